Context: an optimization exercise on an open-source flow, tuned for small area, a short achievable clock period and few clock cycles. The choices shown serve that exercise and are no tape-out recipe. At most, simulation tests tie the RTL to the original design; equivalence was not proved. Runs are listed by start time; runs that overlapped did not see each other's results, and the first one shown may already differ from the original design. Some runs may be left out. An edit can pass the tests and still lose a function that they never use. Function not checked in runs 5 and 6: the RTL went through the layout flow alone. Power figures rest on the tool's default switching activity, not on a simulated workload.

==> flow/design.v <==
module sisb_alu (
    input  wire        clk,
    input  wire        rst,           
    input  wire        in_valid,
    output wire        in_ready,
    input  wire [3:0]  in_op,
    input  wire [15:0] in_a,
    input  wire [15:0] in_b,
    output reg         out_valid,
    output reg  [15:0] out_result,
    output reg         out_ovf,
    output reg         out_fatal,
    output reg  [1:0]  out_cause
);
    localparam OP_ADD = 4'h0, OP_SUB = 4'h1, OP_MUL = 4'h2, OP_DIV = 4'h3,
               OP_POW = 4'h4, OP_REM = 4'h5, OP_AND = 4'h6, OP_OR  = 4'h7,
               OP_XOR = 4'h8, OP_NOT = 4'h9, OP_SHL = 4'hA, OP_SHR = 4'hB;
    localparam C_DIV0 = 2'd0, C_SHIFT = 2'd1, C_NEGEXP = 2'd2, C_DECODE = 2'd3;
    localparam S_IDLE = 2'd0, S_DIV = 2'd1, S_POW = 2'd2;
    reg [1:0] state;
    assign in_ready = (state == S_IDLE);
    wire accept = in_valid && in_ready;
    wire signed [15:0] sa = in_a;
    wire signed [15:0] sb = in_b;
    wire [16:0] add_full = {in_a[15], in_a} + {in_b[15], in_b};
    wire [16:0] sub_full = {in_a[15], in_a} - {in_b[15], in_b};
    wire signed [31:0] mul_full = sa * sb;
    wire shift_bad = (in_b[15:4] != 12'd0);    
    wire [15:0] shl_res = in_a << in_b[3:0];
    wire [15:0] shr_res = sa >>> in_b[3:0];
    reg [15:0] q_result;
    reg        q_ovf;
    reg        q_fatal;
    reg [1:0]  q_cause;
    always @(*) begin
        q_result = 16'd0;
        q_ovf    = 1'b0;
        q_fatal  = 1'b0;
        q_cause  = 2'd0;
        case (in_op)
            OP_ADD: begin
                q_result = add_full[15:0];
                q_ovf    = add_full[16] != add_full[15];
            end
            OP_SUB: begin
                q_result = sub_full[15:0];
                q_ovf    = sub_full[16] != sub_full[15];
            end
            OP_MUL: begin
                q_result = mul_full[15:0];
                q_ovf    = (mul_full[31:15] != 17'h00000) && (mul_full[31:15] != 17'h1FFFF);
            end
            OP_AND: q_result = in_a & in_b;
            OP_OR:  q_result = in_a | in_b;
            OP_XOR: q_result = in_a ^ in_b;
            OP_NOT: q_result = ~in_a;
            OP_SHL: begin
                if (shift_bad) begin
                    q_fatal = 1'b1;
                    q_cause = C_SHIFT;
                end else begin
                    q_result = shl_res;
                end
            end
            OP_SHR: begin
                if (shift_bad) begin
                    q_fatal = 1'b1;
                    q_cause = C_SHIFT;
                end else begin
                    q_result = shr_res;
                end
            end
            OP_DIV, OP_REM: begin
                if (in_b == 16'd0) begin
                    q_fatal = 1'b1;
                    q_cause = C_DIV0;
                end
            end
            OP_POW: begin
                if (in_b[15]) begin
                    q_fatal = 1'b1;
                    q_cause = C_NEGEXP;
                end
            end
            default: begin
                q_fatal = 1'b1;
                q_cause = C_DECODE;
            end
        endcase
    end
    wire start_div = accept && (in_op == OP_DIV || in_op == OP_REM) && (in_b != 16'd0);
    wire start_pow = accept && (in_op == OP_POW) && !in_b[15];
    reg [15:0] d_rem;         
    reg [15:0] d_quo;         
    reg [15:0] d_div;         
    reg        d_qneg;        
    reg        d_rneg;        
    reg        d_is_rem;
    reg [3:0]  d_cnt;
    wire [15:0] a_mag = in_a[15] ? (16'd0 - in_a) : in_a;
    wire [15:0] b_mag = in_b[15] ? (16'd0 - in_b) : in_b;
    wire [16:0] d_shift = {d_rem, d_quo[15]};
    wire [16:0] d_trial = d_shift - {1'b0, d_div};
    wire        d_fits  = !d_trial[16];
    wire [15:0] d_rem_n = d_fits ? d_trial[15:0] : d_shift[15:0];
    wire [15:0] d_quo_n = {d_quo[14:0], d_fits};
    wire [15:0] d_q_res = d_qneg ? (16'd0 - d_quo_n) : d_quo_n;
    wire [15:0] d_r_res = d_rneg ? (16'd0 - d_rem_n) : d_rem_n;
    wire        d_q_ovf = !d_qneg && d_quo_n[15];
    reg [15:0] p_res;
    reg [15:0] p_base;
    reg        p_res_big;
    reg        p_base_big;
    reg [14:0] p_exp;
    reg [3:0]  p_cnt;
    wire signed [31:0] p_mul = $signed(p_res) * $signed(p_base);
    wire signed [31:0] p_sq  = $signed(p_base) * $signed(p_base);
    wire p_mul_out = (p_mul[31:15] != 17'h00000) && (p_mul[31:15] != 17'h1FFFF);
    wire p_sq_out  = (p_sq[31:15]  != 17'h00000) && (p_sq[31:15]  != 17'h1FFFF);
    wire [15:0] p_res_n     = p_exp[0] ? p_mul[15:0] : p_res;
    wire        p_res_big_n = p_res_big | (p_exp[0] & (p_base_big | p_mul_out));
    always @(posedge clk) begin
        if (rst) begin
            state      <= S_IDLE;
            out_valid  <= 1'b0;
            out_result <= 16'd0;
            out_ovf    <= 1'b0;
            out_fatal  <= 1'b0;
            out_cause  <= 2'd0;
            d_cnt      <= 4'd0;
            p_cnt      <= 4'd0;
        end else begin
            out_valid <= 1'b0;
            case (state)
                S_IDLE: begin
                    if (start_div) begin
                        d_rem    <= 16'd0;
                        d_quo    <= a_mag;
                        d_div    <= b_mag;
                        d_qneg   <= in_a[15] ^ in_b[15];
                        d_rneg   <= in_a[15];
                        d_is_rem <= (in_op == OP_REM);
                        d_cnt    <= 4'd0;
                        state    <= S_DIV;
                    end else if (start_pow) begin
                        p_res      <= 16'd1;
                        p_base     <= in_a;
                        p_res_big  <= 1'b0;
                        p_base_big <= 1'b0;
                        p_exp      <= in_b[14:0];
                        p_cnt      <= 4'd0;
                        state      <= S_POW;
                    end else if (accept) begin
                        out_valid  <= 1'b1;
                        out_result <= q_result;
                        out_ovf    <= q_ovf;
                        out_fatal  <= q_fatal;
                        out_cause  <= q_cause;
                    end
                end
                S_DIV: begin
                    d_rem <= d_rem_n;
                    d_quo <= d_quo_n;
                    d_cnt <= d_cnt + 4'd1;
                    if (d_cnt == 4'd15) begin
                        state      <= S_IDLE;
                        out_valid  <= 1'b1;
                        out_result <= d_is_rem ? d_r_res : d_q_res;
                        out_ovf    <= d_is_rem ? 1'b0 : d_q_ovf;
                        out_fatal  <= 1'b0;
                        out_cause  <= 2'd0;
                    end
                end
                S_POW: begin
                    p_res      <= p_res_n;
                    p_res_big  <= p_res_big_n;
                    p_base     <= p_sq[15:0];
                    p_base_big <= p_base_big | p_sq_out;
                    p_exp      <= {1'b0, p_exp[14:1]};
                    p_cnt      <= p_cnt + 4'd1;
                    if (p_cnt == 4'd14) begin
                        state      <= S_IDLE;
                        out_valid  <= 1'b1;
                        out_result <= p_res_n;
                        out_ovf    <= p_res_big_n;
                        out_fatal  <= 1'b0;
                        out_cause  <= 2'd0;
                    end
                end
                default: state <= S_IDLE;
            endcase
        end
    end
endmodule
==> flow/run.sh <==
#!/bin/bash
# synth_recipe.tcl (not shown) runs the flow's synth.tcl, then flattens the netlist and writes it again
# the make line also repeats each setting of config.mk as NAME=value (left out here)
make -C /OpenROAD-flow-scripts/flow DESIGN_CONFIG=/design/flow/config.mk WORK_HOME=/design/flow/orfs CLKGATE_MAP_FILE= SYNTH_SCRIPT=/design/flow/synth_recipe.tcl finish
==> flow/config.mk <==
export PLATFORM = sky130hd
export DESIGN_NAME = sisb_alu
export DESIGN_NICKNAME = sisb_alu
export VERILOG_FILES = /design/flow/design.v
export SDC_FILE = /design/flow/constraint.sdc
export NUM_CORES = 4
export LEC_CHECK = 0
export CAP_MARGIN = 20
export CORE_MARGIN = 2
export CORE_UTILIZATION = 40
export SLEW_MARGIN = 20
==> flow/constraint.sdc <==
create_clock -name core_clock -period 11.0 [get_ports {clk}]
set_input_delay 2.2000 -clock core_clock [delete_from_list [all_inputs] [get_ports {clk}]]
set_output_delay 2.2000 -clock core_clock [all_outputs]
set_load 0.01 [all_outputs]
==> impl_metrics.yaml, run 1 <==
power_and_ir_drop:
  powerDensity_mw_per_mm2: 203
  irDropWorstVdd_mv: 0.979
  power_leakage_nw: 19.3
  total_power_w: 0.00877
sta:
  worst_pin_slew_ns: 0.969
  fmax_mhz: 103
  skew_ns: 0.0226
  drv_slew: 0
  rsz0062_at_grt: "no"
  fin_crit_ns: 9.66
  slew_headroom: 0.354
  setup_viol: 0
  finalHoldViolations: 0
  finalSetupTns_ns: 0
  period_share: 0.878
clock_tree:
  cts_setup_buffers: 0
  cts-root-buf: "clkbuf_16"
  clkLatencyLatePin_ns: 0.48
  clockBufferDepth: 2
  cts_resized: 0
  clkTransAtPathRegs_ns: 0.08
  hold_buffers: 0
  cts.sinks: 131
  h-tree-depth: 4
  cts_tree: "built"
  numCtsBuffers: 17
route:
  vias: 32600
  drt_first_pass_iters: 6
  postRouteAntennaNets: 0
  drt_wl_total_um: 122000
  avgRoutedWirePerCell_um: 20.5
  route.detailed.drc: 0
  dr.first_iter.drc_count: 2899
  via_per_inst: 5.46
die:
  start_util: 0.404
  core.rowCount: 116
  die_w_um: 323
  design.portCount: 61
  fp.dieH_um: 323
  core_area_mm2: 0.100
  dieArea_mm2: 0.104
min_path:
  hold_start: "out_result[2]"
  whs_endpoint: "out_result[2]"
  whs_path_depth: 2
  hold_class: "flip-flop to flip-flop"
synthesis:
  async_reset_ff_frac: 0
  ys_seq_elements: 131
  yosysSeqAreaShare: 0.0892
  yosysWarnings: 1
  syn_avg_cell_area_um2: 8.73
  synth_cells: 4651
  syn_nets: 5782
  synth-main-ff-cell: "edfxtp_1"
  netlist_area_mm2: 0.0406
  synth.distinct_cells: 93
  synth_edf_count: 100
finish:
  layout_commonest_cell: "inv_1"
  final_cell_mix: "inv_1, fa_1, nand2_1, nor2_1, ha_1"
  syn_to_final_growth_pct: 6.60
  fin_area_mm2: 0.0433
  fin_util: 0.431
  fill_cells: 10000
  layout.nets: 5726
  layout-drive-gt1-share: 0.0399
  fin_cells: 5966
worst_setup_path:
  critPathCaptureType: "flip-flop"
  crit_fanout: 13
  required_ns: 11.34
  r2r_start: "p_base[2]"
  reg2regPathDepth: 22
  rr_endpoint: "p_base_big"
  worstSetupPathType: "input pin to flip-flop"
  startpoint_type: "input pin"
  r2r_slack_ns: 2.32
  arrival_ns: 10.00
placement:
  hpwl_um: 98800
  place_congestion: 0.989
  port_buffers: 60
  post_dp_cell_area_mm2: 0.0427
  place_inst: 5933
outcome:
  status: "finished clean"
job:
  max_cap_violations: 0
global_routing:
  grt_pass1_wl_um: 196000
  grt_pass1_vias: 33800
  grt_max_degree: 61
  antenna_found_initial: 3
  grt_usage: 0.243
  grt.overflow.total: 0
-- worst max-delay path by stage --
| stage | from | endpoint | slack [ns] |
|---|---|---|---|
| 4_1_cts | in_a[6] | out_ovf | 1.46 |
| 2_1_floorplan | in_b[1] | out_ovf | 1.73 |
| 5_1_grt | in_b[3] | out_ovf | 1.05 |
| 3_5_place_dp | in_a[6] | out_ovf | 0.95 |
| 3_3_place_gp | in_a[6] | out_ovf | 1.03 |
| 6_report | in_b[3] | out_ovf | 1.34 |
-- cells in the mapped netlist, drive strengths merged (24+ instances only) --
cell,n,share of area
a211oi,35,0.0065
a21o,33,0.0061
a21oi,150,0.018
a31oi,24,0.0037
and2,195,0.030
clkbuf,198,0.018
dfxtp,31,0.015
edfxtp,100,0.074
fa,767,0.38
ha,325,0.10
inv,893,0.083
mux2i,34,0.0084
nand2,463,0.043
nand2b,43,0.0066
nand3,58,0.0071
nor2,363,0.034
nor3,66,0.0083
nor4,24,0.0037
o211ai,35,0.0065
o21a,24,0.0044
o21ai,183,0.023
o22ai,27,0.0042
o31ai,36,0.0067
or3,30,0.0048
xnor2,119,0.026
xor2,56,0.012
-- final cells by class --
class,count,area [um2],share of cell area
antenna,1,2.50,0.0000578
inverter,905,3400,0.0785
sequential,131,3620,0.0837
tap,1357,1700,0.0392
clock buffer,18,429,0.00991
timing repair buffer,144,1230,0.0283
multi-input combinational,3396,32800,0.757
clock inverter,14,139,0.00321
-- power by group --
part	switching, W	internal (W)
clock	0.000281	0.000300
combinational	0.00455	0.00308
sequential	0.0000113	0.000544
total	0.00485	0.00393
-- critical path, stage by stage --
cell             delay, ns
clkdlybuf4s50_1       1.00
inv_1                 0.47
nor2_1                0.23
fa_1                  0.46
fa_1                  0.46
fa_1                  0.43
inv_1                 0.07
fa_1                  0.41
inv_1                 0.09
fa_1                  0.41
fa_1                  0.44
ha_1                  0.32
and2_1                0.23
a221o_1               0.41
a31o_2                0.29
a22oi_1               0.28
o21ai_0               0.36
o31ai_1               0.34
or4b_1                0.48
nor4_1                0.28
nand4_1               0.12
o211ai_1              0.11
nand3_1               0.09
-- layer usage --
| layer | vias to the layer above | GRT usage | wire [um] |
|---|---|---|---|
| li1 | 14700 | - | - |
| met1 | 16400 | 0.328 | 51900 |
| met2 | 1223 | 0.397 | 57000 |
| met3 | 233 | 0.0422 | 9100 |
| met4 | 2 | 0.0797 | 4420 |
| met5 | - | 0 | 7 |
-- flip-flops by register name, summed over array words and instances (netlist names), 2 cells and up --
name,cells
p_base,16
p_res,16
p_cnt,4
state,2
out_result,16
out_cause,2
d_rem,16
d_cnt,4
d_div,16
d_quo,16
p_exp,15
-- through the flow --
stage,setup slack [ns],hold WS [ns]
2_1_floorplan,1.73,0.480
3_3_place_gp,1.03,0.478
3_5_place_dp,0.953,0.486
4_1_cts,1.46,0.506
5_1_grt,1.05,0.520
6_report,1.34,0.505
-- cell families (layout without fill, tap and decap cells) --
group           after synthesis  after routing  share of synthesized area
simple gates               1360           1360                      0.157
fa+ha+maj                  1092           1092                      0.478
mux                          55             55                     0.0170
other cells                   0              1                          0
flops                       131            131                     0.0892
buf+inv                    1124           1081                      0.104
compound gates              714            714                      0.116
xor+xnor                    175            175                     0.0381
Testbench counts, summed over its fixed seeds: cycles 60,708.
==> run 2, diff against run 1 <==
==> flow/design.v (replaced) <==
module sisb_alu (
    input  wire        clk,
    input  wire        rst,           
    input  wire        in_valid,
    output wire        in_ready,
    input  wire [3:0]  in_op,
    input  wire [15:0] in_a,
    input  wire [15:0] in_b,
    output reg         out_valid,
    output reg  [15:0] out_result,
    output reg         out_ovf,
    output reg         out_fatal,
    output reg  [1:0]  out_cause
);
    function [4:0] bitlen16(input [15:0] x);
        integer i;
        begin
            bitlen16 = 5'd0;
            for (i = 0; i < 16; i = i + 1)
                if (x[i]) bitlen16 = i + 1;
        end
    endfunction
    function [1:0] ndig(input [15:0] x);
        begin
            if (x[15:3] == {13{x[15]}})      ndig = 2'd0;
            else if (x[15:7] == {9{x[15]}})  ndig = 2'd1;
            else if (x[15:11] == {5{x[15]}}) ndig = 2'd2;
            else                             ndig = 2'd3;
        end
    endfunction
    reg        xv;           
    reg        xfirst;       
    reg        m_mul, m_div, m_pow;    
    reg        s_add, s_log, s_shl, s_shr;   
    reg        x_sub;        
    reg  [1:0] x_lsel;       
    reg        x_fatal;
    reg  [1:0] x_cause;
    reg        x_ovfc;       
    reg        d_sa, d_sb, d_rem;      
    reg [15:0] xa, xb, xm;
    reg  [4:0] cnt;          
    reg  [1:0] dc;           
    reg        mfirst;       
    reg        ph;           
    wire [17:0] shl_out = {{2{xb[15]}}, xb} << cnt[3:0];
    wire        a_sub   = m_div ? (d_sa == d_sb) : x_sub;
    wire [17:0] add_y   = a_sub ? ~shl_out : shl_out;
    wire [17:0] add_x   = {{2{xa[15]}}, xa};
    wire [17:0] sum     = add_x + add_y + {17'd0, a_sub};
    wire        add_ovf = sum[16] ^ sum[15];
    wire [17:0] z_t = add_x ^ add_y;
    wire [17:0] z_c = {add_x[16:0] | add_y[16:0], a_sub};
    wire        sum_zero = (z_t == z_c);
    wire [15:0] shr_out = $signed(xb) >>> cnt[3:0];
    reg  [15:0] log_out;
    always @(*) begin
        case (x_lsel)
            2'd0:    log_out = xa & xb;
            2'd1:    log_out = xa | xb;
            default: log_out = xa ^ xb;
        endcase
    end
    wire        d_acc = d_sa ? (sum[17] | sum_zero) : ~sum[17];
    wire [15:0] d_r_n = d_acc ? sum[15:0] : xa;
    wire [15:0] q_in  = xfirst ? 16'd0 : out_result;
    wire [15:0] q_n   = {q_in[14:0], d_acc};
    wire [14:0] q_neg_hi = ~q_in[14:0] + 15'd1;
    wire [15:0] q_neg = d_acc ? {~q_in[14:0], 1'b1} : {q_neg_hi, 1'b0};
    wire        qneg  = d_sa ^ d_sb;
    wire [15:0] d_res = d_rem ? d_r_n : (qneg ? q_neg : q_n);
    wire        d_ovf = ~d_rem & ~qneg & q_n[15];
    wire        d_last = (cnt == 5'd0);
    wire [15:0] msrc  = (m_pow & ~ph) ? xm : xa;
    wire [1:0]  dce   = mfirst ? ndig(msrc) : dc;
    reg  [3:0]  dig;
    always @(*) begin
        case (dce)
            2'd0: dig = msrc[3:0];
            2'd1: dig = msrc[7:4];
            2'd2: dig = msrc[11:8];
            default: dig = msrc[15:12];
        endcase
    end
    wire signed [4:0]  sdig = {mfirst & dig[3], dig};
    wire signed [15:0] p_in = mfirst ? 16'sd0 : $signed(out_result);
    wire signed [21:0] mac  = ($signed(p_in) * 22'sd16) + ($signed(xm) * sdig);
    wire        mac_oor = (mac[21:15] != {7{mac[15]}});
    wire        st_in   = xfirst ? 1'b0 : out_ovf;
    wire        mac_ovf = st_in | mac_oor;
    wire        m_end   = (dce == 2'd0);           
    wire        p_bit   = xb[cnt[3:0]];
    wire        pow_last = m_end & (ph | ~p_bit) & (cnt == 5'd0);
    wire x_done = ~(m_mul | m_div | m_pow) | (m_mul & m_end) | (m_div & d_last)
                | (m_pow & pow_last);
    assign in_ready = ~xv | x_done;
    wire accept = in_valid & in_ready;
    wire i_add = (in_op == 4'h0), i_sub = (in_op == 4'h1), i_mul = (in_op == 4'h2);
    wire i_div = (in_op == 4'h3), i_pow = (in_op == 4'h4), i_rem = (in_op == 4'h5);
    wire i_and = (in_op == 4'h6), i_or  = (in_op == 4'h7), i_xor = (in_op == 4'h8);
    wire i_not = (in_op == 4'h9), i_shl = (in_op == 4'hA), i_shr = (in_op == 4'hB);
    wire i_rsv = (in_op[3:2] == 2'b11);
    wire i_dr  = i_div | i_rem;
    wire i_sh  = i_shl | i_shr;
    wire b_zero    = (in_b == 16'd0);
    wire b_one     = (in_b == 16'd1);
    wire shift_bad = (in_b[15:4] != 12'd0);
    wire fat_div   = i_dr & b_zero;
    wire fat_pow   = i_pow & in_b[15];
    wire fat_sh    = i_sh & shift_bad;
    wire i_fatal   = fat_div | fat_pow | fat_sh | i_rsv;
    wire [1:0] i_cause = i_rsv ? 2'd3 : fat_pow ? 2'd2 : fat_sh ? 2'd1 : 2'd0;
    wire        a_p2 = in_a[15] & ~|(~in_a[15:1] & in_a[14:0]);    
    wire        b_p2 = in_b[15] & ~|(~in_b[15:1] & in_b[14:0]);
    wire [4:0]  bl_a = bitlen16(in_a ^ {16{in_a[15]}}) + {4'd0, a_p2};
    wire [4:0]  bl_b = bitlen16(in_b ^ {16{in_b[15]}}) + {4'd0, b_p2};
    wire [5:0]  d_s  = {1'b0, bl_a} - {1'b0, bl_b};
    wire        d_quick = d_s[5];                    
    wire a_zero  = (in_a == 16'd0);
    wire a_one   = (in_a == 16'd1);
    wire a_mone  = (in_a == 16'hFFFF);
    wire p_small = b_zero | b_one | a_zero | a_one | a_mone;
    wire p_evbig = ~in_a[0] & (in_b[15:4] != 12'd0);    
    wire p_gen   = i_pow & ~in_b[15] & ~p_small & ~p_evbig;
    wire [1:0] na = ndig(in_a);
    wire [1:0] nb = ndig(in_b);
    wire       mswap = (nb < na);
    wire [15:0] pow_small_val = b_zero ? 16'd1 : a_mone ? {{15{in_b[0]}}, 1'b1} : in_a;
    always @(posedge clk) begin
        if (rst) begin
            xv <= 1'b0;
            out_valid <= 1'b0;
        end else begin
            out_valid <= xv & x_done;
            if (accept) xv <= 1'b1;
            else if (x_done) xv <= 1'b0;
        end
    end
    always @(posedge clk) begin
        if (accept) begin
            xfirst  <= 1'b1;
            mfirst  <= 1'b1;
            ph      <= 1'b0;
            dc      <= 2'd0;
            m_mul   <= i_mul;
            m_div   <= i_dr & ~b_zero & ~d_quick;
            m_pow   <= p_gen;
            s_add   <= i_add | i_sub;
            s_shl   <= i_shl & ~shift_bad;
            s_shr   <= i_shr & ~shift_bad;
            s_log   <= i_and | i_or | i_xor | i_not
                     | (i_pow & ~in_b[15] & ~p_gen) | (i_dr & ~b_zero & d_quick);
            x_sub   <= i_sub;
            x_lsel  <= i_and ? 2'd0 : (i_xor | i_not) ? 2'd2 : 2'd1;
            x_fatal <= i_fatal;
            x_cause <= i_cause;
            x_ovfc  <= i_pow & ~in_b[15] & ~p_small & p_evbig;
            d_sa    <= in_a[15];
            d_sb    <= in_b[15];
            d_rem   <= i_rem;
            if (i_mul)
                xa <= mswap ? in_b : in_a;
            else if (i_pow)
                xa <= p_gen ? in_a : (p_evbig & ~p_small) ? 16'd0 : pow_small_val;
            else if (i_dr & d_quick & ~i_rem)
                xa <= 16'd0;
            else
                xa <= in_a;
            if (i_sh)
                xb <= in_a;
            else if (i_not)
                xb <= 16'hFFFF;
            else if ((i_pow & ~p_gen) | (i_dr & d_quick))
                xb <= 16'd0;
            else
                xb <= in_b;
            xm <= (i_mul & ~mswap) ? in_b : in_a;
            if (i_sh)
                cnt <= {1'b0, in_b[3:0]};
            else if (i_dr)
                cnt <= d_s[4:0];
            else if (i_pow)
                cnt <= bl_b - 5'd2;
            else
                cnt <= 5'd0;
        end else begin
            xfirst <= 1'b0;
            if (m_div) begin
                xa  <= d_r_n;
                cnt <= cnt - 5'd1;
            end
            if (m_mul | m_pow) begin
                dc     <= dce - 2'd1;
                mfirst <= m_end;
                if (m_pow & m_end) begin
                    xm <= mac[15:0];
                    if (~ph & p_bit) begin
                        ph <= 1'b1;
                    end else begin
                        ph  <= 1'b0;
                        cnt <= cnt - 5'd1;
                    end
                end
            end
        end
    end
    always @(posedge clk) begin
        if (m_mul | m_pow) begin
            out_result <= mac[15:0];
            out_ovf    <= mac_ovf;
            out_fatal  <= 1'b0;
            out_cause  <= 2'd0;
        end else if (m_div) begin
            out_result <= d_last ? d_res : q_n;
            out_ovf    <= d_ovf;
            out_fatal  <= 1'b0;
            out_cause  <= 2'd0;
        end else begin
            out_result <= x_fatal ? 16'd0 :
                          s_add ? sum[15:0] :
                          s_shl ? shl_out[15:0] :
                          s_shr ? shr_out :
                          s_log ? log_out : 16'd0;
            out_ovf    <= ~x_fatal & (s_add ? add_ovf : x_ovfc);
            out_fatal  <= x_fatal;
            out_cause  <= x_fatal ? x_cause : 2'd0;
        end
    end
endmodule
==> impl_metrics.yaml, run 2 <==
worst_setup_path:
  worstSetupPathType: "flip-flop to flip-flop"
  crit_path_top_delay_cell: "nor2b_2"
  reg2regPathDepth: 34
  required_ns: 11.23
  critPathMaxStageDelay_ns: 0.92
  crit_fanout: 32
  r2r_slack_ns: 0.91
  startpoint_type: "flip-flop"
  critPathCaptureType: "flip-flop"
  r2r_start: "m_pow"
  cp_common_cell: "fa_1"
  rr_endpoint: "out_ovf"
  arrival_ns: 10.33
clock_tree:
  clkTransAtPathRegs_ns: 0.08
  cts_setup_buffers: 0
  clkLatencyLatePin_ns: 0.36
  h-tree-depth: 3
  cts_resized: 0
  clockBufferDepth: 2
  cts-root-buf: "clkbuf_16"
  cts_tree: "built"
  numCtsBuffers: 9
  cts.sinks: 97
  hold_buffers: 0
global_routing:
  grt_usage: 0.281
  antenna_found_initial: 0
  grt_max_degree: 64
  grt_pass1_wl_um: 81800
  grt_pass1_vias: 13300
  grt.overflow.total: 0
sta:
  rsz0062_at_grt: "no"
  fin_ws_ns: 0.907
  skew_ns: 0.0112
  period_share: 0.918
  setup_viol: 0
  finalSetupTns_ns: 0
  fin_crit_ns: 10.09
  worst_pin_slew_ns: 1.13
  finalHoldViolations: 0
  slew_headroom: 0.247
  drv_slew: 0
  fmax_mhz: 99.1
die:
  start_util: 0.407
  die_w_um: 194
  core_area_mm2: 0.0357
  fp.dieH_um: 194
  dieArea_mm2: 0.0378
  core.rowCount: 69
  design.portCount: 61
min_path:
  whs_path_depth: 2
  hold_class: "flip-flop to flip-flop"
  hold_start: "dc[1]"
  whs_endpoint: "dc[1]"
synthesis:
  ys_top_cells_by_count: "nor2_1, a21oi_1, nand2_1"
  yosysWarnings: 1
  async_reset_ff_frac: 0
  synth.distinct_cells: 83
  post-synth-top-count-cell: "nor2_1"
  yosys.area.top_type: "edfxtp_1"
  netlist_area_mm2: 0.0145
  synth_edf_count: 65
  ys_seq_elements: 97
  syn_nets: 2083
  synth.top_cell.area_share: 0.135
  synth_cells: 1845
  synthTopCellsByArea: "edfxtp_1, ha_1, fa_1, a21oi_1, nor2_1"
  syn_avg_cell_area_um2: 7.86
  synth-main-ff-cell: "edfxtp_1"
  yosysSeqAreaShare: 0.179
finish:
  layout-drive-gt1-share: 0.0516
  layout.nets: 2054
  final_cell_mix: "nor2_1, a21oi_1, nand2_1, inv_1, ha_1"
  layout_commonest_cell: "nor2_1"
  antenna_cells: 0
  fin_cells: 2282
  syn_to_final_growth_pct: 8.16
route:
  vias: 14100
  route.detailed.drc: 0
  via_per_inst: 6.16
  avgRoutedWirePerCell_um: 23.4
  postRouteAntennaNets: 0
  drt_wl_total_um: 53500
  dr.first_iter.drc_count: 1745
  drt_first_pass_iters: 16
job:
  max_cap_violations: 0
outcome:
  status: "finished clean"
placement:
  port_buffers: 60
  hpwl_um: 41600
  place_inst: 2265
  place_congestion: 0.998
  pre_cts_ws_ns: 1.11
==> run 2: cell count changes after synthesis, sizes merged, moves of 99 or more <==
cell,change
inv,-756
clkbuf,-99
fa,-697
and2,-133
nand2,-298
nor2,-162
ha,-196
==> run 2: logic make-up (layout without fill, tap and decap cells) <==
logic type | count (synthesis) | in the layout | synth area share
AOI/OAI and AO/OA | 489 | 489 | 0.211
xor gates and xnor gates | 83 | 83 | 0.0506
adders and majority gates | 199 | 199 | 0.208
buffers and inverters | 252 | 228 | 0.0663
DFF | 97 | 97 | 0.179
muxes | 81 | 81 | 0.0725
and+or+nand+nor | 644 | 644 | 0.213
==> run 2: cell type report <==
class	count	area, um2
multi-input combinational	1496	11000
inverter	137	514
clock buffer	9	225
clock inverter	7	78.8
timing repair buffer	75	711
sequential	97	2590
tap	461	577
fill	3626	20000
==> run 2: worst max-delay path: cells and delay by family, from the launching register on <==
| kind | cells | cell delay [ns] |
|---|---|---|
| buf+inv | 4 | 0.43 |
| xor+xnor | 1 | 0.18 |
| flops | 1 | 0.39 |
| compound gates | 12 | 2.95 |
| fa+ha+maj | 7 | 2.67 |
| simple gates | 10 | 3.31 |
==> run 2: worst max-delay path by stage <==
stage | startpoint | endpoint | slack, ns | cells past startpoint
after floorplan | m_pow | out_ovf | 2.94 | 33
after detailed placement | m_pow | out_ovf | 1.11 | 34
after global placement | m_pow | out_ovf | 1.46 | 34
after CTS | m_pow | out_ovf | 1.10 | 34
after global routing | m_pow | out_ovf | 0.32 | 34
final | m_pow | out_ovf | 0.91 | 34
==> run 2: metrics by stage <==
stage,hold WS [ns],util,area [um2]
floorplan,0.426,-,14500
global placement,0.442,0.431,15400
detailed placement,0.446,0.431,15400
CTS,0.456,0.439,15700
global route,0.497,0.440,15700
finish,0.456,0.440,15700
==> run 2: routing by layer <==
metal	GRT usage	share of wire	vias up
met5	0	0	-
met4	0.0869	0.036	0
met3	0.0423	0.081	112
met2	0.447	0.45	694
met1	0.392	0.43	6789
li1	-	-	6461
Testbench counts for the RTL of run 2, summed over its fixed seeds: cycles 28,382.
Power of run 2 is left out: the tool's default activity adds up to more than one toggle a clock period on the data nets, which glitch-free logic cannot reach.
==> run 3, diff against run 2 <==
--- a/flow/config.mk
+++ b/flow/config.mk
@@ -5,7 +5,9 @@
 export SDC_FILE = /design/flow/constraint.sdc
 export NUM_CORES = 4
 export LEC_CHECK = 0
+export ABC_CLOCK_PERIOD_IN_PS = 4000
 export CAP_MARGIN = 20
 export CORE_MARGIN = 2
 export CORE_UTILIZATION = 40
+export SETUP_SLACK_MARGIN = 5
 export SLEW_MARGIN = 20
==> impl_metrics.yaml, run 3 <==
synthesis:
  post-synth-top-count-cell: "nor2_1"
  async_reset_ff_frac: 0
  synth-main-ff-cell: "edfxtp_1"
  synth_edf_count: 65
  synth.top_cell.area_share: 0.135
  ys_seq_elements: 97
  synth_cells: 1845
  synth_fa_ha_area_frac: 0.208
  netlist_area_mm2: 0.0145
  yosysSeqAreaShare: 0.179
  yosysWarnings: 1
  ys_top_cells_by_count: "nor2_1, a21oi_1, nand2_1"
  yosys.area_share.simple: 0.213
  yosys.area.top_type: "edfxtp_1"
  synthMuxAreaShare: 0.0725
  synth-compound-area-share: 0.211
  synth.distinct_cells: 83
  synth_comb_area_leader: "simple AND/OR/NAND/NOR gates"
  syn_nets: 2083
  synthXorXnorAreaFrac: 0.0506
  synthTopCellsByArea: "edfxtp_1, ha_1, fa_1, a21oi_1, nor2_1"
  syn_avg_cell_area_um2: 7.86
sta:
  fmax_mhz: 128
  skew_ns: 0.0102
  fin_crit_ns: 7.83
  worst_pin_slew_ns: 1.18
  finalHoldViolations: 0
  slew_headroom: 0.215
  period_share: 0.711
  drv_slew: 0
  rsz0062_at_grt: "yes"
  finalSetupTns_ns: 0
  setup_viol: 0
clock_tree:
  clkTransAtPathRegs_ns: 0.07
  cts.sinks: 97
  numCtsBuffers: 9
  hold_buffers: 0
  cts-root-buf: "clkbuf_16"
  cts_tree: "built"
  clkLatencyLatePin_ns: 0.37
  h-tree-depth: 3
  clockBufferDepth: 2
route:
  drt_wl_total_um: 57000
  via_per_inst: 6.28
  vias: 14800
  route.detailed.drc: 2
  postRouteAntennaNets: 0
  dr.first_iter.drc_count: 1805
  avgRoutedWirePerCell_um: 24.1
  drt_first_pass_iters: 49
die:
  dieArea_mm2: 0.0378
  core_area_mm2: 0.0357
  die_w_um: 194
  core.rowCount: 69
  start_util: 0.407
  fp.dieH_um: 194
  design.portCount: 61
job:
  max_cap_violations: 0
finish:
  syn_to_final_growth_pct: 21.6
  layout_commonest_cell: "nor2_1"
  layout.nets: 2135
  fill_cells: 3397
  final_cell_mix: "nor2_1, nand2_1, a21oi_1, inv_1, ha_1"
  fin_util: 0.495
  layout-drive-gt1-share: 0.188
  antenna_cells: 0
worst_setup_path:
  endpoint: "out_ovf"
  crit_path_start: "xa[13]"
  crit_fanout: 6
  rr_endpoint: "out_ovf"
  cp_common_cell: "fa_1"
  startpoint_type: "flip-flop"
  critPathCaptureType: "flip-flop"
  reg2regPathDepth: 33
  required_ns: 11.24
  arrival_ns: 8.06
  critPathMaxStageDelay_ns: 0.54
  crit_path_top_delay_cell: "or4_4"
  r2r_slack_ns: 3.17
  r2r_start: "xa[13]"
  worstSetupPathType: "flip-flop to flip-flop"
outcome:
  status: "complete, but fails checks"
  violations: "DRC"
min_path:
  whs_path_depth: 2
  hold_class: "flip-flop to flip-flop"
global_routing:
  grt_pass1_wl_um: 84600
  grt.overflow.total: 0
  grt_usage: 0.292
  antenna_found_initial: 0
  grt_pass1_vias: 13800
  grt_max_degree: 54
placement:
  port_buffers: 60
  place_congestion: 0.983
  hpwl_um: 42900
run 3: cell counts after synthesis:
Identical to the previous run, type by type.
run 3: worst min path at each step:
stage / endpoint / slack [ns] / from
floorplan: out_valid / 0.43 / xv
global placement: out_valid / 0.44 / xv
detailed placement: out_valid / 0.45 / xv
CTS: dc[1] / 0.47 / dc[1]
global route: out_cause[0] / 0.50 / x_cause[0]
finish: dc[1] / 0.46 / dc[1]
run 3: metal layers:
layer	global-route usage	vias up	routed length, um
met4	0.107	0	2230
met5	0	-	0
met1	0.399	7190	23300
met3	0.0474	144	5630
met2	0.466	865	25900
li1	-	6630	-
run 3: kinds of logic (layout without fill, tap and decap cells):
| family | Yosys count | count (layout) |
|---|---|---|
| AND/OR/NAND/NOR | 644 | 646 |
| adder cells (fa/ha/maj) | 199 | 199 |
| buffers and inverters | 252 | 305 |
| multiplexers | 81 | 81 |
| AO/OA/AOI/OAI | 489 | 491 |
| XOR/XNOR | 83 | 83 |
| flip-flops | 97 | 97 |
run 3: area by class of cell:
type,instances,area (um2),area share
multi-input combinational,1500,12200,0.691
sequential,97,2600,0.147
timing repair buffer,152,1420,0.0805
tap,461,577,0.0327
inverter,137,538,0.0305
clock buffer,9,225,0.0128
clock inverter,7,98.8,0.00561
run 3: metrics by stage:
step / hold WS (ns) / worst slack [ns] / instances / instance area, um2
finish: 0.464 / 3.17 / 2363 / 17600
floorplan: 0.426 / 3.66 / 1845 / 14800
global route: 0.498 / 2.91 / 2363 / 17600
global placement: 0.436 / 2.02 / 2264 / 15600
CTS: 0.466 / 3.38 / 2341 / 17100
detailed placement: 0.446 / 1.93 / 2265 / 15600
run 3: worst max-delay path, delay by kind of cell, from the launching register on:
family	cells	cell delay [ns]
flops	1	0.48
buf+inv	6	0.82
xor+xnor	1	0.17
fa+ha+maj	7	2.49
simple gates	10	2.31
compound gates	9	1.38
run 3: what timing repair did:
action	4_1_cts	5_1_grt
resized for setup	242	90
setup buffers	57	21
pin swaps	74	82
endpoints found under the setup margin	65	45
cloned	3	1
Power of run 3 is left out for the same reason.
==> run 4, diff against run 3 <==
--- a/flow/design.v
+++ b/flow/design.v
@@ -38,6 +38,7 @@
     reg  [1:0] x_cause;
     reg        x_ovfc;       
     reg        d_sa, d_sb, d_rem;      
+    reg        x_fill;       
     reg [15:0] xa, xb, xm;
     reg  [4:0] cnt;          
     reg  [1:0] dc;           
@@ -52,7 +53,11 @@
     wire [17:0] z_t = add_x ^ add_y;
     wire [17:0] z_c = {add_x[16:0] | add_y[16:0], a_sub};
     wire        sum_zero = (z_t == z_c);
-    wire [15:0] shr_out = $signed(xb) >>> cnt[3:0];
+    wire [15:0] fill_mask = ~(16'hFFFF << cnt[3:0]);
+    wire [15:0] shr_rev = shl_out[15:0] | (fill_mask & {16{x_fill}});
+    reg  [15:0] shr_out;
+    integer ri;
+    always @(*) for (ri = 0; ri < 16; ri = ri + 1) shr_out[ri] = shr_rev[15 - ri];
     reg  [15:0] log_out;
     always @(*) begin
         case (x_lsel)
@@ -72,23 +77,33 @@
     wire        d_ovf = ~d_rem & ~qneg & q_n[15];
     wire        d_last = (cnt == 5'd0);
     wire [15:0] msrc  = (m_pow & ~ph) ? xm : xa;
-    wire [1:0]  dce   = mfirst ? ndig(msrc) : dc;
-    reg  [3:0]  dig;
+    wire [16:0] msrcx = {msrc, 1'b0};
+    reg  [4:0]  win;
     always @(*) begin
-        case (dce)
-            2'd0: dig = msrc[3:0];
-            2'd1: dig = msrc[7:4];
-            2'd2: dig = msrc[11:8];
-            default: dig = msrc[15:12];
+        case (dc)
+            2'd0: win = msrcx[4:0];
+            2'd1: win = msrcx[8:4];
+            2'd2: win = msrcx[12:8];
+            default: win = msrcx[16:12];
         endcase
     end
-    wire signed [4:0]  sdig = {mfirst & dig[3], dig};
-    wire signed [15:0] p_in = mfirst ? 16'sd0 : $signed(out_result);
-    wire signed [21:0] mac  = ($signed(p_in) * 22'sd16) + ($signed(xm) * sdig);
+    wire        bh_one = win[3] ^ win[2];
+    wire        bh_two = (win[4] & ~win[3] & ~win[2]) | (~win[4] & win[3] & win[2]);
+    wire        bh_neg = win[4];
+    wire        bl_one = win[1] ^ win[0];
+    wire        bl_two = (win[2] & ~win[1] & ~win[0]) | (~win[2] & win[1] & win[0]);
+    wire        bl_neg = win[2];
+    wire [21:0] mx  = {{6{xm[15]}}, xm};
+    wire [21:0] mx2 = {{5{xm[15]}}, xm, 1'b0};
+    wire [21:0] pph = ((bh_one ? mx : 22'd0) | (bh_two ? mx2 : 22'd0)) ^ {22{bh_neg}};
+    wire [21:0] ppl = ((bl_one ? mx : 22'd0) | (bl_two ? mx2 : 22'd0)) ^ {22{bl_neg}};
+    wire [15:0] p_in = mfirst ? 16'd0 : out_result;
+    wire [21:0] pacc = {{2{p_in[15]}}, p_in, 1'b0, bh_neg, 1'b0, bl_neg};
+    wire [21:0] mac  = pacc + {pph[19:0], 2'b00} + ppl;
     wire        mac_oor = (mac[21:15] != {7{mac[15]}});
     wire        st_in   = xfirst ? 1'b0 : out_ovf;
     wire        mac_ovf = st_in | mac_oor;
-    wire        m_end   = (dce == 2'd0);           
+    wire        m_end   = (dc == 2'd0);           
     wire        p_bit   = xb[cnt[3:0]];
     wire        pow_last = m_end & (ph | ~p_bit) & (cnt == 5'd0);
     wire x_done = ~(m_mul | m_div | m_pow) | (m_mul & m_end) | (m_div & d_last)
@@ -122,9 +137,12 @@
     wire p_small = b_zero | b_one | a_zero | a_one | a_mone;
     wire p_evbig = ~in_a[0] & (in_b[15:4] != 12'd0);    
     wire p_gen   = i_pow & ~in_b[15] & ~p_small & ~p_evbig;
+    reg [15:0] a_rev;
+    integer ai;
+    always @(*) for (ai = 0; ai < 16; ai = ai + 1) a_rev[ai] = in_a[15 - ai];
     wire [1:0] na = ndig(in_a);
     wire [1:0] nb = ndig(in_b);
-    wire       mswap = (nb < na);
+    wire       mswap = (nb < na);    
     wire [15:0] pow_small_val = b_zero ? 16'd1 : a_mone ? {{15{in_b[0]}}, 1'b1} : in_a;
     always @(posedge clk) begin
         if (rst) begin
@@ -141,7 +159,7 @@
             xfirst  <= 1'b1;
             mfirst  <= 1'b1;
             ph      <= 1'b0;
-            dc      <= 2'd0;
+            dc      <= i_mul ? (mswap ? nb : na) : na;
             m_mul   <= i_mul;
             m_div   <= i_dr & ~b_zero & ~d_quick;
             m_pow   <= p_gen;
@@ -158,6 +176,7 @@
             d_sa    <= in_a[15];
             d_sb    <= in_b[15];
             d_rem   <= i_rem;
+            x_fill  <= in_a[15];
             if (i_mul)
                 xa <= mswap ? in_b : in_a;
             else if (i_pow)
@@ -166,8 +185,10 @@
                 xa <= 16'd0;
             else
                 xa <= in_a;
-            if (i_sh)
+            if (i_shl)
                 xb <= in_a;
+            else if (i_shr)
+                xb <= a_rev;
             else if (i_not)
                 xb <= 16'hFFFF;
             else if ((i_pow & ~p_gen) | (i_dr & d_quick))
@@ -190,15 +211,17 @@
                 cnt <= cnt - 5'd1;
             end
             if (m_mul | m_pow) begin
-                dc     <= dce - 2'd1;
+                dc     <= dc - 2'd1;
                 mfirst <= m_end;
                 if (m_pow & m_end) begin
                     xm <= mac[15:0];
                     if (~ph & p_bit) begin
                         ph <= 1'b1;
+                        dc <= ndig(xa);
                     end else begin
                         ph  <= 1'b0;
                         cnt <= cnt - 5'd1;
+                        dc  <= ndig(mac[15:0]);
                     end
                 end
             end
--- a/flow/config.mk
+++ b/flow/config.mk
@@ -5,7 +5,6 @@
 export SDC_FILE = /design/flow/constraint.sdc
 export NUM_CORES = 4
 export LEC_CHECK = 0
-export ABC_CLOCK_PERIOD_IN_PS = 4000
 export CAP_MARGIN = 20
 export CORE_MARGIN = 2
 export CORE_UTILIZATION = 40
==> impl_metrics.yaml, run 4 <==
outcome:
  status: "finished clean"
global_routing:
  grt_pass1_vias: 13700
  grt_max_degree: 69
  antenna_found_initial: 0
  grt_pass1_wl_um: 84400
  grt_usage: 0.299
  grt.overflow.total: 0
synthesis:
  synth-main-ff-cell: "edfxtp_1"
  yosysSeqAreaShare: 0.183
  async_reset_ff_frac: 0
  ys_top_cells_by_count: "nand2_1, nor2_1, a21oi_1"
  synth_edf_count: 67
  post-synth-top-count-cell: "nand2_1"
  ys_seq_elements: 97
  yosysWarnings: 1
  syn_nets: 2051
  synth.top_cell.area_share: 0.141
  syn_avg_cell_area_um2: 7.58
  netlist_area_mm2: 0.0143
  synth_cells: 1881
  synthTopCellsByArea: "edfxtp_1, ha_1, a21oi_1, nand2_1, o21ai_0"
  synth.distinct_cells: 93
  yosys.area.top_type: "edfxtp_1"
clock_tree:
  clockBufferDepth: 2
  hold_buffers: 0
  cts_tree: "built"
  numCtsBuffers: 9
  h-tree-depth: 3
  clkTransAtPathRegs_ns: 0.08
  clkLatencyLatePin_ns: 0.37
  cts.sinks: 97
  cts-root-buf: "clkbuf_16"
worst_setup_path:
  worstSetupPathType: "input pin to flip-flop"
  critPathCaptureType: "flip-flop"
  cp_cell_sequence: "dlygate4sd2_1 -> or3_1 -> o21ai_0 -> a221oi_1 -> o31ai_1 -> a21o_1 -> ha_4 -> inv_4 -> ha_4 -> nor2b_4 -> o21ai_1 -> nand2b_1 -> a21o_1 -> a21o_1 -> or2_4 -> nor2_4 -> o32ai_2 -> buf_4 -> buf_6 -> nand3_1 -> a32oi_1"
  cp_common_cell: "a21o_1"
  crit_fanout: 10
  crit_path_top_delay_cell: "dlygate4sd2_1"
  startpoint_type: "input pin"
  rr_endpoint: "dc[0]"
  r2r_slack_ns: 5.05
  r2r_start: "dc[0]"
  required_ns: 11.09
  critPathMaxStageDelay_ns: 0.65
  arrival_ns: 6.14
  reg2regPathDepth: 25
die:
  core.rowCount: 69
  fp.dieH_um: 193
  core_area_mm2: 0.0353
  die_w_um: 193
  dieArea_mm2: 0.0372
  design.portCount: 61
  start_util: 0.404
finish:
  syn_to_final_growth_pct: 16.9
  antenna_cells: 0
  layout-drive-gt1-share: 0.173
  layout_commonest_cell: "nand2_1"
  final_cell_mix: "nand2_1, nor2_1, o21ai_0, a21oi_1, inv_1"
  layout.nets: 2056
  fill_cells: 3463
sta:
  skew_ns: 0.0103
  finalSetupTns_ns: 0
  worst_pin_slew_ns: 1.09
  fin_crit_ns: 6.06
  finalHoldViolations: 0
  rsz0062_at_grt: "yes"
  setup_viol: 0
  period_share: 0.551
  slew_headroom: 0.269
  drv_slew: 0
  fmax_mhz: 165
route:
  met1_length_um: 23500
  avgRoutedWirePerCell_um: 24.4
  postRouteAntennaNets: 0
  top_layer_used: "met4"
  dr.first_iter.drc_count: 2101
  route.detailed.drc: 0
  drt_first_pass_iters: 7
  met3_length_um: 5490
  dr_wl_met2_um: 25800
  vias: 15300
  via_per_inst: 6.49
  drt_wl_total_um: 57400
min_path:
  hold_class: "flip-flop to flip-flop"
  whs_path_depth: 1
  hold_start: "x_cause[0]"
  whs_endpoint: "out_cause[0]"
placement:
  hpwl_um: 42400
  port_buffers: 60
  place_congestion: 1.03
job:
  max_cap_violations: 0
-- run 4: worst max path at each step --
stage | startpoint | cells after the start | slack [ns] | end
4_1_cts | in_b[1] | 28 | 4.96 | xa[5]
2_1_floorplan | in_b[1] | 28 | 4.81 | xb[11]
3_3_place_gp | in_b[15] | 21 | 3.68 | xa[5]
3_5_place_dp | in_b[15] | 21 | 3.61 | xa[5]
5_1_grt | in_b[1] | 28 | 4.81 | xa[5]
6_report | in_b[8] | 21 | 4.94 | xa[15]
-- run 4: cell families after synthesis --
logic type	count (synthesis)	synth area share
buffers and inverters	273	0.0753
AOI/OAI and AO/OA	583	0.274
muxes	105	0.0902
xor gates and xnor gates	76	0.0467
adders and majority gates	131	0.124
and+or+nand+nor	616	0.206
DFF	97	0.183
-- run 4: area by class of cell --
cell class / count / area, um2 / area share
inverters: 124 / 487 / 0.0292
well taps: 461 / 577 / 0.0346
flip-flops and latches: 97 / 2610 / 0.157
clock inverters: 7 / 119 / 0.00713
repair buffers: 142 / 1280 / 0.0767
multi-input cells: 1512 / 11400 / 0.682
clock buffers: 9 / 225 / 0.0135
-- run 4: per-stage QoR --
step / setup slack [ns] / utilization / instances / instance area (um2) / hold WS (ns)
after floorplan: 4.81 / - / 1881 / 14500 / 0.420
after global placement: 3.68 / 0.430 / 2273 / 15200 / 0.430
after detailed placement: 3.61 / 0.430 / 2273 / 15200 / 0.442
after CTS: 4.96 / 0.451 / 2318 / 15900 / 0.460
after global routing: 4.81 / 0.472 / 2352 / 16700 / 0.482
final: 4.94 / 0.472 / 2352 / 16700 / 0.457
-- run 4: worst max-delay path: cells and delay by family --
kind,cells,cell delay [ns]
AOI/OAI and AO/OA,9,1.55
adders and majority gates,2,0.49
and+or+nand+nor,6,0.87
buffers and inverters,4,1.03
-- run 4: per-layer routing --
metal / vias to the layer above / track usage
li1: 6900 / -
met1: 7271 / 0.406
met2: 930 / 0.479
met3: 167 / 0.0407
met4: 0 / 0.119
met5: - / 0
-- run 4: repair_timing --
item | in CTS | in global routing
pin swaps | 25 | 59
setup buffers | 28 | 32
endpoints found under the setup margin | 56 | 37
cloned | 1 | 2
resized for setup | 146 | 113
hold endpoints to repair | 0 | 0
Testbench counts for the RTL of run 4, summed over its fixed seeds: cycles 28,382.
Power of run 4 is left out for the same reason.
==> run 5, diff against run 4 <==
--- a/flow/design.v
+++ b/flow/design.v
@@ -12,12 +12,27 @@
     output reg         out_fatal,
     output reg  [1:0]  out_cause
 );
-    function [4:0] bitlen16(input [15:0] x);
+    function [3:0] msb16(input [15:0] x);
+        reg h8, h4, h2, h1;
+        reg [7:0] y8;
+        reg [3:0] y4;
+        reg [1:0] y2;
+        begin
+            h8 = |x[15:8];  y8 = h8 ? x[15:8] : x[7:0];
+            h4 = |y8[7:4];  y4 = h4 ? y8[7:4] : y8[3:0];
+            h2 = |y4[3:2];  y2 = h2 ? y4[3:2] : y4[1:0];
+            h1 = y2[1];
+            msb16 = {h8, h4, h2, h1};
+        end
+    endfunction
+    function [15:0] lenval(input [15:0] x);
+        reg [15:0] n, pre;
         integer i;
         begin
-            bitlen16 = 5'd0;
-            for (i = 0; i < 16; i = i + 1)
-                if (x[i]) bitlen16 = i + 1;
+            n = ~x;
+            pre[0] = 1'b1;
+            for (i = 1; i < 16; i = i + 1) pre[i] = pre[i-1] & n[i-1];
+            lenval = x[15] ? (n | pre) : x;
         end
     endfunction
     function [1:0] ndig(input [15:0] x);
@@ -40,11 +55,16 @@
     reg        d_sa, d_sb, d_rem;      
     reg        x_fill;       
     reg [15:0] xa, xb, xm;
-    reg  [4:0] cnt;          
+    reg  [3:0] cnt;          
+    reg  [3:0] d_ia;         
+    reg        d_nza;        
     reg  [1:0] dc;           
     reg        mfirst;       
     reg        ph;           
-    wire [17:0] shl_out = {{2{xb[15]}}, xb} << cnt[3:0];
+    wire [4:0]  d_diff = {1'b0, d_ia} - {1'b0, cnt};
+    wire [3:0]  d_cnt0 = (d_nza & ~d_diff[4]) ? d_diff[3:0] : 4'd0;
+    wire [3:0]  cnt_e  = (m_div & xfirst) ? d_cnt0 : cnt;
+    wire [17:0] shl_out = {{2{xb[15]}}, xb} << cnt_e;
     wire        a_sub   = m_div ? (d_sa == d_sb) : x_sub;
     wire [17:0] add_y   = a_sub ? ~shl_out : shl_out;
     wire [17:0] add_x   = {{2{xa[15]}}, xa};
@@ -53,7 +73,7 @@
     wire [17:0] z_t = add_x ^ add_y;
     wire [17:0] z_c = {add_x[16:0] | add_y[16:0], a_sub};
     wire        sum_zero = (z_t == z_c);
-    wire [15:0] fill_mask = ~(16'hFFFF << cnt[3:0]);
+    wire [15:0] fill_mask = ~(16'hFFFF << cnt);
     wire [15:0] shr_rev = shl_out[15:0] | (fill_mask & {16{x_fill}});
     reg  [15:0] shr_out;
     integer ri;
@@ -75,8 +95,8 @@
     wire        qneg  = d_sa ^ d_sb;
     wire [15:0] d_res = d_rem ? d_r_n : (qneg ? q_neg : q_n);
     wire        d_ovf = ~d_rem & ~qneg & q_n[15];
-    wire        d_last = (cnt == 5'd0);
-    wire [15:0] msrc  = (m_pow & ~ph) ? xm : xa;
+    wire        d_last = (cnt_e == 4'd0);
+    wire [15:0] msrc  = ph ? xa : xm;
     wire [16:0] msrcx = {msrc, 1'b0};
     reg  [4:0]  win;
     always @(*) begin
@@ -104,8 +124,9 @@
     wire        st_in   = xfirst ? 1'b0 : out_ovf;
     wire        mac_ovf = st_in | mac_oor;
     wire        m_end   = (dc == 2'd0);           
-    wire        p_bit   = xb[cnt[3:0]];
-    wire        pow_last = m_end & (ph | ~p_bit) & (cnt == 5'd0);
+    wire [15:0] xbl     = {xb[14:0], 1'b0};
+    wire        p_bit   = xbl[cnt];               
+    wire        pow_last = m_end & (ph | ~p_bit) & (cnt == 4'd1);
     wire x_done = ~(m_mul | m_div | m_pow) | (m_mul & m_end) | (m_div & d_last)
                 | (m_pow & pow_last);
     assign in_ready = ~xv | x_done;
@@ -125,24 +146,22 @@
     wire fat_sh    = i_sh & shift_bad;
     wire i_fatal   = fat_div | fat_pow | fat_sh | i_rsv;
     wire [1:0] i_cause = i_rsv ? 2'd3 : fat_pow ? 2'd2 : fat_sh ? 2'd1 : 2'd0;
-    wire        a_p2 = in_a[15] & ~|(~in_a[15:1] & in_a[14:0]);    
-    wire        b_p2 = in_b[15] & ~|(~in_b[15:1] & in_b[14:0]);
-    wire [4:0]  bl_a = bitlen16(in_a ^ {16{in_a[15]}}) + {4'd0, a_p2};
-    wire [4:0]  bl_b = bitlen16(in_b ^ {16{in_b[15]}}) + {4'd0, b_p2};
-    wire [5:0]  d_s  = {1'b0, bl_a} - {1'b0, bl_b};
-    wire        d_quick = d_s[5];                    
+    wire [15:0] la = lenval(in_a);
+    wire [15:0] lb = lenval(in_b);
+    wire [3:0]  ia = msb16(la);
+    wire [3:0]  ib = msb16(lb);
     wire a_zero  = (in_a == 16'd0);
     wire a_one   = (in_a == 16'd1);
     wire a_mone  = (in_a == 16'hFFFF);
     wire p_small = b_zero | b_one | a_zero | a_one | a_mone;
     wire p_evbig = ~in_a[0] & (in_b[15:4] != 12'd0);    
     wire p_gen   = i_pow & ~in_b[15] & ~p_small & ~p_evbig;
+    wire [1:0] na = ndig(in_a);
+    wire [1:0] nb = ndig(in_b);
+    wire       mswap = (nb < na);    
     reg [15:0] a_rev;
     integer ai;
     always @(*) for (ai = 0; ai < 16; ai = ai + 1) a_rev[ai] = in_a[15 - ai];
-    wire [1:0] na = ndig(in_a);
-    wire [1:0] nb = ndig(in_b);
-    wire       mswap = (nb < na);    
     wire [15:0] pow_small_val = b_zero ? 16'd1 : a_mone ? {{15{in_b[0]}}, 1'b1} : in_a;
     always @(posedge clk) begin
         if (rst) begin
@@ -158,16 +177,15 @@
         if (accept) begin
             xfirst  <= 1'b1;
             mfirst  <= 1'b1;
-            ph      <= 1'b0;
+            ph      <= i_mul;
             dc      <= i_mul ? (mswap ? nb : na) : na;
             m_mul   <= i_mul;
-            m_div   <= i_dr & ~b_zero & ~d_quick;
+            m_div   <= i_dr & ~b_zero;
             m_pow   <= p_gen;
             s_add   <= i_add | i_sub;
             s_shl   <= i_shl & ~shift_bad;
             s_shr   <= i_shr & ~shift_bad;
-            s_log   <= i_and | i_or | i_xor | i_not
-                     | (i_pow & ~in_b[15] & ~p_gen) | (i_dr & ~b_zero & d_quick);
+            s_log   <= i_and | i_or | i_xor | i_not | (i_pow & ~in_b[15] & ~p_gen);
             x_sub   <= i_sub;
             x_lsel  <= i_and ? 2'd0 : (i_xor | i_not) ? 2'd2 : 2'd1;
             x_fatal <= i_fatal;
@@ -176,13 +194,13 @@
             d_sa    <= in_a[15];
             d_sb    <= in_b[15];
             d_rem   <= i_rem;
+            d_ia    <= ia;
+            d_nza   <= ~a_zero;
             x_fill  <= in_a[15];
             if (i_mul)
                 xa <= mswap ? in_b : in_a;
-            else if (i_pow)
-                xa <= p_gen ? in_a : (p_evbig & ~p_small) ? 16'd0 : pow_small_val;
-            else if (i_dr & d_quick & ~i_rem)
-                xa <= 16'd0;
+            else if (i_pow & ~p_gen)
+                xa <= (p_evbig & ~p_small) ? 16'd0 : pow_small_val;
             else
                 xa <= in_a;
             if (i_shl)
@@ -191,25 +209,23 @@
                 xb <= a_rev;
             else if (i_not)
                 xb <= 16'hFFFF;
-            else if ((i_pow & ~p_gen) | (i_dr & d_quick))
+            else if (i_pow & ~p_gen)
                 xb <= 16'd0;
             else
                 xb <= in_b;
             xm <= (i_mul & ~mswap) ? in_b : in_a;
             if (i_sh)
-                cnt <= {1'b0, in_b[3:0]};
-            else if (i_dr)
-                cnt <= d_s[4:0];
-            else if (i_pow)
-                cnt <= bl_b - 5'd2;
+                cnt <= in_b[3:0];
+            else if (i_dr | i_pow)
+                cnt <= ib;
             else
-                cnt <= 5'd0;
+                cnt <= 4'd0;
         end else begin
             xfirst <= 1'b0;
-            if (m_div) begin
+            if (m_div)
                 xa  <= d_r_n;
-                cnt <= cnt - 5'd1;
-            end
+            if (m_div)
+                cnt <= cnt_e - 4'd1;
             if (m_mul | m_pow) begin
                 dc     <= dc - 2'd1;
                 mfirst <= m_end;
@@ -220,7 +236,7 @@
                         dc <= ndig(xa);
                     end else begin
                         ph  <= 1'b0;
-                        cnt <= cnt - 5'd1;
+                        cnt <= cnt - 4'd1;
                         dc  <= ndig(mac[15:0]);
                     end
                 end
--- a/flow/config.mk
+++ b/flow/config.mk
@@ -5,6 +5,7 @@
 export SDC_FILE = /design/flow/constraint.sdc
 export NUM_CORES = 4
 export LEC_CHECK = 0
+export ABC_AREA = 1
 export CAP_MARGIN = 20
 export CORE_MARGIN = 2
 export CORE_UTILIZATION = 40
==> impl_metrics.yaml, run 5 <==
global_routing:
  grt_max_degree: 93
  antenna_found_initial: 0
  grt.overflow.total: 0
  grt_pass1_wl_um: 89000
  grt_usage: 0.322
  grt_pass1_vias: 15000
die:
  core.rowCount: 68
  design.portCount: 61
  dieArea_mm2: 0.0369
  core_area_mm2: 0.0347
  die_w_um: 192
  start_util: 0.408
  fp.dieH_um: 192
synthesis:
  syn_nets: 2413
  ys_seq_elements: 101
  synth_edf_count: 73
  synth-main-ff-cell: "edfxtp_1"
  post-synth-top-count-cell: "nand2_1"
  synth_cells: 2249
  yosysSeqAreaShare: 0.195
  synth.top_cell.area_share: 0.155
  ys_top_cells_by_count: "nand2_1, inv_1, nor2_1"
  synthTopCellsByArea: "edfxtp_1, nand2_1, ha_1, inv_1, nand3_1"
  async_reset_ff_frac: 0
  yosys.area.top_type: "edfxtp_1"
  synth.distinct_cells: 57
  netlist_area_mm2: 0.0141
  syn_avg_cell_area_um2: 6.29
  yosysWarnings: 1
finish:
  layout_commonest_cell: "nand2_1"
  fin_area_mm2: 0.0157
  layout.nets: 2431
  layout-drive-gt1-share: 0.0651
  final_cell_mix: "nand2_1, inv_1, nor2_1, nand3_1, a21oi_1"
  antenna_cells: 0
  syn_to_final_growth_pct: 10.9
min_path:
  hold_class: "flip-flop to flip-flop"
worst_setup_path:
  crit_path_start: "cnt[1]"
  rr_endpoint: "xa[9]"
  worstSetupPathType: "flip-flop to primary output"
  reg2regPathDepth: 27
  required_ns: 8.80
  r2r_slack_ns: 5.38
  critPathCaptureType: "primary output"
  cp_cell_sequence: "clkinvlp_4 -> fa_1 -> nand2_1 -> nand2_1 -> nand3_1 -> nand3b_1 -> nand2_4 -> inv_4 -> nand3_1 -> nor2_4 -> inv_6 -> nor2_1 -> a311oi_2 -> nand2_1 -> clkdlybuf4s50_1"
  critPathMaxStageDelay_ns: 0.55
  r2r_start: "cnt[1]"
  startpoint_type: "flip-flop"
  crit_fanout: 20
  cp_common_cell: "nand2_1"
  arrival_ns: 3.58
  crit_path_top_delay_cell: "clkdlybuf4s50_1"
  endpoint: "in_ready"
sta:
  finalHoldViolations: 0
  fin_crit_ns: 5.78
  fmax_mhz: 173
  drv_slew: 0
  worst_pin_slew_ns: 1.02
  rsz0062_at_grt: "no"
  skew_ns: 0.0233
  setup_viol: 0
  slew_headroom: 0.323
  period_share: 0.526
  fin_ws_ns: 5.22
  finalSetupTns_ns: 0
route:
  drt_wl_total_um: 59600
  vias: 16100
  route.detailed.drc: 0
  dr.first_iter.drc_count: 2067
  drt_first_pass_iters: 7
  met1_length_um: 25700
  via_per_inst: 5.90
  dr_wl_met2_um: 25100
  postRouteAntennaNets: 0
  met3_length_um: 6310
  top_layer_used: "met4"
  avgRoutedWirePerCell_um: 21.8
clock_tree:
  clkTransAtPathRegs_ns: 0.06
  clockBufferDepth: 2
  numCtsBuffers: 9
  cts-root-buf: "clkbuf_16"
  cts.sinks: 101
  cts_tree: "built"
  h-tree-depth: 3
  clkLatencyLatePin_ns: 0.37
placement:
  hpwl_um: 47300
  port_buffers: 60
  pre_cts_ws_ns: 4.08
  post_dp_cell_area_mm2: 0.0150
  place_congestion: 0.985
outcome:
  status: "finished clean"
job:
  max_cap_violations: 0
==> run 5: cell types whose count changed in the layout (fill, tap and decap cells not counted), moves of 30 or more <==
cell and change:
o22ai_1 +42, a21o_1 -30, nand3_1 +143, xor2_1 +33, nand2_1 +368, a21oi_1 +45, inv_1 +172, mux2i_1 -61
buf_4 -35
==> run 5: worst min path at each step <==
stage	cells after the start	start	slack [ns]	end
4_1_cts	1	xv	0.48	out_valid
2_1_floorplan	2	x_cause[0]	0.44	out_cause[0]
5_1_grt	1	xv	0.51	out_valid
3_5_place_dp	2	x_cause[1]	0.46	out_cause[1]
3_3_place_gp	2	x_cause[1]	0.46	out_cause[1]
6_report	1	xv	0.48	out_valid
==> run 5: logic make-up (layout without fill, tap and decap cells) <==
| kind of cell | count (synthesis) | count (layout) | synth area share |
|---|---|---|---|
| AND/OR/NAND/NOR | 1028 | 1029 | 0.310 |
| AO/OA/AOI/OAI | 509 | 509 | 0.211 |
| buffers and inverters | 397 | 419 | 0.109 |
| adder cells (fa/ha/maj) | 125 | 125 | 0.120 |
| flip-flops | 101 | 101 | 0.195 |
| XOR/XNOR | 88 | 88 | 0.0545 |
| multiplexers | 1 | 1 | 0.000708 |
==> run 5: what timing repair did <==
action,CTS,global route
cloned,0,1
endpoints found under the setup margin,50,36
gates resized for setup,17,44
pin swaps,4,6
hold buffers,0,0
setup buffers,10,19
==> run 5: metal layers <==
layer | GRT usage | vias up
li1 | - | 7588
met1 | 0.446 | 7486
met2 | 0.480 | 867
met3 | 0.0753 | 144
met4 | 0.127 | 0
met5 | 0 | -
==> run 5: through the flow <==
stage / util / std cells / hold slack (ns)
finish: 0.452 / 2727 / 0.483
global route: 0.452 / 2727 / 0.507
CTS: 0.443 / 2706 / 0.482
detailed placement: 0.431 / 2680 / 0.456
global placement: 0.431 / 2680 / 0.461
floorplan: - / 2249 / 0.439
==> run 5: final cells by class <==
cell class | count | area, um2
Clock buffer | 12 | 256
Tap cell | 455 | 569
Clock inverter | 4 | 28.8
Fill cell | 3745 | 19000
Timing Repair Buffer | 98 | 887
Sequential cell | 101 | 2760
Multi-Input combinational cell | 1752 | 10000
Inverter | 305 | 1160
==> run 5: critical path, delay by kind of cell, from the launching register on <==
family	cells	cell delay, ns
AND/OR/NAND/NOR	9	1.28
buffers and inverters	4	0.97
adder cells (fa/ha/maj)	1	0.45
flip-flops	1	0.43
AO/OA/AOI/OAI	1	0.08
Power of run 5 is left out for the same reason.
==> run 6, diff against run 5 <==
--- a/flow/design.v
+++ b/flow/design.v
@@ -35,6 +35,28 @@
             lenval = x[15] ? (n | pre) : x;
         end
     endfunction
+    function [5:0] booth(input [4:0] w);
+        begin
+            booth[5] = w[3] ^ w[2];
+            booth[4] = (w[4] & ~w[3] & ~w[2]) | (~w[4] & w[3] & w[2]);
+            booth[3] = w[4];
+            booth[2] = w[1] ^ w[0];
+            booth[1] = (w[2] & ~w[1] & ~w[0]) | (~w[2] & w[1] & w[0]);
+            booth[0] = w[2];
+        end
+    endfunction
+    function [4:0] window(input [15:0] v, input [1:0] g);
+        reg [16:0] vx;
+        begin
+            vx = {v, 1'b0};
+            case (g)
+                2'd0: window = vx[4:0];
+                2'd1: window = vx[8:4];
+                2'd2: window = vx[12:8];
+                default: window = vx[16:12];
+            endcase
+        end
+    endfunction
     function [1:0] ndig(input [15:0] x);
         begin
             if (x[15:3] == {13{x[15]}})      ndig = 2'd0;
@@ -54,19 +76,21 @@
     reg        x_ovfc;       
     reg        d_sa, d_sb, d_rem;      
     reg        x_fill;       
-    reg [15:0] xa, xb, xm;
+    reg [15:0] xa, xm;
+    reg [17:0] xb;           
     reg  [3:0] cnt;          
     reg  [3:0] d_ia;         
     reg        d_nza;        
     reg  [1:0] dc;           
+    reg  [5:0] bsel;         
     reg        mfirst;       
     reg        ph;           
-    wire [4:0]  d_diff = {1'b0, d_ia} - {1'b0, cnt};
-    wire [3:0]  d_cnt0 = (d_nza & ~d_diff[4]) ? d_diff[3:0] : 4'd0;
-    wire [3:0]  cnt_e  = (m_div & xfirst) ? d_cnt0 : cnt;
-    wire [17:0] shl_out = {{2{xb[15]}}, xb} << cnt_e;
+    wire [4:0]  d_diff  = {1'b0, d_ia} - {1'b0, cnt};
+    wire        d_quick = ~d_nza | d_diff[4];           
+    wire [3:0]  sh_amt  = m_div ? d_diff[3:0] : cnt;
+    wire [17:0] shl_out = {{2{xb[15]}}, xb[15:0]} << sh_amt;
     wire        a_sub   = m_div ? (d_sa == d_sb) : x_sub;
-    wire [17:0] add_y   = a_sub ? ~shl_out : shl_out;
+    wire [17:0] add_y   = a_sub ? ~xb : xb;
     wire [17:0] add_x   = {{2{xa[15]}}, xa};
     wire [17:0] sum     = add_x + add_y + {17'd0, a_sub};
     wire        add_ovf = sum[16] ^ sum[15];
@@ -81,38 +105,25 @@
     reg  [15:0] log_out;
     always @(*) begin
         case (x_lsel)
-            2'd0:    log_out = xa & xb;
-            2'd1:    log_out = xa | xb;
-            default: log_out = xa ^ xb;
+            2'd0:    log_out = xa & xb[15:0];
+            2'd1:    log_out = xa | xb[15:0];
+            default: log_out = xa ^ xb[15:0];
         endcase
     end
-    wire        d_acc = d_sa ? (sum[17] | sum_zero) : ~sum[17];
-    wire [15:0] d_r_n = d_acc ? sum[15:0] : xa;
-    wire [15:0] q_in  = xfirst ? 16'd0 : out_result;
-    wire [15:0] q_n   = {q_in[14:0], d_acc};
+    wire        d_acc  = d_sa ? (sum[17] | sum_zero) : ~sum[17];
+    wire [15:0] d_r_n  = d_acc ? sum[15:0] : xa;
+    wire [15:0] q_in   = out_result;
     wire [14:0] q_neg_hi = ~q_in[14:0] + 15'd1;
-    wire [15:0] q_neg = d_acc ? {~q_in[14:0], 1'b1} : {q_neg_hi, 1'b0};
-    wire        qneg  = d_sa ^ d_sb;
-    wire [15:0] d_res = d_rem ? d_r_n : (qneg ? q_neg : q_n);
-    wire        d_ovf = ~d_rem & ~qneg & q_n[15];
-    wire        d_last = (cnt_e == 4'd0);
-    wire [15:0] msrc  = ph ? xa : xm;
-    wire [16:0] msrcx = {msrc, 1'b0};
-    reg  [4:0]  win;
-    always @(*) begin
-        case (dc)
-            2'd0: win = msrcx[4:0];
-            2'd1: win = msrcx[8:4];
-            2'd2: win = msrcx[12:8];
-            default: win = msrcx[16:12];
-        endcase
-    end
-    wire        bh_one = win[3] ^ win[2];
-    wire        bh_two = (win[4] & ~win[3] & ~win[2]) | (~win[4] & win[3] & win[2]);
-    wire        bh_neg = win[4];
-    wire        bl_one = win[1] ^ win[0];
-    wire        bl_two = (win[2] & ~win[1] & ~win[0]) | (~win[2] & win[1] & win[0]);
-    wire        bl_neg = win[2];
+    wire        qneg   = d_sa ^ d_sb;
+    wire        d_last = (cnt == 4'd0);
+    wire [15:0] d_res1 = (d_last & d_rem) ? sum[15:0] :
+                         (d_last & qneg)  ? {~q_in[14:0], 1'b1} : {q_in[14:0], 1'b1};
+    wire [15:0] d_res0 = (d_last & d_rem) ? xa :
+                         (d_last & qneg)  ? {q_neg_hi, 1'b0} : {q_in[14:0], 1'b0};
+    wire [15:0] d_res  = d_acc ? d_res1 : d_res0;
+    wire        d_ovf  = ~d_rem & ~qneg & q_in[14];
+    wire        bh_one = bsel[5], bh_two = bsel[4], bh_neg = bsel[3];
+    wire        bl_one = bsel[2], bl_two = bsel[1], bl_neg = bsel[0];
     wire [21:0] mx  = {{6{xm[15]}}, xm};
     wire [21:0] mx2 = {{5{xm[15]}}, xm, 1'b0};
     wire [21:0] pph = ((bh_one ? mx : 22'd0) | (bh_two ? mx2 : 22'd0)) ^ {22{bh_neg}};
@@ -124,10 +135,13 @@
     wire        st_in   = xfirst ? 1'b0 : out_ovf;
     wire        mac_ovf = st_in | mac_oor;
     wire        m_end   = (dc == 2'd0);           
+    wire [15:0] msrc    = ph ? xa : xm;           
     wire [15:0] xbl     = {xb[14:0], 1'b0};
     wire        p_bit   = xbl[cnt];               
     wire        pow_last = m_end & (ph | ~p_bit) & (cnt == 4'd1);
-    wire x_done = ~(m_mul | m_div | m_pow) | (m_mul & m_end) | (m_div & d_last)
+    wire [1:0]  nd_xa   = ndig(xa);
+    wire x_done = ~(m_mul | m_div | m_pow) | (m_mul & m_end)
+                | (m_div & (xfirst ? d_quick : d_last))
                 | (m_pow & pow_last);
     assign in_ready = ~xv | x_done;
     wire accept = in_valid & in_ready;
@@ -159,6 +173,8 @@
     wire [1:0] na = ndig(in_a);
     wire [1:0] nb = ndig(in_b);
     wire       mswap = (nb < na);    
+    wire [5:0] bs_a  = booth(window(in_a, na));
+    wire [5:0] bs_b  = booth(window(in_b, nb));
     reg [15:0] a_rev;
     integer ai;
     always @(*) for (ai = 0; ai < 16; ai = ai + 1) a_rev[ai] = in_a[15 - ai];
@@ -178,7 +194,8 @@
             xfirst  <= 1'b1;
             mfirst  <= 1'b1;
             ph      <= i_mul;
-            dc      <= i_mul ? (mswap ? nb : na) : na;
+            dc      <= (i_mul & mswap) ? nb : na;
+            bsel    <= (i_mul & mswap) ? bs_b : bs_a;
             m_mul   <= i_mul;
             m_div   <= i_dr & ~b_zero;
             m_pow   <= p_gen;
@@ -204,15 +221,15 @@
             else
                 xa <= in_a;
             if (i_shl)
-                xb <= in_a;
+                xb <= {2'b00, in_a};
             else if (i_shr)
-                xb <= a_rev;
+                xb <= {2'b00, a_rev};
             else if (i_not)
-                xb <= 16'hFFFF;
+                xb <= 18'h0FFFF;
             else if (i_pow & ~p_gen)
-                xb <= 16'd0;
+                xb <= 18'd0;
             else
-                xb <= in_b;
+                xb <= {{2{in_b[15]}}, in_b};
             xm <= (i_mul & ~mswap) ? in_b : in_a;
             if (i_sh)
                 cnt <= in_b[3:0];
@@ -222,22 +239,31 @@
                 cnt <= 4'd0;
         end else begin
             xfirst <= 1'b0;
-            if (m_div)
-                xa  <= d_r_n;
-            if (m_div)
-                cnt <= cnt_e - 4'd1;
+            if (m_div) begin
+                if (xfirst) begin
+                    xb  <= shl_out;
+                    cnt <= d_diff[3:0];
+                end else begin
+                    xa  <= d_r_n;
+                    xb  <= {xb[17], xb[17:1]};
+                    cnt <= cnt - 4'd1;
+                end
+            end
             if (m_mul | m_pow) begin
                 dc     <= dc - 2'd1;
+                bsel   <= booth(window(msrc, dc - 2'd1));
                 mfirst <= m_end;
                 if (m_pow & m_end) begin
                     xm <= mac[15:0];
                     if (~ph & p_bit) begin
-                        ph <= 1'b1;
-                        dc <= ndig(xa);
+                        ph   <= 1'b1;
+                        dc   <= nd_xa;
+                        bsel <= booth(window(xa, nd_xa));
                     end else begin
-                        ph  <= 1'b0;
-                        cnt <= cnt - 4'd1;
-                        dc  <= ndig(mac[15:0]);
+                        ph   <= 1'b0;
+                        cnt  <= cnt - 4'd1;
+                        dc   <= 2'd3;
+                        bsel <= booth(mac[15:11]);
                     end
                 end
             end
@@ -250,8 +276,8 @@
             out_fatal  <= 1'b0;
             out_cause  <= 2'd0;
         end else if (m_div) begin
-            out_result <= d_last ? d_res : q_n;
-            out_ovf    <= d_ovf;
+            out_result <= xfirst ? ((d_quick & d_rem) ? xa : 16'd0) : d_res;
+            out_ovf    <= ~xfirst & d_ovf;
             out_fatal  <= 1'b0;
             out_cause  <= 2'd0;
         end else begin
--- a/flow/config.mk
+++ b/flow/config.mk
@@ -5,7 +5,6 @@
 export SDC_FILE = /design/flow/constraint.sdc
 export NUM_CORES = 4
 export LEC_CHECK = 0
-export ABC_AREA = 1
 export CAP_MARGIN = 20
 export CORE_MARGIN = 2
 export CORE_UTILIZATION = 40
==> impl_metrics.yaml, run 6 <==
outcome:
  status: "finished clean"
synthesis:
  syn_nets: 2044
  syn_avg_cell_area_um2: 7.88
  async_reset_ff_frac: 0
  synth_edf_count: 81
  synthTopCellsByArea: "edfxtp_1, ha_1, mux2i_1, xnor2_1, a21oi_1"
  yosys.area.top_type: "edfxtp_1"
  netlist_area_mm2: 0.0148
  synth-main-ff-cell: "edfxtp_1"
  ys_top_cells_by_count: "nand2_1, a21oi_1, nor2_1"
  synth_cells: 1883
  ys_seq_elements: 109
  synth.top_cell.area_share: 0.164
  yosysSeqAreaShare: 0.202
  post-synth-top-count-cell: "nand2_1"
  synth.distinct_cells: 89
  yosysWarnings: 1
min_path:
  hold_class: "flip-flop to flip-flop"
  hold_start: "x_cause[1]"
worst_setup_path:
  crit_path_start: "cnt[1]"
  crit_path_top_delay_cell: "dfxtp_1"
  crit_fanout: 14
  required_ns: 8.80
  worstSetupPathType: "flip-flop to primary output"
  r2r_start: "d_sa"
  path_delay_family: "buffers and inverters"
  startpoint_type: "flip-flop"
  arrival_ns: 3.59
  cp_cell_sequence: "inv_1 -> fa_1 -> a21oi_1 -> nor2_1 -> o21a_1 -> mux2i_1 -> a221oi_2 -> o211ai_1 -> clkdlybuf4s50_1"
  critPathCaptureType: "primary output"
  cp.buffers_inverters: 2
  critPathMaxStageDelay_ns: 0.66
  r2r_slack_ns: 5.46
job:
  max_cap_violations: 0
clock_tree:
  numCtsBuffers: 9
  clockBufferDepth: 2
  clkLatencyLatePin_ns: 0.37
  cts-root-buf: "clkbuf_16"
  hold_buffers: 0
  h-tree-depth: 3
  cts_setup_buffers: 0
  cts.sinks: 109
  cts_tree: "built"
  clkTransAtPathRegs_ns: 0.08
route:
  dr_wl_met2_um: 26300
  postRouteAntennaNets: 0
  route.detailed.drc: 0
  via_per_inst: 6.58
  top_layer_used: "met4"
  vias: 15100
  drt_wl_total_um: 60600
  avgRoutedWirePerCell_um: 26.3
  drt_first_pass_iters: 7
  dr.first_iter.drc_count: 2303
  met1_length_um: 26000
  met3_length_um: 5900
die:
  core_area_mm2: 0.0365
  fp.dieH_um: 197
  die_w_um: 197
  start_util: 0.406
  design.portCount: 61
  core.rowCount: 70
  dieArea_mm2: 0.0386
finish:
  top_register: "xb"
  largest_register_ffs: 18
  multiInputGateArea_mm2: 0.0109
  final_cell_mix: "nand2_1, a21oi_1, nor2_1, o21ai_0, ha_1"
  antenna_cells: 0
  layout_commonest_cell: "nand2_1"
  layout.nets: 1991
  syn_to_final_growth_pct: 7.15
  fill_cells: 3712
  layout-drive-gt1-share: 0.0578
  regArea_mm2: 0.00299
sta:
  worst_pin_slew_ns: 1.02
  finalSetupTns_ns: 0
  drv_slew: 0
  fmax_mhz: 173
  slew_headroom: 0.317
  skew_ns: 0.00651
  fin_crit_ns: 5.79
  setup_viol: 0
  period_share: 0.526
  finalHoldViolations: 0
  rsz0062_at_grt: "no"
global_routing:
  grt_max_degree: 83
  grt.overflow.total: 0
  antenna_found_initial: 0
  grt_pass1_wl_um: 90600
  grt_pass1_vias: 14100
  grt_usage: 0.310
placement:
  port_buffers: 60
  place_congestion: 0.994
  hpwl_um: 46100
==> run 6: changes by cell type in the layout (fill, tap and decap cells not counted), moves of 44 or more <==
cell / change
o22ai_1: -44
inv_1: -190
nand3_1: -144
nand2_1: -382
mux2i_1: +91
xnor2_1: +76
nor2_1: -48
==> run 6: per-stage QoR <==
stage	util	hold slack [ns]	cells	worst slack, ns	area (um2)
2_1_floorplan	-	0.420	1883	5.70	14800
3_5_place_dp	0.427	0.433	2286	4.05	15600
5_1_grt	0.435	0.460	2303	5.04	15900
6_report	0.435	0.449	2303	5.21	15900
4_1_cts	0.435	0.450	2303	5.06	15900
3_3_place_gp	0.427	0.442	2286	4.17	15600
==> run 6: layout make-up <==
class / instances / area share
Clock inverter: 7 / 0.00362
Clock buffer: 9 / 0.0142
Tap cell: 468 / 0.0369
Timing Repair Buffer: 82 / 0.0483
Multi-Input combinational cell: 1533 / 0.686
Inverter: 95 / 0.0224
Sequential cell: 109 / 0.188
==> run 6: kinds of logic (layout without fill, tap and decap cells) <==
| family | Yosys count | count (layout) | synth area share |
|---|---|---|---|
| muxes | 121 | 121 | 0.0931 |
| buffers and inverters | 242 | 193 | 0.0651 |
| and+or+nand+nor | 555 | 556 | 0.180 |
| adders and majority gates | 122 | 122 | 0.112 |
| AOI/OAI and AO/OA | 599 | 599 | 0.267 |
| DFF | 109 | 109 | 0.202 |
| xor gates and xnor gates | 135 | 135 | 0.0807 |
==> run 6: repair_timing <==
action / 4_1_cts / 5_1_grt
cloned: 1 / 0
resized for setup: 3 / 3
setup endpoints to repair: 40 / 21
pin swaps: 1 / 0
==> run 6: final timing paths <==
kind,end,cells past startpoint
hold reg to reg,out_cause[1],1
setup reg to reg,out_result[1],17
setup / recovery,in_ready,9
hold / removal,out_cause[1],1
==> run 6: metal layers <==
layer / track usage / vias to the layer above
met1: 0.441 / 7234
met3: 0.0438 / 131
li1: - / 6860
met4: 0.115 / 0
met5: 0 / -
met2: 0.477 / 921
Power of run 6 is left out for the same reason.
==> run 7, diff against run 6 <==
--- a/flow/design.v
+++ b/flow/design.v
@@ -76,21 +76,15 @@
     reg        x_ovfc;       
     reg        d_sa, d_sb, d_rem;      
     reg        x_fill;       
-    reg [15:0] xa, xm;
-    reg [17:0] xb;           
+    reg [15:0] xa, xb, xm;
     reg  [3:0] cnt;          
-    reg  [3:0] d_ia;         
-    reg        d_nza;        
     reg  [1:0] dc;           
     reg  [5:0] bsel;         
     reg        mfirst;       
     reg        ph;           
-    wire [4:0]  d_diff  = {1'b0, d_ia} - {1'b0, cnt};
-    wire        d_quick = ~d_nza | d_diff[4];           
-    wire [3:0]  sh_amt  = m_div ? d_diff[3:0] : cnt;
-    wire [17:0] shl_out = {{2{xb[15]}}, xb[15:0]} << sh_amt;
+    wire [17:0] shl_out = {{2{xb[15]}}, xb} << cnt;
     wire        a_sub   = m_div ? (d_sa == d_sb) : x_sub;
-    wire [17:0] add_y   = a_sub ? ~xb : xb;
+    wire [17:0] add_y   = a_sub ? ~shl_out : shl_out;
     wire [17:0] add_x   = {{2{xa[15]}}, xa};
     wire [17:0] sum     = add_x + add_y + {17'd0, a_sub};
     wire        add_ovf = sum[16] ^ sum[15];
@@ -105,14 +99,14 @@
     reg  [15:0] log_out;
     always @(*) begin
         case (x_lsel)
-            2'd0:    log_out = xa & xb[15:0];
-            2'd1:    log_out = xa | xb[15:0];
-            default: log_out = xa ^ xb[15:0];
+            2'd0:    log_out = xa & xb;
+            2'd1:    log_out = xa | xb;
+            default: log_out = xa ^ xb;
         endcase
     end
     wire        d_acc  = d_sa ? (sum[17] | sum_zero) : ~sum[17];
     wire [15:0] d_r_n  = d_acc ? sum[15:0] : xa;
-    wire [15:0] q_in   = out_result;
+    wire [15:0] q_in   = xfirst ? 16'd0 : out_result;
     wire [14:0] q_neg_hi = ~q_in[14:0] + 15'd1;
     wire        qneg   = d_sa ^ d_sb;
     wire        d_last = (cnt == 4'd0);
@@ -140,8 +134,9 @@
     wire        p_bit   = xbl[cnt];               
     wire        pow_last = m_end & (ph | ~p_bit) & (cnt == 4'd1);
     wire [1:0]  nd_xa   = ndig(xa);
+    wire [1:0]  nd_mac  = ndig(mac[15:0]);
     wire x_done = ~(m_mul | m_div | m_pow) | (m_mul & m_end)
-                | (m_div & (xfirst ? d_quick : d_last))
+                | (m_div & d_last)
                 | (m_pow & pow_last);
     assign in_ready = ~xv | x_done;
     wire accept = in_valid & in_ready;
@@ -164,6 +159,8 @@
     wire [15:0] lb = lenval(in_b);
     wire [3:0]  ia = msb16(la);
     wire [3:0]  ib = msb16(lb);
+    wire [4:0]  d_s  = {1'b0, ia} - {1'b0, ib};
+    wire        d_quick = a_zero | d_s[4];           
     wire a_zero  = (in_a == 16'd0);
     wire a_one   = (in_a == 16'd1);
     wire a_mone  = (in_a == 16'hFFFF);
@@ -211,8 +208,6 @@
             d_sa    <= in_a[15];
             d_sb    <= in_b[15];
             d_rem   <= i_rem;
-            d_ia    <= ia;
-            d_nza   <= ~a_zero;
             x_fill  <= in_a[15];
             if (i_mul)
                 xa <= mswap ? in_b : in_a;
@@ -221,33 +216,29 @@
             else
                 xa <= in_a;
             if (i_shl)
-                xb <= {2'b00, in_a};
+                xb <= in_a;
             else if (i_shr)
-                xb <= {2'b00, a_rev};
+                xb <= a_rev;
             else if (i_not)
-                xb <= 18'h0FFFF;
+                xb <= 16'hFFFF;
             else if (i_pow & ~p_gen)
-                xb <= 18'd0;
+                xb <= 16'd0;
             else
-                xb <= {{2{in_b[15]}}, in_b};
+                xb <= in_b;
             xm <= (i_mul & ~mswap) ? in_b : in_a;
             if (i_sh)
                 cnt <= in_b[3:0];
-            else if (i_dr | i_pow)
+            else if (i_dr)
+                cnt <= d_quick ? 4'd0 : d_s[3:0];
+            else if (i_pow)
                 cnt <= ib;
             else
                 cnt <= 4'd0;
         end else begin
             xfirst <= 1'b0;
             if (m_div) begin
-                if (xfirst) begin
-                    xb  <= shl_out;
-                    cnt <= d_diff[3:0];
-                end else begin
-                    xa  <= d_r_n;
-                    xb  <= {xb[17], xb[17:1]};
-                    cnt <= cnt - 4'd1;
-                end
+                xa  <= d_r_n;
+                cnt <= cnt - 4'd1;
             end
             if (m_mul | m_pow) begin
                 dc     <= dc - 2'd1;
@@ -262,8 +253,8 @@
                     end else begin
                         ph   <= 1'b0;
                         cnt  <= cnt - 4'd1;
-                        dc   <= 2'd3;
-                        bsel <= booth(mac[15:11]);
+                        dc   <= nd_mac;
+                        bsel <= booth(window(mac[15:0], nd_mac));
                     end
                 end
             end
@@ -276,8 +267,8 @@
             out_fatal  <= 1'b0;
             out_cause  <= 2'd0;
         end else if (m_div) begin
-            out_result <= xfirst ? ((d_quick & d_rem) ? xa : 16'd0) : d_res;
-            out_ovf    <= ~xfirst & d_ovf;
+            out_result <= d_res;
+            out_ovf    <= d_ovf;
             out_fatal  <= 1'b0;
             out_cause  <= 2'd0;
         end else begin
==> impl_metrics.yaml, run 7 <==
sta:
  hold_ws_ns: 0.446
  fin_crit_ns: 6.02
  skew_ns: 0.0237
  drv_slew: 0
  period_share: 0.547
  setup_viol: 0
  finalHoldViolations: 0
  fmax_mhz: 166
  slew_headroom: 0.198
  rsz0062_at_grt: "yes"
  worst_pin_slew_ns: 1.19
  finalSetupTns_ns: 0
worst_setup_path:
  worstSetupPathType: "input pin to flip-flop"
  r2r_start: "cnt[1]"
  reg2regPathDepth: 17
  cp_cell_sequence: "buf_12 -> or4_4 -> or3_4 -> and4_1 -> o211ai_1 -> buf_4 -> nor2_4 -> a22oi_1 -> nor2_1 -> nor3_2 -> a21boi_2 -> nor2_2 -> a21boi_2 -> ha_2 -> inv_2 -> fa_2 -> a21o_1 -> a21oi_2 -> nor3_4 -> a222oi_1 -> o21ai_1"
  cp.buffers_inverters: 3
  required_ns: 11.23
  startpoint_type: "input pin"
  cp_common_cell: "a21boi_2"
  endpoint: "cnt[2]"
  crit_path_start: "in_a[0]"
  critPathCaptureType: "flip-flop"
  crit_fanout: 6
  rr_endpoint: "out_result[11]"
  path_delay_family: "simple AND/OR/NAND/NOR gates"
  r2r_slack_ns: 5.48
  arrival_ns: 6.25
  cp.depth: 21
  crit_path_top_delay_cell: "or4_4"
  critPathMaxStageDelay_ns: 0.55
global_routing:
  grt_max_degree: 67
  grt.overflow.total: 0
  grt_pass1_vias: 13500
  grt_pass1_wl_um: 82600
  grt_usage: 0.282
  antenna_found_initial: 0
synthesis:
  syn_avg_cell_area_um2: 7.74
  synthTopCellsByArea: "edfxtp_1, ha_1, a21oi_1, mux2i_1, xnor2_1"
  post-synth-top-count-cell: "nand2_1"
  ys_top_cells_by_count: "nand2_1, a21oi_1, nor2_1"
  yosys.area.top_type: "edfxtp_1"
  synth-main-ff-cell: "edfxtp_1"
  syn_nets: 2021
  synth_cells: 1859
  ys_seq_elements: 102
  yosysSeqAreaShare: 0.193
  async_reset_ff_frac: 0
  yosysWarnings: 1
  synth.top_cell.area_share: 0.154
  netlist_area_mm2: 0.0144
  synth_edf_count: 74
  synth.distinct_cells: 92
outcome:
  status: "finished clean"
clock_tree:
  numCtsBuffers: 9
  cts-root-buf: "clkbuf_16"
  cts_tree: "built"
  cts.sinks: 102
  clkLatencyLatePin_ns: 0.38
  h-tree-depth: 3
  clkTransAtPathRegs_ns: 0.08
  clockBufferDepth: 2
  hold_buffers: 0
die:
  core_area_mm2: 0.0355
  die_w_um: 194
  core.rowCount: 69
  dieArea_mm2: 0.0375
  start_util: 0.406
  design.portCount: 61
  fp.dieH_um: 194
finish:
  antenna_cells: 0
  layout-drive-gt1-share: 0.0822
  regArea_mm2: 0.00278
  layout_commonest_cell: "nand2_1"
  final_cell_mix: "nand2_1, a21oi_1, nor2_1, o21ai_0, inv_1"
  multiInputGateArea_mm2: 0.0107
  fill_cells: 3575
  layout.nets: 1981
  fin_cells: 2285
  syn_to_final_growth_pct: 8.62
route:
  via_per_inst: 6.44
  drt_wl_total_um: 54400
  vias: 14700
  avgRoutedWirePerCell_um: 23.8
  postRouteAntennaNets: 0
  route.detailed.drc: 0
  dr.first_iter.drc_count: 2051
  drt_first_pass_iters: 6
placement:
  port_buffers: 60
  hpwl_um: 41800
  place_inst: 2256
  place_congestion: 0.998
min_path:
  hold_class: "flip-flop to flip-flop"
job:
  max_cap_violations: 0
run 7: per-stage QoR:
stage                      util  setup WS [ns]  area (um2)
after global routing      0.440           4.81       15600
after global placement    0.428           3.72       15200
after detailed placement  0.428           3.70       15200
after floorplan               -           4.97       14400
final                     0.440           4.98       15600
after CTS                 0.436           4.97       15500
run 7: final cells by class:
class | count | area share
clock inverters | 6 | 0.00320
multi-input cells | 1503 | 0.687
inverters | 114 | 0.0279
clock buffers | 10 | 0.0147
repair buffers | 89 | 0.0522
flip-flops and latches | 102 | 0.178
well taps | 461 | 0.0369
run 7: worst min-delay path by stage:
stage | startpoint | end | slack (ns) | depth (start not counted)
after global placement | x_cause[0] | out_cause[0] | 0.43 | 1
after floorplan | xv | out_valid | 0.41 | 2
after detailed placement | x_cause[0] | out_cause[0] | 0.44 | 1
final | xv | out_valid | 0.45 | 2
after global routing | x_cause[0] | out_cause[0] | 0.47 | 1
after CTS | x_cause[0] | out_cause[0] | 0.45 | 1
run 7: worst register-to-register path: cells and delay by family, from the launching register on:
family / cells / cell delay [ns]
multiplexers: 5 / 1.84
adder cells (fa/ha/maj): 1 / 0.35
AO/OA/AOI/OAI: 6 / 1.90
buffers and inverters: 2 / 0.44
flip-flops: 1 / 0.32
XOR/XNOR: 1 / 0.20
AND/OR/NAND/NOR: 2 / 0.37
run 7: kinds of logic after synthesis:
group / synth area share
muxes: 0.0898
adders and majority gates: 0.116
buffers and inverters: 0.0685
AOI/OAI and AO/OA: 0.275
and+or+nand+nor: 0.181
xor gates and xnor gates: 0.0766
DFF: 0.193
run 7: repair_timing:
action                                  4_1_cts  5_1_grt
pin swaps                                     4       18
resized for setup                            68       57
setup buffers                                 2       11
endpoints found under the setup margin       38       20
run 7: per-layer routing:
metal | GRT usage | wire [um] | up-vias
met3 | 0.0257 | 4090 | 115
met4 | 0.0981 | 1920 | 0
li1 | - | - | 6775
met1 | 0.395 | 23700 | 7071
met2 | 0.455 | 24700 | 756
met5 | 0 | 0 | -
Testbench counts for the RTL of run 7, summed over its fixed seeds: cycles 28,382.
Power of run 7 is left out for the same reason.
==> run 8, diff against run 7 <==
--- a/flow/design.v
+++ b/flow/design.v
@@ -75,7 +75,6 @@
     reg  [1:0] x_cause;
     reg        x_ovfc;       
     reg        d_sa, d_sb, d_rem;      
-    reg        x_fill;       
     reg [15:0] xa, xb, xm;
     reg  [3:0] cnt;          
     reg  [1:0] dc;           
@@ -92,7 +91,7 @@
     wire [17:0] z_c = {add_x[16:0] | add_y[16:0], a_sub};
     wire        sum_zero = (z_t == z_c);
     wire [15:0] fill_mask = ~(16'hFFFF << cnt);
-    wire [15:0] shr_rev = shl_out[15:0] | (fill_mask & {16{x_fill}});
+    wire [15:0] shr_rev = shl_out[15:0] | (fill_mask & {16{xb[0]}});    
     reg  [15:0] shr_out;
     integer ri;
     always @(*) for (ri = 0; ri < 16; ri = ri + 1) shr_out[ri] = shr_rev[15 - ri];
@@ -107,7 +106,16 @@
     wire        d_acc  = d_sa ? (sum[17] | sum_zero) : ~sum[17];
     wire [15:0] d_r_n  = d_acc ? sum[15:0] : xa;
     wire [15:0] q_in   = xfirst ? 16'd0 : out_result;
-    wire [14:0] q_neg_hi = ~q_in[14:0] + 15'd1;
+    reg  [14:0] q_neg_hi;                         
+    reg         qc;
+    integer qi;
+    always @(*) begin
+        qc = 1'b1;
+        for (qi = 0; qi < 15; qi = qi + 1) begin
+            q_neg_hi[qi] = ~q_in[qi] ^ qc;
+            qc = qc & ~q_in[qi];
+        end
+    end
     wire        qneg   = d_sa ^ d_sb;
     wire        d_last = (cnt == 4'd0);
     wire [15:0] d_res1 = (d_last & d_rem) ? sum[15:0] :
@@ -133,8 +141,9 @@
     wire [15:0] xbl     = {xb[14:0], 1'b0};
     wire        p_bit   = xbl[cnt];               
     wire        pow_last = m_end & (ph | ~p_bit) & (cnt == 4'd1);
-    wire [1:0]  nd_xa   = ndig(xa);
-    wire [1:0]  nd_mac  = ndig(mac[15:0]);
+    wire        to_ma   = ~ph & p_bit;
+    wire [15:0] n_src   = ~m_end ? msrc : to_ma ? xa : mac[15:0];
+    wire [1:0]  n_dc    = ~m_end ? dc - 2'd1 : to_ma ? ndig(xa) : ndig(mac[15:0]);
     wire x_done = ~(m_mul | m_div | m_pow) | (m_mul & m_end)
                 | (m_div & d_last)
                 | (m_pow & pow_last);
@@ -170,8 +179,8 @@
     wire [1:0] na = ndig(in_a);
     wire [1:0] nb = ndig(in_b);
     wire       mswap = (nb < na);    
-    wire [5:0] bs_a  = booth(window(in_a, na));
-    wire [5:0] bs_b  = booth(window(in_b, nb));
+    wire       dsw   = i_mul & mswap;   
+    wire [5:0] bs_in = booth(window(dsw ? in_b : in_a, dsw ? nb : na));
     reg [15:0] a_rev;
     integer ai;
     always @(*) for (ai = 0; ai < 16; ai = ai + 1) a_rev[ai] = in_a[15 - ai];
@@ -191,8 +200,8 @@
             xfirst  <= 1'b1;
             mfirst  <= 1'b1;
             ph      <= i_mul;
-            dc      <= (i_mul & mswap) ? nb : na;
-            bsel    <= (i_mul & mswap) ? bs_b : bs_a;
+            dc      <= dsw ? nb : na;
+            bsel    <= bs_in;
             m_mul   <= i_mul;
             m_div   <= i_dr & ~b_zero;
             m_pow   <= p_gen;
@@ -208,7 +217,6 @@
             d_sa    <= in_a[15];
             d_sb    <= in_b[15];
             d_rem   <= i_rem;
-            x_fill  <= in_a[15];
             if (i_mul)
                 xa <= mswap ? in_b : in_a;
             else if (i_pow & ~p_gen)
@@ -241,20 +249,16 @@
                 cnt <= cnt - 4'd1;
             end
             if (m_mul | m_pow) begin
-                dc     <= dc - 2'd1;
-                bsel   <= booth(window(msrc, dc - 2'd1));
+                dc     <= n_dc;
+                bsel   <= booth(window(n_src, n_dc));
                 mfirst <= m_end;
                 if (m_pow & m_end) begin
                     xm <= mac[15:0];
                     if (~ph & p_bit) begin
                         ph   <= 1'b1;
-                        dc   <= nd_xa;
-                        bsel <= booth(window(xa, nd_xa));
                     end else begin
                         ph   <= 1'b0;
                         cnt  <= cnt - 4'd1;
-                        dc   <= nd_mac;
-                        bsel <= booth(window(mac[15:0], nd_mac));
                     end
                 end
             end
==> impl_metrics.yaml, run 8 <==
sta:
  slew_headroom: 0.268
  hold_ws_ns: 0.461
  period_share: 0.558
  fin_crit_ns: 6.14
  fmax_mhz: 163
  worst_pin_slew_ns: 1.10
  setup_viol: 0
  fin_ws_ns: 4.86
  drv_slew: 0
  skew_ns: 0.0139
  finalSetupTns_ns: 0
  finalHoldViolations: 0
  rsz0062_at_grt: "yes"
route:
  avgRoutedWirePerCell_um: 23.0
  via_per_inst: 6.29
  drt_first_pass_iters: 6
  dr.first_iter.drc_count: 1783
  top_layer_used: "met4"
  drt_wl_total_um: 51900
  vias: 14200
  route.detailed.drc: 0
  met1_length_um: 22900
  met3_length_um: 3790
  dr_wl_met2_um: 23300
  postRouteAntennaNets: 0
global_routing:
  grt_max_degree: 72
  grt_pass1_vias: 13100
  grt.overflow.total: 0
  grt_pass1_wl_um: 79200
  antenna_found_initial: 0
  grt_usage: 0.279
worst_setup_path:
  reg2regPathDepth: 19
  path_delay_family: "simple AND/OR/NAND/NOR gates"
  startpoint_type: "input pin"
  r2r_start: "bsel[2]"
  worstSetupPathType: "input pin to flip-flop"
  required_ns: 11.22
  arrival_ns: 6.36
  crit_fanout: 8
  rr_endpoint: "bsel[4]"
  cp_cell_sequence: "buf_12 -> or4_4 -> nor3_4 -> nor4_1 -> o22a_2 -> a211oi_2 -> a31oi_1 -> or4_4 -> nor2_4 -> nor2_4 -> nand2_2 -> a21oi_2 -> a211oi_2 -> ha_2 -> inv_2 -> fa_2 -> a21o_1 -> a21oi_2 -> nor2_1 -> o21ai_2 -> o22ai_2 -> a211oi_2 -> a21oi_1"
  cp_common_cell: "a211oi_2"
  critPathMaxStageDelay_ns: 0.59
  cp.buffers_inverters: 2
  critPathCaptureType: "flip-flop"
  r2r_slack_ns: 5.34
  crit_path_top_delay_cell: "or4_4"
  cp.depth: 23
synthesis:
  yosys.area.top_type: "edfxtp_1"
  syn_avg_cell_area_um2: 7.79
  synth-main-ff-cell: "edfxtp_1"
  synth.distinct_cells: 86
  synth_cells: 1816
  post-synth-top-count-cell: "nand2_1"
  yosysSeqAreaShare: 0.197
  netlist_area_mm2: 0.0142
  synthTopCellsByArea: "edfxtp_1, ha_1, mux2i_1, a21oi_1, xnor2_1"
  ys_top_cells_by_count: "nand2_1, a21oi_1, nor2_1"
  ys_seq_elements: 102
  synth_edf_count: 74
  synth.top_cell.area_share: 0.157
  async_reset_ff_frac: 0
  syn_nets: 1986
  yosysWarnings: 1
placement:
  pre_cts_ws_ns: 3.43
  place_congestion: 0.956
  port_buffers: 60
  hpwl_um: 39100
min_path:
  whs_path_depth: 1
  hold_class: "flip-flop to flip-flop"
  hold_start: "x_cause[1]"
  whs_endpoint: "out_cause[1]"
finish:
  antenna_cells: 0
  layout.nets: 1970
  fin_util: 0.458
  final_cell_mix: "nand2_1, a21oi_1, nor2_1, o21ai_0, ha_1"
  layout_commonest_cell: "nand2_1"
  syn_to_final_growth_pct: 12.3
  layout-drive-gt1-share: 0.108
clock_tree:
  cts_tree: "built"
  cts-root-buf: "clkbuf_16"
  clockBufferDepth: 2
  cts.sinks: 102
  hold_buffers: 0
  h-tree-depth: 3
  clkTransAtPathRegs_ns: 0.07
  numCtsBuffers: 9
  clkLatencyLatePin_ns: 0.36
die:
  dieArea_mm2: 0.0369
  start_util: 0.408
  core.rowCount: 68
  core_area_mm2: 0.0347
  design.portCount: 61
  fp.dieH_um: 192
  die_w_um: 192
outcome:
  status: "finished clean"
job:
  max_cap_violations: 0
-- run 8: worst max-delay path by stage --
stage	startpoint	to
floorplan	in_a[3]	cnt[0]
global placement	in_a[0]	cnt[3]
detailed placement	in_a[0]	cnt[0]
CTS	in_a[1]	cnt[0]
global route	in_a[0]	cnt[3]
finish	in_a[0]	cnt[3]
-- run 8: layout make-up --
class	instances	area [um2]
Multi-Input combinational cell	1460	10600
Timing Repair Buffer	123	1190
Tap cell	455	569
Fill cell	3519	18800
Sequential cell	102	2780
Clock inverter	3	21.3
Clock buffer	13	287
Inverter	104	398
-- run 8: layer usage --
layer / track usage / up-vias
met1: 0.393 / 6808
met3: 0.0287 / 125
met2: 0.443 / 704
met4: 0.0986 / 0
met5: 0 / -
li1: - / 6587
-- run 8: timing repair --
item / CTS / global route
cloned: 0 / 2
pin swaps: 22 / 21
setup buffers: 17 / 25
gates resized for setup: 109 / 42
endpoints found under the hold margin: 0 / 0
setup endpoints to repair: 28 / 25
-- run 8: cells by family (layout without fill, tap and decap cells) --
logic type	Yosys count	after routing	share of synthesized area
AO/OA/AOI/OAI	569	569	0.259
AND/OR/NAND/NOR	513	513	0.169
buffers and inverters	254	243	0.0696
adder cells (fa/ha/maj)	131	131	0.125
XOR/XNOR	126	126	0.0790
multiplexers	121	121	0.101
flip-flops	102	102	0.197
-- run 8: metrics by stage --
step / area (um2) / instances
5_1_grt: 15900 / 2260
3_3_place_gp: 14900 / 2199
3_5_place_dp: 14900 / 2199
4_1_cts: 15500 / 2232
6_report: 15900 / 2260
2_1_floorplan: 14200 / 1816
Testbench counts for the RTL of run 8, summed over its fixed seeds: cycles 28,382.
Power of run 8 is left out for the same reason.
==> run 9, diff against run 8 <==
--- a/flow/design.v
+++ b/flow/design.v
@@ -82,13 +82,14 @@
     reg        mfirst;       
     reg        ph;           
     wire [17:0] shl_out = {{2{xb[15]}}, xb} << cnt;
+    wire        m_mac   = m_mul | m_pow;
     wire        a_sub   = m_div ? (d_sa == d_sb) : x_sub;
-    wire [17:0] add_y   = a_sub ? ~shl_out : shl_out;
-    wire [17:0] add_x   = {{2{xa[15]}}, xa};
-    wire [17:0] sum     = add_x + add_y + {17'd0, a_sub};
+    wire [21:0] add_y   = {{4{shl_out[17]}}, shl_out} ^ {22{a_sub}};
+    wire [21:0] add_x   = {{6{xm[15]}}, xm};
+    wire [21:0] sum;
     wire        add_ovf = sum[16] ^ sum[15];
-    wire [17:0] z_t = add_x ^ add_y;
-    wire [17:0] z_c = {add_x[16:0] | add_y[16:0], a_sub};
+    wire [21:0] z_t = add_x ^ add_y;
+    wire [21:0] z_c = {add_x[20:0] | add_y[20:0], a_sub};
     wire        sum_zero = (z_t == z_c);
     wire [15:0] fill_mask = ~(16'hFFFF << cnt);
     wire [15:0] shr_rev = shl_out[15:0] | (fill_mask & {16{xb[0]}});    
@@ -98,13 +99,13 @@
     reg  [15:0] log_out;
     always @(*) begin
         case (x_lsel)
-            2'd0:    log_out = xa & xb;
-            2'd1:    log_out = xa | xb;
-            default: log_out = xa ^ xb;
+            2'd0:    log_out = xm & xb;
+            2'd1:    log_out = xm | xb;
+            default: log_out = xm ^ xb;
         endcase
     end
-    wire        d_acc  = d_sa ? (sum[17] | sum_zero) : ~sum[17];
-    wire [15:0] d_r_n  = d_acc ? sum[15:0] : xa;
+    wire        d_acc  = d_sa ? (sum[21] | sum_zero) : ~sum[21];
+    wire [15:0] d_r_n  = d_acc ? sum[15:0] : xm;
     wire [15:0] q_in   = xfirst ? 16'd0 : out_result;
     reg  [14:0] q_neg_hi;                         
     reg         qc;
@@ -120,7 +121,7 @@
     wire        d_last = (cnt == 4'd0);
     wire [15:0] d_res1 = (d_last & d_rem) ? sum[15:0] :
                          (d_last & qneg)  ? {~q_in[14:0], 1'b1} : {q_in[14:0], 1'b1};
-    wire [15:0] d_res0 = (d_last & d_rem) ? xa :
+    wire [15:0] d_res0 = (d_last & d_rem) ? xm :
                          (d_last & qneg)  ? {q_neg_hi, 1'b0} : {q_in[14:0], 1'b0};
     wire [15:0] d_res  = d_acc ? d_res1 : d_res0;
     wire        d_ovf  = ~d_rem & ~qneg & q_in[14];
@@ -131,8 +132,9 @@
     wire [21:0] pph = ((bh_one ? mx : 22'd0) | (bh_two ? mx2 : 22'd0)) ^ {22{bh_neg}};
     wire [21:0] ppl = ((bl_one ? mx : 22'd0) | (bl_two ? mx2 : 22'd0)) ^ {22{bl_neg}};
     wire [15:0] p_in = mfirst ? 16'd0 : out_result;
-    wire [21:0] pacc = {{2{p_in[15]}}, p_in, 1'b0, bh_neg, 1'b0, bl_neg};
-    wire [21:0] mac  = pacc + {pph[19:0], 2'b00} + ppl;
+    wire [21:0] pacc = m_mac ? {{2{p_in[15]}}, p_in, 1'b0, bh_neg, 1'b0, bl_neg} : add_y;
+    wire [21:0] mac  = pacc + {pph[19:0], 2'b00} + ppl + {21'd0, ~m_mac & a_sub};
+    assign sum = mac;
     wire        mac_oor = (mac[21:15] != {7{mac[15]}});
     wire        st_in   = xfirst ? 1'b0 : out_ovf;
     wire        mac_ovf = st_in | mac_oor;
@@ -201,7 +203,7 @@
             mfirst  <= 1'b1;
             ph      <= i_mul;
             dc      <= dsw ? nb : na;
-            bsel    <= bs_in;
+            bsel    <= (i_mul | i_pow) ? bs_in : 6'b000100;
             m_mul   <= i_mul;
             m_div   <= i_dr & ~b_zero;
             m_pow   <= p_gen;
@@ -217,12 +219,7 @@
             d_sa    <= in_a[15];
             d_sb    <= in_b[15];
             d_rem   <= i_rem;
-            if (i_mul)
-                xa <= mswap ? in_b : in_a;
-            else if (i_pow & ~p_gen)
-                xa <= (p_evbig & ~p_small) ? 16'd0 : pow_small_val;
-            else
-                xa <= in_a;
+            xa <= dsw ? in_b : in_a;
             if (i_shl)
                 xb <= in_a;
             else if (i_shr)
@@ -233,7 +230,12 @@
                 xb <= 16'd0;
             else
                 xb <= in_b;
-            xm <= (i_mul & ~mswap) ? in_b : in_a;
+            if (i_mul & ~mswap)
+                xm <= in_b;
+            else if (i_pow & ~p_gen)
+                xm <= (p_evbig & ~p_small) ? 16'd0 : pow_small_val;
+            else
+                xm <= in_a;
             if (i_sh)
                 cnt <= in_b[3:0];
             else if (i_dr)
@@ -245,7 +247,7 @@
         end else begin
             xfirst <= 1'b0;
             if (m_div) begin
-                xa  <= d_r_n;
+                xm  <= d_r_n;
                 cnt <= cnt - 4'd1;
             end
             if (m_mul | m_pow) begin
==> impl_metrics.yaml, run 9 <==
outcome:
  status: "finished clean"
route:
  postRouteAntennaNets: 0
  route.detailed.drc: 0
  dr.first_iter.drc_count: 1760
  vias: 13900
  drt_wl_total_um: 53500
  avgRoutedWirePerCell_um: 24.6
  drt_first_pass_iters: 8
  via_per_inst: 6.41
clock_tree:
  numCtsBuffers: 9
  clockBufferDepth: 2
  clkTransAtPathRegs_ns: 0.08
  cts_tree: "built"
  clkLatencyLatePin_ns: 0.37
  cts-root-buf: "clkbuf_16"
  hold_buffers: 0
  cts.sinks: 102
  h-tree-depth: 3
placement:
  place_congestion: 0.989
  place_inst: 2056
  post_dp_cell_area_mm2: 0.0136
  port_buffers: 60
  hpwl_um: 37900
die:
  die_w_um: 183
  dieArea_mm2: 0.0336
  start_util: 0.407
  design.portCount: 61
  core_area_mm2: 0.0316
  core.rowCount: 65
  fp.dieH_um: 183
finish:
  fill_cells: 3026
  antenna_cells: 0
  layout-drive-gt1-share: 0.201
  syn_to_final_growth_pct: 22.9
  final_cell_mix: "a21oi_1, nand2_1, o21ai_0, nor2_1, buf_4"
  layout_commonest_cell: "a21oi_1"
  layout.nets: 1920
  fin_area_mm2: 0.0158
  fin_cells: 2170
worst_setup_path:
  critPathMaxStageDelay_ns: 0.58
  worstSetupPathType: "flip-flop to flip-flop"
  crit_path_top_delay_cell: "or4_4"
  critPathCaptureType: "flip-flop"
  crit_fanout: 6
  required_ns: 11.24
  path_delay_family: "simple AND/OR/NAND/NOR gates"
  cp.buffers_inverters: 2
  startpoint_type: "flip-flop"
  arrival_ns: 6.41
  r2r_slack_ns: 4.83
  cp_cell_sequence: "nand2_1 -> o21ai_4 -> a21oi_2 -> nand2b_2 -> xnor2_1 -> or2_2 -> fa_1 -> inv_1 -> ha_2 -> nor2b_2 -> o2111ai_2 -> a21oi_2 -> nor3b_2 -> xnor2_2 -> or4_4 -> mux2i_4 -> buf_4 -> a31oi_4 -> o21a_4 -> a211oi_4 -> o32ai_4 -> or4_4 -> nand3_2"
synthesis:
  yosysWarnings: 1
  synth_edf_count: 58
  post-synth-top-count-cell: "a21oi_1"
  ys_seq_elements: 102
  synth_cells: 1712
  yosys.area.top_type: "edfxtp_1"
  synth.distinct_cells: 86
  synth-main-ff-cell: "edfxtp_1"
  netlist_area_mm2: 0.0129
  synthTopCellsByArea: "edfxtp_1, ha_1, a21oi_1, dfxtp_1, o21ai_0"
  synth.top_cell.area_share: 0.135
  syn_nets: 1869
  syn_avg_cell_area_um2: 7.52
  ys_top_cells_by_count: "a21oi_1, nand2_1, o21ai_0"
  yosysSeqAreaShare: 0.204
  async_reset_ff_frac: 0
min_path:
  hold_class: "flip-flop to flip-flop"
global_routing:
  grt_pass1_vias: 12900
  grt_usage: 0.309
  grt_max_degree: 71
  grt.overflow.total: 0
  antenna_found_initial: 0
  grt_pass1_wl_um: 78700
sta:
  finalHoldViolations: 0
  period_share: 0.561
  finalSetupTns_ns: 0
  setup_viol: 0
  fmax_mhz: 162
  fin_crit_ns: 6.17
  hold_ws_ns: 0.445
  worst_pin_slew_ns: 1.21
  rsz0062_at_grt: "yes"
  drv_slew: 0
  skew_ns: 0.0129
  slew_headroom: 0.192
job:
  max_cap_violations: 0
[run 9: through the flow]
step / util / setup slack [ns]
2_1_floorplan: - / 4.84
3_3_place_gp: 0.431 / 3.52
3_5_place_dp: 0.431 / 3.45
4_1_cts: 0.470 / 4.90
5_1_grt: 0.500 / 4.59
6_report: 0.500 / 4.83
[run 9: path summary, 6_finish.rpt]
kind	from	endpoint	cells after the start
worst max-delay path	xb[0]	bsel[1]	23
worst min-delay path	x_cause[1]	out_cause[1]	1
worst max register to register	xb[0]	bsel[1]	23
worst min register to register	x_cause[1]	out_cause[1]	1
[run 9: layer usage]
metal	GRT usage	share of wire
met1	0.400	0.40
met2	0.508	0.46
met3	0.0365	0.080
met4	0.162	0.059
met5	0	0
[run 9: cell families after synthesis]
group / synth area share
flops: 0.204
xor+xnor: 0.0814
simple gates: 0.177
buf+inv: 0.0673
compound gates: 0.286
fa+ha+maj: 0.127
mux: 0.0573
[run 9: final cells by class]
cell class | instances | area [um2] | area share
Timing Repair Buffer | 176 | 1670 | 0.105
Inverter | 88 | 338 | 0.0214
Sequential cell | 102 | 2630 | 0.167
Tap cell | 402 | 503 | 0.0318
Clock buffer | 9 | 225 | 0.0142
Multi-Input combinational cell | 1386 | 10400 | 0.657
Clock inverter | 7 | 63.8 | 0.00403
[run 9: repair_timing]
item                                    CTS  global route
setup buffers                            51            42
resized for setup                       185           128
endpoints found under the setup margin   44            42
pin swaps                                43            47
cloned                                    3             2
Testbench counts for the RTL of run 9, summed over its fixed seeds: cycles 28,382.
Power of run 9 is left out for the same reason.
==> run 10, diff against run 9 <==
==> flow/design.v: back to that of run 7 <==
--- a/flow/config.mk
+++ b/flow/config.mk
@@ -5,6 +5,7 @@
 export SDC_FILE = /design/flow/constraint.sdc
 export NUM_CORES = 4
 export LEC_CHECK = 0
+export ABC_AREA = 1
 export CAP_MARGIN = 20
 export CORE_MARGIN = 2
 export CORE_UTILIZATION = 40
==> impl_metrics.yaml, run 10 <==
synthesis:
  post-synth-top-count-cell: "nand2_1"
  ys_top_cells_by_count: "nand2_1, inv_1, nor2_1"
  synthTopCellsByArea: "edfxtp_1, nand2_1, ha_1, inv_1, o21ai_0"
  async_reset_ff_frac: 0
  synth_edf_count: 74
  synth.distinct_cells: 70
  synth_cells: 2267
  yosysSeqAreaShare: 0.190
  synth-main-ff-cell: "edfxtp_1"
  synth.top_cell.area_share: 0.152
  syn_avg_cell_area_um2: 6.45
  syn_nets: 2429
  netlist_area_mm2: 0.0146
  yosysWarnings: 1
  ys_seq_elements: 102
  yosys.area.top_type: "edfxtp_1"
route:
  drt_wl_total_um: 59900
  route.detailed.drc: 0
  vias: 16400
  avgRoutedWirePerCell_um: 21.9
  drt_first_pass_iters: 6
  dr.first_iter.drc_count: 2109
  postRouteAntennaNets: 0
  via_per_inst: 5.98
global_routing:
  grt_pass1_vias: 15100
  grt_max_degree: 103
  grt_usage: 0.311
  grt.overflow.total: 0
  antenna_found_initial: 0
  grt_pass1_wl_um: 91000
outcome:
  status: "finished clean"
clock_tree:
  clkLatencyLatePin_ns: 0.37
  cts-root-buf: "clkbuf_16"
  clockBufferDepth: 2
  numCtsBuffers: 9
  h-tree-depth: 3
  hold_buffers: 0
  cts_tree: "built"
  clkTransAtPathRegs_ns: 0.08
  cts.sinks: 102
worst_setup_path:
  crit_fanout: 8
  required_ns: 11.20
  critPathCaptureType: "flip-flop"
  arrival_ns: 6.02
  startpoint_type: "input pin"
  worstSetupPathType: "input pin to flip-flop"
placement:
  pre_cts_ws_ns: 4.13
  port_buffers: 60
  place_congestion: 1.02
  hpwl_um: 47500
finish:
  antenna_cells: 0
  syn_to_final_growth_pct: 8.38
  layout_commonest_cell: "nand2_1"
  layout-drive-gt1-share: 0.0555
  layout.nets: 2426
  fin_util: 0.436
  final_cell_mix: "nand2_1, inv_1, nor2_1, o21ai_0, a21oi_1"
min_path:
  hold_class: "flip-flop to flip-flop"
sta:
  finalHoldViolations: 0
  fin_ws_ns: 5.18
  setup_viol: 0
  worst_pin_slew_ns: 1.09
  fmax_mhz: 172
  fin_crit_ns: 5.82
  slew_headroom: 0.272
  finalSetupTns_ns: 0
  drv_slew: 0
  rsz0062_at_grt: "yes"
  period_share: 0.529
  skew_ns: 0.0191
die:
  core_area_mm2: 0.0363
  dieArea_mm2: 0.0381
  design.portCount: 61
  die_w_um: 195
  fp.dieH_um: 195
  start_util: 0.402
  core.rowCount: 70
job:
  max_cap_violations: 0
run 10: cell count changes after synthesis, sizes merged, moves of 38 or more:
cell / change
o21ai: +49
nand2: +320
nand3: +98
o22ai: +49
nor2: +73
clkbuf: -68
a21oi: -38
inv: +229
run 10: path summary, 6_finish.rpt:
check,endpoint,cells after the start,slack [ns],startpoint
min,out_cause[1],2,0.46,x_cause[1]
min reg2reg,out_cause[1],2,0.46,x_cause[1]
max reg2reg,bsel[1],26,5.78,bsel[0]
max,cnt[3],25,5.18,in_b[4]
run 10: worst max-delay path: stages:
cell and delay, ns:
clkdlybuf4s50_1 0.69, nor4_1 0.36, nand3_1 0.14, o21ai_0 0.19, inv_1 0.10, nand3_2 0.16
inv_2 0.08, nand2_1 0.06, nand2_1 0.06, nor2_1 0.17, nand2_1 0.09, inv_2 0.08
nand2_1 0.06, nand2_1 0.07, inv_1 0.05, nand2_2 0.08, ha_1 0.14, inv_1 0.06
fa_1 0.46, nand3_1 0.12, a211oi_2 0.10, a22oi_1 0.21, o21ai_0 0.11, nand2_1 0.08
o21ai_0 0.09
run 10: repair_timing:
action,4_1_cts,5_1_grt
hold endpoints to repair,0,0
resized for setup,8,28
setup buffers,0,6
endpoints found under the setup margin,32,25
pin swaps,0,1
run 10: stage by stage:
step           hold WS [ns]  cell area (um2)  std cells
2_1_floorplan         0.417            14600       2267
3_3_place_gp          0.450            15400       2715
3_5_place_dp          0.453            15400       2715
4_1_cts               0.465            15700       2731
5_1_grt               0.490            15800       2737
6_report              0.457            15800       2737
run 10: area by class of cell:
| cell class | instances | area [um2] |
|---|---|---|
| well taps | 468 | 586 |
| flip-flops and latches | 102 | 2790 |
| clock inverters | 7 | 67.6 |
| repair buffers | 77 | 761 |
| fillers | 3830 | 20500 |
| clock buffers | 9 | 225 |
| multi-input cells | 1752 | 10200 |
| inverters | 322 | 1220 |
run 10: layer usage:
| metal | share of wire | up-vias | global-route usage |
|---|---|---|---|
| met5 | 0 | - | 0 |
| met4 | 0.039 | 0 | 0.108 |
| met3 | 0.093 | 153 | 0.0396 |
| met2 | 0.44 | 950 | 0.499 |
| met1 | 0.43 | 7614 | 0.432 |
| li1 | - | 7649 | - |
run 10: kinds of logic after synthesis:
| kind of cell | synth area share |
|---|---|
| AND/OR/NAND/NOR | 0.265 |
| AO/OA/AOI/OAI | 0.247 |
| buffers and inverters | 0.113 |
| adder cells (fa/ha/maj) | 0.114 |
| XOR/XNOR | 0.0670 |
| flip-flops | 0.190 |
| multiplexers | 0.00282 |
Testbench counts for the RTL of run 10, summed over its fixed seeds: cycles 28,382.
Power of run 10 is left out for the same reason.
==> run 11, diff against run 10 <==
--- a/flow/config.mk
+++ b/flow/config.mk
@@ -5,9 +5,8 @@
 export SDC_FILE = /design/flow/constraint.sdc
 export NUM_CORES = 4
 export LEC_CHECK = 0
-export ABC_AREA = 1
 export CAP_MARGIN = 20
 export CORE_MARGIN = 2
-export CORE_UTILIZATION = 40
+export CORE_UTILIZATION = 60
 export SETUP_SLACK_MARGIN = 5
 export SLEW_MARGIN = 20
==> impl_metrics.yaml, run 11 <==
finish:
  final_cell_mix: "nand2_1, a21oi_1, nor2_1, o21ai_0, inv_1"
  syn_to_final_growth_pct: 8.51
  layout-drive-gt1-share: 0.0903
  layout.nets: 1984
  fin_util: 0.663
  fin_cells: 2147
  fin_area_mm2: 0.0156
  layout_commonest_cell: "nand2_1"
synthesis:
  ys_seq_elements: 102
  synth_edf_count: 74
  synth.top_cell.area_share: 0.154
  syn_nets: 2021
  ys_top_cells_by_count: "nand2_1, a21oi_1, nor2_1"
  yosysSeqAreaShare: 0.193
  syn_avg_cell_area_um2: 7.74
  synth-main-ff-cell: "edfxtp_1"
  synth_cells: 1859
  yosys.area.top_type: "edfxtp_1"
  yosysWarnings: 1
  async_reset_ff_frac: 0
  synth.distinct_cells: 92
  post-synth-top-count-cell: "nand2_1"
  synthTopCellsByArea: "edfxtp_1, ha_1, a21oi_1, mux2i_1, xnor2_1"
  netlist_area_mm2: 0.0144
route:
  avgRoutedWirePerCell_um: 24.9
  vias: 15200
  drt_first_pass_iters: 18
  dr.first_iter.drc_count: 2584
  drt_wl_total_um: 53600
  via_per_inst: 7.08
  route.detailed.drc: 0
  postRouteAntennaNets: 0
clock_tree:
  clockBufferDepth: 2
  clkTransAtPathRegs_ns: 0.08
  numCtsBuffers: 9
  cts_tree: "built"
  cts.sinks: 102
  h-tree-depth: 3
  clkLatencyLatePin_ns: 0.36
  cts-root-buf: "clkbuf_16"
worst_setup_path:
  required_ns: 11.21
  critPathCaptureType: "flip-flop"
  arrival_ns: 6.16
  worstSetupPathType: "input pin to flip-flop"
  startpoint_type: "input pin"
  crit_fanout: 4
sta:
  fin_crit_ns: 5.95
  period_share: 0.541
  slew_headroom: 0.237
  drv_slew: 0
  setup_viol: 0
  finalSetupTns_ns: 0
  rsz0062_at_grt: "yes"
  worst_pin_slew_ns: 1.14
  fmax_mhz: 168
  skew_ns: 0.0168
  finalHoldViolations: 0
die:
  core.rowCount: 56
  design.portCount: 61
  start_util: 0.611
  die_w_um: 159
  dieArea_mm2: 0.0252
  core_area_mm2: 0.0235
  fp.dieH_um: 159
global_routing:
  grt_max_degree: 67
  grt_pass1_vias: 13700
  grt_pass1_wl_um: 80500
  grt_usage: 0.407
  grt.overflow.total: 0
  antenna_found_initial: 0
outcome:
  status: "finished clean"
placement:
  port_buffers: 60
  place_congestion: 1.05
  post_dp_cell_area_mm2: 0.0150
  place_inst: 2113
  hpwl_um: 40200
job:
  max_cap_violations: 0
min_path:
  hold_class: "flip-flop to flip-flop"
-- run 11: logic make-up after synthesis --
family                   Yosys count  synth area share
XOR/XNOR                         121            0.0766
multiplexers                     106            0.0898
AND/OR/NAND/NOR                  548             0.181
adder cells (fa/ha/maj)          123             0.116
AO/OA/AOI/OAI                    605             0.275
flip-flops                       102             0.193
buffers and inverters            254            0.0685
-- run 11: per-layer routing --
metal  global-route usage  wire length [um]  vias to the layer above
met5                    0                 0                        -
li1                     -                 -                     6782
met3               0.0624              6530                      192
met1                0.571             21100                     7090
met2                0.626             23200                     1134
met4                0.167              2650                        0
-- run 11: worst max-delay path, stage by stage --
cell      delay (ns)
buf_12          0.10
or4_4           0.55
or3_4           0.42
and4_1          0.16
o211ai_1        0.16
buf_4           0.16
nor2_1          0.05
nor2_1          0.17
nand3_1         0.11
nor3_2          0.23
a21boi_2        0.20
nor2_2          0.07
a21boi_4        0.14
ha_2            0.19
inv_2           0.04
fa_2            0.39
a21o_1          0.18
a21oi_2         0.18
nor3_4          0.07
a222oi_1        0.29
a21oi_1         0.11
-- run 11: path summary, 6_finish.rpt --
check,startpoint,cells after the start,slack (ns),endpoint
setup reg to reg,cnt[0],19,5.28,out_result[11]
hold / removal,x_cause[1],1,0.46,out_cause[1]
setup / recovery,in_a[8],21,5.05,cnt[0]
hold reg to reg,x_cause[1],1,0.46,out_cause[1]
-- run 11: cell type report --
| cell class | instances | area [um2] |
|---|---|---|
| inverters | 114 | 435 |
| clock buffers | 9 | 225 |
| fillers | 2056 | 7930 |
| diodes | 1 | 2.50 |
| well taps | 319 | 399 |
| multi-input cells | 1503 | 10800 |
| repair buffers | 92 | 865 |
| clock inverters | 7 | 73.8 |
| flip-flops and latches | 102 | 2780 |
-- run 11: repair_timing --
action	in CTS	in global routing
setup endpoints to repair	19	21
setup buffers	7	9
resized for setup	82	57
hold endpoints to repair	0	0
hold buffers	0	0
cloned	0	1
pin swaps	10	20
-- run 11: stage by stage --
stage	setup slack (ns)	hold WS, ns
floorplan	4.97	0.415
global placement	3.81	0.445
detailed placement	3.69	0.428
CTS	5.01	0.471
global route	4.80	0.470
finish	5.05	0.458
Power of run 11 is left out for the same reason.
==> run 12, diff against run 11 <==
--- a/flow/design.v
+++ b/flow/design.v
@@ -75,7 +75,6 @@
     reg  [1:0] x_cause;
     reg        x_ovfc;       
     reg        d_sa, d_sb, d_rem;      
-    reg        x_fill;       
     reg [15:0] xa, xb, xm;
     reg  [3:0] cnt;          
     reg  [1:0] dc;           
@@ -92,7 +91,7 @@
     wire [17:0] z_c = {add_x[16:0] | add_y[16:0], a_sub};
     wire        sum_zero = (z_t == z_c);
     wire [15:0] fill_mask = ~(16'hFFFF << cnt);
-    wire [15:0] shr_rev = shl_out[15:0] | (fill_mask & {16{x_fill}});
+    wire [15:0] shr_rev = shl_out[15:0] | (fill_mask & {16{xb[0]}});    
     reg  [15:0] shr_out;
     integer ri;
     always @(*) for (ri = 0; ri < 16; ri = ri + 1) shr_out[ri] = shr_rev[15 - ri];
@@ -107,7 +106,16 @@
     wire        d_acc  = d_sa ? (sum[17] | sum_zero) : ~sum[17];
     wire [15:0] d_r_n  = d_acc ? sum[15:0] : xa;
     wire [15:0] q_in   = xfirst ? 16'd0 : out_result;
-    wire [14:0] q_neg_hi = ~q_in[14:0] + 15'd1;
+    reg  [14:0] q_neg_hi;                         
+    reg         qc;
+    integer qi;
+    always @(*) begin
+        qc = 1'b1;
+        for (qi = 0; qi < 15; qi = qi + 1) begin
+            q_neg_hi[qi] = ~q_in[qi] ^ qc;
+            qc = qc & ~q_in[qi];
+        end
+    end
     wire        qneg   = d_sa ^ d_sb;
     wire        d_last = (cnt == 4'd0);
     wire [15:0] d_res1 = (d_last & d_rem) ? sum[15:0] :
@@ -196,19 +204,9 @@
             m_mul   <= i_mul;
             m_div   <= i_dr & ~b_zero;
             m_pow   <= p_gen;
-            s_add   <= i_add | i_sub;
-            s_shl   <= i_shl & ~shift_bad;
-            s_shr   <= i_shr & ~shift_bad;
-            s_log   <= i_and | i_or | i_xor | i_not | (i_pow & ~in_b[15] & ~p_gen);
-            x_sub   <= i_sub;
-            x_lsel  <= i_and ? 2'd0 : (i_xor | i_not) ? 2'd2 : 2'd1;
-            x_fatal <= i_fatal;
-            x_cause <= i_cause;
-            x_ovfc  <= i_pow & ~in_b[15] & ~p_small & p_evbig;
             d_sa    <= in_a[15];
             d_sb    <= in_b[15];
             d_rem   <= i_rem;
-            x_fill  <= in_a[15];
             if (i_mul)
                 xa <= mswap ? in_b : in_a;
             else if (i_pow & ~p_gen)
@@ -261,6 +259,17 @@
         end
     end
     always @(posedge clk) begin
+            s_add   <= i_add | i_sub;
+            s_shl   <= i_shl & ~shift_bad;
+            s_shr   <= i_shr & ~shift_bad;
+            s_log   <= i_and | i_or | i_xor | i_not | (i_pow & ~in_b[15] & ~p_gen);
+            x_sub   <= i_sub;
+            x_lsel  <= i_and ? 2'd0 : (i_xor | i_not) ? 2'd2 : 2'd1;
+            x_fatal <= i_fatal;
+            x_cause <= i_cause;
+            x_ovfc  <= i_pow & ~in_b[15] & ~p_small & p_evbig;
+    end
+    always @(posedge clk) begin
         if (m_mul | m_pow) begin
             out_result <= mac[15:0];
             out_ovf    <= mac_ovf;
--- a/flow/config.mk
+++ b/flow/config.mk
@@ -5,8 +5,9 @@
 export SDC_FILE = /design/flow/constraint.sdc
 export NUM_CORES = 4
 export LEC_CHECK = 0
+export ABC_AREA = 1
 export CAP_MARGIN = 20
 export CORE_MARGIN = 2
-export CORE_UTILIZATION = 60
+export CORE_UTILIZATION = 40
 export SETUP_SLACK_MARGIN = 5
 export SLEW_MARGIN = 20
==> impl_metrics.yaml, run 12 <==
worst_setup_path:
  cp_cell_sequence: "clkdlybuf4s50_1 -> nor3_2 -> inv_1 -> nor2_1 -> nand2_2 -> nand2_2 -> o21bai_1 -> nand2_1 -> nand2_1 -> inv_2 -> o22ai_1 -> nand2_1 -> o21ai_0"
  reg2regPathDepth: 18
  crit_fanout: 21
  r2r_start: "cnt[0]"
  critPathMaxStageDelay_ns: 0.86
  startpoint_type: "input pin"
  arrival_ns: 6.08
  worstSetupPathType: "input pin to flip-flop"
  crit_path_start: "in_op[0]"
  cp.buffers_inverters: 3
  r2r_slack_ns: 5.46
  critPathCaptureType: "flip-flop"
  rr_endpoint: "xa[6]"
  cp_common_cell: "nand2_1"
  path_delay_family: "simple AND/OR/NAND/NOR gates"
  required_ns: 11.20
  crit_path_top_delay_cell: "clkdlybuf4s50_1"
synthesis:
  synth.distinct_cells: 75
  ys_top_cells_by_count: "nand2_1, inv_1, nor2_1"
  synth_fa_ha_area_frac: 0.124
  yosys.area.top_type: "edfxtp_1"
  post-synth-top-count-cell: "nand2_1"
  synthTopCellsByArea: "edfxtp_1, nand2_1, ha_1, inv_1, o21ai_0"
  synth_comb_area_leader: "simple AND/OR/NAND/NOR gates"
  yosys.area_share.simple: 0.286
  synth-compound-area-share: 0.233
  synth-main-ff-cell: "edfxtp_1"
  synthXorXnorAreaFrac: 0.0623
  synth_edf_count: 63
  synth.top_cell.area_share: 0.128
  yosysWarnings: 1
  async_reset_ff_frac: 0
  syn_nets: 2446
  synth_cells: 2272
  yosysSeqAreaShare: 0.181
  syn_avg_cell_area_um2: 6.48
  netlist_area_mm2: 0.0147
  ys_seq_elements: 102
  synthMuxAreaShare: 0.00136
placement:
  port_buffers: 60
  place_congestion: 1.11
  hpwl_um: 50200
route:
  avgRoutedWirePerCell_um: 23.2
  drt_first_pass_iters: 6
  via_per_inst: 6.03
  route.detailed.drc: 0
  vias: 16500
  postRouteAntennaNets: 0
  dr.first_iter.drc_count: 2102
  drt_wl_total_um: 63600
sta:
  setup_viol: 0
  slew_headroom: 0.217
  drv_slew: 0
  fin_crit_ns: 5.87
  worst_pin_slew_ns: 1.17
  period_share: 0.534
  rsz0062_at_grt: "yes"
  fmax_mhz: 170
  finalSetupTns_ns: 0
  finalHoldViolations: 0
  skew_ns: 0.0246
die:
  die_w_um: 196
  fp.dieH_um: 196
  dieArea_mm2: 0.0384
  core_area_mm2: 0.0364
  start_util: 0.404
  core.rowCount: 70
  design.portCount: 61
global_routing:
  antenna_found_initial: 0
  grt.overflow.total: 0
  grt_max_degree: 81
  grt_pass1_vias: 15800
  grt_usage: 0.331
  grt_pass1_wl_um: 96000
clock_tree:
  cts.sinks: 102
  numCtsBuffers: 9
  cts-root-buf: "clkbuf_16"
  cts_tree: "built"
  h-tree-depth: 3
  clockBufferDepth: 2
  clkTransAtPathRegs_ns: 0.09
  clkLatencyLatePin_ns: 0.37
min_path:
  whs_path_depth: 2
  hold_start: "x_cause[0]"
  hold_class: "flip-flop to flip-flop"
  whs_endpoint: "out_cause[0]"
finish:
  fill_cells: 3894
  antenna_cells: 0
  final_cell_mix: "nand2_1, inv_1, nor2_1, o21ai_0, nand3_1"
  syn_to_final_growth_pct: 8.32
  layout-drive-gt1-share: 0.0621
  layout_commonest_cell: "nand2_1"
  layout.nets: 2438
outcome:
  status: "finished clean"
job:
  max_cap_violations: 0
-- run 12: changes by cell type after synthesis, sizes merged, moves of 33 or more --
cell,before,now
a21oi,155,116
mux2i,72,2
nor2,144,197
a22oi,44,11
clkbuf,120,54
nand2,167,516
xor2,42,77
inv,112,307
o22ai,18,68
xnor2,77,27
nand3,39,168
o21ai,137,205
-- run 12: worst reg2reg max path, delay by kind of cell (launching register included) --
kind	cells	cell delay, ns
AOI/OAI and AO/OA	7	2.42
and+or+nand+nor	6	0.98
DFF	1	0.57
buffers and inverters	3	0.52
adders and majority gates	1	0.44
xor gates and xnor gates	1	0.27
-- run 12: layer usage --
metal | GRT usage | part of all wire | vias to the layer above
met3 | 0.0569 | 0.085 | 188
met5 | 0 | 0 | -
li1 | - | - | 7700
met2 | 0.526 | 0.44 | 872
met1 | 0.426 | 0.41 | 7738
met4 | 0.185 | 0.062 | 0
-- run 12: cells by family after synthesis --
group / after synthesis
AO/OA/AOI/OAI: 563
XOR/XNOR: 104
multiplexers: 2
adder cells (fa/ha/maj): 135
flip-flops: 102
buffers and inverters: 405
AND/OR/NAND/NOR: 961
-- run 12: what timing repair did --
| item | in CTS | in global routing |
|---|---|---|
| setup buffers | 0 | 5 |
| pin swaps | 1 | 4 |
| endpoints found under the setup margin | 5 | 35 |
| hold buffers | 0 | 0 |
| resized for setup | 8 | 47 |
-- run 12: stage by stage --
stage                      util  hold slack, ns  setup slack (ns)  instances  cell area, um2
after floorplan               -           0.394              5.72       2272           14700
after global placement    0.426           0.414              4.24       2716           15500
after detailed placement  0.426           0.404              4.23       2716           15500
after CTS                 0.435           0.430              5.04       2732           15800
after global routing      0.438           0.449              4.94       2737           16000
final                     0.438           0.428              5.13       2737           16000
-- run 12: final cells by class --
class	instances	area, um2	share of cell area
clock inverters	6	75.1	0.00470
repair buffers	75	733	0.0459
inverters	311	1180	0.0737
clock buffers	10	250	0.0157
flip-flops and latches	102	2680	0.168
well taps	468	586	0.0367
multi-input cells	1765	10500	0.655
-- run 12: worst max path at each step --
stage | to | slack (ns) | cells past startpoint
floorplan | cnt[2] | 5.72 | 25
global placement | cnt[0] | 4.24 | 32
CTS | cnt[2] | 5.04 | 27
global route | cnt[3] | 4.94 | 24
finish | xa[11] | 5.13 | 13
detailed placement | cnt[1] | 4.23 | 30
Testbench counts for the RTL of run 12, summed over its fixed seeds: cycles 28,382.
Power of run 12 is left out for the same reason.
==> run 13, diff against run 12 <==
--- a/flow/config.mk
+++ b/flow/config.mk
@@ -9,5 +9,6 @@
 export CAP_MARGIN = 20
 export CORE_MARGIN = 2
 export CORE_UTILIZATION = 40
+export GPL_TIMING_DRIVEN = 0
 export SETUP_SLACK_MARGIN = 5
 export SLEW_MARGIN = 20
==> impl_metrics.yaml, run 13 <==
global_routing:
  grt.overflow.total: 0
  antenna_found_initial: 1
  grt_pass1_vias: 16100
  grt_max_degree: 33
  grt_usage: 0.343
  grt_pass1_wl_um: 99000
route:
  dr.first_iter.drc_count: 1910
  via_per_inst: 6.00
  route.detailed.drc: 0
  met3_length_um: 6180
  met1_length_um: 28600
  top_layer_used: "met5"
  vias: 16900
  dr_wl_met2_um: 28700
  drt_first_pass_iters: 5
  avgRoutedWirePerCell_um: 23.5
  postRouteAntennaNets: 0
  drt_wl_total_um: 66300
clock_tree:
  cts-root-buf: "clkbuf_16"
  cts.sinks: 102
  clkTransAtPathRegs_ns: 0.08
  numCtsBuffers: 9
  clockBufferDepth: 2
  cts_tree: "built"
  h-tree-depth: 3
  clkLatencyLatePin_ns: 0.36
synthesis:
  synth_cells: 2272
  async_reset_ff_frac: 0
  ys_top_cells_by_count: "nand2_1, inv_1, nor2_1"
  synth.distinct_cells: 75
  synth_comb_area_leader: "simple AND/OR/NAND/NOR gates"
  synthTopCellsByArea: "edfxtp_1, nand2_1, ha_1, inv_1, o21ai_0"
  synth_fa_ha_area_frac: 0.124
  synth-main-ff-cell: "edfxtp_1"
  synth-compound-area-share: 0.233
  ys_seq_elements: 102
  netlist_area_mm2: 0.0147
  yosys.area_share.simple: 0.286
  synthMuxAreaShare: 0.00136
  synth_edf_count: 63
  yosys.area.top_type: "edfxtp_1"
  post-synth-top-count-cell: "nand2_1"
  synthXorXnorAreaFrac: 0.0623
  syn_nets: 2446
  syn_avg_cell_area_um2: 6.48
  yosysSeqAreaShare: 0.181
  yosysWarnings: 1
  synth.top_cell.area_share: 0.128
die:
  start_util: 0.404
  design.portCount: 61
  die_w_um: 196
  fp.dieH_um: 196
  core.rowCount: 70
  core_area_mm2: 0.0364
  dieArea_mm2: 0.0384
sta:
  slew_headroom: 0.322
  finalSetupTns_ns: 0
  fmax_mhz: 175
  rsz0062_at_grt: "no"
  drv_slew: 0
  skew_ns: 0.0107
  finalHoldViolations: 0
  setup_viol: 0
  fin_crit_ns: 5.71
  period_share: 0.519
  worst_pin_slew_ns: 1.00
job:
  max_cap_violations: 0
worst_setup_path:
  reg2regPathDepth: 18
  critPathCaptureType: "flip-flop"
  worstSetupPathType: "input pin to flip-flop"
  startpoint_type: "input pin"
  required_ns: 11.24
  arrival_ns: 5.96
  crit_fanout: 7
finish:
  fill_cells: 3911
  final_cell_mix: "nand2_1, inv_1, nor2_1, o21ai_0, nand3_1"
  syn_to_final_growth_pct: 10.9
  layout_commonest_cell: "nand2_1"
  layout-drive-gt1-share: 0.0715
  fin_cells: 2819
  layout.nets: 2519
min_path:
  hold_class: "flip-flop to flip-flop"
  whs_path_depth: 2
placement:
  place_congestion: 1.00
  place_inst: 2796
  hpwl_um: 53600
  port_buffers: 55
outcome:
  status: "finished clean"
==> run 13: cells by family (layout without fill, tap and decap cells) <==
| kind of cell | Yosys count | count (layout) |
|---|---|---|
| compound gates | 563 | 563 |
| fa+ha+maj | 135 | 135 |
| other cells | 0 | 1 |
| simple gates | 961 | 961 |
| flops | 102 | 102 |
| mux | 2 | 2 |
| xor+xnor | 104 | 104 |
| buf+inv | 405 | 483 |
==> run 13: worst paths after layout <==
check	start	to	slack [ns]
max	in_a[8]	cnt[2]	5.29
min	x_cause[1]	out_cause[1]	0.42
max reg2reg	xb[0]	xa[10]	5.77
min reg2reg	x_cause[1]	out_cause[1]	0.42
==> run 13: through the flow <==
| stage | instance area, um2 | setup slack, ns | hold WS, ns | util |
|---|---|---|---|---|
| floorplan | 14700 | 5.72 | 0.394 | - |
| global placement | 15900 | 3.88 | 0.404 | 0.436 |
| detailed placement | 15900 | 3.93 | 0.410 | 0.436 |
| CTS | 16200 | 5.01 | 0.426 | 0.446 |
| global route | 16300 | 5.00 | 0.451 | 0.448 |
| finish | 16300 | 5.29 | 0.420 | 0.449 |
==> run 13: layout make-up <==
cell class                 instances  area (um2)  share of cell area
timing repair buffer              62         594              0.0364
clock buffer                      10         250              0.0153
buffer                            94         502              0.0307
clock inverter                     6        57.6             0.00352
inverter                         311        1180              0.0720
sequential                       102        2670               0.164
antenna                            1        2.50            0.000153
tap                              468         586              0.0358
multi-input combinational       1765       10500               0.643
==> run 13: layer usage <==
metal | GRT usage | vias to the layer above
met2 | 0.541 | 939
li1 | - | 7869
met4 | 0.136 | 2
met3 | 0.0554 | 164
met1 | 0.468 | 7928
met5 | 0 | -
==> run 13: timing repair <==
action | 4_1_cts | 5_1_grt
endpoints found under the setup margin | 4 | 4
setup buffers | 3 | 3
pin swaps | 3 | 6
resized for setup | 32 | 30
hold buffers | 0 | 0
gates cloned | 0 | 0
==> run 13: critical path: stages <==
cell             delay [ns]
clkdlybuf4s50_1        0.72
inv_1                  0.27
nor2_1                 0.16
a22oi_1                0.12
nor4_4                 0.35
nand2_2                0.18
o21bai_2               0.20
nor2_4                 0.06
nand2_2                0.11
nand2_1                0.06
nand2_1                0.05
nor2_1                 0.04
nor2_2                 0.16
ha_1                   0.17
inv_1                  0.06
fa_2                   0.41
nand3_2                0.09
a211oi_4               0.08
a221oi_2               0.35
o21ai_1                0.11
Power of run 13 is left out for the same reason.
==> run 14, diff against run 13 <==
--- a/flow/config.mk
+++ b/flow/config.mk
@@ -9,6 +9,6 @@
 export CAP_MARGIN = 20
 export CORE_MARGIN = 2
 export CORE_UTILIZATION = 40
-export GPL_TIMING_DRIVEN = 0
 export SETUP_SLACK_MARGIN = 5
 export SLEW_MARGIN = 20
+export TNS_END_PERCENT = 20
==> impl_metrics.yaml, run 14 <==
outcome:
  status: "finished clean"
sta:
  rsz0062_at_grt: "yes"
  fin_crit_ns: 5.87
  hold_ws_ns: 0.427
  skew_ns: 0.0258
  slew_headroom: 0.199
  finalSetupTns_ns: 0
  period_share: 0.534
  fmax_mhz: 170
  finalHoldViolations: 0
  drv_slew: 0
  worst_pin_slew_ns: 1.20
  setup_viol: 0
worst_setup_path:
  crit_fanout: 21
  crit_path_top_delay_cell: "clkdlybuf4s50_1"
  path_delay_family: "simple AND/OR/NAND/NOR gates"
  worstSetupPathType: "input pin to flip-flop"
  critPathMaxStageDelay_ns: 0.87
  cp.buffers_inverters: 3
  startpoint_type: "input pin"
  critPathCaptureType: "flip-flop"
  reg2regPathDepth: 18
  required_ns: 11.20
  r2r_start: "cnt[0]"
  r2r_slack_ns: 5.56
  rr_endpoint: "xa[6]"
  cp_cell_sequence: "clkdlybuf4s50_1 -> nor3_2 -> inv_1 -> nor2_1 -> nand2_2 -> nand2_2 -> o21bai_1 -> nand2_1 -> nand2_1 -> inv_2 -> o22ai_1 -> nand2_1 -> o21ai_0"
  arrival_ns: 6.07
  cp_common_cell: "nand2_1"
global_routing:
  grt.overflow.total: 0
  grt_usage: 0.331
  antenna_found_initial: 0
  grt_pass1_wl_um: 96100
  grt_max_degree: 81
  grt_pass1_vias: 15800
route:
  avgRoutedWirePerCell_um: 23.3
  route.detailed.drc: 0
  vias: 16400
  dr.first_iter.drc_count: 2152
  drt_first_pass_iters: 7
  via_per_inst: 6.00
  drt_wl_total_um: 63700
  postRouteAntennaNets: 0
synthesis:
  syn_avg_cell_area_um2: 6.48
  ys_top_cells_by_count: "nand2_1, inv_1, nor2_1"
  netlist_area_mm2: 0.0147
  synth_edf_count: 63
  synth.distinct_cells: 75
  syn_nets: 2446
  yosys.area.top_type: "edfxtp_1"
  async_reset_ff_frac: 0
  synthTopCellsByArea: "edfxtp_1, nand2_1, ha_1, inv_1, o21ai_0"
  synth-main-ff-cell: "edfxtp_1"
  yosysSeqAreaShare: 0.181
  synth_cells: 2272
  synth.top_cell.area_share: 0.128
  ys_seq_elements: 102
  post-synth-top-count-cell: "nand2_1"
  yosysWarnings: 1
finish:
  fin_area_mm2: 0.0159
  layout_commonest_cell: "nand2_1"
  layout.nets: 2436
  syn_to_final_growth_pct: 8.22
  final_cell_mix: "nand2_1, inv_1, nor2_1, o21ai_0, nand3_1"
  antenna_cells: 0
  layout-drive-gt1-share: 0.0609
die:
  dieArea_mm2: 0.0384
  start_util: 0.404
  die_w_um: 196
  core_area_mm2: 0.0364
  design.portCount: 61
  fp.dieH_um: 196
  core.rowCount: 70
clock_tree:
  clockBufferDepth: 2
  cts_tree: "built"
  hold_buffers: 0
  cts-root-buf: "clkbuf_16"
  clkLatencyLatePin_ns: 0.38
  cts.sinks: 102
  clkTransAtPathRegs_ns: 0.10
  numCtsBuffers: 9
  h-tree-depth: 3
placement:
  post_dp_cell_area_mm2: 0.0155
  port_buffers: 60
  hpwl_um: 50200
  place_congestion: 1.11
min_path:
  whs_endpoint: "out_cause[0]"
  hold_start: "x_cause[0]"
  whs_path_depth: 2
  hold_class: "flip-flop to flip-flop"
job:
  max_cap_violations: 0
run 14: cell counts after synthesis:
No cell type changed its count.
run 14: kinds of logic after synthesis:
logic type,after synthesis,share of synthesized area
flip-flops,102,0.181
AO/OA/AOI/OAI,563,0.233
AND/OR/NAND/NOR,961,0.286
XOR/XNOR,104,0.0623
adder cells (fa/ha/maj),135,0.124
buffers and inverters,405,0.112
multiplexers,2,0.00136
run 14: tightest hold or removal path: stages, from the launching register on:
cell and delay [ns]:
dfxtp_1 0.32, inv_1 0.04, nor2_1 0.04
run 14: timing repair:
item                                    4_1_cts  5_1_grt
gates resized for setup                       3       46
setup buffers                                 0        3
pin swaps                                     0        3
endpoints found under the setup margin        5       35
run 14: final cells by class:
class,instances,area (um2)
fill,3896,20500
inverter,311,1170
timing repair buffer,73,721
clock inverter,6,75.1
sequential,102,2680
tap,468,586
multi-input combinational,1765,10500
clock buffer,10,250
run 14: through the flow:
stage / std cells / util / setup WS, ns
2_1_floorplan: 2272 / - / 5.72
3_3_place_gp: 2716 / 0.426 / 4.24
3_5_place_dp: 2716 / 0.426 / 4.23
4_1_cts: 2732 / 0.435 / 4.86
5_1_grt: 2735 / 0.438 / 4.93
6_report: 2735 / 0.438 / 5.13
run 14: worst max path at each step:
| stage | startpoint | endpoint | slack (ns) | cells past startpoint |
|---|---|---|---|---|
| after floorplan | in_a[0] | cnt[2] | 5.72 | 25 |
| after global placement | in_a[0] | cnt[0] | 4.24 | 32 |
| after detailed placement | in_a[0] | cnt[1] | 4.23 | 30 |
| after CTS | in_a[0] | cnt[1] | 4.86 | 30 |
| after global routing | in_a[15] | cnt[3] | 4.93 | 24 |
| final | in_op[0] | xa[11] | 5.13 | 13 |
run 14: routing by layer:
layer,track usage,vias to the layer above,wire length [um]
met5,0,-,0
met4,0.188,0,3870
met3,0.0578,180,5520
met2,0.525,889,28000
met1,0.426,7646,26300
li1,-,7695,-
Power of run 14 is left out for the same reason.
==> run 15, diff against run 14 <==
==> flow/design.v: back to that of run 7 <==
==> flow/flow/run.sh (new file) <==
#!/bin/bash
# The standard layout (standard.sh, all steps unchanged), except that the
# port buffers that buffer_ports inserts on every input and output are plain
# buffers (buf_2) instead of the delay cells it picks by default.
# The full output of the flow goes to standard.log; ORFS keeps each step's
# log under orfs/logs/.
set -e
export BUFFER_PORTS_ARGS="-buffer_cell sky130_fd_sc_hd__buf_2"
bash standard.sh > standard.log 2>&1
==> flow/standard.sh (new file) <==
#!/bin/bash
# synth_recipe.tcl (not shown) runs the flow's synth.tcl, then flattens the netlist and writes it again
# the make line also repeats each setting of config.mk as NAME=value (left out here)
make -C /OpenROAD-flow-scripts/flow DESIGN_CONFIG=/design/flow/config.mk WORK_HOME=/design/flow/orfs CLKGATE_MAP_FILE= SYNTH_SCRIPT=/design/flow/synth_recipe.tcl "${@:-finish}"
--- a/flow/config.mk
+++ b/flow/config.mk
@@ -11,4 +11,3 @@
 export CORE_UTILIZATION = 40
 export SETUP_SLACK_MARGIN = 5
 export SLEW_MARGIN = 20
-export TNS_END_PERCENT = 20
removed: flow/run.sh
==> impl_metrics.yaml, run 15 <==
outcome:
  status: "finished clean"
worst_setup_path:
  critPathMaxStageDelay_ns: 0.46
  critPathCaptureType: "flip-flop"
  required_ns: 11.21
  crit_path_top_delay_cell: "fa_1"
  cp_common_cell: "nand2_1"
  arrival_ns: 5.84
  crit_fanout: 6
  worstSetupPathType: "input pin to flip-flop"
  startpoint_type: "input pin"
synthesis:
  syn_nets: 2429
  synth_cells: 2267
  synth.distinct_cells: 70
  yosys.area_share.simple: 0.265
  ys_top_cells_by_count: "nand2_1, inv_1, nor2_1"
  yosysSeqAreaShare: 0.190
  netlist_area_mm2: 0.0146
  post-synth-top-count-cell: "nand2_1"
  synthMuxAreaShare: 0.00282
  synthTopCellsByArea: "edfxtp_1, nand2_1, ha_1, inv_1, o21ai_0"
  synthXorXnorAreaFrac: 0.0670
  synth_comb_area_leader: "simple AND/OR/NAND/NOR gates"
  syn_avg_cell_area_um2: 6.45
  synth_edf_count: 74
  synth-main-ff-cell: "edfxtp_1"
  synth_fa_ha_area_frac: 0.114
  synth-compound-area-share: 0.247
  synth.top_cell.area_share: 0.152
  async_reset_ff_frac: 0
  ys_seq_elements: 102
  yosysWarnings: 1
  yosys.area.top_type: "edfxtp_1"
sta:
  finalHoldViolations: 0
  fin_ws_ns: 5.37
  rsz0062_at_grt: "no"
  worst_pin_slew_ns: 1.03
  setup_viol: 0
  fin_crit_ns: 5.63
  period_share: 0.512
  fmax_mhz: 178
  slew_headroom: 0.313
  drv_slew: 0
  skew_ns: 0.0159
  finalSetupTns_ns: 0
clock_tree:
  hold_buffers: 0
  cts-root-buf: "clkbuf_16"
  h-tree-depth: 3
  clkTransAtPathRegs_ns: 0.08
  cts_tree: "built"
  numCtsBuffers: 9
  cts.sinks: 102
  clkLatencyLatePin_ns: 0.37
  clockBufferDepth: 2
route:
  drt_first_pass_iters: 8
  vias: 16300
  drt_wl_total_um: 61200
  route.detailed.drc: 0
  avgRoutedWirePerCell_um: 22.4
  via_per_inst: 5.94
  postRouteAntennaNets: 0
  dr.first_iter.drc_count: 2133
finish:
  final_cell_mix: "nand2_1, inv_1, nor2_1, o21ai_0, a21oi_1"
  layout.nets: 2426
  fill_cells: 3924
  fin_cells: 2737
  syn_to_final_growth_pct: 6.18
  antenna_cells: 0
  regArea_mm2: 0.00278
  layout-drive-gt1-share: 0.0784
  multiInputGateArea_mm2: 0.0102
  fin_area_mm2: 0.0155
  layout_commonest_cell: "nand2_1"
die:
  core.rowCount: 70
  fp.dieH_um: 195
  die_w_um: 195
  dieArea_mm2: 0.0381
  start_util: 0.402
  core_area_mm2: 0.0363
  design.portCount: 61
job:
  max_cap_violations: 0
placement:
  place_congestion: 1.09
  port_buffers: 60
  place_inst: 2716
  hpwl_um: 48800
  pre_cts_ws_ns: 4.85
  post_dp_cell_area_mm2: 0.0152
global_routing:
  grt.overflow.total: 0
  grt_pass1_wl_um: 92500
  grt_max_degree: 99
  grt_pass1_vias: 15100
  grt_usage: 0.318
  antenna_found_initial: 0
min_path:
  hold_class: "flip-flop to flip-flop"
==> run 15: cell count changes after synthesis, sizes merged, moves of 8 or more <==
cell	delta
a21oi	+41
edfxtp	+11
o21ai	+14
nor2	+24
nand2	-29
dfxtp	-11
ha	-12
nand4	-8
o211ai	+8
a31oi	-13
nand3	-39
inv	+9
==> run 15: metal layers <==
| metal | vias up | global-route usage | wire (um) | share of wire |
|---|---|---|---|---|
| met1 | 7666 | 0.430 | 26000 | 0.42 |
| met3 | 152 | 0.0375 | 4980 | 0.081 |
| li1 | 7646 | - | - | - |
| met2 | 804 | 0.513 | 27500 | 0.45 |
| met4 | 0 | 0.136 | 2760 | 0.045 |
| met5 | - | 0 | 0 | 0 |
==> run 15: repair_timing <==
| item | in CTS | in global routing |
|---|---|---|
| endpoints found under the setup margin | 0 | 18 |
| gates resized for setup | 0 | 7 |
| setup buffers | 0 | 5 |
| endpoints found under the hold margin | 0 | 0 |
==> run 15: logic make-up (layout without fill, tap and decap cells) <==
group / Yosys count / after routing
xor gates and xnor gates: 111 / 111
buffers and inverters: 413 / 415
adders and majority gates: 123 / 123
muxes: 4 / 4
AOI/OAI and AO/OA: 607 / 607
and+or+nand+nor: 907 / 907
DFF: 102 / 102
==> run 15: path summary, 6_finish.rpt <==
check	startpoint	to	slack [ns]	depth (start not counted)
worst max-delay path	in_b[3]	cnt[3]	5.37	29
worst min-delay path	x_cause[0]	out_cause[0]	0.47	2
worst max register to register	cnt[1]	xa[9]	5.68	21
worst min register to register	x_cause[0]	out_cause[0]	0.47	2
==> run 15: layout make-up <==
class	instances	area share
clock buffers	9	0.0145
clock inverters	7	0.00548
inverters	322	0.0781
multi-input cells	1752	0.657
flip-flops and latches	102	0.179
well taps	468	0.0377
repair buffers	77	0.0276
==> run 15: stage by stage <==
step	util	hold WS, ns
after global placement	0.417	0.448
after floorplan	-	0.417
final	0.427	0.469
after CTS	0.425	0.473
after global routing	0.427	0.501
after detailed placement	0.417	0.451
==> run 15: worst max-delay path: cells and delay by family <==
family                     cells  cell delay [ns]
buffers and inverters          8             0.88
and+or+nand+nor               15             1.68
adders and majority gates      2             0.61
AOI/OAI and AO/OA              4             0.49
Testbench counts for the RTL of run 15, summed over its fixed seeds: cycles 28,382.
Power of run 15 is left out for the same reason.
==> run 16, diff against run 15 <==
--- a/flow/design.v
+++ b/flow/design.v
@@ -77,12 +77,13 @@
     reg        d_sa, d_sb, d_rem;      
     reg        x_fill;       
     reg [15:0] xa, xb, xm;
-    reg  [3:0] cnt;          
+    reg  [4:0] cnt;          
     reg  [1:0] dc;           
     reg  [5:0] bsel;         
     reg        mfirst;       
     reg        ph;           
-    wire [17:0] shl_out = {{2{xb[15]}}, xb} << cnt;
+    wire [3:0]  cnt_e   = cnt[3:0] & {4{~cnt[4]}};
+    wire [17:0] shl_out = {{2{xb[15]}}, xb} << cnt_e;
     wire        a_sub   = m_div ? (d_sa == d_sb) : x_sub;
     wire [17:0] add_y   = a_sub ? ~shl_out : shl_out;
     wire [17:0] add_x   = {{2{xa[15]}}, xa};
@@ -91,7 +92,7 @@
     wire [17:0] z_t = add_x ^ add_y;
     wire [17:0] z_c = {add_x[16:0] | add_y[16:0], a_sub};
     wire        sum_zero = (z_t == z_c);
-    wire [15:0] fill_mask = ~(16'hFFFF << cnt);
+    wire [15:0] fill_mask = ~(16'hFFFF << cnt[3:0]);
     wire [15:0] shr_rev = shl_out[15:0] | (fill_mask & {16{x_fill}});
     reg  [15:0] shr_out;
     integer ri;
@@ -109,7 +110,7 @@
     wire [15:0] q_in   = xfirst ? 16'd0 : out_result;
     wire [14:0] q_neg_hi = ~q_in[14:0] + 15'd1;
     wire        qneg   = d_sa ^ d_sb;
-    wire        d_last = (cnt == 4'd0);
+    wire        d_last = (cnt_e == 4'd0);
     wire [15:0] d_res1 = (d_last & d_rem) ? sum[15:0] :
                          (d_last & qneg)  ? {~q_in[14:0], 1'b1} : {q_in[14:0], 1'b1};
     wire [15:0] d_res0 = (d_last & d_rem) ? xa :
@@ -131,8 +132,8 @@
     wire        m_end   = (dc == 2'd0);           
     wire [15:0] msrc    = ph ? xa : xm;           
     wire [15:0] xbl     = {xb[14:0], 1'b0};
-    wire        p_bit   = xbl[cnt];               
-    wire        pow_last = m_end & (ph | ~p_bit) & (cnt == 4'd1);
+    wire        p_bit   = xbl[cnt[3:0]];          
+    wire        pow_last = m_end & (ph | ~p_bit) & (cnt[3:0] == 4'd1);
     wire [1:0]  nd_xa   = ndig(xa);
     wire [1:0]  nd_mac  = ndig(mac[15:0]);
     wire x_done = ~(m_mul | m_div | m_pow) | (m_mul & m_end)
@@ -160,7 +161,6 @@
     wire [3:0]  ia = msb16(la);
     wire [3:0]  ib = msb16(lb);
     wire [4:0]  d_s  = {1'b0, ia} - {1'b0, ib};
-    wire        d_quick = a_zero | d_s[4];           
     wire a_zero  = (in_a == 16'd0);
     wire a_one   = (in_a == 16'd1);
     wire a_mone  = (in_a == 16'hFFFF);
@@ -227,18 +227,18 @@
                 xb <= in_b;
             xm <= (i_mul & ~mswap) ? in_b : in_a;
             if (i_sh)
-                cnt <= in_b[3:0];
+                cnt <= {1'b0, in_b[3:0]};
             else if (i_dr)
-                cnt <= d_quick ? 4'd0 : d_s[3:0];
+                cnt <= d_s;                  
             else if (i_pow)
-                cnt <= ib;
+                cnt <= {1'b0, ib};
             else
-                cnt <= 4'd0;
+                cnt <= 5'd0;
         end else begin
             xfirst <= 1'b0;
             if (m_div) begin
                 xa  <= d_r_n;
-                cnt <= cnt - 4'd1;
+                cnt <= {1'b0, cnt_e - 4'd1};
             end
             if (m_mul | m_pow) begin
                 dc     <= dc - 2'd1;
@@ -252,7 +252,7 @@
                         bsel <= booth(window(xa, nd_xa));
                     end else begin
                         ph   <= 1'b0;
-                        cnt  <= cnt - 4'd1;
+                        cnt  <= {1'b0, cnt[3:0] - 4'd1};
                         dc   <= nd_mac;
                         bsel <= booth(window(mac[15:0], nd_mac));
                     end
==> impl_metrics.yaml, run 16 <==
outcome:
  status: "finished clean"
global_routing:
  grt.overflow.total: 0
  grt_pass1_vias: 15300
  antenna_found_initial: 1
  grt_pass1_wl_um: 92800
  grt_usage: 0.319
  grt_max_degree: 93
clock_tree:
  clockBufferDepth: 2
  cts_tree: "built"
  clkLatencyLatePin_ns: 0.37
  cts_setup_buffers: 0
  clkTransAtPathRegs_ns: 0.07
  numCtsBuffers: 9
  h-tree-depth: 3
  cts.sinks: 103
  cts-root-buf: "clkbuf_16"
finish:
  final_cell_mix: "nand2_1, inv_1, nor2_1, o21ai_0, a21oi_1"
  multiInputGateArea_mm2: 0.0103
  syn_to_final_growth_pct: 5.62
  layout.nets: 2467
  regArea_mm2: 0.00280
  layout_commonest_cell: "nand2_1"
  fill_cells: 3906
  layout-drive-gt1-share: 0.0715
  antenna_cells: 0
worst_setup_path:
  critPathMaxStageDelay_ns: 0.65
  reg2regPathDepth: 20
  cp_cell_sequence: "inv_1 -> o21ai_0 -> a21oi_1 -> o311ai_1 -> nand2_1 -> inv_2 -> nor2_1 -> a31oi_1 -> nand2_1 -> buf_2"
  cp_common_cell: "nand2_1"
  r2r_start: "cnt[3]"
  startpoint_type: "flip-flop"
  required_ns: 8.80
  crit_fanout: 11
  critPathCaptureType: "primary output"
  arrival_ns: 3.53
  path_delay_family: "compound AO/OA/AOI/OAI gates"
  rr_endpoint: "xa[7]"
  r2r_slack_ns: 5.53
  crit_path_top_delay_cell: "dfxtp_1"
  cp.buffers_inverters: 3
  worstSetupPathType: "flip-flop to primary output"
sta:
  finalHoldViolations: 0
  fmax_mhz: 175
  period_share: 0.521
  drv_slew: 0
  rsz0062_at_grt: "no"
  slew_headroom: 0.291
  finalSetupTns_ns: 0
  fin_crit_ns: 5.73
  setup_viol: 0
  skew_ns: 0.0218
  worst_pin_slew_ns: 1.05
synthesis:
  yosysSeqAreaShare: 0.189
  yosysWarnings: 1
  synth.distinct_cells: 66
  synth_edf_count: 74
  syn_nets: 2479
  post-synth-top-count-cell: "nand2_1"
  yosys.area.top_type: "edfxtp_1"
  ys_seq_elements: 103
  synth-main-ff-cell: "edfxtp_1"
  ys_top_cells_by_count: "nand2_1, inv_1, nor2_1"
  syn_avg_cell_area_um2: 6.39
  netlist_area_mm2: 0.0148
  synth_cells: 2316
  synthTopCellsByArea: "edfxtp_1, nand2_1, ha_1, inv_1, o21ai_0"
  synth.top_cell.area_share: 0.150
  async_reset_ff_frac: 0
route:
  drt_first_pass_iters: 8
  avgRoutedWirePerCell_um: 22.5
  via_per_inst: 5.98
  postRouteAntennaNets: 0
  dr.first_iter.drc_count: 1929
  route.detailed.drc: 0
  drt_wl_total_um: 62400
  vias: 16600
min_path:
  whs_endpoint: "out_cause[0]"
  hold_start: "x_cause[0]"
  hold_class: "flip-flop to flip-flop"
  whs_path_depth: 2
die:
  design.portCount: 61
  core.rowCount: 70
  core_area_mm2: 0.0365
  start_util: 0.405
  dieArea_mm2: 0.0386
  die_w_um: 196
  fp.dieH_um: 196
placement:
  place_congestion: 1.04
  hpwl_um: 49400
  port_buffers: 60
job:
  max_cap_violations: 0
-- run 16: logic make-up after synthesis --
logic type,synth area share
buf+inv,0.114
flops,0.189
xor+xnor,0.0708
fa+ha+maj,0.113
mux,0.00270
simple gates,0.274
compound gates,0.235
-- run 16: final cells by class --
class	count	share of cell area
Inverter	336	0.0808
Clock buffer	10	0.0146
Timing Repair Buffer	70	0.0240
Clock inverter	6	0.00328
Sequential cell	103	0.179
Tap cell	468	0.0374
Multi-Input combinational cell	1784	0.661
-- run 16: timing repair --
action,CTS,global route
gates resized for setup,0,5
endpoints found under the setup margin,0,31
hold endpoints to repair,0,0
hold buffers,0,0
-- run 16: worst max path at each step --
stage / startpoint / endpoint / slack [ns] / cells past startpoint
global placement: in_a[15] / xa[12] / 4.73 / 15
finish: cnt[1] / in_ready / 5.27 / 10
floorplan: in_a[15] / xa[15] / 6.01 / 16
global route: cnt[1] / in_ready / 5.05 / 10
CTS: cnt[3] / xa[8] / 5.05 / 20
detailed placement: in_a[15] / xa[12] / 4.73 / 15
-- run 16: per-stage QoR --
step           utilization  setup WS [ns]  cells  area [um2]  hold WS, ns
6_report             0.428           5.27   2777       15600        0.477
4_1_cts              0.428           5.05   2777       15600        0.481
3_5_place_dp         0.420           4.73   2761       15300        0.462
3_3_place_gp         0.420           4.73   2761       15300        0.455
5_1_grt              0.428           5.05   2777       15600        0.499
2_1_floorplan            -           6.01   2316       14800        0.439
-- run 16: worst min-delay path: stages, from the launching register on --
cell,delay (ns)
edfxtp_1,0.33
inv_1,0.04
nor2_1,0.08
-- run 16: layer usage --
layer / vias to the layer above / track usage / wire (um)
met5: - / 0 / 0
met4: 0 / 0.172 / 3550
met3: 187 / 0.0329 / 5010
met2: 900 / 0.512 / 27600
met1: 7765 / 0.422 / 26300
li1: 7756 / - / -
Testbench counts for the RTL of run 16, summed over its fixed seeds: cycles 28,382.
Power of run 16 is left out for the same reason.
==> run 17, diff against run 16 <==
==> flow/design.v: back to that of run 7 <==
==> flow/flow/run.sh (replaced) <==
#!/bin/bash
# The standard layout (standard.sh, all steps unchanged), except that the
# port buffers that buffer_ports inserts on every input and output are plain
# buffers (buf_2) instead of the delay cells it picks by default, and
# repair_timing aims for 5.5 ns of setup slack (the SDC is unchanged).
# The full output of the flow goes to standard.log; ORFS keeps each step's
# log under orfs/logs/.
set -e
export SETUP_SLACK_MARGIN=5.5
export BUFFER_PORTS_ARGS="-buffer_cell sky130_fd_sc_hd__buf_2"
bash standard.sh > standard.log 2>&1
--- a/flow/config.mk
+++ b/flow/config.mk
@@ -9,5 +9,4 @@
 export CAP_MARGIN = 20
 export CORE_MARGIN = 2
 export CORE_UTILIZATION = 40
-export SETUP_SLACK_MARGIN = 5
 export SLEW_MARGIN = 20
==> impl_metrics.yaml, run 17 <==
outcome:
  status: "finished clean"
route:
  postRouteAntennaNets: 0
  avgRoutedWirePerCell_um: 22.3
  via_per_inst: 5.95
  vias: 16400
  dr.first_iter.drc_count: 2139
  drt_wl_total_um: 61500
  route.detailed.drc: 0
  drt_first_pass_iters: 8
global_routing:
  grt_usage: 0.318
  grt_pass1_vias: 15200
  grt_max_degree: 99
  grt.overflow.total: 0
  grt_pass1_wl_um: 92600
  antenna_found_initial: 0
sta:
  fmax_mhz: 186
  setup_viol: 0
  finalHoldViolations: 0
  skew_ns: 0.0138
  rsz0062_at_grt: "yes"
  drv_slew: 0
  fin_crit_ns: 5.37
  period_share: 0.488
  worst_pin_slew_ns: 1.03
  finalSetupTns_ns: 0
  slew_headroom: 0.311
  hold_ws_ns: 0.469
synthesis:
  synth-main-ff-cell: "edfxtp_1"
  yosysSeqAreaShare: 0.190
  synthTopCellsByArea: "edfxtp_1, nand2_1, ha_1, inv_1, o21ai_0"
  yosysWarnings: 1
  ys_seq_elements: 102
  synth.top_cell.area_share: 0.152
  syn_nets: 2429
  syn_avg_cell_area_um2: 6.45
  synth_edf_count: 74
  synth_cells: 2267
  netlist_area_mm2: 0.0146
  async_reset_ff_frac: 0
  synth.distinct_cells: 70
  yosys.area.top_type: "edfxtp_1"
  post-synth-top-count-cell: "nand2_1"
  ys_top_cells_by_count: "nand2_1, inv_1, nor2_1"
finish:
  fin_cells: 2753
  layout_commonest_cell: "nand2_1"
  fill_cells: 3912
  final_cell_mix: "nand2_1, inv_1, nor2_1, o21ai_0, a21oi_1"
  fin_util: 0.435
  layout-drive-gt1-share: 0.0958
  antenna_cells: 0
  layout.nets: 2442
  syn_to_final_growth_pct: 8.03
worst_setup_path:
  crit_fanout: 7
  worstSetupPathType: "input pin to flip-flop"
  required_ns: 11.21
  startpoint_type: "input pin"
  critPathCaptureType: "flip-flop"
  arrival_ns: 5.58
min_path:
  hold_class: "flip-flop to flip-flop"
clock_tree:
  cts.sinks: 102
  clkTransAtPathRegs_ns: 0.08
  cts-root-buf: "clkbuf_16"
  numCtsBuffers: 9
  hold_buffers: 0
  h-tree-depth: 3
  cts_tree: "built"
  clockBufferDepth: 2
  clkLatencyLatePin_ns: 0.37
die:
  core.rowCount: 70
  design.portCount: 61
  die_w_um: 195
  start_util: 0.402
  core_area_mm2: 0.0363
  fp.dieH_um: 195
  dieArea_mm2: 0.0381
placement:
  port_buffers: 60
  hpwl_um: 48800
  place_congestion: 1.09
  place_inst: 2716
job:
  max_cap_violations: 0
==> run 17: cell families after synthesis <==
kind of cell	share of synthesized area
muxes	0.00282
and+or+nand+nor	0.265
DFF	0.190
xor gates and xnor gates	0.0670
buffers and inverters	0.113
AOI/OAI and AO/OA	0.247
adders and majority gates	0.114
==> run 17: what timing repair did <==
item                                    in CTS  in global routing
setup buffers                                6                 15
pin swaps                                    3                 23
resized for setup                           14                 45
endpoints found under the setup margin      27                 47
gates cloned                                 0                  0
==> run 17: layout make-up <==
| cell class | instances | area (um2) | share of cell area |
|---|---|---|---|
| clock buffer | 9 | 225 | 0.0143 |
| clock inverter | 7 | 85.1 | 0.00539 |
| inverter | 322 | 1220 | 0.0771 |
| multi-input combinational | 1752 | 10300 | 0.653 |
| sequential | 102 | 2790 | 0.176 |
| tap | 468 | 586 | 0.0371 |
| timing repair buffer | 93 | 577 | 0.0365 |
==> run 17: worst paths after layout <==
kind / startpoint / slack [ns] / cells past startpoint / to
max reg2reg: bsel[0] / 5.96 / 26 / bsel[1]
min reg2reg: x_cause[0] / 0.47 / 2 / out_cause[0]
max: in_a[5] / 5.63 / 25 / cnt[3]
min: x_cause[0] / 0.47 / 2 / out_cause[0]
==> run 17: critical path, stage by stage <==
cell and delay (ns):
buf_2 0.14, inv_1 0.26, nand2_2 0.13, nor2_4 0.13, nand2_2 0.07, nor2_4 0.13
nand4_1 0.16, o21ai_2 0.22, nor2_2 0.05, nand2_2 0.10, buf_4 0.14, buf_4 0.11
nor3_1 0.05, o211ai_1 0.24, nand2_1 0.09, nor2_2 0.10, ha_2 0.17, inv_2 0.04
fa_2 0.38, nand3_2 0.11, a211oi_4 0.07, a22oi_1 0.22, o21ai_1 0.09, nand2_1 0.08
o21ai_0 0.09
==> run 17: metal layers <==
metal | global-route usage | part of all wire | wire length (um) | vias up
li1 | - | - | - | 7683
met1 | 0.430 | 0.42 | 26000 | 7711
met2 | 0.514 | 0.45 | 27700 | 842
met3 | 0.0366 | 0.081 | 5010 | 155
met4 | 0.138 | 0.046 | 2830 | 0
met5 | 0 | 0 | 0 | -
==> run 17: stage by stage <==
stage	worst slack, ns	instance area [um2]
final	5.63	15800
after floorplan	5.76	14600
after global placement	4.87	15200
after CTS	5.50	15500
after global routing	5.39	15800
after detailed placement	4.85	15200
Testbench counts for the RTL of run 17, summed over its fixed seeds: cycles 28,382.
Power of run 17 is left out for the same reason.
==> run 18, diff against run 17 <==
==> flow/flow/run.sh (replaced) <==
#!/bin/bash
# The standard layout (standard.sh, all steps unchanged), except that the
# port buffers that buffer_ports inserts on every input and output are plain
# buffers (buf_2) instead of the delay cells it picks by default, and
# repair_timing aims for 6 ns of setup slack (the SDC is unchanged).
# The full output of the flow goes to standard.log; ORFS keeps each step's
# log under orfs/logs/.
set -e
export SETUP_SLACK_MARGIN=6
export BUFFER_PORTS_ARGS="-buffer_cell sky130_fd_sc_hd__buf_2"
bash standard.sh > standard.log 2>&1
==> impl_metrics.yaml, run 18 <==
finish:
  final_cell_mix: "nand2_1, inv_1, nor2_1, o21ai_0, a21oi_1"
  regArea_mm2: 0.00279
  syn_to_final_growth_pct: 10.9
  antenna_cells: 0
  multiInputGateArea_mm2: 0.0104
  layout_commonest_cell: "nand2_1"
  layout-drive-gt1-share: 0.122
  fill_cells: 3849
  layout.nets: 2478
route:
  avgRoutedWirePerCell_um: 22.2
  drt_first_pass_iters: 8
  dr.first_iter.drc_count: 1818
  postRouteAntennaNets: 0
  vias: 16600
  route.detailed.drc: 0
  via_per_inst: 5.95
  drt_wl_total_um: 62100
die:
  core.rowCount: 70
  start_util: 0.402
  fp.dieH_um: 195
  core_area_mm2: 0.0363
  die_w_um: 195
  design.portCount: 61
  dieArea_mm2: 0.0381
clock_tree:
  cts.sinks: 102
  cts-root-buf: "clkbuf_16"
  numCtsBuffers: 9
  h-tree-depth: 3
  clockBufferDepth: 2
  clkLatencyLatePin_ns: 0.37
  cts_tree: "built"
  clkTransAtPathRegs_ns: 0.07
  hold_buffers: 0
synthesis:
  yosysWarnings: 1
  synth.top_cell.area_share: 0.152
  async_reset_ff_frac: 0
  yosysSeqAreaShare: 0.190
  yosys.area.top_type: "edfxtp_1"
  syn_nets: 2429
  ys_seq_elements: 102
  post-synth-top-count-cell: "nand2_1"
  synthTopCellsByArea: "edfxtp_1, nand2_1, ha_1, inv_1, o21ai_0"
  synth-main-ff-cell: "edfxtp_1"
  synth.distinct_cells: 70
  netlist_area_mm2: 0.0146
  synth_edf_count: 74
  ys_top_cells_by_count: "nand2_1, inv_1, nor2_1"
  synth_cells: 2267
  syn_avg_cell_area_um2: 6.45
global_routing:
  grt_usage: 0.318
  grt_max_degree: 100
  grt_pass1_vias: 15400
  antenna_found_initial: 0
  grt_pass1_wl_um: 92600
  grt.overflow.total: 0
job:
  max_cap_violations: 0
sta:
  worst_pin_slew_ns: 1.03
  fmax_mhz: 188
  slew_headroom: 0.312
  skew_ns: 0.0125
  finalHoldViolations: 0
  drv_slew: 0
  fin_crit_ns: 5.33
  setup_viol: 0
  finalSetupTns_ns: 0
  rsz0062_at_grt: "yes"
  period_share: 0.484
placement:
  hpwl_um: 48600
  port_buffers: 60
  place_congestion: 1.01
worst_setup_path:
  reg2regPathDepth: 23
  critPathCaptureType: "flip-flop"
  worstSetupPathType: "input pin to flip-flop"
  startpoint_type: "input pin"
  rr_endpoint: "xa[15]"
  crit_fanout: 6
  r2r_start: "cnt[0]"
  arrival_ns: 5.55
  r2r_slack_ns: 6.13
  required_ns: 11.22
min_path:
  hold_class: "flip-flop to flip-flop"
  whs_path_depth: 2
  whs_endpoint: "out_valid"
  hold_start: "xv"
outcome:
  status: "finished clean"
[run 18: worst max path at each step]
stage                  start  endpoint  slack (ns)  cells past startpoint
global placement    in_a[15]    xa[13]        5.14                     13
global route         in_a[2]    cnt[3]        5.42                     27
CTS                  in_a[1]    cnt[3]        5.68                     32
finish               in_a[7]    cnt[3]        5.67                     23
floorplan            in_a[0]    cnt[3]        5.91                     30
detailed placement  in_a[15]    xa[13]        4.99                     13
[run 18: what timing repair did]
action                     CTS  global route
setup endpoints to repair   70            62
setup buffers               32            20
gates cloned                 1             3
gates resized for setup     46            50
pin swaps                   23            22
[run 18: final cells by class]
| type | instances | share of cell area |
|---|---|---|
| Clock buffer | 9 | 0.0139 |
| Clock inverter | 7 | 0.00424 |
| Inverter | 322 | 0.0765 |
| Multi-Input combinational cell | 1752 | 0.643 |
| Sequential cell | 102 | 0.172 |
| Tap cell | 468 | 0.0361 |
| Timing Repair Buffer | 125 | 0.0525 |
| Timing Repair inverter | 4 | 0.00185 |
[run 18: cell families (layout without fill, tap and decap cells)]
logic type,after synthesis,count (layout),synth area share
AOI/OAI and AO/OA,607,607,0.247
buffers and inverters,413,467,0.113
and+or+nand+nor,907,907,0.265
DFF,102,102,0.190
xor gates and xnor gates,111,111,0.0670
adders and majority gates,123,123,0.114
muxes,4,4,0.00282
[run 18: metal layers]
metal	global-route usage	share of wire	routed length, um
met2	0.528	0.45	28000
met1	0.425	0.42	26100
met4	0.124	0.044	2750
met5	0	0	0
met3	0.0340	0.084	5240
[run 18: metrics by stage]
stage	std cells	util	cell area [um2]	hold WS (ns)	setup slack [ns]
4_1_cts	2766	0.437	15900	0.451	5.68
3_5_place_dp	2717	0.418	15200	0.441	4.99
6_report	2789	0.446	16200	0.455	5.67
3_3_place_gp	2717	0.418	15200	0.426	5.14
5_1_grt	2789	0.446	16200	0.469	5.42
2_1_floorplan	2267	-	14700	0.417	5.91
[run 18: critical path, cell delays in order]
cell and delay, ns:
buf_2 0.19, inv_1 0.21, nand2_2 0.15, nor2_4 0.05
nand4_1 0.14, nand3_1 0.12, nor3_1 0.27, nand2_2 0.14
o21bai_1 0.28, nor2_4 0.08, buf_4 0.13, o211ai_1 0.11
nand2_1 0.08, nor2_1 0.12, ha_2 0.18, inv_2 0.04
fa_2 0.40, nand3_2 0.11, a211oi_4 0.08, a22oi_1 0.21
o21ai_1 0.09, nand2_1 0.08, o21ai_1 0.08
Power of run 18 is left out for the same reason.
==> run 19, diff against run 18 <==
--- a/flow/design.v
+++ b/flow/design.v
@@ -77,12 +77,12 @@
     reg        d_sa, d_sb, d_rem;      
     reg        x_fill;       
     reg [15:0] xa, xb, xm;
-    reg  [3:0] cnt;          
+    reg  [4:0] cnt;          
     reg  [1:0] dc;           
     reg  [5:0] bsel;         
     reg        mfirst;       
     reg        ph;           
-    wire [17:0] shl_out = {{2{xb[15]}}, xb} << cnt;
+    wire [17:0] shl_out = {{2{xb[15]}}, xb} << cnt[3:0];
     wire        a_sub   = m_div ? (d_sa == d_sb) : x_sub;
     wire [17:0] add_y   = a_sub ? ~shl_out : shl_out;
     wire [17:0] add_x   = {{2{xa[15]}}, xa};
@@ -91,7 +91,7 @@
     wire [17:0] z_t = add_x ^ add_y;
     wire [17:0] z_c = {add_x[16:0] | add_y[16:0], a_sub};
     wire        sum_zero = (z_t == z_c);
-    wire [15:0] fill_mask = ~(16'hFFFF << cnt);
+    wire [15:0] fill_mask = ~(16'hFFFF << cnt[3:0]);
     wire [15:0] shr_rev = shl_out[15:0] | (fill_mask & {16{x_fill}});
     reg  [15:0] shr_out;
     integer ri;
@@ -104,12 +104,13 @@
             default: log_out = xa ^ xb;
         endcase
     end
-    wire        d_acc  = d_sa ? (sum[17] | sum_zero) : ~sum[17];
+    wire        d_neg  = cnt[4];                   
+    wire        d_acc  = ~d_neg & (d_sa ? (sum[17] | sum_zero) : ~sum[17]);
     wire [15:0] d_r_n  = d_acc ? sum[15:0] : xa;
     wire [15:0] q_in   = xfirst ? 16'd0 : out_result;
     wire [14:0] q_neg_hi = ~q_in[14:0] + 15'd1;
     wire        qneg   = d_sa ^ d_sb;
-    wire        d_last = (cnt == 4'd0);
+    wire        d_last = d_neg | (cnt[3:0] == 4'd0);
     wire [15:0] d_res1 = (d_last & d_rem) ? sum[15:0] :
                          (d_last & qneg)  ? {~q_in[14:0], 1'b1} : {q_in[14:0], 1'b1};
     wire [15:0] d_res0 = (d_last & d_rem) ? xa :
@@ -131,8 +132,8 @@
     wire        m_end   = (dc == 2'd0);           
     wire [15:0] msrc    = ph ? xa : xm;           
     wire [15:0] xbl     = {xb[14:0], 1'b0};
-    wire        p_bit   = xbl[cnt];               
-    wire        pow_last = m_end & (ph | ~p_bit) & (cnt == 4'd1);
+    wire        p_bit   = xbl[cnt[3:0]];          
+    wire        pow_last = m_end & (ph | ~p_bit) & (cnt[3:0] == 4'd1);
     wire [1:0]  nd_xa   = ndig(xa);
     wire [1:0]  nd_mac  = ndig(mac[15:0]);
     wire x_done = ~(m_mul | m_div | m_pow) | (m_mul & m_end)
@@ -160,7 +161,6 @@
     wire [3:0]  ia = msb16(la);
     wire [3:0]  ib = msb16(lb);
     wire [4:0]  d_s  = {1'b0, ia} - {1'b0, ib};
-    wire        d_quick = a_zero | d_s[4];           
     wire a_zero  = (in_a == 16'd0);
     wire a_one   = (in_a == 16'd1);
     wire a_mone  = (in_a == 16'hFFFF);
@@ -227,18 +227,18 @@
                 xb <= in_b;
             xm <= (i_mul & ~mswap) ? in_b : in_a;
             if (i_sh)
-                cnt <= in_b[3:0];
+                cnt <= {1'b0, in_b[3:0]};
             else if (i_dr)
-                cnt <= d_quick ? 4'd0 : d_s[3:0];
+                cnt <= d_s;                  
             else if (i_pow)
-                cnt <= ib;
+                cnt <= {1'b0, ib};
             else
-                cnt <= 4'd0;
+                cnt <= 5'd0;
         end else begin
             xfirst <= 1'b0;
             if (m_div) begin
                 xa  <= d_r_n;
-                cnt <= cnt - 4'd1;
+                cnt <= {1'b0, cnt[3:0] - 4'd1};
             end
             if (m_mul | m_pow) begin
                 dc     <= dc - 2'd1;
@@ -252,7 +252,7 @@
                         bsel <= booth(window(xa, nd_xa));
                     end else begin
                         ph   <= 1'b0;
-                        cnt  <= cnt - 4'd1;
+                        cnt  <= {1'b0, cnt[3:0] - 4'd1};
                         dc   <= nd_mac;
                         bsel <= booth(window(mac[15:0], nd_mac));
                     end
==> flow/flow/run.sh (replaced) <==
#!/bin/bash
# The standard layout (standard.sh, all steps unchanged), except that the
# port buffers that buffer_ports inserts on every input and output are plain
# buffers (buf_2) instead of the delay cells it picks by default, and
# repair_timing aims for 5.5 ns of setup slack (the SDC is unchanged).
# The full output of the flow goes to standard.log; ORFS keeps each step's
# log under orfs/logs/.
set -e
export SETUP_SLACK_MARGIN=5.5
export BUFFER_PORTS_ARGS="-buffer_cell sky130_fd_sc_hd__buf_2"
bash standard.sh > standard.log 2>&1
==> impl_metrics.yaml, run 19 <==
outcome:
  status: "finished clean"
global_routing:
  grt_max_degree: 98
  antenna_found_initial: 1
  grt_pass1_vias: 15000
  grt.overflow.total: 0
  grt_usage: 0.313
  grt_pass1_wl_um: 91000
synthesis:
  yosys.area_share.simple: 0.263
  synth.distinct_cells: 70
  synth_fa_ha_area_frac: 0.114
  synth_edf_count: 74
  yosysSeqAreaShare: 0.193
  synthXorXnorAreaFrac: 0.0797
  ys_seq_elements: 103
  synth-main-ff-cell: "edfxtp_1"
  syn_nets: 2406
  synth-compound-area-share: 0.236
  netlist_area_mm2: 0.0145
  post-synth-top-count-cell: "nand2_1"
  synth_comb_area_leader: "simple AND/OR/NAND/NOR gates"
  yosysWarnings: 1
  synthMuxAreaShare: 0.00215
  syn_avg_cell_area_um2: 6.48
  async_reset_ff_frac: 0
  ys_top_cells_by_count: "nand2_1, inv_1, nor2_1"
  synth.top_cell.area_share: 0.153
  synth_cells: 2245
  yosys.area.top_type: "edfxtp_1"
  synthTopCellsByArea: "edfxtp_1, nand2_1, ha_1, inv_1, o21ai_0"
worst_setup_path:
  crit_path_top_delay_cell: "dfxtp_2"
  critPathCaptureType: "primary output"
  arrival_ns: 3.15
  critPathMaxStageDelay_ns: 0.60
  cp_cell_sequence: "inv_2 -> ha_1 -> a21oi_1 -> nor2_1 -> a221oi_1 -> nand3_1 -> buf_2"
  crit_fanout: 21
  path_delay_family: "compound AO/OA/AOI/OAI gates"
  required_ns: 8.80
  cp.buffers_inverters: 2
  worstSetupPathType: "flip-flop to primary output"
  startpoint_type: "flip-flop"
sta:
  hold_ws_ns: 0.448
  fin_ws_ns: 5.65
  rsz0062_at_grt: "yes"
  setup_viol: 0
  worst_pin_slew_ns: 1.05
  finalSetupTns_ns: 0
  finalHoldViolations: 0
  drv_slew: 0
  fin_crit_ns: 5.35
  skew_ns: 0.0233
  period_share: 0.486
  slew_headroom: 0.302
  fmax_mhz: 187
die:
  core_area_mm2: 0.0357
  start_util: 0.408
  die_w_um: 195
  design.portCount: 61
  core.rowCount: 69
  dieArea_mm2: 0.0379
  fp.dieH_um: 195
finish:
  layout_commonest_cell: "nand2_1"
  syn_to_final_growth_pct: 5.99
  fill_cells: 3806
  fin_area_mm2: 0.0154
  layout-drive-gt1-share: 0.0700
  layout.nets: 2399
  antenna_cells: 0
  final_cell_mix: "nand2_1, inv_1, nor2_1, o21ai_0, a21oi_1"
min_path:
  hold_class: "flip-flop to flip-flop"
placement:
  place_congestion: 1.02
  post_dp_cell_area_mm2: 0.0151
  hpwl_um: 47600
  pre_cts_ws_ns: 5.33
  port_buffers: 60
clock_tree:
  clkTransAtPathRegs_ns: 0.09
  h-tree-depth: 3
  cts_setup_buffers: 0
  cts_tree: "built"
  cts.sinks: 103
  numCtsBuffers: 9
  clockBufferDepth: 2
  clkLatencyLatePin_ns: 0.38
  cts-root-buf: "clkbuf_16"
route:
  vias: 16200
  postRouteAntennaNets: 0
  via_per_inst: 6.01
  avgRoutedWirePerCell_um: 22.3
  drt_first_pass_iters: 8
  route.detailed.drc: 0
  drt_wl_total_um: 60200
  dr.first_iter.drc_count: 2254
job:
  max_cap_violations: 0
[run 19: changes by cell type after synthesis, sizes merged, moves of 7 or more]
cell    delta
a21oi     -19
nand2     -17
nand4     +13
nor2      +13
o21ai     -13
xor2      +13
o221ai     +9
o22ai      -7
[run 19: through the flow]
step	util	std cells
3_5_place_dp	0.423	2688
5_1_grt	0.433	2704
3_3_place_gp	0.423	2688
2_1_floorplan	-	2245
6_report	0.433	2704
4_1_cts	0.432	2704
[run 19: cell families after synthesis]
group | Yosys count
AOI/OAI and AO/OA | 571
xor gates and xnor gates | 130
adders and majority gates | 122
buffers and inverters | 410
DFF | 103
muxes | 3
and+or+nand+nor | 906
[run 19: worst paths after layout]
| path | startpoint | end | slack [ns] | cells past startpoint |
|---|---|---|---|---|
| worst max-delay path | cnt[1] | in_ready | 5.65 | 7 |
| worst min register to register | xv | out_valid | 0.45 | 2 |
| worst max register to register | bsel[2] | bsel[0] | 6.02 | 26 |
| worst min-delay path | xv | out_valid | 0.45 | 2 |
[run 19: area by class of cell]
| class | count | area [um2] | area share |
|---|---|---|---|
| repair buffers | 69 | 373 | 0.0242 |
| inverters | 323 | 1220 | 0.0791 |
| multi-input cells | 1732 | 10100 | 0.656 |
| flip-flops and latches | 103 | 2810 | 0.182 |
| clock inverters | 7 | 97.6 | 0.00633 |
| clock buffers | 9 | 225 | 0.0146 |
| well taps | 461 | 577 | 0.0374 |
[run 19: layer usage]
layer,vias up,track usage,share of wire
li1,7574,-,-
met1,7623,0.434,0.43
met2,900,0.488,0.44
met3,144,0.0477,0.10
met4,2,0.122,0.037
met5,-,0,0.00022
[run 19: worst min-delay path, stage by stage (launching register included)]
cell and delay (ns):
dfxtp_1 0.32, nand2_1 0.06, nor2_1 0.03
[run 19: timing repair]
item,4_1_cts,5_1_grt
hold buffers,0,0
setup endpoints to repair,1,48
pin swaps,0,0
endpoints found under the hold margin,0,0
gates resized for setup,2,4
Testbench counts for the RTL of run 19, summed over its fixed seeds: cycles 28,382.
Power of run 19 is left out for the same reason.
==> run 20, diff against run 19 <==
==> flow/flow/run.sh (replaced) <==
#!/bin/bash
# The standard layout (standard.sh, all steps unchanged), except that the
# port buffers that buffer_ports inserts on every input and output are plain
# buffers (buf_2) instead of the delay cells it picks by default, and
# repair_timing aims for 6 ns of setup slack (the SDC is unchanged).
# The full output of the flow goes to standard.log; ORFS keeps each step's
# log under orfs/logs/.
set -e
export SETUP_SLACK_MARGIN=6
export BUFFER_PORTS_ARGS="-buffer_cell sky130_fd_sc_hd__buf_2"
bash standard.sh > standard.log 2>&1
==> impl_metrics.yaml, run 20 <==
worst_setup_path:
  critPathMaxStageDelay_ns: 0.50
  startpoint_type: "flip-flop"
  cp_cell_sequence: "nor2_2 -> inv_1 -> o32ai_1 -> a21oi_1 -> nand2_1 -> nand2_2 -> nand4_1 -> nand3_1 -> buf_2"
  arrival_ns: 2.84
  reg2regPathDepth: 19
  critPathCaptureType: "primary output"
  crit_fanout: 21
  required_ns: 8.80
  worstSetupPathType: "flip-flop to primary output"
  crit_path_top_delay_cell: "nor2_2"
sta:
  slew_headroom: 0.309
  drv_slew: 0
  rsz0062_at_grt: "yes"
  fin_crit_ns: 5.04
  period_share: 0.458
  finalSetupTns_ns: 0
  finalHoldViolations: 0
  setup_viol: 0
  skew_ns: 0.0209
  fmax_mhz: 199
  worst_pin_slew_ns: 1.04
clock_tree:
  cts.sinks: 103
  clockBufferDepth: 2
  cts_tree: "built"
  h-tree-depth: 3
  cts-root-buf: "clkbuf_16"
  hold_buffers: 0
  clkLatencyLatePin_ns: 0.37
  numCtsBuffers: 9
  clkTransAtPathRegs_ns: 0.09
global_routing:
  grt.overflow.total: 0
  grt_max_degree: 98
  grt_pass1_wl_um: 92200
  grt_pass1_vias: 15100
  grt_usage: 0.319
  antenna_found_initial: 0
die:
  fp.dieH_um: 195
  die_w_um: 195
  dieArea_mm2: 0.0379
  design.portCount: 61
  core_area_mm2: 0.0357
  start_util: 0.408
  core.rowCount: 69
synthesis:
  synth.top_cell.area_share: 0.153
  syn_avg_cell_area_um2: 6.48
  yosysWarnings: 1
  syn_nets: 2406
  post-synth-top-count-cell: "nand2_1"
  yosys.area.top_type: "edfxtp_1"
  yosysSeqAreaShare: 0.193
  synth_edf_count: 74
  synth.distinct_cells: 70
  async_reset_ff_frac: 0
  synth_cells: 2245
  ys_seq_elements: 103
  netlist_area_mm2: 0.0145
  synthTopCellsByArea: "edfxtp_1, nand2_1, ha_1, inv_1, o21ai_0"
  ys_top_cells_by_count: "nand2_1, inv_1, nor2_1"
  synth-main-ff-cell: "edfxtp_1"
finish:
  final_cell_mix: "nand2_1, inv_1, nor2_1, o21ai_0, a21oi_1"
  layout_commonest_cell: "nand2_1"
  layout.nets: 2427
  antenna_cells: 0
  fill_cells: 3798
  layout-drive-gt1-share: 0.0956
  syn_to_final_growth_pct: 8.58
job:
  max_cap_violations: 0
route:
  avgRoutedWirePerCell_um: 22.8
  drt_first_pass_iters: 7
  via_per_inst: 5.98
  dr.first_iter.drc_count: 1820
  vias: 16300
  drt_wl_total_um: 62300
  route.detailed.drc: 0
  postRouteAntennaNets: 0
placement:
  port_buffers: 60
  place_congestion: 1.02
  hpwl_um: 48600
min_path:
  hold_class: "flip-flop to flip-flop"
  whs_path_depth: 2
outcome:
  status: "finished clean"
[run 20: cell type report]
cell class | instances | area (um2) | share of cell area
multi-input cells | 1732 | 10300 | 0.649
inverters | 323 | 1250 | 0.0793
well taps | 461 | 577 | 0.0365
clock inverters | 7 | 65.1 | 0.00412
repair buffers | 95 | 602 | 0.0381
clock buffers | 9 | 225 | 0.0143
repair inverters | 2 | 15.0 | 0.000950
flip-flops and latches | 103 | 2810 | 0.178
[run 20: routing by layer]
layer  routed length (um)  vias to the layer above  share of wire  GRT usage
met5                    0                        -              0          0
met4                 2540                        0          0.041      0.121
met3                 6240                      139           0.10     0.0547
met2                27100                      898           0.43      0.499
met1                26500                     7699           0.42      0.439
li1                     -                     7613              -          -
[run 20: repair_timing]
action,4_1_cts,5_1_grt
cloned,0,2
setup buffers,1,27
resized for setup,9,50
endpoints found under the setup margin,77,76
pin swaps,1,4
[run 20: worst paths after layout]
kind / start / end / slack (ns)
worst min register to register: xv / out_valid / 0.46
worst max register to register: m_div / xa[7] / 6.21
worst min-delay path: xv / out_valid / 0.46
worst max-delay path: cnt[2] / in_ready / 5.96
[run 20: cells by family after synthesis]
| family | share of synthesized area |
|---|---|
| simple gates | 0.263 |
| compound gates | 0.236 |
| buf+inv | 0.112 |
| xor+xnor | 0.0797 |
| fa+ha+maj | 0.114 |
| flops | 0.193 |
| mux | 0.00215 |
[run 20: critical path: cells and delay by family, from the launching register on]
kind                   cells  cell delay, ns
DFF                        1            0.47
buffers and inverters      2            0.36
and+or+nand+nor            5            1.39
AOI/OAI and AO/OA          2            0.26
[run 20: per-stage QoR]
| stage | utilization | hold slack [ns] | worst slack, ns | area [um2] | instances |
|---|---|---|---|---|---|
| final | 0.443 | 0.461 | 5.96 | 15800 | 2732 |
| after global routing | 0.443 | 0.474 | 5.86 | 15800 | 2732 |
| after CTS | 0.432 | 0.454 | 5.82 | 15400 | 2703 |
| after detailed placement | 0.423 | 0.444 | 5.27 | 15100 | 2686 |
| after global placement | 0.423 | 0.438 | 5.40 | 15100 | 2686 |
| after floorplan | - | 0.417 | 6.32 | 14500 | 2245 |
Power of run 20 is left out for the same reason.
==> run 21, diff against run 20 <==
==> flow/flow/run.sh (replaced) <==
#!/bin/bash
# The standard layout (standard.sh, all steps unchanged), except that the
# port buffers that buffer_ports inserts on every input and output are plain
# buffers (buf_2) instead of the delay cells it picks by default, and
# repair_timing aims for 6.5 ns of setup slack (the SDC is unchanged).
# The full output of the flow goes to standard.log; ORFS keeps each step's
# log under orfs/logs/.
set -e
export SETUP_SLACK_MARGIN=6.5
export BUFFER_PORTS_ARGS="-buffer_cell sky130_fd_sc_hd__buf_2"
bash standard.sh > standard.log 2>&1
==> impl_metrics.yaml, run 21 <==
route:
  drt_first_pass_iters: 8
  route.detailed.drc: 0
  via_per_inst: 6.03
  dr.first_iter.drc_count: 1880
  drt_wl_total_um: 63400
  postRouteAntennaNets: 0
  avgRoutedWirePerCell_um: 22.5
  vias: 17000
global_routing:
  grt.overflow.total: 0
  grt_max_degree: 98
  antenna_found_initial: 0
  grt_pass1_wl_um: 92600
  grt_usage: 0.319
  grt_pass1_vias: 15400
worst_setup_path:
  worstSetupPathType: "input pin to flip-flop"
  startpoint_type: "input pin"
  r2r_slack_ns: 6.56
  crit_path_top_delay_cell: "a21oi_2"
  cp.buffers_inverters: 4
  cp_cell_sequence: "clkbuf_4 -> clkinvlp_4 -> nand2_2 -> nor2_4 -> a21oi_2 -> nand2_1 -> nor2_4 -> nand3_4 -> buf_4 -> o21ai_0 -> o21bai_1 -> a21oi_2 -> ha_4 -> inv_2 -> ha_4 -> a21oi_4 -> nor2_1 -> nand2_1 -> nand4_1 -> o31ai_1"
  arrival_ns: 4.79
  path_delay_family: "compound AO/OA/AOI/OAI gates"
  critPathMaxStageDelay_ns: 0.19
  crit_fanout: 6
  reg2regPathDepth: 24
  rr_endpoint: "bsel[5]"
  critPathCaptureType: "flip-flop"
  required_ns: 11.29
  r2r_start: "bsel[1]"
synthesis:
  yosysWarnings: 1
  syn_nets: 2406
  netlist_area_mm2: 0.0145
  yosysSeqAreaShare: 0.193
  synth.top_cell.area_share: 0.153
  async_reset_ff_frac: 0
  syn_avg_cell_area_um2: 6.48
  synth.distinct_cells: 70
  synth_cells: 2245
  yosys.area.top_type: "edfxtp_1"
  synth-main-ff-cell: "edfxtp_1"
  ys_top_cells_by_count: "nand2_1, inv_1, nor2_1"
  ys_seq_elements: 103
  synthTopCellsByArea: "edfxtp_1, nand2_1, ha_1, inv_1, o21ai_0"
  synth_edf_count: 74
  post-synth-top-count-cell: "nand2_1"
finish:
  layout.nets: 2508
  layout_commonest_cell: "nand2_1"
  final_cell_mix: "nand2_1, inv_1, nor2_1, o21ai_0, a21oi_1"
  antenna_cells: 0
  syn_to_final_growth_pct: 22.8
  layout-drive-gt1-share: 0.210
  fill_cells: 3584
sta:
  worst_pin_slew_ns: 1.04
  rsz0062_at_grt: "yes"
  skew_ns: 0.0169
  fmax_mhz: 222
  setup_viol: 0
  finalSetupTns_ns: 0
  finalHoldViolations: 0
  slew_headroom: 0.307
  drv_slew: 0
  fin_crit_ns: 4.50
  period_share: 0.409
clock_tree:
  clkLatencyLatePin_ns: 0.37
  clkTransAtPathRegs_ns: 0.09
  hold_buffers: 0
  cts_tree: "built"
  cts.sinks: 103
  h-tree-depth: 3
  clockBufferDepth: 2
  cts-root-buf: "clkbuf_16"
  numCtsBuffers: 9
placement:
  port_buffers: 60
  hpwl_um: 47200
  place_congestion: 0.997
min_path:
  whs_path_depth: 2
  whs_endpoint: "out_valid"
  hold_class: "flip-flop to flip-flop"
  hold_start: "xv"
die:
  core_area_mm2: 0.0357
  fp.dieH_um: 195
  design.portCount: 61
  core.rowCount: 69
  dieArea_mm2: 0.0379
  die_w_um: 195
  start_util: 0.408
job:
  max_cap_violations: 0
outcome:
  status: "finished clean"
## run 21: per-layer routing
| metal | wire [um] | global-route usage | vias up |
|---|---|---|---|
| li1 | - | - | 7777 |
| met1 | 25700 | 0.425 | 7941 |
| met2 | 28200 | 0.501 | 1032 |
| met3 | 6440 | 0.0633 | 213 |
| met4 | 3100 | 0.137 | 0 |
| met5 | 0 | 0 | - |
## run 21: what timing repair did
action	4_1_cts	5_1_grt
gates resized for setup	109	280
setup buffers	31	71
pin swaps	24	93
gates cloned	1	7
setup endpoints to repair	79	79
## run 21: worst max path at each step
stage	cells past startpoint	slack (ns)	from	end
6_report	20	6.50	in_a[12]	cnt[4]
5_1_grt	25	6.36	bsel[2]	bsel[4]
4_1_cts	8	6.39	cnt[0]	in_ready
3_5_place_dp	20	5.41	in_b[15]	cnt[1]
3_3_place_gp	20	5.39	in_b[15]	cnt[1]
2_1_floorplan	18	6.49	in_b[15]	cnt[1]
## run 21: logic make-up (layout without fill, tap and decap cells)
family,after synthesis,in the layout,synth area share
AND/OR/NAND/NOR,906,907,0.263
AO/OA/AOI/OAI,571,571,0.236
buffers and inverters,410,516,0.112
XOR/XNOR,130,130,0.0797
adder cells (fa/ha/maj),122,122,0.114
flip-flops,103,103,0.193
multiplexers,3,3,0.00215
## run 21: worst register-to-register path, cell delays in order (launching register included)
cell        delay [ns]
edfxtp_1          0.54
clkinvlp_4        0.30
buf_4             0.20
o22ai_2           0.09
xor2_1            0.20
fa_1              0.46
inv_2             0.09
ha_4              0.22
a21oi_1           0.15
a21boi_2          0.23
nand3_4           0.11
buf_6             0.14
xnor2_4           0.25
nand2_2           0.11
nand3b_1          0.20
nand2_2           0.13
nand2_4           0.08
nor2_2            0.10
nand2_1           0.07
nand3_2           0.13
nand2_2           0.07
nand3_2           0.07
nand3_2           0.09
nand2_1           0.07
nand3_1           0.06
## run 21: through the flow
step	setup WS [ns]	hold slack, ns	cell area, um2	utilization	cells
final	6.50	0.463	17900	0.501	2813
after global routing	6.36	0.489	17900	0.501	2813
after CTS	6.39	0.453	16100	0.453	2735
after detailed placement	5.41	0.441	15100	0.425	2687
after global placement	5.39	0.440	15100	0.425	2687
after floorplan	6.49	0.417	14600	-	2245
## run 21: layout make-up
type,instances,area (um2),area share
multi-input cells,1733,11400,0.638
flip-flops and latches,103,2820,0.158
repair buffers,173,1410,0.0791
inverters,323,1320,0.0738
well taps,461,577,0.0323
clock buffers,9,225,0.0126
clock inverters,7,86.3,0.00483
repair inverters,4,32.5,0.00182
Power of run 21 is left out for the same reason.

==> static timing again, ports no longer ideal <==
No port has a modelled driver above. Below, the same layouts with a new extraction and two added sets of constraints.
Step 1 assumes that a clkbuf_16 drives the clock port and a buf_2 every other input.
Step 2 times the ports against the registers' clock, not the clock port: input delays grow and output delays shrink by t, the midpoint of the rising clock arrivals with the driver on.
Three values: ideal, step 1, step 2; two values: the first two.
run	shift t [ns]	setup WS [ns]	slew at the worst register clock pin (ns)	worst data-port slew with drivers (ns)	pins driven straight from the clock port
run 1	0.524	1.337 / 1.366 / 0.842	0.08 / 0.08	0.05	1
run 2	0.405	0.907 / 0.907 / 0.907	0.08 / 0.08	0.06	1
run 3	0.420	3.174 / 3.174 / 3.174	0.08 / 0.08	0.07	1
run 4	0.414	4.942 / 4.973 / 4.559	0.08 / 0.08	0.06	1
run 5	0.411	5.216 / 5.164 / 4.905	0.08 / 0.08	0.04	1
run 6	0.407	5.210 / 5.165 / 4.873	0.08 / 0.08	0.04	1
run 7	0.410	4.980 / 4.980 / 4.570	0.09 / 0.09	0.06	1
run 8	0.405	4.860 / 4.858 / 4.453	0.08 / 0.08	0.07	1
run 9	0.414	4.828 / 4.828 / 4.425	0.08 / 0.08	0.06	1
run 10	0.414	5.181 / 5.133 / 4.801	0.09 / 0.09	0.05	1
run 11	0.400	5.048 / 5.042 / 4.642	0.08 / 0.08	0.07	1
run 12	0.415	5.126 / 5.157 / 4.742	0.09 / 0.09	0.04	1
run 13	0.415	5.288 / 5.318 / 4.903	0.08 / 0.08	0.04	1
run 14	0.418	5.131 / 5.163 / 4.745	0.10 / 0.10	0.04	1
run 15	0.415	5.372 / 5.397 / 4.989	0.09 / 0.09	0.03	1
run 16	0.411	5.272 / 5.218 / 5.036	0.09 / 0.09	0.07	1
run 17	0.413	5.635 / 5.645 / 5.232	0.08 / 0.08	0.06	1
run 18	0.419	5.671 / 5.680 / 5.261	0.08 / 0.08	0.07	1
run 19	0.419	5.651 / 5.599 / 5.375	0.09 / 0.09	0.04	1
run 20	0.403	5.963 / 5.919 / 5.818	0.09 / 0.09	0.05	1
run 21	0.418	6.504 / 6.463 / 6.045	0.09 / 0.09	0.15	1
The setup slack of run 1, which loses most, moves by +0.029 ns with the drivers and by -0.495 ns with both steps.
